This design comes from an exercise in tuning for small area, a short achievable clock period and few clock cycles on the open sky130 flow, not from production work.
At most, simulation tests tie the RTL to the original design; equivalence was not proved.
Order is by start time. A run may have started before the one above it ended, and the first run may already hold edits.
Some runs may be left out. An edit can pass the tests and still lose a function that they never use.
Only the layout flow was run in runs 1 to 8; the RTL was not checked for function there.
No driver is modelled on the clock port, so clocking that relies on it looks cheaper here than on a real chip.
Power is estimated from default activity; no workload was simulated.

==> flow/design.v <==
module rx_framer (
    input  wire        clk,
    input  wire        rst,             
    input  wire        poll_valid,
    output wire        poll_ready,
    input  wire        poll_has_byte,   
    input  wire [7:0]  poll_byte,
    input  wire [31:0] poll_now,        
    output reg         resp_valid,
    output reg         resp_inact,      
    output reg         resp_frame_ok,   
    output reg         resp_crc_err,    
    output reg         fo_valid,
    output reg  [7:0]  fo_data
);
    localparam [7:0]  HEADER1     = 8'hAA;
    localparam [7:0]  HEADER2     = 8'h55;
    localparam [7:0]  ACKV        = 8'h00;
    localparam [7:0]  NOACKV      = 8'h01;
    localparam [7:0]  TERMINATOR  = 8'h0D;
    localparam [7:0]  MAX_PAYLOAD = 8'd121;
    localparam        BUF_SIZE    = 128;
    localparam [31:0] INACT_MS    = 32'd1500;
    localparam [2:0] F_IDLE = 3'd0, F_SH1 = 3'd1, F_SH2 = 3'd2,
                     F_SLEN = 3'd3, F_ACC = 3'd4;
    localparam [1:0] C_POLL = 2'd0, C_CHECK = 2'd1, C_OUT = 2'd2;
    reg [2:0]  fst;
    reg [7:0]  rxidx;
    reg [7:0]  rxexp;
    reg [31:0] t_lastrx;
    reg [7:0]  rxbuf [0:BUF_SIZE-1];
    reg [1:0]  ctl;
    reg [7:0]  ptr;
    reg [15:0] crc;
    reg        pend_inact;
    reg        crc_lo_ok;
    assign poll_ready = (ctl == C_POLL);
    wire accept = poll_valid && poll_ready;
    wire [31:0] elapsed = poll_now - t_lastrx;
    wire        inact   = (fst != F_IDLE) && (elapsed > INACT_MS);
    wire [2:0]  fst0   = inact ? F_IDLE : fst;
    wire [7:0]  rxidx0 = inact ? 8'd0   : rxidx;
    wire [7:0]  rxexp0 = inact ? 8'd0   : rxexp;
    reg  [2:0]  fst_n;
    reg  [7:0]  rxidx_n;
    reg  [7:0]  rxexp_n;
    reg         clr;         
    reg         wr;          
    reg  [7:0]  wr_idx;
    reg         complete;    
    wire [7:0]  b = poll_byte;
    always @(*) begin
        fst_n    = fst0;
        rxidx_n  = rxidx0;
        rxexp_n  = rxexp0;
        clr      = inact;
        wr       = 1'b0;
        wr_idx   = rxidx0;
        complete = 1'b0;
        if (poll_has_byte) begin
            case (fst0)
                F_IDLE: begin
                    if (b == HEADER1) begin
                        clr = 1'b1; wr = 1'b1; wr_idx = 8'd0;
                        rxidx_n = 8'd1; rxexp_n = 8'd0; fst_n = F_SH1;
                    end
                end
                F_SH1: begin
                    if (b == HEADER2) begin
                        wr = 1'b1; rxidx_n = rxidx0 + 8'd1; fst_n = F_SH2;
                    end else if (b == HEADER1) begin
                        clr = 1'b1; wr = 1'b1; wr_idx = 8'd0;
                        rxidx_n = 8'd1; rxexp_n = 8'd0; fst_n = F_SH1;
                    end else begin
                        clr = 1'b1; rxidx_n = 8'd0; rxexp_n = 8'd0; fst_n = F_IDLE;
                    end
                end
                F_SH2: begin
                    if (b == ACKV || b == NOACKV) begin
                        wr = 1'b1; rxidx_n = rxidx0 + 8'd1; fst_n = F_SLEN;
                    end else if (b == HEADER1) begin
                        clr = 1'b1; wr = 1'b1; wr_idx = 8'd0;
                        rxidx_n = 8'd1; rxexp_n = 8'd0; fst_n = F_SH1;
                    end
                end
                F_SLEN: begin
                    if (b <= MAX_PAYLOAD) begin
                        wr = 1'b1; rxidx_n = rxidx0 + 8'd1;
                        rxexp_n = b + 8'd7; fst_n = F_ACC;
                    end else if (b == HEADER1) begin
                        clr = 1'b1; wr = 1'b1; wr_idx = 8'd0;
                        rxidx_n = 8'd1; rxexp_n = 8'd0; fst_n = F_SH1;
                    end else begin
                        clr = 1'b1; rxidx_n = 8'd0; rxexp_n = 8'd0; fst_n = F_IDLE;
                    end
                end
                default: begin  
                    if (rxidx0 < rxexp0) begin
                        wr = 1'b1; rxidx_n = rxidx0 + 8'd1;
                        if (rxidx0 + 8'd1 == rxexp0 && b == TERMINATOR)
                            complete = 1'b1;
                    end else if (b == HEADER1) begin
                        clr = 1'b1; wr = 1'b1; wr_idx = 8'd0;
                        rxidx_n = 8'd1; rxexp_n = 8'd0; fst_n = F_SH1;
                    end
                end
            endcase
        end
    end
    wire [7:0] rd_byte = rxbuf[ptr[6:0]];    
    reg [15:0] crc_next;
    integer k;
    always @(*) begin
        crc_next = crc ^ {8'h00, rd_byte};
        for (k = 0; k < 8; k = k + 1)
            crc_next = crc_next[0] ? ((crc_next >> 1) ^ 16'hA001) : (crc_next >> 1);
    end
    wire done_check_bad = (ctl == C_CHECK) && (ptr == rxexp - 8'd2) &&
                          !(crc_lo_ok && rd_byte == crc[15:8]);
    wire done_out       = (ctl == C_OUT)   && (ptr == rxexp - 8'd1);
    wire buf_clr        = rst || (accept && clr) || done_check_bad || done_out;
    integer i;
    always @(posedge clk) begin
        for (i = 0; i < BUF_SIZE; i = i + 1) begin
            if (buf_clr)
                rxbuf[i] <= 8'h00;
            if (!rst && accept && wr && wr_idx == i)
                rxbuf[i] <= b;
        end
    end
    always @(posedge clk) begin
        if (rst) begin
            fst           <= F_IDLE;
            rxidx         <= 8'd0;
            rxexp         <= 8'd0;
            t_lastrx      <= 32'd0;
            ctl           <= C_POLL;
            ptr           <= 8'd0;
            crc           <= 16'hFFFF;
            pend_inact    <= 1'b0;
            crc_lo_ok     <= 1'b0;
            resp_valid    <= 1'b0;
            resp_inact    <= 1'b0;
            resp_frame_ok <= 1'b0;
            resp_crc_err  <= 1'b0;
            fo_valid      <= 1'b0;
            fo_data       <= 8'h00;
        end else begin
            resp_valid    <= 1'b0;
            resp_inact    <= 1'b0;
            resp_frame_ok <= 1'b0;
            resp_crc_err  <= 1'b0;
            fo_valid      <= 1'b0;
            case (ctl)
                C_POLL: begin
                    if (accept) begin
                        fst   <= fst_n;
                        rxidx <= rxidx_n;
                        rxexp <= rxexp_n;
                        if (poll_has_byte)
                            t_lastrx <= poll_now;
                        if (complete) begin
                            ctl        <= C_CHECK;
                            ptr        <= 8'd0;
                            crc        <= 16'hFFFF;
                            pend_inact <= inact;
                        end else begin
                            resp_valid <= 1'b1;
                            resp_inact <= inact;
                        end
                    end
                end
                C_CHECK: begin
                    ptr <= ptr + 8'd1;
                    if (ptr < rxexp - 8'd3) begin
                        crc <= crc_next;
                    end else if (ptr == rxexp - 8'd3) begin
                        crc_lo_ok <= (rd_byte == crc[7:0]);
                    end else begin
                        if (crc_lo_ok && rd_byte == crc[15:8]) begin
                            ctl <= C_OUT;
                            ptr <= 8'd0;
                        end else begin
                            resp_valid   <= 1'b1;
                            resp_inact   <= pend_inact;
                            resp_crc_err <= 1'b1;
                            fst   <= F_IDLE;
                            rxidx <= 8'd0;
                            rxexp <= 8'd0;
                            ctl   <= C_POLL;
                        end
                    end
                end
                default: begin  
                    fo_valid <= 1'b1;
                    fo_data  <= rd_byte;
                    ptr      <= ptr + 8'd1;
                    if (ptr == rxexp - 8'd1) begin
                        resp_valid    <= 1'b1;
                        resp_inact    <= pend_inact;
                        resp_frame_ok <= 1'b1;
                        fst   <= F_IDLE;
                        rxidx <= 8'd0;
                        rxexp <= 8'd0;
                        ctl   <= C_POLL;
                    end
                end
            endcase
        end
    end
endmodule
==> flow/run.sh <==
#!/bin/bash
# synth_recipe.tcl (not shown) runs the flow's synth.tcl, then flattens the netlist and writes it again
# the make line also repeats each setting of config.mk as NAME=value (left out here)
make -C /OpenROAD-flow-scripts/flow DESIGN_CONFIG=/design/flow/config.mk WORK_HOME=/design/flow/orfs CLKGATE_MAP_FILE= SYNTH_SCRIPT=/design/flow/synth_recipe.tcl finish
==> flow/config.mk <==
export PLATFORM = sky130hd
export DESIGN_NAME = rx_framer
export DESIGN_NICKNAME = rx_framer
export VERILOG_FILES = /design/flow/design.v
export SDC_FILE = /design/flow/constraint.sdc
export NUM_CORES = 4
export LEC_CHECK = 0
export CAP_MARGIN = 20
export CORE_MARGIN = 2
export CORE_UTILIZATION = 22
export SLEW_MARGIN = 20
==> flow/constraint.sdc <==
create_clock -name core_clock -period 10.0 [get_ports {clk}]
set_input_delay 2.0000 -clock core_clock [delete_from_list [all_inputs] [get_ports {clk}]]
set_output_delay 2.0000 -clock core_clock [all_outputs]
set_load 0.01 [all_outputs]
==> summary.txt, run 1 <==
status: finished clean
fmax: 0.112 GHz
Seq/Total Area, Yosys: 60.1%
Setup Skew: 0.0601 ns
Setup TNS Final: 0 ns
Worst slew margin: 6.34%
Cells after Synth: 4980
ranking of synthesized cells by area: edfxtp_1 (57%), and3_1 (7.5%), nor2_1 (4.6%), a22oi_1 (3.6%), dfxtp_1 (3.4%)
TritonCTS buffer count: 133
Final nets: 5389
HP Class: flop to flop
Die X: 501 um
cell with the most instances after synthesis: edfxtp_1
Yosys reg bits: 1116
CTS tree: done
Setup Fix Bufs, Post-CTS: 0
mux cell area share after synthesis: 0.498%
Die ar.: 251000 sq um
H-tree levels: 4
Power Density: 162 nW/um^2
CP required: 10.51 ns
Psw: 2810 uW
Mapped Nets: 5088
Clock transition at path regs: 0.05 ns
I/O pins: 58
post-synth top area share: 56.7%
Final ANT Viol Nets: 0
Starting Density: 22.1%
Comb pwr share: 5.1%
core box area: 245000 sq um
Final Hold Viols: 0
setup violators final: 0
Vias: 52100
Core Rows: 182
crit start category: primary input
initial antenna violation count: 95
Residual DRC: 0
simple-gate area share of the yosys netlist: 21.7%
largest family of logic cells by synthesized area: simple AND/OR/NAND/NOR gates
area grow syn2layout: 23.3%
Cell Int Power: 8060 uW
root buf cell: clkbuf_16
first-pass GRT wire length: 504 mm
vias in the first global route: 46400
PostCTS Resize Cnt: 0
Warnings, synthesis: 2
register share of total power: 49.6%
CP Capture Type: flop
Max clock buf depth: 3
RSZ-0062 raised after global routing: no
wire per inst: 46.3 um
Compound-Gate Fraction of Synth Area: 10.9%
CP max stage cell: o21ai_0
adder-cell share of the synthesized area: 1.49%
Async SR Flop Fraction: 0%
DR pass1 iterations: 9
number of synthesized flops with an enable pin: 1024
max cap viols: 0
Avg Inst Size Synth: 10.9 sq um
share of cells above drive strength 1: 16.7%
clock share of power: 45.3%
Lkg Pwr: 0.0250 uW
main flop type after synthesis: edfxtp_1
Starting DRT DRC Count: 11300
Cell Area, Synth: 54300 sq um
Worst-Margin Slew: 1.40 ns
most frequent CP cell: o21a_1
gr ovfl total: 0
Post-CTS Hold Fix Bufs: 0
final period utilization: 89.5%
cell taking the most area after synthesis: edfxtp_1
critical path type: primary input to flop
Total GRT Usage: 31.0%
hpwl dp: 300 mm
crit path time final: 8.95 ns
CP max stage delay: 0.61 ns
Port Buffer Count: 57
Sw Share: 25.8%
worst-case vdd ir drop: 186 uV
final worst setup slack: 1.05 ns
routed wire length: 401 mm
die height: 501 um
XOR/XNOR Fraction of Synth Area: 1.49%
crit-path max FO: 16
Cell variety after synth: 84
Routability Congestion: 1.10
commonest cells in the netlist: edfxtp_1 (1024), nor2_1 (671), and3_1 (647)
CTS Sinks: 1116
Slew Viols, Final: 0
vias per std cell: 6.01
Place WS: 0.333 ns
clock latency (worst-skew pair): 0.86 ns
pin count of the biggest net entering global routing: 91
Worst EP arrival: 9.47 ns
Fillers: 25600
-- cell usage in the layout, fill, tap and decap left out, types with 20 or more instances in the layout --
cell / synthesis / final
nor2_2: 0 / 32
dfxtp_1: 92 / 89
nor2_1: 671 / 634
edfxtp_1: 1024 / 1024
o21ai_1: 16 / 43
nor4_1: 56 / 50
xor2_1: 30 / 30
diode_2: 0 / 57
a21o_1: 25 / 25
xnor2_1: 60 / 60
nand2b_1: 21 / 20
a2111oi_0: 76 / 49
nand2_1: 288 / 287
o21ai_0: 189 / 161
and3_1: 647 / 645
buf_12: 0 / 57
buf_4: 1 / 519
ha_1: 63 / 60
nand3_1: 170 / 169
a32oi_1: 55 / 55
nor3_1: 181 / 170
clkbuf_16: 0 / 133
clkinv_2: 0 / 22
inv_1: 64 / 64
a21oi_1: 113 / 113
clkbuf_1: 410 / 26
clkdlybuf4s50_1: 0 / 50
a22oi_1: 258 / 258
clkinv_1: 1 / 32
nand4_1: 117 / 117
-- final timing paths --
| check | from | end | slack (ns) | cells after the start |
|---|---|---|---|---|
| setup reg to reg | ptr[1] | rxbuf[76][5] | 1.52 | 20 |
| setup / recovery | poll_now[0] | rxbuf[76][5] | 1.05 | 35 |
| hold / removal | t_lastrx[27] | t_lastrx[27] | 0.45 | 2 |
| hold reg to reg | t_lastrx[27] | t_lastrx[27] | 0.45 | 2 |
-- critical path: cells and delay by family --
family	cells	cell delay, ns
fa+ha+maj	3	0.72
compound gates	15	3.64
mux	1	0.26
simple gates	7	0.91
buf+inv	9	1.86
-- logic make-up (layout without fill, tap and decap cells) --
kind of cell / count (synthesis) / after routing
multiplexers: 26 / 26
flip-flops: 1116 / 1116
AO/OA/AOI/OAI: 860 / 860
buffers and inverters: 531 / 937
other: 0 / 57
XOR/XNOR: 91 / 91
adder cells (fa/ha/maj): 64 / 64
AND/OR/NAND/NOR: 2292 / 2292
-- layer usage --
metal	vias up	GRT usage (%)	routed length (um)
li1	19500	-	-
met1	26600	38.6	148000
met2	4875	42.1	156000
met3	1126	13.8	59800
met4	42	22.0	36200
met5	-	0.656	533
-- final cells by class --
cell class | instances | area, sq um | area share (%)
sequential | 1116 | 32600 | 48.7
multi-input combinational | 3333 | 20100 | 30.1
timing repair buffer | 630 | 5560 | 8.31
tap | 3220 | 4030 | 6.02
clock buffer | 161 | 3450 | 5.16
clock inverter | 79 | 726 | 1.08
inverter | 67 | 254 | 0.380
antenna | 57 | 143 | 0.213
-- flip-flops by register name, summed over array words and instances, names as in the netlist, 2 cells and up --
name      flops
rxidx         8
crc          16
fst           3
rxbuf      1024
rxexp         8
ctl           2
fo_data       8
t_lastrx     32
ptr           8
-- through the flow --
| step | hold slack (ns) | total power, uW | utilization [%] | cell area [sq um] | cells |
|---|---|---|---|---|---|
| 2_1_floorplan | 0.436 | 5600 | - | 54300 | 4980 |
| 3_3_place_gp | 0.443 | 6000 | 25.5 | 62500 | 8362 |
| 3_5_place_dp | 0.448 | 6000 | 25.5 | 62600 | 8366 |
| 4_1_cts | 0.456 | 10800 | 27.2 | 66800 | 8606 |
| 5_1_grt | 0.471 | 11000 | 27.2 | 66800 | 8630 |
| 6_report | 0.454 | 10900 | 27.3 | 66900 | 8663 |
-- power groups by stage --
stage / combinational, uW / clock [uW] / sequential, uW
3_5_place_dp: 534 / 0 / 5470
5_1_grt: 568 / 5070 / 5380
6_report: 552 / 4920 / 5390
2_1_floorplan: 254 / 0 / 5350
4_1_cts: 537 / 4920 / 5370
3_3_place_gp: 535 / 0 / 5470
==> run 2, diff against run 1 <==
==> flow/design.v (replaced) <==
module rx_framer (
    input  wire        clk,
    input  wire        rst,             
    input  wire        poll_valid,
    output reg         poll_ready,
    input  wire        poll_has_byte,   
    input  wire [7:0]  poll_byte,
    input  wire [31:0] poll_now,        
    output reg         resp_valid,
    output reg         resp_inact,      
    output reg         resp_frame_ok,   
    output reg         resp_crc_err,    
    output reg         fo_valid,
    output reg  [7:0]  fo_data
);
    localparam [7:0]  HEADER1     = 8'hAA;
    localparam [7:0]  HEADER2     = 8'h55;
    localparam [7:0]  TERMINATOR  = 8'h0D;
    localparam [7:0]  MAX_PAYLOAD = 8'd121;
    localparam [31:0] INACT_MS    = 32'd1500;
    localparam        NCH         = 123;    
    localparam [2:0]  MAXOUT      = 3'd4;   
    reg        s0_v, s0_has;
    reg [7:0]  s0_b;
    reg [31:0] s0_now;
    always @(posedge clk) begin
        s0_v   <= poll_valid & poll_ready & ~rst;
        s0_has <= poll_has_byte;
        s0_b   <= poll_byte;
        s0_now <= poll_now;
    end
    reg [31:0] t_last;
    always @(posedge clk)
        if (s0_v & s0_has)
            t_last <= s0_now;
    wire [31:0] elapsed = s0_now - t_last;
    reg       s1_v, s1_has, s1_e;
    reg [7:0] s1_b;
    reg       s1_h1, s1_h2, s1_ack, s1_len, s1_term;
    always @(posedge clk) begin
        s1_v    <= s0_v & ~rst;
        s1_has  <= s0_has;
        s1_e    <= elapsed > INACT_MS;
        s1_b    <= s0_b;
        s1_h1   <= s0_b == HEADER1;
        s1_h2   <= s0_b == HEADER2;
        s1_ack  <= s0_b[7:1] == 7'd0;
        s1_len  <= s0_b <= MAX_PAYLOAD;
        s1_term <= s0_b == TERMINATOR;
    end
    localparam [3:0] F_IDLE = 4'd0, F_SH1 = 4'd1, F_SH2 = 4'd2, F_SLEN = 4'd3,
                     F_PAY  = 4'd4, F_CLO = 4'd5, F_CHI = 4'd6, F_TERM = 4'd7,
                     F_DISC = 4'd8;
    reg [3:0] fst;
    reg [6:0] rem;           
    reg [6:0] len;           
    reg       ack;           
    reg       fack;          
    reg       s2_v, s2_inact, s2_wr, s2_crst, s2_cstep, s2_done;
    reg [7:0] s2_b;
    wire      inact = s1_v && (fst != F_IDLE) && s1_e;
    wire [3:0] fst0 = inact ? F_IDLE : fst;
    reg [3:0] fst_n;
    reg       wr_n, crst_n, cstep_n, done_n;
    always @(*) begin
        fst_n   = fst0;
        wr_n    = 1'b0;
        crst_n  = 1'b0;
        cstep_n = 1'b0;
        done_n  = 1'b0;
        if (s1_has) begin
            case (fst0)
                F_IDLE: if (s1_h1) begin fst_n = F_SH1; crst_n = 1'b1; end
                F_SH1:
                    if (s1_h2)      begin fst_n = F_SH2; cstep_n = 1'b1; end
                    else if (s1_h1) begin fst_n = F_SH1; crst_n = 1'b1; end
                    else            fst_n = F_IDLE;
                F_SH2:
                    if (s1_ack)     begin fst_n = F_SLEN; cstep_n = 1'b1; end
                    else if (s1_h1) begin fst_n = F_SH1; crst_n = 1'b1; end
                F_SLEN:
                    if (s1_len) begin
                        fst_n = (s1_b[6:0] == 7'd0) ? F_CLO : F_PAY;
                        cstep_n = 1'b1;
                    end else if (s1_h1) begin fst_n = F_SH1; crst_n = 1'b1; end
                    else fst_n = F_IDLE;
                F_PAY: begin
                    if (rem == 7'd1) fst_n = F_CLO;
                    cstep_n = 1'b1; wr_n = 1'b1;
                end
                F_CLO: begin fst_n = F_CHI; cstep_n = 1'b1; wr_n = 1'b1; end
                F_CHI: begin fst_n = F_TERM; cstep_n = 1'b1; wr_n = 1'b1; end
                F_TERM:
                    if (s1_term) begin fst_n = F_IDLE; done_n = 1'b1; end
                    else fst_n = F_DISC;
                default:  
                    if (s1_h1) begin fst_n = F_SH1; crst_n = 1'b1; end
            endcase
        end
    end
    always @(posedge clk) begin
        if (rst) begin
            fst  <= F_IDLE;
            s2_v <= 1'b0;
        end else begin
            s2_v <= s1_v;
            if (s1_v) begin
                fst <= fst_n;
                if (s1_has && fst0 == F_SH2) ack <= s1_b[0];
                if (s1_has && fst0 == F_SLEN) begin
                    len <= s1_b[6:0];
                    rem <= s1_b[6:0];
                end
                if (s1_has && fst0 == F_PAY)
                    rem <= rem - 7'd1;
                if (done_n)
                    fack <= ack;
            end
        end
        s2_inact <= inact;
        s2_wr    <= s1_v & wr_n;
        s2_crst  <= s1_v & crst_n;
        s2_cstep <= s1_v & cstep_n;
        s2_done  <= s1_v & done_n;
        s2_b     <= s1_b;
    end
    reg [15:0] crc;
    reg [15:0] crc_step;
    integer k;
    always @(*) begin
        crc_step = crc ^ {8'h00, s2_b};
        for (k = 0; k < 8; k = k + 1)
            crc_step = crc_step[0] ? ((crc_step >> 1) ^ 16'hA001) : (crc_step >> 1);
    end
    localparam [15:0] CRC_H1 = 16'h3F3F;
    always @(posedge clk) begin
        if (s2_crst)
            crc <= CRC_H1;
        else if (s2_cstep)
            crc <= crc_step;
    end
    wire oshift;                               
    reg [8*NCH-1:0] chain;
    always @(posedge clk)
        if (s2_wr | oshift)
            chain <= {chain[8*NCH-9:0], s2_b};
    wire r_v     = s2_v;
    wire r_inact = s2_inact;
    wire r_ok    = s2_done & (crc == 16'h0000);
    wire r_err   = s2_done & (crc != 16'h0000);
    reg [2:0] q_inact, q_ok, q_err;    
    reg [1:0] q_n;
    reg       busy;
    reg [4:0] ph;                      
    reg [6:0] ocr;                     
    reg       pend_inact;
    reg [2:0] nout;                    
    wire q_ne = (q_n != 2'd0);
    wire src_v     = q_ne | r_v;
    wire src_inact = q_ne ? q_inact[0] : r_inact;
    wire src_ok    = q_ne ? q_ok[0]    : r_ok;
    wire src_err   = q_ne ? q_err[0]   : r_err;
    wire take = ~busy & src_v;         
    wire pop  = take & q_ne;
    wire push = r_v & (busy | q_ne);
    assign oshift = busy & ph[3];
    reg [7:0] ch_rd;
    integer j;
    always @(*) begin
        ch_rd = 8'h00;
        for (j = 1; j < NCH; j = j + 1)
            if (len == j - 1)
                ch_rd = chain[8*j +: 8];
    end
    wire resp_n = busy ? ph[4] : (take & ~src_ok);
    always @(posedge clk) begin
        if (rst) begin
            q_n        <= 2'd0;
            busy       <= 1'b0;
            resp_valid <= 1'b0;
            fo_valid   <= 1'b0;
            nout       <= 3'd0;
            poll_ready <= 1'b1;
        end else begin
            if (pop) begin
                q_inact <= {1'b0, q_inact[2:1]};
                q_ok    <= {1'b0, q_ok[2:1]};
                q_err   <= {1'b0, q_err[2:1]};
            end
            if (push) begin
                case (q_n - {1'b0, pop})
                    2'd0: begin q_inact[0] <= r_inact; q_ok[0] <= r_ok; q_err[0] <= r_err; end
                    2'd1: begin q_inact[1] <= r_inact; q_ok[1] <= r_ok; q_err[1] <= r_err; end
                    default: begin q_inact[2] <= r_inact; q_ok[2] <= r_ok; q_err[2] <= r_err; end
                endcase
            end
            q_n <= q_n + {1'b0, push} - {1'b0, pop};
            resp_valid <= resp_n;
            fo_valid   <= 1'b0;
            if (busy) begin
                fo_valid <= 1'b1;
                if (ph[3]) begin
                    ocr <= ocr - 7'd1;
                    if (ocr == 7'd1) ph <= 5'b10000;
                end else begin
                    ph <= {ph[3:0], 1'b0};
                end
                if (ph[4]) busy <= 1'b0;
            end else if (take & src_ok) begin
                busy       <= 1'b1;
                fo_valid   <= 1'b1;
                ph         <= 5'b00001;
                ocr        <= len + 7'd2;
                pend_inact <= src_inact;
            end
            nout       <= nout + {2'd0, s0_v} - {2'd0, resp_n};
            poll_ready <= (nout + {2'd0, s0_v} - {2'd0, resp_n} + {2'd0, poll_ready}) < MAXOUT;
        end
    end
    always @(posedge clk) begin
        if (busy) begin
            resp_inact    <= pend_inact;
            resp_frame_ok <= 1'b1;
            resp_crc_err  <= 1'b0;
        end else begin
            resp_inact    <= src_inact;
            resp_frame_ok <= 1'b0;
            resp_crc_err  <= src_err;
        end
        case (1'b1)
            ~busy:  fo_data <= HEADER1;
            ph[0]:  fo_data <= HEADER2;
            ph[1]:  fo_data <= {7'd0, fack};
            ph[2]:  fo_data <= {1'b0, len};
            ph[3]:  fo_data <= ch_rd;
            default: fo_data <= TERMINATOR;
        endcase
    end
endmodule
--- a/flow/config.mk
+++ b/flow/config.mk
@@ -7,5 +7,5 @@
 export LEC_CHECK = 0
 export CAP_MARGIN = 20
 export CORE_MARGIN = 2
-export CORE_UTILIZATION = 22
+export CORE_UTILIZATION = 50
 export SLEW_MARGIN = 20
==> summary.txt, run 2 <==
Hold Crit Start: s1_b[7]
CP max stage delay: 0.86 ns (+0.25 ns)
Starting Density: 50.2% (+28 points)
worst-path cell chain: buf_4, buf_4, nor2b_2, nand2_1, buf_4, nor2_1, a222oi_1, nand3_1, a211oi_1, nand4_1, or4b_1, o211ai_1, a21oi_1
most frequent CP cell: buf_4
share of cells above drive strength 1: 8.99% (-7.7 points)
first-pass GRT wire length: 240 mm (-52%)
Setup Fix Bufs, Post-CTS: 0 (unchanged)
Worst Hold Endpoint: s2_b[7]
setup violators final: 0 (unchanged)
max FFs per register: 984 (-3.9%)
GRT met2 Usage: 48.5% (+6.4 points)
ranking of synthesized cells by area: edfxtp_1 (64%), dfxtp_1 (4.6%), o21ai_0 (2.5%), a21oi_1 (2.4%), nand2_1 (2.2%)
hpwl dp: 107 mm (-64%)
Die ar.: 101000 sq um (-60%)
Cell Area, Synth: 49200 sq um (-9.4%)
number of synthesized flops with an enable pin: 1054 (+2.9%)
vias in the first global route: 34700 (-25%)
clock latency (worst-skew pair): 0.76 ns (-0.10 ns)
I/O pins: 58 (unchanged)
Total GRT Usage: 32.2% (+1.3 points)
core box area: 97800 sq um (-60%)
critical path type: flop to flop
commonest cells in the netlist: edfxtp_1 (1054), nand2_1 (293), nor2_1 (280)
pin count of the biggest net entering global routing: 193 (+110%)
Yosys reg bits: 1166 (+4.5%)
most frequent cells in the layout: edfxtp_1 (1054), nand2_1 (293), nor2_1 (280)
Die X: 318 um (-37%)
Slew Viols, Final: 0 (unchanged)
Core Rows: 115 (-37%)
Starting DRT DRC Count: 5949 (-47%)
Setup TNS Final: 0 ns (unchanged)
Clock transition at path regs: 0.06 ns (about the same)
Post-CTS Hold Fix Bufs: 0 (unchanged)
R2R Path Start: len[0]
Reg with most FFs: chain
top flop regs: chain (984), s0_now (32), t_last (32)
Worst slew margin: 12.0% (+5.7 points)
Power Density: 203 nW/um^2 (+25%)
Worst EP arrival: 7.03 ns (-2.44 ns)
main flop type after synthesis: edfxtp_1
DR pass1 iterations: 8 (-1)
Max clock buf depth: 3 (unchanged)
Final nets: 3863 (-28%)
Port Buffer Count: 57 (unchanged)
met1 usage: 43.3% (+4.8 points)
RSZ-0062 raised after global routing: no
H-tree levels: 4 (unchanged)
Cell variety after synth: 104 (+24%)
Top delay family on crit path: simple AND/OR/NAND/NOR gates
CP Capture Type: flop
Routability Congestion: 0.959 (-13%)
cell taking the most area after synthesis: edfxtp_1
crit path time final: 6.43 ns (-2.52 ns)
Vias: 35400 (-32%)
hold slack: 0.334 ns (-0.120 ns)
area grow syn2layout: 12.9%
worst-case vdd ir drop: 161 uV (-14%)
Cells after Synth: 3701 (-26%)
vias per std cell: 6.86 (+14%)
Lkg Pwr: 0.0161 uW (-36%)
CP required: 10.60 ns (+0.09 ns)
initial antenna violation count: 6 (-94%)
Final Hold Viols: 0 (unchanged)
Seq/Total Area, Yosys: 69.0% (+8.9 points)
crit start category: flop
max cap viols: 0 (unchanged)
Reg2Reg Setup Slack: 3.57 ns (+2.05 ns)
HP Class: flop to flop
Warnings, synthesis: 1 (-1)
Residual DRC: 0 (unchanged)
crit-path max FO: 59 (+43)
Worst-Margin Slew: 1.31 ns (-0.0956 ns)
TritonCTS buffer count: 131 (-1.5%)
hold path depth: 0 (-2)
Async SR Flop Fraction: 0% (unchanged)
Setup Skew: 0.0452 ns (-0.0149 ns)
wire per inst: 31.9 um (-31%)
grt met3 use: 7.79% (-6.0 points)
CP max stage cell: a211oi_1
Final ANT Viol Nets: 0 (unchanged)
Mapped Nets: 3788 (-26%)
Avg Inst Size Synth: 13.3 sq um (+22%)
fmax: 0.155 GHz (+39%)
cell with the most instances after synthesis: edfxtp_1
PostCTS Resize Cnt: 0 (unchanged)
die height: 318 um (-37%)
buffering stage count on the worst path with inverters included: 3 (-6)
FF-to-FF End: fo_data[5]
final period utilization: 64.3% (-25 points)
FF-to-FF path depth: 13 (-35%)
root buf cell: clkbuf_16
CTS tree: done
status: finished clean
commonest non-fill, non-tap cell in the layout: edfxtp_1
gr ovfl total: 0 (unchanged)
routed wire length: 165 mm (-59%)
post-synth top area share: 64.4% (+7.7 points)
GR peak layer: met2
CTS Sinks: 1166 (+4.5%)
run 2: cell count changes in the layout (fill, tap and decap cells not counted), moves of 46 or more:
cell      before  now
and3_1       645   15
buf_4        519   82
nor2_1       634  280
a22oi_1      258   82
a21oi_1      113  236
o22ai_1       12  127
nand3_1      169   55
nor3_1       170   65
nand4_1      117   19
o21ai_0      161  250
diode_2       57    2
buf_12        57    3
a221oi_1       9   55
run 2: per-layer routing:
layer	part of all wire, %	wire length, um
met5	0.032	53
met4	6.1	10000
met3	12	19800
met2	44	73100
met1	37	61800
run 2: through the flow:
stage          util [%]  instances  setup WS, ns  cell area [sq um]  total power (uW)
6_report           56.7       5161          3.57              55500             11300
5_1_grt            56.7       5159          3.63              55500             11600
4_1_cts            56.7       5159          3.90              55500             11300
3_5_place_dp       52.3       4930          3.92              51200              6490
3_3_place_gp       52.3       4928          4.08              51200              6460
2_1_floorplan         -       3701          1.74              49200              6370
run 2: worst max path at each step:
stage	from	end	slack [ns]	cells past startpoint
after global placement	len[0]	fo_data[5]	4.08	13
after CTS	len[0]	fo_data[5]	3.90	13
after global routing	len[0]	fo_data[5]	3.63	13
final	len[0]	fo_data[5]	3.57	13
after detailed placement	len[0]	fo_data[5]	3.92	13
after floorplan	busy	chain[0]	1.74	4
run 2: kinds of logic after synthesis:
group                      synth area share (%)
buffers and inverters                      2.56
and+or+nand+nor                            9.15
DFF                                        69.0
adders and majority gates                  1.13
muxes                                      1.10
xor gates and xnor gates                  0.998
AOI/OAI and AO/OA                          16.1
run 2: cell type report:
type	count	area, sq um
fill	7917	42400
antenna	2	5.00
timing repair buffer	145	1270
inverter	74	278
multi-input combinational	2258	14100
clock inverter	55	596
sequential	1166	33900
tap	1287	1610
clock buffer	174	3680
run 2: power by group:
part | total [uW] | internal, uW | switching, uW
Sequential | 5740 | 5600 | 132
Clock | 4870 | 2890 | 1980
Combinational | 664 | 218 | 445
==> run 3, diff against run 2 <==
--- a/flow/design.v
+++ b/flow/design.v
@@ -18,7 +18,7 @@
     localparam [7:0]  TERMINATOR  = 8'h0D;
     localparam [7:0]  MAX_PAYLOAD = 8'd121;
     localparam [31:0] INACT_MS    = 32'd1500;
-    localparam        NCH         = 123;    
+    localparam        NCH         = 121;    
     localparam [2:0]  MAXOUT      = 3'd4;   
     reg        s0_v, s0_has;
     reg [7:0]  s0_b;
@@ -56,48 +56,53 @@
     reg [6:0] len;           
     reg       ack;           
     reg       fack;          
-    reg       s2_v, s2_inact, s2_wr, s2_crst, s2_cstep, s2_done;
+    reg [7:0] rsel_lo;       
+    reg [15:0] rsel_hi;      
+    reg       s2_v, s2_inact, s2_wr, s2_cload, s2_cstep, s2_clo, s2_chi, s2_done;
     reg [7:0] s2_b;
     wire      inact = s1_v && (fst != F_IDLE) && s1_e;
     wire [3:0] fst0 = inact ? F_IDLE : fst;
     reg [3:0] fst_n;
-    reg       wr_n, crst_n, cstep_n, done_n;
+    reg       wr_n, cload_n, cstep_n, clo_n, chi_n, done_n;
     always @(*) begin
         fst_n   = fst0;
         wr_n    = 1'b0;
-        crst_n  = 1'b0;
+        cload_n = 1'b0;
         cstep_n = 1'b0;
+        clo_n   = 1'b0;
+        chi_n   = 1'b0;
         done_n  = 1'b0;
         if (s1_has) begin
             case (fst0)
-                F_IDLE: if (s1_h1) begin fst_n = F_SH1; crst_n = 1'b1; end
+                F_IDLE: if (s1_h1) fst_n = F_SH1;
                 F_SH1:
-                    if (s1_h2)      begin fst_n = F_SH2; cstep_n = 1'b1; end
-                    else if (s1_h1) begin fst_n = F_SH1; crst_n = 1'b1; end
+                    if (s1_h2)      fst_n = F_SH2;
+                    else if (s1_h1) fst_n = F_SH1;
                     else            fst_n = F_IDLE;
                 F_SH2:
-                    if (s1_ack)     begin fst_n = F_SLEN; cstep_n = 1'b1; end
-                    else if (s1_h1) begin fst_n = F_SH1; crst_n = 1'b1; end
+                    if (s1_ack)     fst_n = F_SLEN;
+                    else if (s1_h1) fst_n = F_SH1;
                 F_SLEN:
                     if (s1_len) begin
                         fst_n = (s1_b[6:0] == 7'd0) ? F_CLO : F_PAY;
-                        cstep_n = 1'b1;
-                    end else if (s1_h1) begin fst_n = F_SH1; crst_n = 1'b1; end
+                        cload_n = 1'b1;
+                    end else if (s1_h1) fst_n = F_SH1;
                     else fst_n = F_IDLE;
                 F_PAY: begin
                     if (rem == 7'd1) fst_n = F_CLO;
                     cstep_n = 1'b1; wr_n = 1'b1;
                 end
-                F_CLO: begin fst_n = F_CHI; cstep_n = 1'b1; wr_n = 1'b1; end
-                F_CHI: begin fst_n = F_TERM; cstep_n = 1'b1; wr_n = 1'b1; end
+                F_CLO: begin fst_n = F_CHI; clo_n = 1'b1; end
+                F_CHI: begin fst_n = F_TERM; chi_n = 1'b1; end
                 F_TERM:
                     if (s1_term) begin fst_n = F_IDLE; done_n = 1'b1; end
                     else fst_n = F_DISC;
                 default:  
-                    if (s1_h1) begin fst_n = F_SH1; crst_n = 1'b1; end
+                    if (s1_h1) fst_n = F_SH1;
             endcase
         end
     end
+    wire [6:0] lm1 = s1_b[6:0] - 7'd1;
     always @(posedge clk) begin
         if (rst) begin
             fst  <= F_IDLE;
@@ -110,6 +115,8 @@
                 if (s1_has && fst0 == F_SLEN) begin
                     len <= s1_b[6:0];
                     rem <= s1_b[6:0];
+                    rsel_lo <= 8'd1 << lm1[2:0];
+                    rsel_hi <= 16'd1 << lm1[6:3];
                 end
                 if (s1_has && fst0 == F_PAY)
                     rem <= rem - 7'd1;
@@ -119,25 +126,30 @@
         end
         s2_inact <= inact;
         s2_wr    <= s1_v & wr_n;
-        s2_crst  <= s1_v & crst_n;
+        s2_cload <= s1_v & cload_n;
         s2_cstep <= s1_v & cstep_n;
+        s2_clo   <= s1_v & clo_n;
+        s2_chi   <= s1_v & chi_n;
         s2_done  <= s1_v & done_n;
         s2_b     <= s1_b;
     end
+    localparam [15:0] CRC_A0 = 16'hB06E, CRC_A1 = 16'h70AF;
     reg [15:0] crc;
+    reg        crc_ok;
     reg [15:0] crc_step;
     integer k;
     always @(*) begin
-        crc_step = crc ^ {8'h00, s2_b};
+        crc_step = (s2_cload ? (ack ? CRC_A1 : CRC_A0) : crc) ^ {8'h00, s2_b};
         for (k = 0; k < 8; k = k + 1)
             crc_step = crc_step[0] ? ((crc_step >> 1) ^ 16'hA001) : (crc_step >> 1);
     end
-    localparam [15:0] CRC_H1 = 16'h3F3F;
-    always @(posedge clk) begin
-        if (s2_crst)
-            crc <= CRC_H1;
-        else if (s2_cstep)
+    always @(posedge clk) begin
+        if (s2_cload | s2_cstep)
             crc <= crc_step;
+        if (s2_clo)
+            crc_ok <= (s2_b == crc[7:0]);
+        if (s2_chi)
+            crc_ok <= crc_ok & (s2_b == crc[15:8]);
     end
     wire oshift;                               
     reg [8*NCH-1:0] chain;
@@ -146,12 +158,12 @@
             chain <= {chain[8*NCH-9:0], s2_b};
     wire r_v     = s2_v;
     wire r_inact = s2_inact;
-    wire r_ok    = s2_done & (crc == 16'h0000);
-    wire r_err   = s2_done & (crc != 16'h0000);
+    wire r_ok    = s2_done & crc_ok;
+    wire r_err   = s2_done & ~crc_ok;
     reg [2:0] q_inact, q_ok, q_err;    
     reg [1:0] q_n;
     reg       busy;
-    reg [4:0] ph;                      
+    reg [6:0] ph;                      
     reg [6:0] ocr;                     
     reg       pend_inact;
     reg [2:0] nout;                    
@@ -163,20 +175,28 @@
     wire take = ~busy & src_v;         
     wire pop  = take & q_ne;
     wire push = r_v & (busy | q_ne);
-    assign oshift = busy & ph[3];
+    assign oshift = ph[3];
+    reg [8*16-1:0] ch_grp;
     reg [7:0] ch_rd;
-    integer j;
+    integer j, g;
     always @(*) begin
+        for (g = 0; g < 16; g = g + 1) begin
+            ch_grp[8*g +: 8] = 8'h00;
+            for (j = 0; j < 8; j = j + 1)
+                if (8*g + j < NCH)
+                    ch_grp[8*g +: 8] = ch_grp[8*g +: 8] |
+                                       (chain[8*(8*g+j) +: 8] & {8{rsel_lo[j]}});
+        end
         ch_rd = 8'h00;
-        for (j = 1; j < NCH; j = j + 1)
-            if (len == j - 1)
-                ch_rd = chain[8*j +: 8];
-    end
-    wire resp_n = busy ? ph[4] : (take & ~src_ok);
+        for (g = 0; g < 16; g = g + 1)
+            ch_rd = ch_rd | (ch_grp[8*g +: 8] & {8{rsel_hi[g]}});
+    end
+    wire resp_n = busy ? ph[6] : (take & ~src_ok);
     always @(posedge clk) begin
         if (rst) begin
             q_n        <= 2'd0;
             busy       <= 1'b0;
+            ph         <= 7'd0;
             resp_valid <= 1'b0;
             fo_valid   <= 1'b0;
             nout       <= 3'd0;
@@ -201,16 +221,21 @@
                 fo_valid <= 1'b1;
                 if (ph[3]) begin
                     ocr <= ocr - 7'd1;
-                    if (ocr == 7'd1) ph <= 5'b10000;
+                    if (ocr == 7'd1) ph <= 7'b0010000;
+                end else if (ph[2] && len == 7'd0) begin
+                    ph <= 7'b0010000;
                 end else begin
-                    ph <= {ph[3:0], 1'b0};
-                end
-                if (ph[4]) busy <= 1'b0;
+                    ph <= {ph[5:0], 1'b0};
+                end
+                if (ph[6]) begin
+                    busy <= 1'b0;
+                    ph   <= 7'd0;
+                end
             end else if (take & src_ok) begin
                 busy       <= 1'b1;
                 fo_valid   <= 1'b1;
-                ph         <= 5'b00001;
-                ocr        <= len + 7'd2;
+                ph         <= 7'b0000001;
+                ocr        <= len;
                 pend_inact <= src_inact;
             end
             nout       <= nout + {2'd0, s0_v} - {2'd0, resp_n};
@@ -233,6 +258,8 @@
             ph[1]:  fo_data <= {7'd0, fack};
             ph[2]:  fo_data <= {1'b0, len};
             ph[3]:  fo_data <= ch_rd;
+            ph[4]:  fo_data <= crc[7:0];
+            ph[5]:  fo_data <= crc[15:8];
             default: fo_data <= TERMINATOR;
         endcase
     end
--- a/flow/config.mk
+++ b/flow/config.mk
@@ -8,4 +8,5 @@
 export CAP_MARGIN = 20
 export CORE_MARGIN = 2
 export CORE_UTILIZATION = 50
+export SETUP_SLACK_MARGIN = 5
 export SLEW_MARGIN = 20
==> summary.txt, run 3 <==
Seq/Total Area, Yosys: 77.0% (+8.1 points)
Setup Fix Bufs, Post-CTS: 0 (unchanged)
Cell variety after synth: 75 (-28%)
area grow syn2layout: 12.9% (about the same)
CP required: 8.00 ns (-2.60 ns)
Worst EP arrival: 1.77 ns (-5.26 ns)
FF-to-FF path depth: 11 (-2)
Avg Inst Size Synth: 16.1 sq um (+22%)
Worst Hold Endpoint: s2_b[7]
Mapped Nets: 2846 (-25%)
Warnings, synthesis: 1 (unchanged)
Comb pwr share: 4.5% (-1.4 points)
CP max stage cell: clkdlybuf4s50_1
FF-to-FF End: fo_data[4]
Starting DRT DRC Count: 3112 (-48%)
crit-path max FO: 1 (-98%)
hpwl dp: 57.1 mm (-47%)
Core Rows: 109 (-5.2%)
Final ANT Viol Nets: 0 (unchanged)
most frequent cells in the layout: edfxtp_1 (1074), a22oi_1 (535), nand4_1 (141)
TritonCTS buffer count: 118 (-9.9%)
die height: 303 um (-4.7%)
core box area: 88400 sq um (-9.7%)
Worst-Margin Slew: 1.09 ns (-0.220 ns)
Worst slew margin: 27.5% (+15 points)
cell taking the most area after synthesis: edfxtp_1
Sw Share: 21.0% (-1.7 points)
top sig layer: met4
PostCTS Resize Cnt: 0 (unchanged)
setup violators final: 0 (unchanged)
Reg with most FFs: chain
I/O pins: 58 (unchanged)
Cell Area, Synth: 44600 sq um (-9.3%)
routed wire length: 105 mm (-36%)
number of synthesized flops with an enable pin: 1074 (+1.9%)
Setup TNS Final: 0 ns (unchanged)
CP Capture Type: output port
Hold Crit Start: s1_b[7]
R2R Path Start: rsel_lo[1]
max FFs per register: 968 (-1.6%)
Starting Density: 50.4% (+0.19 points)
gr ovfl total: 0 (unchanged)
buffering stage count on the worst path with inverters included: 1 (-2)
DRT met1 WL: 45.0 mm (-27%)
vias in the first global route: 25800 (-26%)
Psw: 2170 uW (-15%)
worst-case vdd ir drop: 163 uV (+1.2%)
clock latency (worst-skew pair): 0.69 ns (-0.07 ns)
Lkg Pwr: 0.0163 uW (+1.6%)
Die X: 303 um (-4.7%)
Vias: 25800 (-27%)
Final Hold Viols: 0 (unchanged)
DR pass1 iterations: 5 (-3)
worst-path cell chain: clkdlybuf4s50_1
RSZ-0062 raised after global routing: no
ranking of synthesized cells by area: edfxtp_1 (72%), a22oi_1 (9.0%), dfxtp_1 (4.7%), nand4_1 (2.0%), ha_1 (1.1%)
mux cell area share after synthesis: 0.331% (-0.77 points)
vias per std cell: 6.31 (-8.0%)
clock share of power: 42.8% (-0.4 points)
Slew Viols, Final: 0 (unchanged)
diode count: 0 (-2)
Max clock buf depth: 3 (unchanged)
utilization after layout: 56.9% (+0.24 points)
Post-CTS Hold Fix Bufs: 0 (unchanged)
CTS tree: done
initial antenna violation count: 1 (-5)
Die ar.: 91500 sq um (-9.2%)
Top delay family on crit path: buffers and inverters
wire per inst: 25.7 um (-20%)
register share of total power: 52.7% (+1.8 points)
Port Buffer Count: 57 (unchanged)
commonest cells in the netlist: edfxtp_1 (1074), a22oi_1 (535), nand4_1 (141)
Residual DRC: 0 (unchanged)
Compound-Gate Fraction of Synth Area: 12.2% (-4.0 points)
hold path depth: 0 (unchanged)
crit path time final: 3.77 ns (-2.66 ns)
Post-Layout Cell Count: 4081 (-21%)
Power Density: 206 nW/um^2 (+1.2%)
top flop regs: chain (968), s0_now (32), t_last (32)
simple-gate area share of the yosys netlist: 5.76% (-3.4 points)
CP max stage delay: 0.62 ns (-0.24 ns)
post-synth top area share: 72.4% (+8.0 points)
Final nets: 2908 (-25%)
main flop type after synthesis: edfxtp_1
first-pass GRT wire length: 160 mm (-34%)
Async SR Flop Fraction: 0% (unchanged)
share of cells above drive strength 1: 8.68% (-0.31 points)
Cells after DPL: 3866 (-22%)
CTS Sinks: 1178 (+1.0%)
max cap viols: 0 (unchanged)
Yosys reg bits: 1178 (+1.0%)
pin count of the biggest net entering global routing: 222 (+15%)
Routability Congestion: 0.867 (-9.6%)
XOR/XNOR Fraction of Synth Area: 1.55% (+0.55 points)
met3 routed WL: 7.22 mm (-64%)
cell with the most instances after synthesis: edfxtp_1
Setup Skew: 0.0207 ns (-0.0245 ns)
final period utilization: 37.7% (-27 points)
root buf cell: clkbuf_16
crit start category: flop
largest family of logic cells by synthesized area: compound AO/OA/AOI/OAI gates
adder-cell share of the synthesized area: 1.21% (+0.088 points)
fmax: 0.265 GHz (+71%)
Place WS: 6.11 ns (+2.19 ns)
critical path type: flop to output port
H-tree levels: 3 (-1)
met2 WL: 49.1 mm (-33%)
Reg2Reg Setup Slack: 6.27 ns (+2.70 ns)
HP Class: flop to flop
Cells after Synth: 2760 (-25%)
Total GRT Usage: 22.8% (-9.4 points)
commonest non-fill, non-tap cell in the layout: edfxtp_1
Cell Int Power: 8170 uW (-6.2%)
final worst setup slack: 6.23 ns (+2.66 ns)
status: finished clean
Clock transition at path regs: 0.06 ns (about the same)
-- run 3: cell count changes after synthesis, moves of 36 or more --
cell	before	now
nand4_1	19	141
a211oi_1	48	9
a31oi_1	42	6
o22ai_1	127	7
nor2_1	280	84
buf_2	64	18
o21ai_0	250	46
a21oi_1	236	59
a22oi_1	82	535
a221oi_1	55	14
nand2_1	293	89
nor3_1	67	25
-- run 3: cells by family (layout without fill, tap and decap cells) --
family,after synthesis,in the layout
xor gates and xnor gates,79,79
AOI/OAI and AO/OA,745,745
DFF,1178,1178
adders and majority gates,42,42
muxes,14,14
buffers and inverters,225,381
and+or+nand+nor,477,477
-- run 3: power by group through the flow --
stage          Clock (uW)  Sequential [uW]  Combinational (uW)
2_1_floorplan           0             5540                 325
5_1_grt              4670             5450                 521
3_5_place_dp            0             5550                 466
4_1_cts              4500             5450                 469
3_3_place_gp            0             5550                 452
6_report             4430             5450                 468
-- run 3: worst max-delay path by stage --
| stage | from | to | depth (start not counted) |
|---|---|---|---|
| finish | fo_data[4] | fo_data[4] | 1 |
| global route | rsel_lo[1] | fo_data[4] | 11 |
| CTS | fo_data[4] | fo_data[4] | 1 |
| detailed placement | rst | rem[1] | 3 |
| global placement | rst | rem[0] | 3 |
| floorplan | ph[3] | chain[0] | 3 |
-- run 3: metal layers --
layer | global-route usage, % | vias to the layer above
li1 | - | 11300
met1 | 33.3 | 13200
met2 | 35.4 | 1062
met3 | 3.50 | 200
met4 | 7.67 | 0
met5 | 0 | -
-- run 3: final cells by class --
cell class                 count  area (sq um)
sequential                  1178         34300
clock inverter                66           673
fill                        6839         38100
timing repair buffer         104          1050
clock buffer                 148          3180
multi-input combinational   1357          9380
tap                         1165          1460
inverter                      63           236
-- run 3: metrics by stage --
stage	cell area, sq um	power (uW)	hold WS [ns]
after global placement	46400	6000	0.315
after global routing	50300	10600	0.348
after detailed placement	46400	6020	0.322
final	50300	10300	0.335
after CTS	50300	10400	0.337
after floorplan	44600	5860	0.310
==> run 4, diff against run 3 <==
==> flow/flow/run.sh (new file) <==
#!/bin/bash
# The standard layout (standard synthesis, floorplan, placement, CTS,
# routing), with timing repair aiming below the clock period: repair_timing
# is asked for a setup margin of MARGIN ns at the design's own clock.
set -uo pipefail
MARGIN=${MARGIN:-6.7}
bash standard.sh SETUP_SLACK_MARGIN=$MARGIN finish > standard_flow.log 2>&1
==> flow/standard.sh (new file) <==
#!/bin/bash
# synth_recipe.tcl (not shown) runs the flow's synth.tcl, then flattens the netlist and writes it again
# the make line also repeats each setting of config.mk as NAME=value (left out here)
make -C /OpenROAD-flow-scripts/flow DESIGN_CONFIG=/design/flow/config.mk WORK_HOME=/design/flow/orfs CLKGATE_MAP_FILE= SYNTH_SCRIPT=/design/flow/synth_recipe.tcl "${@:-finish}"
removed: flow/run.sh
==> summary.txt, run 4 <==
I/O pins: 58 (unchanged)
Die X: 303 um (unchanged)
pin count of the biggest net entering global routing: 220 (-0.90%)
CP Capture Type: output port
Async SR Flop Fraction: 0% (unchanged)
share of cells above drive strength 1: 9.28% (+0.60 points)
Cell Area, Synth: 44600 sq um (unchanged)
Final nets: 2902 (-0.21%)
Setup TNS Final: 0 ns (unchanged)
Worst EP arrival: 1.25 ns (-0.52 ns)
Worst-Margin Slew: 1.04 ns (-0.0441 ns)
RSZ-0062 raised after global routing: no
Die ar.: 91500 sq um (unchanged)
crit start category: flop
H-tree levels: 3 (unchanged)
main flop type after synthesis: edfxtp_1
DR pass1 iterations: 6 (+1)
max FFs per register: 968 (unchanged)
commonest non-fill, non-tap cell in the layout: edfxtp_1
Worst slew margin: 30.4% (+2.9 points)
area grow syn2layout: 12.3%
Seq/Total Area, Yosys: 77.0% (unchanged)
wire per inst: 25.6 um (-0.11%)
fmax: 0.307 GHz (+16%)
worst-path cell chain: buf_2
CP required: 8.00 ns (about the same)
Warnings, synthesis: 1 (unchanged)
cell with the most instances after synthesis: edfxtp_1
routed wire length: 104 mm (-0.23%)
ranking of synthesized cells by area: edfxtp_1 (72%), a22oi_1 (9.0%), dfxtp_1 (4.7%), nand4_1 (2.0%), ha_1 (1.1%)
Cell variety after synth: 75 (unchanged)
top flop regs: chain (968), s0_now (32), t_last (32)
Total GRT Usage: 22.8% (-0.023 points)
buffering stage count on the worst path with inverters included: 1 (unchanged)
Setup Skew: 0.0160 ns (-0.00468 ns)
max cap viols: 0 (unchanged)
Routability Congestion: 0.860 (-0.78%)
Mapped Nets: 2846 (unchanged)
diode count: 0 (unchanged)
GR peak layer: met2
post-synth top area share: 72.4% (unchanged)
Starting Density: 50.4% (unchanged)
Vias: 25700 (-0.19%)
status: finished clean
die height: 303 um (unchanged)
Post-CTS Hold Fix Bufs: 0 (unchanged)
Lkg Pwr: 0.0162 uW (-0.74%)
Yosys reg bits: 1178 (unchanged)
Clock transition at path regs: 0.06 ns (about the same)
Core Rows: 109 (unchanged)
Residual DRC: 0 (unchanged)
setup violators final: 0 (unchanged)
Fillers: 6837 (-0.029%)
Cells after Synth: 2760 (unchanged)
gr ovfl total: 0 (unchanged)
clock latency (worst-skew pair): 0.70 ns (about the same)
initial antenna violation count: 3 (+2)
CP max stage delay: 0.40 ns (-0.22 ns)
vias in the first global route: 25700 (-0.19%)
Reg with most FFs: chain
Slew Viols, Final: 0 (unchanged)
CP max stage cell: dfxtp_4
Final ANT Viol Nets: 0 (unchanged)
Final Hold Viols: 0 (unchanged)
critical path type: flop to output port
final period utilization: 32.5% (-5.1 points)
grt met3 use: 4.08% (+0.58 points)
crit path time final: 3.25 ns (-0.513 ns)
Top delay family on crit path: flip-flops
CTS Sinks: 1178 (unchanged)
root buf cell: clkbuf_16
TritonCTS buffer count: 116 (-1.7%)
CTS tree: done
Max clock buf depth: 3 (unchanged)
Port Buffer Count: 57 (unchanged)
core box area: 88400 sq um (unchanged)
most frequent cells in the layout: edfxtp_1 (1074), a22oi_1 (535), nand4_1 (141)
cell taking the most area after synthesis: edfxtp_1
GRT met2 Usage: 35.2% (-0.26 points)
crit-path max FO: 1 (unchanged)
first-pass GRT wire length: 159 mm (-0.36%)
commonest cells in the netlist: edfxtp_1 (1074), a22oi_1 (535), nand4_1 (141)
Avg Inst Size Synth: 16.1 sq um (unchanged)
hpwl dp: 57.3 mm (+0.34%)
worst-case vdd ir drop: 164 uV (+0.35%)
met1 usage: 33.7% (+0.36 points)
vias per std cell: 6.31 (about the same)
total power: 10100 uW (-2.2%)
Starting DRT DRC Count: 2719 (-13%)
HP Class: flop to flop
Power Density: 202 nW/um^2 (-1.7%)
number of synthesized flops with an enable pin: 1074 (unchanged)
==> run 4: routing by layer <==
metal | share of wire (%) | vias to the layer above
met4 | 2.2 | 2
met3 | 7.4 | 154
met5 | 0.0096 | -
li1 | - | 11300
met1 | 43 | 13200
met2 | 47 | 1070
==> run 4: area by class of cell <==
cell class                      count  area (sq um)  area share [%]
Tap cell                         1165          1460            2.91
Multi-Input combinational cell   1357          9400            18.8
Clock inverter                     66           577            1.15
Inverter                           63           236           0.472
Timing Repair Buffer              100           981            1.96
Clock buffer                      147          3060            6.11
Sequential cell                  1178         34400            68.6
==> run 4: path summary, 6_finish.rpt <==
| kind | start | end | slack, ns | cells past startpoint |
|---|---|---|---|---|
| hold reg to reg | s0_b[0] | s1_b[0] | 0.37 | 0 |
| setup reg to reg | rsel_lo[0] | fo_data[2] | 6.80 | 10 |
| setup / recovery | fo_data[3] | fo_data[3] | 6.75 | 1 |
| hold / removal | s0_b[0] | s1_b[0] | 0.37 | 0 |
==> run 4: what timing repair did <==
item / in CTS / in global routing
resized for setup: 58 / 17
cloned: 0 / 1
setup endpoints to repair: 399 / 390
hold endpoints to repair: 0 / 0
setup buffers: 1 / 0
pin swaps: 0 / 0
==> run 4: kinds of logic (layout without fill, tap and decap cells) <==
group	after synthesis	in the layout	share of synthesized area [%]
flip-flops	1178	1178	77.0
adder cells (fa/ha/maj)	42	42	1.21
multiplexers	14	14	0.331
AND/OR/NAND/NOR	477	477	5.76
XOR/XNOR	79	79	1.55
AO/OA/AOI/OAI	745	745	12.2
buffers and inverters	225	376	1.96
==> run 4: through the flow <==
stage          setup slack (ns)  cell area [sq um]  utilization (%)  hold WS (ns)  instances
2_1_floorplan              1.90              44600                -         0.310       2760
3_5_place_dp               6.14              46400             52.5         0.365       3861
4_1_cts                    6.54              50000             56.6         0.370       4075
6_report                   6.75              50100             56.7         0.368       4076
3_3_place_gp               6.20              46400             52.5         0.364       3861
5_1_grt                    6.70              50100             56.7         0.375       4076
==> run 4: worst register-to-register path, cell delays in order, from the launching register on <==
cell and delay [ns]:
edfxtp_1 0.32, buf_4 0.41, buf_12 0.60, and2_2 0.63
nand2_1 0.22, nand3_1 0.14, a221oi_1 0.06, nand3_1 0.20
o221ai_1 0.21, a21oi_1 0.20, o21a_1 0.15
==> run 4: power breakdown <==
part	internal (uW)	switching [uW]
logic	195	264
clock network	2350	1850
registers	5390	63.8
==> run 5, diff against run 4 <==
==> flow/design.v (replaced) <==
module rx_framer (
    input  wire        clk,
    input  wire        rst,             
    input  wire        poll_valid,
    output reg         poll_ready,
    input  wire        poll_has_byte,   
    input  wire [7:0]  poll_byte,
    input  wire [31:0] poll_now,        
    output reg         resp_valid,
    output reg         resp_inact,      
    output reg         resp_frame_ok,   
    output reg         resp_crc_err,    
    output reg         fo_valid,
    output reg  [7:0]  fo_data
);
    localparam [7:0]  HEADER1     = 8'hAA;
    localparam [7:0]  HEADER2     = 8'h55;
    localparam [7:0]  TERMINATOR  = 8'h0D;
    localparam [7:0]  MAX_PAYLOAD = 8'd121;
    localparam [31:0] INACT_MS    = 32'd1500;
    localparam        NCH         = 121;    
    localparam [1:0]  MAXOUT      = 2'd3;   
    wire accept = poll_valid & poll_ready & ~rst;
    reg [31:0] t_last;
    always @(posedge clk)
        if (accept & poll_has_byte)
            t_last <= poll_now;
    wire [31:0] elapsed = poll_now - t_last;
    reg       s0_v, s0_has, s0_e;
    reg [7:0] s0_b;
    reg       s0_h1, s0_h2, s0_ack, s0_len, s0_term;
    always @(posedge clk) begin
        s0_v    <= accept;
        s0_has  <= poll_has_byte;
        s0_e    <= elapsed > INACT_MS;
        s0_b    <= poll_byte;
        s0_h1   <= poll_byte == HEADER1;
        s0_h2   <= poll_byte == HEADER2;
        s0_ack  <= poll_byte[7:1] == 7'd0;
        s0_len  <= poll_byte <= MAX_PAYLOAD;
        s0_term <= poll_byte == TERMINATOR;
    end
    localparam [3:0] F_IDLE = 4'd0, F_SH1 = 4'd1, F_SH2 = 4'd2, F_SLEN = 4'd3,
                     F_PAY  = 4'd4, F_CLO = 4'd5, F_CHI = 4'd6, F_TERM = 4'd7,
                     F_DISC = 4'd8;
    reg [3:0] fst;
    reg [6:0] rem;           
    reg [6:0] len;           
    reg       ack;           
    reg       s1_v, s1_inact, s1_wr, s1_cload, s1_cstep, s1_clo, s1_chi, s1_done;
    reg [7:0] s1_b;
    wire      inact = s0_v && (fst != F_IDLE) && s0_e;
    wire [3:0] fst0 = inact ? F_IDLE : fst;
    reg [3:0] fst_n;
    reg       wr_n, cload_n, cstep_n, clo_n, chi_n, done_n;
    always @(*) begin
        fst_n   = fst0;
        wr_n    = 1'b0;
        cload_n = 1'b0;
        cstep_n = 1'b0;
        clo_n   = 1'b0;
        chi_n   = 1'b0;
        done_n  = 1'b0;
        if (s0_has) begin
            case (fst0)
                F_IDLE: if (s0_h1) fst_n = F_SH1;
                F_SH1:
                    if (s0_h2)      fst_n = F_SH2;
                    else if (s0_h1) fst_n = F_SH1;
                    else            fst_n = F_IDLE;
                F_SH2:
                    if (s0_ack)     fst_n = F_SLEN;
                    else if (s0_h1) fst_n = F_SH1;
                F_SLEN:
                    if (s0_len) begin
                        fst_n = (s0_b[6:0] == 7'd0) ? F_CLO : F_PAY;
                        cload_n = 1'b1;
                    end else if (s0_h1) fst_n = F_SH1;
                    else fst_n = F_IDLE;
                F_PAY: begin
                    if (rem == 7'd1) fst_n = F_CLO;
                    cstep_n = 1'b1; wr_n = 1'b1;
                end
                F_CLO: begin fst_n = F_CHI; clo_n = 1'b1; end
                F_CHI: begin fst_n = F_TERM; chi_n = 1'b1; end
                F_TERM:
                    if (s0_term) begin fst_n = F_IDLE; done_n = 1'b1; end
                    else fst_n = F_DISC;
                default:  
                    if (s0_h1) fst_n = F_SH1;
            endcase
        end
    end
    wire rem_load = s0_v && s0_has && fst0 == F_SLEN;
    wire rem_dec  = s0_v && s0_has && fst0 == F_PAY;
    always @(posedge clk) begin
        if (rst) begin
            fst  <= F_IDLE;
            s1_v <= 1'b0;
        end else begin
            s1_v <= s0_v;
            if (s0_v) begin
                fst <= fst_n;
                if (s0_has && fst0 == F_SH2) ack <= s0_b[0];
                if (s0_has && fst0 == F_SLEN) len <= s0_b[6:0];
            end
        end
        s1_inact <= inact;
        s1_wr    <= s0_v & wr_n;
        s1_cload <= s0_v & cload_n;
        s1_cstep <= s0_v & cstep_n;
        s1_clo   <= s0_v & clo_n;
        s1_chi   <= s0_v & chi_n;
        s1_done  <= s0_v & done_n;
        s1_b     <= s0_b;
    end
    localparam [15:0] CRC_A0 = 16'hB06E, CRC_A1 = 16'h70AF;
    reg [15:0] crc;
    reg        crc_ok;
    reg [15:0] crc_step;
    integer k;
    always @(*) begin
        crc_step = (s1_cload ? (ack ? CRC_A1 : CRC_A0) : crc) ^ {8'h00, s1_b};
        for (k = 0; k < 8; k = k + 1)
            crc_step = crc_step[0] ? ((crc_step >> 1) ^ 16'hA001) : (crc_step >> 1);
    end
    always @(posedge clk) begin
        if (s1_cload | s1_cstep)
            crc <= crc_step;
        if (s1_clo)
            crc_ok <= (s1_b == crc[7:0]);
        if (s1_chi)
            crc_ok <= crc_ok & (s1_b == crc[15:8]);
    end
    reg [6:0] ph;                      
    wire oshift = ph[3];               
    reg [8*NCH-1:0] chain;
    always @(posedge clk)
        if (s1_wr | oshift)
            chain <= {chain[8*NCH-9:0], s1_b};
    wire r_v     = s1_v;
    wire r_inact = s1_inact;
    wire r_ok    = s1_done & crc_ok;
    wire r_err   = s1_done & ~crc_ok;
    reg [1:0] q_inact, q_ok, q_err;    
    reg [1:0] q_n;
    reg       busy;
    reg       pend_inact;
    reg [1:0] nout;                    
    wire q_ne = (q_n != 2'd0);
    wire src_v     = q_ne | r_v;
    wire src_inact = q_ne ? q_inact[0] : r_inact;
    wire src_ok    = q_ne ? q_ok[0]    : r_ok;
    wire src_err   = q_ne ? q_err[0]   : r_err;
    wire take  = ~busy & src_v;        
    wire pop   = take & q_ne;
    wire push  = r_v & (busy | q_ne);
    wire start = take & src_ok;
    wire [6:0]  lm1     = len - 7'd1;
    wire [7:0]  rsel_lo = 8'd1 << lm1[2:0];
    wire [15:0] rsel_hi = 16'd1 << lm1[6:3];
    reg [8*16-1:0] ch_grp;
    reg [7:0] ch_rd;
    integer j, g;
    always @(*) begin
        for (g = 0; g < 16; g = g + 1) begin
            ch_grp[8*g +: 8] = 8'h00;
            for (j = 0; j < 8; j = j + 1)
                if (8*g + j < NCH)
                    ch_grp[8*g +: 8] = ch_grp[8*g +: 8] |
                                       (chain[8*(8*g+j) +: 8] & {8{rsel_lo[j]}});
        end
        ch_rd = 8'h00;
        for (g = 0; g < 16; g = g + 1)
            ch_rd = ch_rd | (ch_grp[8*g +: 8] & {8{rsel_hi[g]}});
    end
    wire resp_n = busy ? ph[6] : (take & ~src_ok);
    always @(posedge clk) begin
        if (start)
            rem <= len;
        else if (oshift)
            rem <= rem - 7'd1;
        else if (rem_load)
            rem <= s0_b[6:0];
        else if (rem_dec)
            rem <= rem - 7'd1;
    end
    always @(posedge clk) begin
        if (rst) begin
            q_n        <= 2'd0;
            busy       <= 1'b0;
            ph         <= 7'd0;
            resp_valid <= 1'b0;
            fo_valid   <= 1'b0;
            nout       <= 2'd0;
            poll_ready <= 1'b1;
        end else begin
            if (pop) begin
                q_inact <= {1'b0, q_inact[1]};
                q_ok    <= {1'b0, q_ok[1]};
                q_err   <= {1'b0, q_err[1]};
            end
            if (push) begin
                if (q_n - {1'b0, pop} == 2'd0) begin
                    q_inact[0] <= r_inact; q_ok[0] <= r_ok; q_err[0] <= r_err;
                end else begin
                    q_inact[1] <= r_inact; q_ok[1] <= r_ok; q_err[1] <= r_err;
                end
            end
            q_n <= q_n + {1'b0, push} - {1'b0, pop};
            resp_valid <= resp_n;
            fo_valid   <= busy | start;
            if (busy) begin
                if (ph[3]) begin
                    if (rem == 7'd1) ph <= 7'b0010000;
                end else if (ph[2] && len == 7'd0) begin
                    ph <= 7'b0010000;
                end else begin
                    ph <= {ph[5:0], 1'b0};
                end
                if (ph[6]) busy <= 1'b0;
            end else if (start) begin
                busy       <= 1'b1;
                ph         <= 7'b0000001;
                pend_inact <= src_inact;
            end
            nout       <= nout + {1'b0, s0_v} - {1'b0, resp_n};
            poll_ready <= ({1'b0, nout} + {2'b0, s0_v} - {2'b0, resp_n} + {2'b0, poll_ready})
                          < {1'b0, MAXOUT};
        end
    end
    always @(posedge clk) begin
        if (busy) begin
            resp_inact    <= pend_inact;
            resp_frame_ok <= 1'b1;
            resp_crc_err  <= 1'b0;
        end else begin
            resp_inact    <= src_inact;
            resp_frame_ok <= 1'b0;
            resp_crc_err  <= src_err;
        end
        case (1'b1)
            ~busy:  fo_data <= HEADER1;
            ph[0]:  fo_data <= HEADER2;
            ph[1]:  fo_data <= {7'd0, ack};
            ph[2]:  fo_data <= {1'b0, len};
            ph[3]:  fo_data <= ch_rd;
            ph[4]:  fo_data <= crc[7:0];
            ph[5]:  fo_data <= crc[15:8];
            default: fo_data <= TERMINATOR;
        endcase
    end
endmodule
==> summary.txt, run 5 <==
crit-path max FO: 5 (+4)
Setup Skew: 0.0323 ns (+0.0163 ns)
Cell Int Power: 7530 uW (-5.1%)
Warnings, synthesis: 1 (unchanged)
utilization after layout: 60.9% (+4.3 points)
Worst-Margin Slew: 0.991 ns (-0.0524 ns)
critical path type: primary input to flop
Sw Share: 21.6% (+0.068 points)
gr ovfl total: 0 (unchanged)
top flop regs: chain (968), t_last (32), crc (16)
Hold Crit Start: s0_b[7]
hold path depth: 0 (unchanged)
clock latency (worst-skew pair): 0.69 ns (about the same)
commonest cells in the netlist: edfxtp_1 (1039), a22oi_1 (224), a221oi_1 (121)
worst-case vdd ir drop: 170 uV (+3.9%)
status: finished clean
initial antenna violation count: 2 (-1)
Vias: 26200 (+1.9%)
CP max stage cell: or4_4
Max clock buf depth: 3 (unchanged)
Die ar.: 87700 sq um (-4.2%)
Top delay family on crit path: simple AND/OR/NAND/NOR gates
core box area: 84900 sq um (-4.0%)
crit start category: primary input
CP Capture Type: flop
Total GRT Usage: 26.5% (+3.7 points)
register share of total power: 53.0% (-0.9 points)
number of synthesized flops with an enable pin: 1039 (-3.3%)
CP max stage delay: 0.46 ns (+0.06 ns)
Comb pwr share: 4.9% (+0.4 points)
routed wire length: 118 mm (+13%)
root buf cell: clkbuf_16
main flop type after synthesis: edfxtp_1
Lkg Pwr: 0.0167 uW (+3.0%)
Clock transition at path regs: 0.06 ns (about the same)
Reg with most FFs: chain
diode count: 0 (unchanged)
most frequent cells in the layout: edfxtp_1 (1039), a22oi_1 (216), clkbuf_16 (118)
Cell variety after synth: 88 (+17%)
FF-to-FF End: fo_data[0]
pin count of the biggest net entering global routing: 199 (-9.5%)
ranking of synthesized cells by area: edfxtp_1 (73%), a22oi_1 (3.9%), dfxtp_1 (2.9%), a221oi_1 (2.5%), a22o_1 (2.2%)
crit path time final: 4.36 ns (+1.11 ns)
Starting Density: 50.3% (-0.17 points)
share of cells above drive strength 1: 20.0% (+11 points)
Worst slew margin: 33.0% (+2.6 points)
Mapped Nets: 2695 (-5.3%)
FF/Latch Area: 32400 sq um (-5.6%)
Avg Inst Size Synth: 16.3 sq um (+1.2%)
vias in the first global route: 25300 (-1.6%)
clock share of power: 42.1% (+0.6 points)
first-pass GRT wire length: 171 mm (+7.7%)
Power Density: 186 nW/um^2 (-8.0%)
Seq/Total Area, Yosys: 76.0% (-1.0 points)
max FFs per register: 968 (unchanged)
max cap viols: 0 (unchanged)
Place WS: 4.42 ns (-1.72 ns)
worst-path cell chain: clkdlybuf4s50_1, ha_1, o21a_1, nor2_1, nor2_1, nand4_1, nand3_1, a2111oi_4, o2111ai_2, or4_4, nor4_2, nand4_1
RSZ-0062 raised after global routing: yes
buffering stage count on the worst path with inverters included: 1 (unchanged)
CP required: 10.53 ns (+2.53 ns)
fmax: 0.229 GHz (-25%)
I/O pins: 58 (unchanged)
HP Class: flop to flop
Post-CTS Hold Fix Bufs: 0 (unchanged)
Die X: 296 um (-2.1%)
Psw: 2080 uW (-4.7%)
Final Hold Viols: 0 (unchanged)
die height: 296 um (-2.1%)
CTS tree: done
R2R Path Start: len[2]
area grow syn2layout: 21.2%
Core Rows: 107 (-1.8%)
commonest non-fill, non-tap cell in the layout: edfxtp_1
cell with the most instances after synthesis: edfxtp_1
setup violators final: 0 (unchanged)
Cell Area, Synth: 42700 sq um (-4.3%)
Final nets: 2931 (+1.0%)
FF-to-FF path depth: 14 (+4)
Cells after Synth: 2610 (-5.4%)
Fillers: 6195 (-9.4%)
CTS Sinks: 1100 (-6.6%)
cell taking the most area after synthesis: edfxtp_1
DR pass1 iterations: 6 (unchanged)
post-synth top area share: 73.1% (+0.77 points)
Starting DRT DRC Count: 3078 (+13%)
Reg2Reg Setup Slack: 6.55 ns (-0.25 ns)
Final ANT Viol Nets: 0 (unchanged)
Setup TNS Final: 0 ns (unchanged)
final period utilization: 43.6% (+11 points)
Residual DRC: 0 (unchanged)
TritonCTS buffer count: 109 (-6.0%)
Async SR Flop Fraction: 0% (unchanged)
area occupied by multi-input gates: 10700 sq um (+14%)
wire per inst: 28.9 um (+13%)
vias per std cell: 6.41 (+1.7%)
H-tree levels: 3 (unchanged)
hpwl dp: 57.7 mm (+0.59%)
Worst EP arrival: 4.89 ns (+3.64 ns)
Yosys reg bits: 1100 (-6.6%)
Port Buffer Count: 57 (unchanged)
Slew Viols, Final: 0 (unchanged)
Worst Hold Endpoint: s1_b[7]
Routability Congestion: 0.837 (-2.6%)
final worst setup slack: 5.64 ns (-1.11 ns)
[run 5: changes by cell type in the layout (fill, tap and decap cells not counted), sizes merged, moves of 16 or more]
cell,change
buf,+133
a22oi,-311
dfxtp,-43
mux2i,+16
a31oi,+102
a22o,+106
clkdlybuf4s50,-20
nor4,+17
nand4,-127
dlygate4sd2,+23
a221oi,+107
edfxtp,-35
[run 5: metrics by stage]
stage / instance area, sq um / hold WS (ns) / cells / total power (uW)
2_1_floorplan: 42700 / 0.310 / 2610 / 5500
3_3_place_gp: 44500 / 0.315 / 3715 / 5620
3_5_place_dp: 44500 / 0.339 / 3715 / 5640
4_1_cts: 50700 / 0.343 / 4038 / 9650
5_1_grt: 51700 / 0.347 / 4084 / 9910
6_report: 51700 / 0.349 / 4084 / 9610
[run 5: logic make-up after synthesis]
family / after synthesis / synth area share, %
flip-flops: 1100 / 76.0
adder cells (fa/ha/maj): 41 / 1.26
AO/OA/AOI/OAI: 784 / 13.6
buffers and inverters: 209 / 2.12
AND/OR/NAND/NOR: 360 / 4.24
XOR/XNOR: 70 / 1.45
multiplexers: 46 / 1.30
[run 5: layer usage]
metal  part of all wire, %  track usage, %  vias up
li1                      -               -    11200
met1                    41            38.7    13400
met2                    46            41.1     1335
met3                   8.8            3.64      246
met4                   4.0            9.41        2
met5                 0.011               0        -
[run 5: timing repair]
action / CTS / global route
setup buffers: 87 / 38
gates cloned: 31 / 8
pin swaps: 61 / 74
gates resized for setup: 292 / 107
endpoints found under the setup margin: 653 / 611
[run 5: worst max-delay path by stage]
stage / to / slack (ns) / cells past startpoint / from
6_report: s0_e / 5.64 / 12 / poll_now[19]
5_1_grt: s0_e / 5.57 / 15 / poll_now[0]
4_1_cts: s0_e / 5.77 / 15 / poll_now[0]
3_5_place_dp: s0_e / 4.42 / 14 / poll_now[0]
3_3_place_gp: s0_e / 4.47 / 14 / poll_now[0]
2_1_floorplan: chain[0] / 1.92 / 3 / ph[3]
[run 5: power by group through the flow]
stage,logic (uW),registers (uW),clock network (uW)
2_1_floorplan,321,5180,0
5_1_grt,531,5100,4280
6_report,470,5100,4050
3_3_place_gp,432,5190,0
3_5_place_dp,444,5190,0
4_1_cts,462,5100,4100
[run 5: layout make-up]
cell class / count / share of cell area (%)
timing repair buffer: 258 / 6.61
tap: 1144 / 2.77
sequential: 1100 / 62.7
multi-input combinational: 1310 / 20.7
inverter: 67 / 0.501
clock inverter: 67 / 1.16
clock buffer: 138 / 5.63
==> run 6, diff against run 5 <==
--- a/flow/design.v
+++ b/flow/design.v
@@ -134,10 +134,17 @@
     end
     reg [6:0] ph;                      
     wire oshift = ph[3];               
+    wire [6:0] lm1  = len - 7'd1;
+    wire [3:0] rm   = lm1[6:3] + {3'd0, lm1[2:0] != 3'd0};
+    wire [2:0] pins = 3'd0 - lm1[2:0];
     reg [8*NCH-1:0] chain;
+    integer i;
     always @(posedge clk)
-        if (s1_wr | oshift)
-            chain <= {chain[8*NCH-9:0], s1_b};
+        if (s1_wr | oshift) begin
+            chain[7:0] <= s1_b;
+            for (i = 1; i < NCH; i = i + 1)
+                chain[8*i +: 8] <= (i < 8 && i <= pins) ? s1_b : chain[8*(i-1) +: 8];
+        end
     wire r_v     = s1_v;
     wire r_inact = s1_inact;
     wire r_ok    = s1_done & crc_ok;
@@ -156,23 +163,13 @@
     wire pop   = take & q_ne;
     wire push  = r_v & (busy | q_ne);
     wire start = take & src_ok;
-    wire [6:0]  lm1     = len - 7'd1;
-    wire [7:0]  rsel_lo = 8'd1 << lm1[2:0];
-    wire [15:0] rsel_hi = 16'd1 << lm1[6:3];
-    reg [8*16-1:0] ch_grp;
+    wire [15:0] rsel = 16'd1 << rm;
     reg [7:0] ch_rd;
-    integer j, g;
+    integer g;
     always @(*) begin
-        for (g = 0; g < 16; g = g + 1) begin
-            ch_grp[8*g +: 8] = 8'h00;
-            for (j = 0; j < 8; j = j + 1)
-                if (8*g + j < NCH)
-                    ch_grp[8*g +: 8] = ch_grp[8*g +: 8] |
-                                       (chain[8*(8*g+j) +: 8] & {8{rsel_lo[j]}});
-        end
         ch_rd = 8'h00;
         for (g = 0; g < 16; g = g + 1)
-            ch_rd = ch_rd | (ch_grp[8*g +: 8] & {8{rsel_hi[g]}});
+            ch_rd = ch_rd | (chain[64*g +: 8] & {8{rsel[g]}});
     end
     wire resp_n = busy ? ph[6] : (take & ~src_ok);
     always @(posedge clk) begin
==> summary.txt, run 6 <==
status: finished clean
CP Capture Type: flop
vias per std cell: 5.42 (-16%)
root buf cell: clkbuf_16
gr ovfl total: 0 (unchanged)
Starting DRT DRC Count: 1881 (-39%)
utilization after layout: 59.5% (-1.5 points)
Avg Inst Size Synth: 18.7 sq um (+15%)
cell taking the most area after synthesis: edfxtp_1
crit start category: primary input
Total GRT Usage: 18.2% (-8.3 points)
Cell Area, Synth: 38800 sq um (-9.0%)
Reg with most FFs: chain
Power Density: 210 nW/um^2 (+13%)
Die X: 283 um (-4.5%)
ranking of synthesized cells by area: edfxtp_1 (80%), dfxtp_1 (3.1%), mux2_2 (2.0%), ha_1 (1.5%), xnor2_1 (1.2%)
final period utilization: 40.5% (-3.1 points)
Async SR Flop Fraction: 0% (unchanged)
Warnings, synthesis: 1 (unchanged)
Worst EP arrival: 4.58 ns (-0.31 ns)
max FFs per register: 968 (unchanged)
Hold Crit Start: s0_b[7]
final worst setup slack: 5.95 ns (+0.313 ns)
worst-case vdd ir drop: 163 uV (-4.0%)
initial antenna violation count: 2 (unchanged)
CP max stage cell: or4_4
commonest cells in the netlist: edfxtp_1 (1039), nor2_1 (88), a21oi_1 (79)
Port Buffer Count: 57 (unchanged)
register share of total power: 53.0% (about the same)
commonest non-fill, non-tap cell in the layout: edfxtp_1
main flop type after synthesis: edfxtp_1
Residual DRC: 0 (unchanged)
CTS tree: done
core box area: 77200 sq um (-9.0%)
Cell Int Power: 7620 uW (+1.1%)
Cells after DPL: 3124 (-16%)
I/O pins: 58 (unchanged)
Worst slew margin: 26.7% (-6.3 points)
Yosys reg bits: 1100 (unchanged)
critical path startpoint: poll_now[7]
clock latency (worst-skew pair): 0.67 ns (-0.02 ns)
Starting Density: 50.3% (about the same)
Setup Skew: 0.0245 ns (-0.00783 ns)
Final nets: 2367 (-19%)
area grow syn2layout: 18.3%
Sw Share: 21.1% (-0.49 points)
Core Rows: 102 (-4.7%)
Reg2Reg Setup Slack: 6.35 ns (-0.20 ns)
cell with the most instances after synthesis: edfxtp_1
CP max stage delay: 0.46 ns (about the same)
Setup TNS Final: 0 ns (unchanged)
Final Hold Viols: 0 (unchanged)
die height: 283 um (-4.5%)
Place WS: 4.67 ns (+0.250 ns)
pin count of the biggest net entering global routing: 205 (+3.0%)
Seq/Total Area, Yosys: 83.5% (+7.5 points)
total power: 9660 uW (+0.51%)
Die ar.: 79900 sq um (-8.9%)
Post-Layout Cell Count: 3408 (-17%)
FF-to-FF End: fo_data[0]
CTS Sinks: 1100 (unchanged)
vias in the first global route: 18000 (-29%)
number of synthesized flops with an enable pin: 1039 (unchanged)
FF-to-FF path depth: 19 (+5)
DR pass1 iterations: 5 (-1)
max cap viols: 0 (unchanged)
Comb pwr share: 5.3% (+0.4 points)
critical path type: primary input to flop
RSZ-0062 raised after global routing: yes
CP required: 10.53 ns (about the same)
wire per inst: 21.1 um (-27%)
diode count: 0 (unchanged)
Vias: 18500 (-30%)
Mapped Nets: 2166 (-20%)
Routability Congestion: 0.845 (+0.96%)
TritonCTS buffer count: 107 (-1.8%)
R2R Path Start: len[1]
hpwl dp: 42.6 mm (-26%)
crit path capture: s0_e
Worst-Margin Slew: 1.10 ns (+0.108 ns)
post-synth top area share: 80.4% (+7.2 points)
share of cells above drive strength 1: 20.9% (+0.90 points)
fmax: 0.247 GHz (+7.7%)
Slew Viols, Final: 0 (unchanged)
most frequent cells in the layout: edfxtp_1 (1039), clkbuf_16 (110), nor2_1 (84)
Cell variety after synth: 76 (-14%)
Psw: 2040 uW (-1.8%)
clock share of power: 41.7% (-0.4 points)
crit path time final: 4.05 ns (-0.313 ns)
Clock transition at path regs: 0.06 ns (about the same)
worst-path cell chain: clkdlybuf4s15_2, ha_4, a21oi_2, buf_4, buf_4, buf_4, buf_4, nor3_1, or4_4, o21bai_4, a31oi_4, buf_4, a21oi_2, o31ai_2, xor2_1, nor4_2, nand4_1
H-tree levels: 3 (unchanged)
setup violators final: 0 (unchanged)
crit-path max FO: 4 (-1)
Cells after Synth: 2073 (-21%)
Max clock buf depth: 3 (unchanged)
Lkg Pwr: 0.0150 uW (-10%)
HP Class: flop to flop
routed wire length: 72.0 mm (-39%)
first-pass GRT wire length: 109 mm (-37%)
Final ANT Viol Nets: 0 (unchanged)
most frequent CP cell: buf_4
top flop regs: chain (968), t_last (32), crc (16)
[run 6: per-layer routing]
layer | vias up | global-route usage [%] | wire, um
met5 | - | 0 | 0
met4 | 0 | 6.21 | 2270
met3 | 162 | 3.24 | 3520
met2 | 503 | 26.5 | 32000
met1 | 9339 | 27.7 | 34200
li1 | 8459 | - | -
[run 6: power groups by stage]
stage / Sequential [uW] / Combinational (uW) / Clock, uW
2_1_floorplan: 5180 / 328 / 0
5_1_grt: 5120 / 570 / 4320
6_report: 5120 / 508 / 4030
4_1_cts: 5120 / 504 / 4150
3_5_place_dp: 5210 / 469 / 0
3_3_place_gp: 5210 / 458 / 0
[run 6: kinds of logic after synthesis]
| group | share of synthesized area, % |
|---|---|
| AOI/OAI and AO/OA | 4.83 |
| xor gates and xnor gates | 1.87 |
| adders and majority gates | 1.64 |
| buffers and inverters | 1.39 |
| DFF | 83.5 |
| muxes | 2.62 |
| and+or+nand+nor | 4.14 |
[run 6: final cells by class]
cell class                      count  area, sq um
Clock inverter                     69          682
Fill cell                        5704        31300
Timing Repair Buffer              156         1560
Multi-Input combinational cell    842         6780
Clock buffer                      134         2910
Inverter                           67          255
Sequential cell                  1100        32400
Tap cell                         1040         1300
[run 6: how the worst min path moves through the flow]
stage,depth (start not counted),end,slack [ns]
floorplan,0,s1_b[7],0.31
global placement,0,s1_b[7],0.31
detailed placement,0,s1_b[7],0.31
CTS,0,s1_b[7],0.33
global route,0,s1_b[7],0.34
finish,0,s1_b[7],0.33
[run 6: per-stage QoR]
step,cell area [sq um],hold slack (ns)
2_1_floorplan,38900,0.310
3_3_place_gp,40700,0.313
3_5_place_dp,40700,0.315
4_1_cts,45500,0.329
5_1_grt,45900,0.339
6_report,45900,0.327
[run 6: what timing repair did]
item	4_1_cts	5_1_grt
hold buffers	0	0
setup endpoints to repair	55	42
pin swaps	66	39
gates cloned	6	0
gates resized for setup	233	48
setup buffers	57	17
[run 6: critical path: cells and delay by family]
family	cells	cell delay, ns
simple gates	4	0.84
buf+inv	6	0.78
compound gates	5	0.63
fa+ha+maj	1	0.18
xor+xnor	1	0.16
==> run 7, diff against run 6 <==
--- a/flow/design.v
+++ b/flow/design.v
@@ -25,14 +25,18 @@
     always @(posedge clk)
         if (accept & poll_has_byte)
             t_last <= poll_now;
-    wire [31:0] elapsed = poll_now - t_last;
+    wire [11:0] d_lo   = {1'b0, poll_now[10:0]} - {1'b0, t_last[10:0]};
+    wire [20:0] t_hi1  = t_last[31:11] + 21'd1;
+    wire        hi_eq0 = poll_now[31:11] == t_last[31:11];
+    wire        hi_eq1 = poll_now[31:11] == t_hi1;
+    wire        near   = (d_lo[11] ? hi_eq1 : hi_eq0) && (d_lo[10:0] <= INACT_MS[10:0]);
     reg       s0_v, s0_has, s0_e;
     reg [7:0] s0_b;
     reg       s0_h1, s0_h2, s0_ack, s0_len, s0_term;
     always @(posedge clk) begin
         s0_v    <= accept;
         s0_has  <= poll_has_byte;
-        s0_e    <= elapsed > INACT_MS;
+        s0_e    <= ~near;
         s0_b    <= poll_byte;
         s0_h1   <= poll_byte == HEADER1;
         s0_h2   <= poll_byte == HEADER2;
@@ -47,6 +51,8 @@
     reg [6:0] rem;           
     reg [6:0] len;           
     reg       ack;           
+    reg [3:0] rm;            
+    reg [2:0] pins;          
     reg       s1_v, s1_inact, s1_wr, s1_cload, s1_cstep, s1_clo, s1_chi, s1_done;
     reg [7:0] s1_b;
     wire      inact = s0_v && (fst != F_IDLE) && s0_e;
@@ -91,6 +97,7 @@
             endcase
         end
     end
+    wire [6:0] lm1 = s0_b[6:0] - 7'd1;
     wire rem_load = s0_v && s0_has && fst0 == F_SLEN;
     wire rem_dec  = s0_v && s0_has && fst0 == F_PAY;
     always @(posedge clk) begin
@@ -102,7 +109,11 @@
             if (s0_v) begin
                 fst <= fst_n;
                 if (s0_has && fst0 == F_SH2) ack <= s0_b[0];
-                if (s0_has && fst0 == F_SLEN) len <= s0_b[6:0];
+                if (s0_has && fst0 == F_SLEN) begin
+                    len  <= s0_b[6:0];
+                    rm   <= lm1[6:3] + {3'd0, lm1[2:0] != 3'd0};
+                    pins <= 3'd0 - lm1[2:0];
+                end
             end
         end
         s1_inact <= inact;
@@ -134,9 +145,6 @@
     end
     reg [6:0] ph;                      
     wire oshift = ph[3];               
-    wire [6:0] lm1  = len - 7'd1;
-    wire [3:0] rm   = lm1[6:3] + {3'd0, lm1[2:0] != 3'd0};
-    wire [2:0] pins = 3'd0 - lm1[2:0];
     reg [8*NCH-1:0] chain;
     integer i;
     always @(posedge clk)
--- a/flow/config.mk
+++ b/flow/config.mk
@@ -8,5 +8,7 @@
 export CAP_MARGIN = 20
 export CORE_MARGIN = 2
 export CORE_UTILIZATION = 50
+export CTS_CLUSTER_DIAMETER = 150
+export CTS_CLUSTER_SIZE = 25
 export SETUP_SLACK_MARGIN = 5
 export SLEW_MARGIN = 20
==> summary.txt, run 7 <==
initial antenna violation count: 1 (-1)
R2R Path Start: rm[1]
vias per std cell: 5.39 (-0.50%)
DR pass1 iterations: 5 (unchanged)
Setup TNS Final: 0 ns (unchanged)
TritonCTS buffer count: 50 (-53%)
max cap viols: 0 (unchanged)
Core Rows: 101 (-0.98%)
cell taking the most area after synthesis: edfxtp_1
Max clock buf depth: 3 (unchanged)
Mapped Nets: 2009 (-7.2%)
worst-path cell chain: clkbuf_2, inv_1, ha_2, fa_2, buf_4, nor3b_1, mux2i_1, o31ai_1, a211oi_2, nor4_2, o21ai_1, nand4_1
hold path depth: 0 (unchanged)
worst-case vdd ir drop: 159 uV (-2.8%)
Cell variety after synth: 78 (+2.6%)
Worst EP arrival: 4.11 ns (-0.47 ns)
crit path time final: 3.51 ns (-0.535 ns)
hold slack: 0.353 ns (+0.0264 ns)
Reg2Reg Setup Slack: 6.89 ns (+0.54 ns)
cell with the most instances after synthesis: edfxtp_1
Residual DRC: 0 (unchanged)
Avg Inst Size Synth: 19.8 sq um (+5.6%)
max FFs per register: 968 (unchanged)
status: finished clean
CTS Sinks: 1107 (+0.64%)
I/O pins: 58 (unchanged)
Routability Congestion: 0.838 (-0.93%)
Yosys reg bits: 1107 (+0.64%)
crit-path max FO: 3 (-1)
Final ANT Viol Nets: 0 (unchanged)
FF-to-FF path depth: 9 (-10)
commonest non-fill, non-tap cell in the layout: edfxtp_1
CP required: 10.59 ns (+0.06 ns)
Power Density: 186 nW/um^2 (-12%)
Final nets: 2111 (-11%)
HP Class: flop to flop
buffering stage count on the worst path with inverters included: 3 (-3)
number of synthesized flops with an enable pin: 1046 (+0.67%)
CP max stage delay: 0.39 ns (-0.07 ns)
Final Hold Viols: 0 (unchanged)
area grow syn2layout: 9.65%
Port Buffer Count: 57 (unchanged)
hpwl dp: 36.7 mm (-14%)
Worst Hold Endpoint: s1_b[7]
vias in the first global route: 16000 (-11%)
CTS tree: done
Hold Crit Start: s0_b[7]
H-tree levels: 2 (-1)
diode count: 0 (unchanged)
Seq/Total Area, Yosys: 85.1% (+1.6 points)
Post-CTS Hold Fix Bufs: 0 (unchanged)
top flop regs: chain (968), t_last (32), crc (16)
Starting Density: 50.5% (+0.19 points)
Warnings, synthesis: 1 (unchanged)
core box area: 75900 sq um (-1.6%)
die height: 281 um (-0.63%)
gr ovfl total: 0 (unchanged)
FF-to-FF End: fo_data[2]
CP Capture Type: flop
final period utilization: 35.1% (-5.4 points)
Final Cell Area: 42000 sq um (-8.5%)
Slew Viols, Final: 0 (unchanged)
Top delay family on crit path: compound AO/OA/AOI/OAI gates
RSZ-0062 raised after global routing: yes
commonest cells in the netlist: edfxtp_1 (1046), nor2_1 (73), nand2_1 (66)
CP max stage cell: fa_2
first-pass GRT wire length: 95.0 mm (-13%)
clock latency (worst-skew pair): 0.64 ns (-0.03 ns)
Lkg Pwr: 0.0132 uW (-12%)
post-synth top area share: 81.9% (+1.6 points)
most frequent cells in the layout: edfxtp_1 (1046), nor2_1 (72), mux2_2 (65)
Cells after Synth: 1938 (-6.5%)
routed wire length: 62.4 mm (-13%)
wire per inst: 20.2 um (-4.4%)
Die X: 281 um (-0.63%)
Total GRT Usage: 15.8% (-2.4 points)
Worst slew margin: 24.3% (-2.4 points)
Async SR Flop Fraction: 0% (unchanged)
Clock transition at path regs: 0.11 ns (+0.05 ns)
Fillers: 5750 (+0.81%)
pin count of the biggest net entering global routing: 209 (+2.0%)
fmax: 0.285 GHz (+15%)
main flop type after synthesis: edfxtp_1
ranking of synthesized cells by area: edfxtp_1 (82%), dfxtp_1 (3.2%), mux2_2 (1.9%), xnor2_1 (1.3%), xor2_1 (0.85%)
Starting DRT DRC Count: 1684 (-10%)
Setup Skew: 0.0236 ns (-0.000861 ns)
crit start category: primary input
setup violators final: 0 (unchanged)
Post-DP Area: 40300 sq um (-1.0%)
Die ar.: 78900 sq um (-1.3%)
Reg with most FFs: chain
critical path type: primary input to flop
Cell Area, Synth: 38300 sq um (-1.3%)
total power: 7820 uW (-19%)
Vias: 16700 (-9.8%)
share of cells above drive strength 1: 11.8% (-9.0 points)
Worst-Margin Slew: 1.13 ns (+0.0353 ns)
root buf cell: clkbuf_16
## run 7: changes by cell type in the layout (fill, tap and decap cells not counted), moves of 14 or more
| cell | change |
|---|---|
| inv_1 | -17 |
| buf_4 | -31 |
| ha_4 | -16 |
| o21ai_0 | -17 |
| clkbuf_16 | -60 |
| buf_6 | -14 |
| clkinv_2 | -27 |
| clkinv_1 | -17 |
## run 7: repair_timing
item,in CTS,in global routing
pin swaps,16,32
resized for setup,49,48
endpoints found under the setup margin,62,124
setup buffers,6,24
## run 7: layout make-up
class                      instances  area [sq um]  area share (%)
clock inverter                     4          76.3           0.182
tap                             1030          1290            3.07
multi-input combinational        735          5630            13.4
clock buffer                      68          1320            3.14
inverter                          46           173           0.411
sequential                      1107         32600            77.6
timing repair buffer             100           910            2.16
## run 7: worst max path at each step
stage                       startpoint        end  slack, ns  cells past startpoint
after floorplan                  ph[3]   chain[0]       1.92                      3
after global placement             rst  t_last[3]       5.33                      4
after detailed placement   poll_now[0]       s0_e       5.22                     11
after CTS                 poll_now[10]       s0_e       6.37                      8
after global routing       poll_now[0]       s0_e       6.40                     12
final                      poll_now[0]       s0_e       6.49                     12
## run 7: layer usage
| metal | share of wire, % | routed length [um] | global-route usage (%) | vias up |
|---|---|---|---|---|
| met1 | 49 | 30500 | 25.1 | 8591 |
| met5 | 0 | 0 | 0 | - |
| li1 | - | - | - | 7693 |
| met2 | 45 | 28200 | 22.9 | 285 |
| met3 | 3.9 | 2440 | 2.39 | 87 |
| met4 | 2.0 | 1280 | 4.11 | 0 |
## run 7: stage by stage
step | setup slack [ns] | instances | util, %
2_1_floorplan | 1.92 | 1938 | -
6_report | 6.49 | 3090 | 55.3
5_1_grt | 6.40 | 3090 | 55.3
4_1_cts | 6.37 | 3065 | 55.0
3_5_place_dp | 5.22 | 2987 | 53.0
3_3_place_gp | 5.33 | 2987 | 53.0
## run 7: cells by family after synthesis
| family | Yosys count | share of synthesized area, % |
|---|---|---|
| muxes | 91 | 2.75 |
| buffers and inverters | 96 | 1.00 |
| AOI/OAI and AO/OA | 231 | 4.08 |
| and+or+nand+nor | 290 | 3.88 |
| adders and majority gates | 27 | 0.940 |
| xor gates and xnor gates | 96 | 2.21 |
| DFF | 1107 | 85.1 |
## run 7: power by group
| part | switching (uW) | internal, uW |
|---|---|---|
| sequential | 55.4 | 5070 |
| clock | 1340 | 941 |
| combinational | 219 | 195 |
==> run 8, diff against run 7 <==
==> flow/flow/run.sh (replaced) <==
#!/bin/bash
# The standard layout (standard synthesis, floorplan, placement, CTS,
# routing), with timing repair aiming below the clock period: repair_timing
# is asked for a setup margin of MARGIN ns at the design's own clock.
set -uo pipefail
MARGIN=${MARGIN:-7.0}
bash standard.sh SETUP_SLACK_MARGIN=$MARGIN finish > standard_flow.log 2>&1
==> summary.txt, run 8 <==
post-synth top area share: 81.9% (unchanged)
max cap viols: 0 (unchanged)
Final nets: 2115 (+0.19%)
number of synthesized flops with an enable pin: 1046 (unchanged)
Cell Area, Synth: 38300 sq um (unchanged)
Cells after Synth: 1938 (unchanged)
Post-Layout Cell Count: 3094 (+0.13%)
core box area: 75900 sq um (unchanged)
TritonCTS buffer count: 50 (unchanged)
first-pass GRT wire length: 96.7 mm (+1.8%)
vias per std cell: 5.36 (-0.58%)
CP max stage cell: a2111oi_1
area grow syn2layout: 9.99%
Reg with most FFs: chain
Cells after DPL: 2985 (-0.067%)
Starting Density: 50.5% (unchanged)
gr ovfl total: 0 (unchanged)
Die ar.: 78900 sq um (unchanged)
Clock transition at path regs: 0.11 ns (about the same)
largest family of logic cells by synthesized area: compound AO/OA/AOI/OAI gates
Lkg Pwr: 0.0132 uW (+0.15%)
worst-path cell chain: buf_2, ha_4, a21oi_2, o21ai_2, a22oi_4, o21a_1, a41oi_1, a2111oi_1, and4_1, nand4_1
RSZ-0062 raised after global routing: yes
Worst EP arrival: 4.08 ns (-0.03 ns)
Residual DRC: 0 (unchanged)
crit path time final: 3.60 ns (+0.0877 ns)
Die X: 281 um (unchanged)
top flop regs: chain (968), t_last (32), crc (16)
Final ANT Viol Nets: 0 (unchanged)
CTS tree: done
vias in the first global route: 16000 (+0.61%)
die height: 281 um (unchanged)
Setup Skew: 0.0582 ns (+0.0346 ns)
Seq/Total Area, Yosys: 85.1% (unchanged)
Max clock buf depth: 3 (unchanged)
pin count of the biggest net entering global routing: 204 (-2.4%)
Final Hold Viols: 0 (unchanged)
critical path type: primary input to flop
HP Class: flop to flop
clock latency (worst-skew pair): 0.65 ns (about the same)
Compound-Gate Fraction of Synth Area: 4.08% (unchanged)
Power Density: 186 nW/um^2 (-0.27%)
setup violators final: 0 (unchanged)
Slew Viols, Final: 0 (unchanged)
Vias: 16600 (-0.45%)
share of cells above drive strength 1: 13.1% (+1.3 points)
CTS Sinks: 1107 (unchanged)
crit start category: primary input
commonest non-fill, non-tap cell in the layout: edfxtp_1
buffering stage count on the worst path with inverters included: 1 (-2)
crit-path max FO: 5 (+2)
H-tree levels: 2 (unchanged)
XOR/XNOR Fraction of Synth Area: 2.21% (unchanged)
Core Rows: 101 (unchanged)
Starting DRT DRC Count: 1784 (+5.9%)
Mapped Nets: 2009 (unchanged)
commonest cells in the netlist: edfxtp_1 (1046), nor2_1 (73), nand2_1 (66)
mux cell area share after synthesis: 2.75% (unchanged)
worst-case vdd ir drop: 188 uV (+18%)
CP required: 10.47 ns (-0.12 ns)
Warnings, synthesis: 1 (unchanged)
CP max stage delay: 0.42 ns (+0.03 ns)
initial antenna violation count: 1 (unchanged)
cell taking the most area after synthesis: edfxtp_1
Avg Inst Size Synth: 19.8 sq um (unchanged)
diode count: 0 (unchanged)
Top delay family on crit path: compound AO/OA/AOI/OAI gates
DR pass1 iterations: 5 (unchanged)
I/O pins: 58 (unchanged)
most frequent cells in the layout: edfxtp_1 (1046), nor2_1 (72), mux2_2 (65)
wire per inst: 20.4 um (+0.96%)
Worst slew margin: 20.1% (-4.2 points)
Worst-Margin Slew: 1.20 ns (+0.0631 ns)
routed wire length: 63.1 mm (+1.1%)
cell with the most instances after synthesis: edfxtp_1
Cell variety after synth: 78 (unchanged)
CP Capture Type: flop
root buf cell: clkbuf_16
ranking of synthesized cells by area: edfxtp_1 (82%), dfxtp_1 (3.2%), mux2_2 (1.9%), xnor2_1 (1.3%), xor2_1 (0.85%)
final period utilization: 36.0% (+0.88 points)
Setup TNS Final: 0 ns (unchanged)
Post-CTS Hold Fix Bufs: 0 (unchanged)
main flop type after synthesis: edfxtp_1
Total GRT Usage: 16.0% (+0.25 points)
Async SR Flop Fraction: 0% (unchanged)
fmax: 0.278 GHz (-2.4%)
status: finished clean
simple-gate area share of the yosys netlist: 3.88% (unchanged)
max FFs per register: 968 (unchanged)
Port Buffer Count: 57 (unchanged)
hpwl dp: 36.3 mm (-1.1%)
Routability Congestion: 0.837 (about the same)
Yosys reg bits: 1107 (unchanged)
adder-cell share of the synthesized area: 0.940% (unchanged)
run 8: cell counts after synthesis:
No cell type changed its count.
run 8: layout make-up:
type,count,area (sq um)
Sequential cell,1107,32600
Multi-Input combinational cell,738,5650
Timing Repair Buffer,101,1010
Clock buffer,70,1350
Inverter,46,184
Tap cell,1030,1290
Fill cell,5751,33800
Clock inverter,2,28.8
run 8: worst paths after layout:
path,from,endpoint,slack [ns],depth (start not counted)
worst max-delay path,poll_now[6],s0_e,6.40,10
worst min-delay path,s0_b[7],s1_b[7],0.34,0
worst max register to register,rm[2],fo_data[6],7.10,8
worst min register to register,s0_b[7],s1_b[7],0.34,0
run 8: routing by layer:
layer | GRT usage [%] | part of all wire [%] | vias to the layer above | routed length [um]
li1 | - | - | 7708 | -
met1 | 25.5 | 50 | 8527 | 31400
met2 | 23.8 | 45 | 278 | 28300
met3 | 2.11 | 3.5 | 68 | 2190
met4 | 3.78 | 1.9 | 0 | 1210
met5 | 0 | 0 | - | 0
run 8: what timing repair did:
action	4_1_cts	5_1_grt
gates resized for setup	139	33
endpoints found under the setup margin	437	129
pin swaps	34	17
cloned	5	0
setup buffers	29	3
run 8: report_power, final:
part           switching [uW]  total, uW  internal (uW)
Clock                    1320       2270            949
Sequential               58.2       5130           5070
Combinational             221        427            206
Total                    1600       7820           6230
run 8: stage by stage:
step	utilization, %	cell area, sq um	hold slack (ns)	worst slack [ns]	total power [uW]
CTS	55.3	42000	0.332	6.53	7900
global placement	53.0	40300	0.364	5.35	5610
finish	55.5	42200	0.338	6.40	7820
floorplan	-	38500	0.310	1.92	5490
global route	55.5	42200	0.351	6.22	8120
detailed placement	53.0	40300	0.361	5.29	5630
run 8: logic make-up (layout without fill, tap and decap cells):
group | Yosys count | in the layout
AO/OA/AOI/OAI | 231 | 232
XOR/XNOR | 96 | 96
adder cells (fa/ha/maj) | 27 | 27
buffers and inverters | 96 | 219
flip-flops | 1107 | 1107
multiplexers | 91 | 91
AND/OR/NAND/NOR | 290 | 292
==> run 9, diff against run 8 <==
--- a/flow/design.v
+++ b/flow/design.v
@@ -25,18 +25,26 @@
     always @(posedge clk)
         if (accept & poll_has_byte)
             t_last <= poll_now;
-    wire [11:0] d_lo   = {1'b0, poll_now[10:0]} - {1'b0, t_last[10:0]};
     wire [20:0] t_hi1  = t_last[31:11] + 21'd1;
-    wire        hi_eq0 = poll_now[31:11] == t_last[31:11];
-    wire        hi_eq1 = poll_now[31:11] == t_hi1;
-    wire        near   = (d_lo[11] ? hi_eq1 : hi_eq0) && (d_lo[10:0] <= INACT_MS[10:0]);
-    reg       s0_v, s0_has, s0_e;
+    wire [11:0] t_up   = {1'b0, t_last[10:0]} + 12'd1500;
+    wire [11:0] t_dn   = {1'b0, t_last[10:0]} - 12'd548;
+    wire        c_eq0  = poll_now[31:11] == t_last[31:11];
+    wire        c_eq1  = poll_now[31:11] == t_hi1;
+    wire        c_ge   = poll_now[10:0] >= t_last[10:0];
+    wire        c_up   = t_up[11] || poll_now[10:0] <= t_up[10:0];
+    wire        c_dn   = !t_dn[11] && poll_now[10:0] <= t_dn[10:0];
+    reg       s0_v, s0_has;
+    reg       s0_eq0, s0_eq1, s0_ge, s0_up, s0_dn;
     reg [7:0] s0_b;
     reg       s0_h1, s0_h2, s0_ack, s0_len, s0_term;
     always @(posedge clk) begin
         s0_v    <= accept;
         s0_has  <= poll_has_byte;
-        s0_e    <= ~near;
+        s0_eq0  <= c_eq0;
+        s0_eq1  <= c_eq1;
+        s0_ge   <= c_ge;
+        s0_up   <= c_up;
+        s0_dn   <= c_dn;
         s0_b    <= poll_byte;
         s0_h1   <= poll_byte == HEADER1;
         s0_h2   <= poll_byte == HEADER2;
@@ -55,7 +63,8 @@
     reg [2:0] pins;          
     reg       s1_v, s1_inact, s1_wr, s1_cload, s1_cstep, s1_clo, s1_chi, s1_done;
     reg [7:0] s1_b;
-    wire      inact = s0_v && (fst != F_IDLE) && s0_e;
+    wire      near  = (s0_eq0 & s0_ge & s0_up) | (s0_eq1 & ~s0_ge & s0_dn);
+    wire      inact = s0_v && (fst != F_IDLE) && !near;
     wire [3:0] fst0 = inact ? F_IDLE : fst;
     reg [3:0] fst_n;
     reg       wr_n, cload_n, cstep_n, clo_n, chi_n, done_n;
==> flow/flow/run.sh (replaced) <==
#!/bin/bash
# The standard layout (standard synthesis, floorplan, placement, CTS,
# routing), with timing repair aiming below the clock period: repair_timing
# is asked for a setup margin of MARGIN ns at the design's own clock.
set -uo pipefail
MARGIN=${MARGIN:-6.7}
bash standard.sh SETUP_SLACK_MARGIN=$MARGIN finish > standard_flow.log 2>&1
--- a/flow/config.mk
+++ b/flow/config.mk
@@ -7,7 +7,7 @@
 export LEC_CHECK = 0
 export CAP_MARGIN = 20
 export CORE_MARGIN = 2
-export CORE_UTILIZATION = 50
+export CORE_UTILIZATION = 65
 export CTS_CLUSTER_DIAMETER = 150
 export CTS_CLUSTER_SIZE = 25
 export SETUP_SLACK_MARGIN = 5
==> summary.txt, run 9 <==
critical path type: primary input to flop
commonest cells in the netlist: edfxtp_1 (1046), mux2_2 (67), nor2_1 (67)
Warnings, synthesis: 1 (unchanged)
main flop type after synthesis: edfxtp_1
CTS Sinks: 1111 (+0.36%)
Clock transition at path regs: 0.10 ns (about the same)
H-tree levels: 2 (unchanged)
Slew Viols, Final: 0 (unchanged)
most frequent cells in the layout: edfxtp_1 (1046), mux2_2 (67), nor2_1 (66)
gr ovfl total: 0 (unchanged)
first-pass GRT wire length: 94.7 mm (-2.0%)
Cell variety after synth: 77 (-1.3%)
Setup Skew: 0.0247 ns (-0.0334 ns)
Power Density: 188 nW/um^2 (+1.4%)
fmax: 0.307 GHz (+10%)
FF-to-FF path depth: 8 (unchanged)
cell with the most instances after synthesis: edfxtp_1
vias per std cell: 5.88 (+9.7%)
crit-path max FO: 2 (-3)
hold path depth: 0 (unchanged)
setup violators final: 0 (unchanged)
Port Buffer Count: 57 (unchanged)
Top delay family on crit path: buffers and inverters
Die ar.: 61100 sq um (-23%)
Routability Congestion: 0.881 (+5.2%)
Starting DRT DRC Count: 1666 (-6.6%)
CP Capture Type: flop
RSZ-0062 raised after global routing: yes
Final ANT Viol Nets: 0 (unchanged)
pin count of the biggest net entering global routing: 197 (-3.4%)
die height: 247 um (-12%)
ranking of synthesized cells by area: edfxtp_1 (82%), dfxtp_1 (3.4%), mux2_2 (2.0%), xnor2_1 (1.3%), ha_1 (1.1%)
Reg with most FFs: chain
number of synthesized flops with an enable pin: 1046 (unchanged)
Starting Density: 65.5% (+15 points)
DR pass1 iterations: 7 (+2)
CP required: 10.55 ns (+0.08 ns)
R2R Path Start: rm[0]
clock latency (worst-skew pair): 0.63 ns (-0.02 ns)
HP Class: flop to flop
Residual DRC: 0 (unchanged)
Worst EP arrival: 3.81 ns (-0.27 ns)
GR peak layer: met1
wire per inst: 22.5 um (+10%)
Vias: 16500 (-0.62%)
Seq/Total Area, Yosys: 85.1% (about the same)
grt met3 use: 4.18% (+2.1 points)
Final Hold Viols: 0 (unchanged)
CP max stage cell: clkdlybuf4s50_1
vias in the first global route: 15700 (-2.1%)
hpwl dp: 38.2 mm (+5.2%)
Total GRT Usage: 21.1% (+5.0 points)
crit path time final: 3.26 ns (-0.342 ns)
worst-path cell chain: clkdlybuf4s50_1, xor2_2, xnor2_1, or4_4, a221oi_2, o221a_1
top flop regs: chain (968), t_last (32), crc (16)
max cap viols: 0 (unchanged)
buffering stage count on the worst path with inverters included: 1 (unchanged)
CP max stage delay: 0.52 ns (+0.10 ns)
Worst Hold Endpoint: s1_b[7]
Lkg Pwr: 0.0131 uW (-1.0%)
I/O pins: 58 (unchanged)
Cells after Synth: 1928 (-0.52%)
share of cells above drive strength 1: 8.72% (-4.4 points)
hold slack: 0.352 ns (+0.0141 ns)
GRT met2 Usage: 31.6% (+7.9 points)
root buf cell: clkbuf_16
routed wire length: 63.1 mm (about the same)
Fillers: 3533 (-39%)
post-synth top area share: 81.7% (-0.19 points)
Async SR Flop Fraction: 0% (unchanged)
core box area: 58700 sq um (-23%)
FF-to-FF End: fo_data[0]
crit start category: primary input
Die X: 247 um (-12%)
met1 usage: 32.2% (+6.8 points)
cell taking the most area after synthesis: edfxtp_1
commonest non-fill, non-tap cell in the layout: edfxtp_1
Final nets: 2091 (-1.1%)
Hold Crit Start: s0_b[7]
WP depth: 6 (-4)
Reg2Reg Setup Slack: 6.79 ns (-0.31 ns)
Mapped Nets: 2008 (-0.050%)
Yosys reg bits: 1111 (+0.36%)
TritonCTS buffer count: 50 (unchanged)
CTS tree: done
Worst-Margin Slew: 1.02 ns (-0.182 ns)
Core Rows: 89 (-12%)
diode count: 0 (unchanged)
worst-case vdd ir drop: 221 uV (+17%)
status: finished clean
Worst slew margin: 32.0% (+12 points)
max FFs per register: 968 (unchanged)
Max clock buf depth: 3 (unchanged)
Avg Inst Size Synth: 19.9 sq um (+0.76%)
Cell Area, Synth: 38400 sq um (+0.24%)
initial antenna violation count: 2 (+1)
Setup TNS Final: 0 ns (unchanged)
final period utilization: 32.6% (-3.4 points)
area grow syn2layout: 7.91%
==> run 9: changes by cell type after synthesis, sizes merged, moves of 7 or more <==
cell and delta:
o21ai -15, a21oi -20, a211oi +8, ha +10
xor2 +9, and3 -8, nand4 +9, a22o +7
==> run 9: routing by layer <==
layer  vias to the layer above  part of all wire, %
met5                         -                    0
met4                         0                  2.1
met3                        79                  6.1
met2                       451                   46
met1                      8305                   46
li1                       7644                    -
==> run 9: metrics by stage <==
step	utilization, %	instance area (sq um)	worst slack, ns	std cells	total power (uW)
2_1_floorplan	-	38500	1.90	1928	5510
3_3_place_gp	68.0	39900	5.76	2726	5640
3_5_place_dp	68.0	39900	5.72	2726	5660
4_1_cts	70.5	41400	6.70	2800	7880
5_1_grt	70.7	41500	6.61	2803	8080
6_report	70.7	41500	6.74	2803	7800
==> run 9: repair_timing <==
| action | 4_1_cts | 5_1_grt |
|---|---|---|
| gates resized for setup | 26 | 17 |
| hold buffers | 0 | 0 |
| setup buffers | 2 | 3 |
| setup endpoints to repair | 378 | 366 |
| pin swaps | 5 | 3 |
| gates cloned | 1 | 0 |
| endpoints found under the hold margin | 0 | 0 |
==> run 9: cell type report <==
cell class / count / area, sq um / share of cell area (%)
clock buffer: 68 / 1340 / 3.23
clock inverter: 3 / 45.0 / 0.109
inverter: 43 / 165 / 0.398
multi-input combinational: 727 / 5420 / 13.1
sequential: 1111 / 32700 / 78.9
tap: 773 / 967 / 2.33
timing repair buffer: 78 / 811 / 1.96
==> run 9: kinds of logic (layout without fill, tap and decap cells) <==
logic type | Yosys count | count (layout) | share of synthesized area, %
AOI/OAI and AO/OA | 215 | 215 | 3.88
xor gates and xnor gates | 103 | 103 | 2.39
adders and majority gates | 36 | 36 | 1.21
buffers and inverters | 91 | 192 | 0.961
DFF | 1111 | 1111 | 85.1
muxes | 89 | 89 | 2.67
and+or+nand+nor | 283 | 284 | 3.76
==> run 9: power by group <==
part / total [uW] / leakage, uW / switching, uW / internal [uW]
logic: 395 / 0.00246 / 215 / 180
registers: 5150 / 0.00994 / 62.5 / 5090
clock network: 2260 / 0.000670 / 1310 / 950
==> run 9: worst max-delay path by stage <==
stage | startpoint | endpoint | slack, ns
floorplan | ph[3] | chain[0] | 1.90
global placement | rst | t_last[14] | 5.76
global route | ph[3] | chain[834] | 6.61
finish | poll_now[28] | s0_eq1 | 6.74
detailed placement | rst | t_last[13] | 5.72
CTS | rst | t_last[4] | 6.70
Testbench counts for the RTL of run 9, summed over its fixed seeds: cycles 13,352.
==> run 10, diff against run 9 <==
--- a/flow/config.mk
+++ b/flow/config.mk
@@ -7,7 +7,7 @@
 export LEC_CHECK = 0
 export CAP_MARGIN = 20
 export CORE_MARGIN = 2
-export CORE_UTILIZATION = 65
+export CORE_UTILIZATION = 50
 export CTS_CLUSTER_DIAMETER = 150
 export CTS_CLUSTER_SIZE = 25
 export SETUP_SLACK_MARGIN = 5
==> summary.txt, run 10 <==
worst-path cell chain: clkdlybuf4s50_1, xor2_2, xnor2_1, or4_4, a221oi_4, o221a_1
clock latency (worst-skew pair): 0.63 ns (about the same)
H-tree levels: 2 (unchanged)
pin count of the biggest net entering global routing: 206 (+4.6%)
post-synth top area share: 81.7% (unchanged)
FF/Latch Area: 32700 sq um (about the same)
Reg with most FFs: chain
met3 routed WL: 2.77 mm (-29%)
gr ovfl total: 0 (unchanged)
Total GRT Usage: 16.0% (-5.0 points)
share of cells above drive strength 1: 8.78% (+0.058 points)
Hold Crit Start: s0_b[7]
Comb pwr share: 5.0% (about the same)
commonest non-fill, non-tap cell in the layout: edfxtp_1
hold path depth: 0 (unchanged)
CP Capture Type: flop
DR pass1 iterations: 5 (-2)
Worst EP arrival: 3.83 ns (+0.02 ns)
number of synthesized flops with an enable pin: 1046 (unchanged)
R2R Path Start: ph[3]
Vias: 16400 (-0.33%)
met2 WL: 27.9 mm (-4.1%)
vias per std cell: 5.37 (-8.6%)
CTS tree: done
hold slack: 0.341 ns (-0.0112 ns)
Starting Density: 50.6% (-15 points)
Clock transition at path regs: 0.10 ns (about the same)
CP max stage cell: clkdlybuf4s50_1
wire per inst: 20.6 um (-8.4%)
Psw: 1590 uW (+0.52%)
total power: 7810 uW (about the same)
Max clock buf depth: 3 (unchanged)
first-pass GRT wire length: 95.7 mm (+1.0%)
Setup TNS Final: 0 ns (unchanged)
core box area: 75900 sq um (+29%)
crit path time final: 3.26 ns (-0.00376 ns)
FF-to-FF path depth: 3 (-5)
register share of total power: 66.0% (about the same)
Final nets: 2088 (-0.14%)
Yosys reg bits: 1111 (unchanged)
Cell Area, Synth: 38400 sq um (unchanged)
crit-path max FO: 2 (unchanged)
Die ar.: 79100 sq um (+29%)
routed wire length: 63.1 mm (about the same)
CP required: 10.58 ns (+0.03 ns)
Cells after Synth: 1928 (unchanged)
main flop type after synthesis: edfxtp_1
Final Hold Viols: 0 (unchanged)
cell taking the most area after synthesis: edfxtp_1
Mapped Nets: 2008 (unchanged)
diode count: 0 (unchanged)
Sw Share: 20.4% (+0.086 points)
cell with the most instances after synthesis: edfxtp_1
commonest cells in the netlist: edfxtp_1 (1046), mux2_2 (67), nor2_1 (67)
status: finished clean
CP max stage delay: 0.54 ns (+0.02 ns)
die height: 281 um (+14%)
Die X: 281 um (+14%)
CTS Sinks: 1111 (unchanged)
most frequent cells in the layout: edfxtp_1 (1046), mux2_2 (67), nor2_1 (65)
crit start category: primary input
Lkg Pwr: 0.0131 uW (about the same)
root buf cell: clkbuf_16
top flop regs: chain (968), t_last (32), crc (16)
Fillers: 5838 (+65%)
Routability Congestion: 0.821 (-6.8%)
Power Density: 187 nW/um^2 (-0.67%)
I/O pins: 58 (unchanged)
Reg2Reg Setup Slack: 6.74 ns (-0.05 ns)
RSZ-0062 raised after global routing: yes
ranking of synthesized cells by area: edfxtp_1 (82%), dfxtp_1 (3.4%), mux2_2 (2.0%), xnor2_1 (1.3%), ha_1 (1.1%)
Worst slew margin: 29.7% (-2.3 points)
Core Rows: 101 (+13%)
max FFs per register: 968 (unchanged)
HP Class: flop to flop
Cell variety after synth: 77 (unchanged)
utilization after layout: 55.0% (-16 points)
top sig layer: met5
Setup Skew: 0.0291 ns (+0.00432 ns)
Async SR Flop Fraction: 0% (unchanged)
setup violators final: 0 (unchanged)
hpwl dp: 38.4 mm (+0.46%)
critical path type: primary input to flop
vias in the first global route: 16000 (+2.0%)
Seq/Total Area, Yosys: 85.1% (unchanged)
DRT met1 WL: 30.6 mm (+6.4%)
worst-case vdd ir drop: 133 uV (-40%)
Cell Int Power: 6220 uW (about the same)
clock share of power: 29.1% (+0.2 points)
Final ANT Viol Nets: 0 (unchanged)
initial antenna violation count: 3 (+1)
TritonCTS buffer count: 50 (unchanged)
Worst-Margin Slew: 1.05 ns (+0.0325 ns)
Warnings, synthesis: 1 (unchanged)
area occupied by multi-input gates: 5440 sq um (+0.25%)
Post-CTS Hold Fix Bufs: 0 (unchanged)
FF-to-FF End: chain[495]
Port Buffer Count: 57 (unchanged)
fmax: 0.307 GHz (+0.12%)
final period utilization: 32.6% (-0.038 points)
area grow syn2layout: 8.74%
Residual DRC: 0 (unchanged)
max cap viols: 0 (unchanged)
Avg Inst Size Synth: 19.9 sq um (unchanged)
Slew Viols, Final: 0 (unchanged)
Starting DRT DRC Count: 1700 (+2.0%)
Worst Hold Endpoint: s1_b[7]
-- run 10: what timing repair did --
item,in CTS,in global routing
pin swaps,2,5
setup buffers,1,2
setup endpoints to repair,401,360
resized for setup,30,22
gates cloned,1,0
hold endpoints to repair,0,0
-- run 10: how the worst max path moves through the flow --
| stage | slack [ns] | endpoint | from | cells past startpoint |
|---|---|---|---|---|
| finish | 6.74 | s0_eq1 | poll_now[24] | 6 |
| global route | 6.58 | chain[807] | ph[3] | 3 |
| CTS | 6.68 | chain[204] | ph[3] | 3 |
| detailed placement | 5.24 | t_last[13] | rst | 4 |
| global placement | 5.36 | t_last[16] | rst | 4 |
| floorplan | 1.90 | chain[0] | ph[3] | 3 |
-- run 10: final cells by class --
| cell class | count | area share [%] |
|---|---|---|
| flip-flops and latches | 1111 | 78.3 |
| multi-input cells | 727 | 13.0 |
| clock buffers | 69 | 3.22 |
| well taps | 1030 | 3.08 |
| repair buffers | 75 | 1.88 |
| inverters | 43 | 0.404 |
| clock inverters | 3 | 0.108 |
-- run 10: cells by family (layout without fill, tap and decap cells) --
group	after synthesis	after routing	share of synthesized area, %
AOI/OAI and AO/OA	215	215	3.88
xor gates and xnor gates	103	103	2.39
adders and majority gates	36	36	1.21
buffers and inverters	91	190	0.961
DFF	1111	1111	85.1
muxes	89	89	2.67
and+or+nand+nor	283	284	3.76
-- run 10: routing by layer --
layer  GRT usage [%]  vias to the layer above
met5               0                        -
met4            4.86                        2
met3            2.68                      101
met2            23.5                      314
met1            24.8                     8374
li1                -                     7634
-- run 10: critical path: cells and delay by family --
kind / cells / cell delay, ns
xor gates and xnor gates: 2 / 0.31
AOI/OAI and AO/OA: 2 / 0.49
and+or+nand+nor: 1 / 0.50
buffers and inverters: 1 / 0.54
-- run 10: metrics by stage --
step | cells | area, sq um | setup slack [ns]
3_3_place_gp | 2981 | 40200 | 5.36
3_5_place_dp | 2981 | 40200 | 5.24
5_1_grt | 3058 | 41800 | 6.58
4_1_cts | 3055 | 41600 | 6.68
6_report | 3058 | 41800 | 6.74
2_1_floorplan | 1928 | 38500 | 1.90
-- run 10: power groups by stage --
stage / sequential [uW] / clock [uW] / combinational [uW]
3_3_place_gp: 5260 / 0 / 387
4_1_cts: 5150 / 2360 / 391
5_1_grt: 5160 / 2510 / 442
3_5_place_dp: 5260 / 0 / 399
2_1_floorplan: 5230 / 0 / 276
6_report: 5150 / 2270 / 389
==> run 11, diff against run 10 <==
--- a/flow/design.v
+++ b/flow/design.v
@@ -57,11 +57,12 @@
                      F_DISC = 4'd8;
     reg [3:0] fst;
     reg [6:0] rem;           
-    reg [6:0] len;           
     reg       ack;           
     reg [3:0] rm;            
     reg [2:0] pins;          
-    reg       s1_v, s1_inact, s1_wr, s1_cload, s1_cstep, s1_clo, s1_chi, s1_done;
+    wire [6:0] len = {rm, 3'd0} - {4'd0, pins} + 7'd1;    
+    reg       s1_v, s1_inact, s1_cload, s1_cstep, s1_clo, s1_chi, s1_done;
+    reg       ch_en;         
     reg [7:0] s1_b;
     wire      near  = (s0_eq0 & s0_ge & s0_up) | (s0_eq1 & ~s0_ge & s0_dn);
     wire      inact = s0_v && (fst != F_IDLE) && !near;
@@ -119,14 +120,12 @@
                 fst <= fst_n;
                 if (s0_has && fst0 == F_SH2) ack <= s0_b[0];
                 if (s0_has && fst0 == F_SLEN) begin
-                    len  <= s0_b[6:0];
                     rm   <= lm1[6:3] + {3'd0, lm1[2:0] != 3'd0};
                     pins <= 3'd0 - lm1[2:0];
                 end
             end
         end
         s1_inact <= inact;
-        s1_wr    <= s0_v & wr_n;
         s1_cload <= s0_v & cload_n;
         s1_cstep <= s0_v & cstep_n;
         s1_clo   <= s0_v & clo_n;
@@ -157,7 +156,7 @@
     reg [8*NCH-1:0] chain;
     integer i;
     always @(posedge clk)
-        if (s1_wr | oshift) begin
+        if (ch_en) begin
             chain[7:0] <= s1_b;
             for (i = 1; i < NCH; i = i + 1)
                 chain[8*i +: 8] <= (i < 8 && i <= pins) ? s1_b : chain[8*(i-1) +: 8];
@@ -189,6 +188,17 @@
             ch_rd = ch_rd | (chain[64*g +: 8] & {8{rsel[g]}});
     end
     wire resp_n = busy ? ph[6] : (take & ~src_ok);
+    reg [6:0] ph_n;
+    always @(*) begin
+        if (~busy)
+            ph_n = start ? 7'b0000001 : 7'b0000000;
+        else if (ph[3])
+            ph_n = (rem == 7'd1) ? 7'b0010000 : 7'b0001000;
+        else if (ph[2] && len == 7'd0)
+            ph_n = 7'b0010000;
+        else
+            ph_n = {ph[5:0], 1'b0};
+    end
     always @(posedge clk) begin
         if (start)
             rem <= len;
@@ -204,6 +214,7 @@
             q_n        <= 2'd0;
             busy       <= 1'b0;
             ph         <= 7'd0;
+            ch_en      <= 1'b0;
             resp_valid <= 1'b0;
             fo_valid   <= 1'b0;
             nout       <= 2'd0;
@@ -224,18 +235,12 @@
             q_n <= q_n + {1'b0, push} - {1'b0, pop};
             resp_valid <= resp_n;
             fo_valid   <= busy | start;
+            ph         <= ph_n;
+            ch_en      <= (s0_v & wr_n) | ph_n[3];
             if (busy) begin
-                if (ph[3]) begin
-                    if (rem == 7'd1) ph <= 7'b0010000;
-                end else if (ph[2] && len == 7'd0) begin
-                    ph <= 7'b0010000;
-                end else begin
-                    ph <= {ph[5:0], 1'b0};
-                end
                 if (ph[6]) busy <= 1'b0;
             end else if (start) begin
                 busy       <= 1'b1;
-                ph         <= 7'b0000001;
                 pend_inact <= src_inact;
             end
             nout       <= nout + {1'b0, s0_v} - {1'b0, resp_n};
==> flow/flow/run.sh (replaced) <==
#!/bin/bash
# The standard layout (standard synthesis, floorplan, placement, CTS,
# routing) with two changes: timing repair is asked for a setup margin of
# MARGIN ns at the design's own clock, and the port buffers that placement
# inserts on every input and output are buf_2 cells.
set -uo pipefail
MARGIN=${MARGIN:-6.7}
bash standard.sh SETUP_SLACK_MARGIN=$MARGIN \
    "BUFFER_PORTS_ARGS=-buffer_cell sky130_fd_sc_hd__buf_2" \
    finish > standard_flow.log 2>&1
==> summary.txt, run 11 <==
CP max stage cell: dfxtp_2
post-synth top area share: 81.5% (-0.30 points)
Worst slew margin: 24.8% (-4.9 points)
Worst Hold Endpoint: s1_b[7]
first-pass GRT wire length: 96.1 mm (+0.38%)
Cell Area, Synth: 38300 sq um (-0.31%)
crit start category: flop
vias per std cell: 5.38 (+0.15%)
crit path time final: 3.19 ns (-0.0695 ns)
R2R Path Start: ch_en
Vias: 16500 (+0.21%)
Mapped Nets: 2017 (+0.45%)
max FFs per register: 968 (unchanged)
Post-CTS Hold Fix Bufs: 0 (unchanged)
Lkg Pwr: 0.0111 uW (-15%)
Setup Skew: 0.0387 ns (+0.00962 ns)
H-tree levels: 2 (unchanged)
Final nets: 2091 (+0.14%)
Final ANT Viol Nets: 0 (unchanged)
Port Buffer Count: 57 (unchanged)
fmax: 0.314 GHz (+2.2%)
wire per inst: 20.7 um (about the same)
final period utilization: 31.9% (-0.70 points)
critical path type: flop to output port
Yosys reg bits: 1105 (-0.54%)
Reg with most FFs: chain
Die ar.: 78800 sq um (-0.30%)
Post-DP Area: 39800 sq um (-0.92%)
Warnings, synthesis: 1 (unchanged)
Power Density: 187 nW/um^2 (about the same)
main flop type after synthesis: edfxtp_1
CP Capture Type: output port
Seq/Total Area, Yosys: 84.9% (-0.24 points)
Async SR Flop Fraction: 0% (unchanged)
ranking of synthesized cells by area: edfxtp_1 (81%), dfxtp_1 (3.4%), mux2_2 (2.0%), xnor2_1 (1.5%), ha_1 (1.2%)
Clock transition at path regs: 0.10 ns (about the same)
crit-path max FO: 1 (-1)
root buf cell: clkbuf_16
commonest non-fill, non-tap cell in the layout: edfxtp_1
Cells after Synth: 1933 (+0.26%)
Avg Inst Size Synth: 19.8 sq um (-0.56%)
commonest cells in the netlist: edfxtp_1 (1039), nand2_1 (70), mux2_2 (69)
worst-case vdd ir drop: 137 uV (+3.2%)
cell with the most instances after synthesis: edfxtp_1
CTS tree: done
Die X: 281 um (-0.15%)
most frequent cells in the layout: edfxtp_1 (1039), nand2_1 (70), mux2_2 (69)
number of synthesized flops with an enable pin: 1039 (-0.67%)
hpwl dp: 38.3 mm (-0.23%)
pin count of the biggest net entering global routing: 230 (+12%)
top flop regs: chain (968), t_last (32), crc (16)
Hold Crit Start: s0_b[7]
hold path depth: 0 (unchanged)
die height: 281 um (-0.15%)
gr ovfl total: 0 (unchanged)
buffering stage count on the worst path with inverters included: 1 (unchanged)
WP depth: 1 (-5)
area grow syn2layout: 7.79%
Setup TNS Final: 0 ns (unchanged)
Fillers: 5865 (+0.46%)
Reg2Reg Setup Slack: 7.00 ns (+0.26 ns)
Starting Density: 50.4% (-0.15 points)
Routability Congestion: 0.865 (+5.4%)
HP Class: flop to flop
core box area: 75900 sq um (unchanged)
vias in the first global route: 15700 (-2.0%)
utilization after layout: 54.4% (-0.65 points)
hold slack: 0.336 ns (-0.00474 ns)
setup violators final: 0 (unchanged)
Total GRT Usage: 16.1% (+0.028 points)
DR pass1 iterations: 5 (unchanged)
Top delay family on crit path: flip-flops
Core Rows: 101 (unchanged)
TritonCTS buffer count: 50 (unchanged)
Residual DRC: 0 (unchanged)
FF-to-FF End: chain[185]
clock latency (worst-skew pair): 0.65 ns (+0.02 ns)
max cap viols: 0 (unchanged)
Max clock buf depth: 3 (unchanged)
share of cells above drive strength 1: 11.0% (+2.3 points)
status: finished clean
Final Cell Area: 41300 sq um (-1.2%)
Worst EP arrival: 1.19 ns (-2.64 ns)
I/O pins: 58 (unchanged)
CP required: 8.00 ns (-2.58 ns)
worst-path cell chain: buf_2
CP max stage delay: 0.39 ns (-0.15 ns)
cell taking the most area after synthesis: edfxtp_1
RSZ-0062 raised after global routing: no
initial antenna violation count: 4 (+1)
Starting DRT DRC Count: 1610 (-5.3%)
routed wire length: 63.2 mm (+0.15%)
FF-to-FF path depth: 3 (unchanged)
CTS Sinks: 1105 (-0.54%)
Final Hold Viols: 0 (unchanged)
Worst-Margin Slew: 1.13 ns (+0.0794 ns)
Cell variety after synth: 77 (unchanged)
Slew Viols, Final: 0 (unchanged)
## run 11: cell types whose count changed after synthesis, moves of 6 or more
| cell | change |
|---|---|
| a22o_1 | -8 |
| a22oi_1 | -6 |
| a31oi_1 | +6 |
| buf_2 | -7 |
| clkbuf_1 | +14 |
| edfxtp_1 | -7 |
| nand2_1 | +6 |
| nor2_1 | -10 |
| o21ai_0 | +7 |
| xnor2_1 | +10 |
## run 11: how the worst max path moves through the flow
stage	startpoint	endpoint	slack, ns
floorplan	ch_en	chain[0]	2.65
global placement	rst	t_last[3]	6.16
detailed placement	rst	t_last[2]	6.07
CTS	rst	t_last[6]	6.75
global route	fo_data[5]	fo_data[5]	6.75
finish	fo_data[5]	fo_data[5]	6.81
## run 11: cells by family (layout without fill, tap and decap cells)
family / count (synthesis) / in the layout / synth area share [%]
multiplexers: 92 / 92 / 2.83
AO/OA/AOI/OAI: 209 / 209 / 3.72
adder cells (fa/ha/maj): 40 / 40 / 1.35
flip-flops: 1105 / 1105 / 84.9
buffers and inverters: 101 / 197 / 1.01
other: 0 / 1 / 0
AND/OR/NAND/NOR: 280 / 280 / 3.78
XOR/XNOR: 106 / 106 / 2.42
## run 11: metrics by stage
stage	power (uW)	worst slack, ns	cells
2_1_floorplan	5440	2.65	1933
3_3_place_gp	5540	6.16	2983
3_5_place_dp	5560	6.07	2983
4_1_cts	7820	6.75	3057
5_1_grt	8010	6.75	3060
6_report	7720	6.81	3060
## run 11: repair_timing
item                                    4_1_cts  5_1_grt
resized for setup                             1        1
endpoints found under the setup margin        1       32
setup buffers                                 0        0
## run 11: routing by layer
layer  GRT usage, %  up-vias  part of all wire, %
met5              0        -                0.032
met4           4.32        4                  2.2
met3           2.54       84                  4.4
met2           23.4      331                   45
met1           25.3     8417                   49
li1               -     7624                    -
## run 11: power breakdown
group	internal, uW	total, uW	switching (uW)
clock	938	2260	1320
combinational	152	342	190
sequential	5050	5110	58.5
## run 11: cell type report
class	instances	area [sq um]	area share, %
tap	1030	1290	3.12
clock buffer	70	1330	3.21
multi-input combinational	727	5410	13.1
antenna	1	2.50	0.00606
inverter	48	180	0.436
sequential	1105	32500	78.8
clock inverter	4	53.8	0.130
timing repair buffer	75	498	1.21
Testbench counts for the RTL of run 11, summed over its fixed seeds: cycles 13,352.
==> run 12, diff against run 11 <==
--- a/flow/flow/run.sh
+++ b/flow/flow/run.sh
@@ -4,7 +4,7 @@
 # MARGIN ns at the design's own clock, and the port buffers that placement
 # inserts on every input and output are buf_2 cells.
 set -uo pipefail
-MARGIN=${MARGIN:-6.7}
+MARGIN=${MARGIN:-7.0}
 bash standard.sh SETUP_SLACK_MARGIN=$MARGIN \
     "BUFFER_PORTS_ARGS=-buffer_cell sky130_fd_sc_hd__buf_2" \
     finish > standard_flow.log 2>&1
==> summary.txt, run 12 <==
Port Buffer Count: 57 (unchanged)
Worst EP arrival: 1.16 ns (-0.03 ns)
Lkg Pwr: 0.0112 uW (+0.64%)
I/O pins: 58 (unchanged)
setup violators final: 0 (unchanged)
FF-to-FF path depth: 8 (+5)
critical path type: flop to output port
routed wire length: 64.1 mm (+1.4%)
pin count of the biggest net entering global routing: 206 (-10%)
status: finished clean
final period utilization: 31.6% (-0.25 points)
crit start category: flop
utilization after layout: 54.7% (+0.30 points)
crit path time final: 3.16 ns (-0.0248 ns)
Worst slew margin: 35.4% (+11 points)
Vias: 16500 (+0.43%)
Residual DRC: 0 (unchanged)
hpwl dp: 39.6 mm (+3.6%)
hold path depth: 0 (unchanged)
Final nets: 2097 (+0.29%)
XOR/XNOR Fraction of Synth Area: 2.42% (unchanged)
Max clock buf depth: 3 (unchanged)
Reg2Reg Setup Slack: 7.17 ns (+0.17 ns)
total power: 7760 uW (+0.61%)
critical path startpoint: fo_data[5]
Avg Inst Size Synth: 19.8 sq um (unchanged)
Starting Density: 50.4% (unchanged)
Top delay family on crit path: flip-flops
H-tree levels: 2 (unchanged)
clock latency (worst-skew pair): 0.64 ns (about the same)
simple-gate area share of the yosys netlist: 3.78% (unchanged)
Hold Crit Start: s0_b[7]
Final Hold Viols: 0 (unchanged)
Setup TNS Final: 0 ns (unchanged)
Die X: 281 um (unchanged)
Place WS: 6.28 ns (+0.205 ns)
Total GRT Usage: 16.2% (+0.11 points)
Setup Skew: 0.0360 ns (-0.00266 ns)
CP required: 8.00 ns (about the same)
Mapped Nets: 2017 (unchanged)
adder-cell share of the synthesized area: 1.35% (unchanged)
largest family of logic cells by synthesized area: simple AND/OR/NAND/NOR gates
RSZ-0062 raised after global routing: yes
fmax: 0.316 GHz (+0.78%)
most frequent cells in the layout: edfxtp_1 (1039), nand2_1 (70), mux2_2 (69)
cell with the most instances after synthesis: edfxtp_1
core box area: 75900 sq um (unchanged)
Async SR Flop Fraction: 0% (unchanged)
R2R Path Start: rm[2]
Worst Hold Endpoint: s1_b[7]
Die ar.: 78800 sq um (unchanged)
Final ANT Viol Nets: 0 (unchanged)
initial antenna violation count: 5 (+1)
Starting DRT DRC Count: 1567 (-2.7%)
Yosys reg bits: 1105 (unchanged)
root buf cell: clkbuf_16
commonest cells in the netlist: edfxtp_1 (1039), nand2_1 (70), mux2_2 (69)
area grow syn2layout: 8.39%
vias per std cell: 5.39 (+0.17%)
buffering stage count on the worst path with inverters included: 1 (unchanged)
cell taking the most area after synthesis: edfxtp_1
Worst-Margin Slew: 0.969 ns (-0.159 ns)
number of synthesized flops with an enable pin: 1039 (unchanged)
Cells after Synth: 1933 (unchanged)
Seq/Total Area, Yosys: 84.9% (unchanged)
vias in the first global route: 15800 (+0.57%)
die height: 281 um (unchanged)
wire per inst: 20.9 um (+1.1%)
commonest non-fill, non-tap cell in the layout: edfxtp_1
Power Density: 187 nW/um^2 (about the same)
post-synth top area share: 81.5% (unchanged)
CP max stage cell: dfxtp_4
Cell Area, Synth: 38300 sq um (unchanged)
Reg with most FFs: chain
TritonCTS buffer count: 50 (unchanged)
main flop type after synthesis: edfxtp_1
Slew Viols, Final: 0 (unchanged)
Warnings, synthesis: 1 (unchanged)
Routability Congestion: 0.824 (-4.8%)
Clock transition at path regs: 0.10 ns (about the same)
gr ovfl total: 0 (unchanged)
crit-path max FO: 1 (unchanged)
mux cell area share after synthesis: 2.83% (unchanged)
CTS Sinks: 1105 (unchanged)
CP Capture Type: output port
CTS tree: done
final worst setup slack: 6.84 ns (+0.0248 ns)
ranking of synthesized cells by area: edfxtp_1 (81%), dfxtp_1 (3.4%), mux2_2 (2.0%), xnor2_1 (1.5%), ha_1 (1.2%)
share of cells above drive strength 1: 12.3% (+1.3 points)
DR pass1 iterations: 5 (unchanged)
worst-path cell chain: buf_6
HP Class: flop to flop
first-pass GRT wire length: 96.3 mm (+0.23%)
Core Rows: 101 (unchanged)
Cell variety after synth: 77 (unchanged)
CP max stage delay: 0.41 ns (+0.02 ns)
max cap viols: 0 (unchanged)
FF-to-FF End: fo_data[3]
Compound-Gate Fraction of Synth Area: 3.72% (unchanged)
top flop regs: chain (968), t_last (32), crc (16)
max FFs per register: 968 (unchanged)
worst-case vdd ir drop: 136 uV (-0.69%)
run 12: cell counts after synthesis:
No cell type changed its count.
run 12: cell type report:
type	count	area [sq um]
sequential	1105	32500
multi-input combinational	727	5500
clock buffer	70	1350
timing repair buffer	81	607
fill	5861	34400
tap	1030	1290
clock inverter	3	48.8
antenna	4	10.0
inverter	48	184
run 12: worst max path at each step:
stage | end | slack [ns] | cells past startpoint
after floorplan | chain[0] | 2.65 | 0
after global placement | s0_eq1 | 6.24 | 8
after detailed placement | s0_eq1 | 6.28 | 8
after CTS | fo_data[5] | 6.81 | 1
after global routing | fo_data[5] | 6.81 | 1
final | fo_data[5] | 6.84 | 1
run 12: logic make-up (layout without fill, tap and decap cells):
family | count (synthesis) | in the layout
other | 0 | 4
AOI/OAI and AO/OA | 209 | 209
buffers and inverters | 101 | 202
adders and majority gates | 40 | 40
and+or+nand+nor | 280 | 280
DFF | 1105 | 1105
xor gates and xnor gates | 106 | 106
muxes | 92 | 92
run 12: power breakdown:
group | switching (uW) | internal, uW
sequential | 61.3 | 5060
combinational | 192 | 169
clock | 1330 | 954
total | 1590 | 6180
run 12: metrics by stage:
stage               hold slack [ns]  cells  area [sq um]
floorplan                     0.310   1933         38400
global placement              0.313   2984         39900
detailed placement            0.317   2985         39900
CTS                           0.340   3058         41400
global route                  0.357   3065         41500
finish                        0.341   3068         41500
run 12: per-layer routing:
| layer | global-route usage (%) | up-vias | share of wire (%) |
|---|---|---|---|
| met5 | 0 | - | 0.042 |
| met4 | 4.22 | 4 | 2.1 |
| met2 | 24.0 | 353 | 45 |
| met3 | 2.43 | 86 | 4.8 |
| li1 | - | 7639 | - |
| met1 | 25.3 | 8449 | 48 |
run 12: repair_timing:
item / in CTS / in global routing
endpoints found under the setup margin: 553 / 246
pin swaps: 4 / 1
hold buffers: 0 / 0
setup buffers: 0 / 5
gates cloned: 0 / 1
gates resized for setup: 22 / 15
==> run 13, diff against run 12 <==
--- a/flow/flow/run.sh
+++ b/flow/flow/run.sh
@@ -4,7 +4,7 @@
 # MARGIN ns at the design's own clock, and the port buffers that placement
 # inserts on every input and output are buf_2 cells.
 set -uo pipefail
-MARGIN=${MARGIN:-7.0}
+MARGIN=${MARGIN:-7.3}
 bash standard.sh SETUP_SLACK_MARGIN=$MARGIN \
     "BUFFER_PORTS_ARGS=-buffer_cell sky130_fd_sc_hd__buf_2" \
     finish > standard_flow.log 2>&1
==> summary.txt, run 13 <==
gr ovfl total: 0 (unchanged)
critical path startpoint: fo_data[5]
most frequent cells in the layout: edfxtp_1 (1039), nand2_1 (70), mux2_2 (69)
buffering stage count on the worst path with inverters included: 1 (unchanged)
status: finished clean
Core Rows: 101 (unchanged)
routed wire length: 63.7 mm (-0.61%)
FF-to-FF path depth: 6 (-2)
Yosys reg bits: 1105 (unchanged)
cell with the most instances after synthesis: edfxtp_1
CP max stage cell: dfxtp_4
RSZ-0062 raised after global routing: yes
final worst setup slack: 6.87 ns (+0.0321 ns)
post-synth top area share: 81.5% (unchanged)
Port Buffer Count: 57 (unchanged)
Vias: 16700 (+0.80%)
initial antenna violation count: 2 (-3)
fmax: 0.320 GHz (+1.0%)
area grow syn2layout: 8.79%
Routability Congestion: 0.858 (+4.2%)
critical path type: flop to output port
main flop type after synthesis: edfxtp_1
Power Density: 186 nW/um^2 (-0.43%)
top flop regs: chain (968), t_last (32), crc (16)
FF-to-FF End: fo_data[4]
Async SR Flop Fraction: 0% (unchanged)
Top delay family on crit path: flip-flops
CP max stage delay: 0.38 ns (-0.03 ns)
setup violators final: 0 (unchanged)
cell taking the most area after synthesis: edfxtp_1
hold path depth: 0 (unchanged)
commonest non-fill, non-tap cell in the layout: edfxtp_1
HP Class: flop to flop
Die X: 281 um (unchanged)
top sig layer: met5
Slew Viols, Final: 0 (unchanged)
ranking of synthesized cells by area: edfxtp_1 (81%), dfxtp_1 (3.4%), mux2_2 (2.0%), xnor2_1 (1.5%), ha_1 (1.2%)
root buf cell: clkbuf_16
Die ar.: 78800 sq um (unchanged)
Setup TNS Final: 0 ns (unchanged)
first-pass GRT wire length: 97.8 mm (+1.6%)
Final nets: 2096 (-0.048%)
max FFs per register: 968 (unchanged)
Max clock buf depth: 3 (unchanged)
Worst Hold Endpoint: s1_b[7]
vias per std cell: 5.42 (+0.63%)
Cells after Synth: 1933 (unchanged)
CP Capture Type: output port
Avg Inst Size Synth: 19.8 sq um (unchanged)
share of cells above drive strength 1: 13.0% (+0.69 points)
max cap viols: 0 (unchanged)
pin count of the biggest net entering global routing: 195 (-5.3%)
worst-case vdd ir drop: 163 uV (+20%)
DR pass1 iterations: 5 (unchanged)
commonest cells in the netlist: edfxtp_1 (1039), nand2_1 (70), mux2_2 (69)
met3 routed WL: 2.54 mm (-17%)
Reg2Reg Setup Slack: 7.41 ns (+0.24 ns)
hold slack: 0.334 ns (-0.00691 ns)
DRT met1 WL: 31.4 mm (+2.3%)
clock latency (worst-skew pair): 0.63 ns (about the same)
worst-path cell chain: buf_6
core box area: 75900 sq um (unchanged)
Cell Area, Synth: 38300 sq um (unchanged)
Starting DRT DRC Count: 1779 (+14%)
Residual DRC: 0 (unchanged)
Place WS: 6.29 ns (+0.0148 ns)
final period utilization: 31.3% (-0.32 points)
CTS Sinks: 1105 (unchanged)
Clock transition at path regs: 0.11 ns (about the same)
I/O pins: 58 (unchanged)
Mapped Nets: 2017 (unchanged)
Seq/Total Area, Yosys: 84.9% (unchanged)
die height: 281 um (unchanged)
TritonCTS buffer count: 50 (unchanged)
Setup Skew: 0.0342 ns (-0.00185 ns)
Worst slew margin: 36.7% (+1.3 points)
Worst EP arrival: 1.13 ns (-0.03 ns)
crit path time final: 3.13 ns (-0.0321 ns)
Reg with most FFs: chain
Cell variety after synth: 77 (unchanged)
Worst-Margin Slew: 0.950 ns (-0.0197 ns)
Warnings, synthesis: 1 (unchanged)
H-tree levels: 2 (unchanged)
crit start category: flop
Final ANT Viol Nets: 0 (unchanged)
Total GRT Usage: 16.4% (+0.22 points)
vias in the first global route: 15900 (+0.74%)
CP required: 8.00 ns (about the same)
wire per inst: 20.7 um (-0.77%)
Fillers: 5816 (-0.77%)
number of synthesized flops with an enable pin: 1039 (unchanged)
hpwl dp: 39.6 mm (about the same)
Starting Density: 50.4% (unchanged)
R2R Path Start: rm[0]
Lkg Pwr: 0.0112 uW (+0.20%)
Hold Crit Start: s0_b[7]
CTS tree: done
met2 WL: 28.3 mm (-2.1%)
Final Hold Viols: 0 (unchanged)
crit-path max FO: 1 (unchanged)
[run 13: cell types whose count changed in the layout (fill, tap and decap cells not counted), sizes merged]
cell	before	now
buf	80	79
clkinv	1	2
clkbuf	71	79
diode	4	2
inv	49	47
and2	13	14
[run 13: kinds of logic after synthesis]
family | after synthesis | synth area share (%)
flip-flops | 1105 | 84.9
AND/OR/NAND/NOR | 280 | 3.78
AO/OA/AOI/OAI | 209 | 3.72
XOR/XNOR | 106 | 2.42
buffers and inverters | 101 | 1.01
multiplexers | 92 | 2.83
adder cells (fa/ha/maj) | 40 | 1.35
[run 13: repair_timing]
action                     in CTS  in global routing
resized for setup              28                 32
setup endpoints to repair     566                465
gates cloned                    1                  0
setup buffers                   3                  2
pin swaps                       1                  5
hold buffers                    0                  0
[run 13: how the worst max path moves through the flow]
| stage | endpoint | slack (ns) | cells past startpoint |
|---|---|---|---|
| after CTS | fo_data[5] | 6.83 | 1 |
| after floorplan | chain[0] | 2.65 | 0 |
| after global placement | s0_eq1 | 6.30 | 8 |
| after detailed placement | s0_eq1 | 6.29 | 7 |
| final | fo_data[5] | 6.87 | 1 |
| after global routing | fo_data[5] | 6.82 | 1 |
[run 13: where the power goes]
| group | internal, uW | total (uW) | leakage, uW | switching (uW) |
|---|---|---|---|---|
| combinational | 181 | 379 | 0.00247 | 198 |
| clock | 949 | 2260 | 0.000667 | 1310 |
| sequential | 5060 | 5120 | 0.00807 | 62.5 |
[run 13: metrics by stage]
step	cells	util, %	total power, uW	instance area (sq um)
4_1_cts	3069	54.6	7840	41500
3_5_place_dp	2984	52.6	5570	39900
2_1_floorplan	1933	-	5450	38400
6_report	3073	54.9	7760	41700
3_3_place_gp	2984	52.6	5550	39900
5_1_grt	3071	54.9	8060	41700
[run 13: per-layer routing]
layer / up-vias / track usage, %
met1: 8567 / 26.2
met4: 2 / 4.22
met3: 82 / 2.21
met2: 369 / 23.9
met5: - / 0
li1: 7643 / -
[run 13: layout make-up]
| class | count | area (sq um) | area share [%] |
|---|---|---|---|
| Multi-Input combinational cell | 728 | 5630 | 13.5 |
| Antenna cell | 2 | 5.00 | 0.0120 |
| Clock buffer | 79 | 1360 | 3.26 |
| Inverter | 48 | 184 | 0.441 |
| Tap cell | 1030 | 1290 | 3.09 |
| Timing Repair Buffer | 79 | 617 | 1.48 |
| Clock inverter | 2 | 36.3 | 0.0871 |
| Sequential cell | 1105 | 32500 | 78.1 |
==> run 14, diff against run 13 <==
--- a/flow/flow/run.sh
+++ b/flow/flow/run.sh
@@ -4,7 +4,7 @@
 # MARGIN ns at the design's own clock, and the port buffers that placement
 # inserts on every input and output are buf_2 cells.
 set -uo pipefail
-MARGIN=${MARGIN:-7.3}
+MARGIN=${MARGIN:-7.0}
 bash standard.sh SETUP_SLACK_MARGIN=$MARGIN \
     "BUFFER_PORTS_ARGS=-buffer_cell sky130_fd_sc_hd__buf_2" \
     finish > standard_flow.log 2>&1
--- a/flow/config.mk
+++ b/flow/config.mk
@@ -7,8 +7,9 @@
 export LEC_CHECK = 0
 export CAP_MARGIN = 20
 export CORE_MARGIN = 2
-export CORE_UTILIZATION = 50
+export CORE_UTILIZATION = 65
 export CTS_CLUSTER_DIAMETER = 150
 export CTS_CLUSTER_SIZE = 25
+export PLACE_DENSITY = 0.75
 export SETUP_SLACK_MARGIN = 5
 export SLEW_MARGIN = 20
==> summary.txt, run 14 <==
clock latency (worst-skew pair): 0.62 ns (about the same)
max cap viols: 0 (unchanged)
root buf cell: clkbuf_16
hpwl dp: 38.8 mm (-2.1%)
pin count of the biggest net entering global routing: 212 (+8.7%)
area occupied by multi-input gates: 5490 sq um (-2.5%)
routed wire length: 63.0 mm (-1.0%)
Worst slew margin: 25.9% (-11 points)
Routability Congestion: 0.850 (-0.90%)
FF/Latch Area: 32500 sq um (about the same)
CP required: 8.00 ns (about the same)
Slew Viols, Final: 0 (unchanged)
Top delay family on crit path: flip-flops
Warnings, synthesis: 1 (unchanged)
worst-path cell chain: buf_6
Cell variety after synth: 77 (unchanged)
Die ar.: 60900 sq um (-23%)
HP Class: flop to flop
mux cell area share after synthesis: 2.83% (unchanged)
TritonCTS buffer count: 50 (unchanged)
Power Density: 187 nW/um^2 (+0.63%)
vias per std cell: 5.94 (+9.5%)
final period utilization: 31.5% (+0.22 points)
ranking of synthesized cells by area: edfxtp_1 (81%), dfxtp_1 (3.4%), mux2_2 (2.0%), xnor2_1 (1.5%), ha_1 (1.2%)
Cells after DPL: 2716 (-9.0%)
Post-Layout Cell Count: 2790 (-9.2%)
Worst-Margin Slew: 1.08 ns (+0.131 ns)
Starting Density: 66.0% (+16 points)
largest family of logic cells by synthesized area: simple AND/OR/NAND/NOR gates
Compound-Gate Fraction of Synth Area: 3.72% (unchanged)
max FFs per register: 968 (unchanged)
critical path type: flop to output port
Setup Skew: 0.0314 ns (-0.00274 ns)
Final Hold Viols: 0 (unchanged)
Lkg Pwr: 0.0111 uW (-0.82%)
simple-gate area share of the yosys netlist: 3.78% (unchanged)
gr ovfl total: 0 (unchanged)
Mapped Nets: 2017 (unchanged)
Hold Crit Start: s0_b[7]
Total GRT Usage: 21.2% (+4.8 points)
Starting DRT DRC Count: 1897 (+6.6%)
final worst setup slack: 6.85 ns (-0.0217 ns)
buffering stage count on the worst path with inverters included: 1 (unchanged)
Final ANT Viol Nets: 0 (unchanged)
R2R Path Start: rm[3]
worst-case vdd ir drop: 181 uV (+11%)
Setup TNS Final: 0 ns (unchanged)
top flop regs: chain (968), t_last (32), crc (16)
CP max stage delay: 0.41 ns (+0.03 ns)
Reg with most FFs: chain
critical path startpoint: fo_data[5]
Post-DP Area: 39600 sq um (-0.91%)
Post-CTS Hold Fix Bufs: 0 (unchanged)
setup violators final: 0 (unchanged)
most frequent cells in the layout: edfxtp_1 (1039), nand2_1 (70), mux2_2 (69)
number of synthesized flops with an enable pin: 1039 (unchanged)
first-pass GRT wire length: 95.8 mm (-2.0%)
status: finished clean
CP Capture Type: output port
DR pass1 iterations: 5 (unchanged)
vias in the first global route: 16100 (+1.0%)
Setup Fix Bufs, Post-CTS: 0 (-3)
Fillers: 3443 (-41%)
share of cells above drive strength 1: 11.6% (-1.4 points)
Final nets: 2088 (-0.38%)
main flop type after synthesis: edfxtp_1
CTS Sinks: 1105 (unchanged)
adder-cell share of the synthesized area: 1.35% (unchanged)
crit path time final: 3.15 ns (+0.0217 ns)
CTS tree: done
wire per inst: 22.6 um (+9.0%)
Vias: 16600 (-0.54%)
Place WS: 6.29 ns (-0.00415 ns)
Cells after Synth: 1933 (unchanged)
crit-path max FO: 1 (unchanged)
Async SR Flop Fraction: 0% (unchanged)
Die X: 247 um (-12%)
post-synth top area share: 81.5% (unchanged)
commonest cells in the netlist: edfxtp_1 (1039), nand2_1 (70), mux2_2 (69)
CP max stage cell: dfxtp_4
core box area: 58000 sq um (-24%)
Clock transition at path regs: 0.11 ns (about the same)
Port Buffer Count: 57 (unchanged)
Final Cell Area: 41100 sq um (-1.5%)
cell taking the most area after synthesis: edfxtp_1
Worst EP arrival: 1.15 ns (+0.02 ns)
Seq/Total Area, Yosys: 84.9% (unchanged)
Avg Inst Size Synth: 19.8 sq um (unchanged)
die height: 247 um (-12%)
fmax: 0.317 GHz (-0.69%)
cell with the most instances after synthesis: edfxtp_1
XOR/XNOR Fraction of Synth Area: 2.42% (unchanged)
initial antenna violation count: 6 (+4)
RSZ-0062 raised after global routing: yes
commonest non-fill, non-tap cell in the layout: edfxtp_1
Core Rows: 88 (-13%)
Yosys reg bits: 1105 (unchanged)
Cell Area, Synth: 38300 sq um (unchanged)
I/O pins: 58 (unchanged)
area grow syn2layout: 7.18%
crit start category: flop
Max clock buf depth: 3 (unchanged)
Residual DRC: 0 (unchanged)
utilization after layout: 70.8% (+16 points)
H-tree levels: 2 (unchanged)
## run 14: cell counts after synthesis
No cell type changed its count.
## run 14: layout make-up
cell class | count | share of cell area (%)
flip-flops and latches | 1105 | 79.2
inverters | 48 | 0.448
clock inverters | 2 | 0.0884
diodes | 3 | 0.0183
well taps | 765 | 2.33
repair buffers | 72 | 1.29
clock buffers | 68 | 3.21
multi-input cells | 727 | 13.4
## run 14: cells by family after synthesis
group / Yosys count
AO/OA/AOI/OAI: 209
XOR/XNOR: 106
adder cells (fa/ha/maj): 40
buffers and inverters: 101
flip-flops: 1105
multiplexers: 92
AND/OR/NAND/NOR: 280
## run 14: timing repair
action | CTS | global route
endpoints found under the setup margin | 16 | 676
gates resized for setup | 10 | 10
pin swaps | 4 | 0
cloned | 0 | 1
hold endpoints to repair | 0 | 0
## run 14: metal layers
layer / vias to the layer above / global-route usage (%) / share of wire, %
met5: - / 0 / 0.021
li1: 7606 / - / -
met1: 8353 / 33.2 / 45
met4: 2 / 6.41 / 2.6
met2: 527 / 31.5 / 46
met3: 85 / 3.08 / 6.0
## run 14: through the flow
stage	power, uW	hold WS, ns
6_report	7690	0.336
3_3_place_gp	5540	0.315
4_1_cts	7750	0.336
5_1_grt	7950	0.340
2_1_floorplan	5450	0.310
3_5_place_dp	5560	0.312
## run 14: final timing paths
kind,endpoint,depth (start not counted),slack (ns)
max,fo_data[5],1,6.85
min,s1_b[7],0,0.34
max reg2reg,fo_data[7],8,7.05
min reg2reg,s1_b[7],0,0.34
## run 14: report_power, final
group,total (uW),internal [uW],switching (uW)
Sequential,5110,5050,59.1
Clock,2230,932,1290
Combinational,352,163,189
Total,7690,6150,1540
==> run 15, diff against run 14 <==
--- a/flow/design.v
+++ b/flow/design.v
@@ -28,13 +28,14 @@
     wire [20:0] t_hi1  = t_last[31:11] + 21'd1;
     wire [11:0] t_up   = {1'b0, t_last[10:0]} + 12'd1500;
     wire [11:0] t_dn   = {1'b0, t_last[10:0]} - 12'd548;
-    wire        c_eq0  = poll_now[31:11] == t_last[31:11];
-    wire        c_eq1  = poll_now[31:11] == t_hi1;
+    wire [1:0]  c_eq0  = {poll_now[31:22] == t_last[31:22], poll_now[21:11] == t_last[21:11]};
+    wire [1:0]  c_eq1  = {poll_now[31:22] == t_hi1[20:11],  poll_now[21:11] == t_hi1[10:0]};
     wire        c_ge   = poll_now[10:0] >= t_last[10:0];
     wire        c_up   = t_up[11] || poll_now[10:0] <= t_up[10:0];
     wire        c_dn   = !t_dn[11] && poll_now[10:0] <= t_dn[10:0];
     reg       s0_v, s0_has;
-    reg       s0_eq0, s0_eq1, s0_ge, s0_up, s0_dn;
+    reg [1:0] s0_eq0, s0_eq1;
+    reg       s0_ge, s0_up, s0_dn;
     reg [7:0] s0_b;
     reg       s0_h1, s0_h2, s0_ack, s0_len, s0_term;
     always @(posedge clk) begin
@@ -64,7 +65,7 @@
     reg       s1_v, s1_inact, s1_cload, s1_cstep, s1_clo, s1_chi, s1_done;
     reg       ch_en;         
     reg [7:0] s1_b;
-    wire      near  = (s0_eq0 & s0_ge & s0_up) | (s0_eq1 & ~s0_ge & s0_dn);
+    wire      near  = (&s0_eq0 & s0_ge & s0_up) | (&s0_eq1 & ~s0_ge & s0_dn);
     wire      inact = s0_v && (fst != F_IDLE) && !near;
     wire [3:0] fst0 = inact ? F_IDLE : fst;
     reg [3:0] fst_n;
--- a/flow/flow/run.sh
+++ b/flow/flow/run.sh
@@ -4,7 +4,7 @@
 # MARGIN ns at the design's own clock, and the port buffers that placement
 # inserts on every input and output are buf_2 cells.
 set -uo pipefail
-MARGIN=${MARGIN:-7.0}
+MARGIN=${MARGIN:-7.3}
 bash standard.sh SETUP_SLACK_MARGIN=$MARGIN \
     "BUFFER_PORTS_ARGS=-buffer_cell sky130_fd_sc_hd__buf_2" \
     finish > standard_flow.log 2>&1
==> summary.txt, run 15 <==
CTS tree: done
max FFs per register: 968 (unchanged)
cell taking the most area after synthesis: edfxtp_1
Setup TNS Final: 0 ns (unchanged)
CP max stage delay: 0.38 ns (-0.03 ns)
ranking of synthesized cells by area: edfxtp_1 (81%), dfxtp_1 (3.6%), mux2_2 (2.1%), xnor2_1 (1.5%), ha_1 (1.2%)
Cells after Synth: 1936 (+0.16%)
first-pass GRT wire length: 93.9 mm (-2.0%)
Async SR Flop Fraction: 0% (unchanged)
Final Cell Area: 41300 sq um (+0.55%)
vias in the first global route: 15900 (-1.2%)
Lkg Pwr: 0.0131 uW (+17%)
Slew Viols, Final: 0 (unchanged)
Cell variety after synth: 76 (-1.3%)
utilization after layout: 70.3% (-0.41 points)
Final Hold Viols: 0 (unchanged)
TritonCTS buffer count: 50 (unchanged)
share of cells above drive strength 1: 12.6% (+1.1 points)
Avg Inst Size Synth: 19.8 sq um (about the same)
worst-path cell chain: buf_6
Port Buffer Count: 57 (unchanged)
gr ovfl total: 0 (unchanged)
commonest non-fill, non-tap cell in the layout: edfxtp_1
crit path time final: 3.14 ns (-0.0153 ns)
wire per inst: 22.3 um (-1.3%)
status: finished clean
Mapped Nets: 2020 (+0.15%)
worst-case vdd ir drop: 191 uV (+5.2%)
crit start category: flop
Starting DRT DRC Count: 1639 (-14%)
Core Rows: 89 (+1.1%)
FF-to-FF path depth: 9 (+1)
most frequent cells in the layout: edfxtp_1 (1039), mux2_2 (71), nor2_1 (67)
routed wire length: 62.6 mm (-0.77%)
RSZ-0062 raised after global routing: yes
Vias: 16500 (-0.46%)
CP Capture Type: output port
Cell Area, Synth: 38300 sq um (about the same)
Residual DRC: 0 (unchanged)
cell with the most instances after synthesis: edfxtp_1
clock latency (worst-skew pair): 0.64 ns (+0.02 ns)
Worst-Margin Slew: 0.984 ns (-0.0963 ns)
Worst EP arrival: 1.14 ns (about the same)
Final nets: 2096 (+0.38%)
crit path capture: fo_data[3]
H-tree levels: 2 (unchanged)
pin count of the biggest net entering global routing: 201 (-5.2%)
max cap viols: 0 (unchanged)
CTS Sinks: 1107 (+0.18%)
post-synth top area share: 81.4% (about the same)
WP depth: 1 (unchanged)
Max clock buf depth: 3 (unchanged)
hpwl dp: 37.6 mm (-3.0%)
Final ANT Viol Nets: 0 (unchanged)
Top delay family on crit path: flip-flops
main flop type after synthesis: edfxtp_1
die height: 247 um (about the same)
CP max stage cell: dfxtp_4
setup violators final: 0 (unchanged)
Die X: 247 um (about the same)
number of synthesized flops with an enable pin: 1039 (unchanged)
Starting Density: 65.3% (-0.69 points)
Yosys reg bits: 1107 (+0.18%)
Total GRT Usage: 20.7% (-0.46 points)
Seq/Total Area, Yosys: 84.9% (about the same)
R2R Path Start: pins[1]
HP Class: flop to flop
Warnings, synthesis: 1 (unchanged)
initial antenna violation count: 0 (-6)
CP required: 8.00 ns (about the same)
crit-path max FO: 1 (unchanged)
Routability Congestion: 0.847 (-0.41%)
commonest cells in the netlist: edfxtp_1 (1039), mux2_2 (71), dfxtp_1 (68), nor2_1 (68), xnor2_1 (65)
buffering stage count on the worst path with inverters included: 1 (unchanged)
critical path type: flop to output port
top flop regs: chain (968), t_last (32), crc (16)
Post-CTS Hold Fix Bufs: 0 (unchanged)
FF-to-FF End: ch_en
Clock transition at path regs: 0.10 ns (about the same)
critical path startpoint: fo_data[3]
vias per std cell: 5.88 (-1.0%)
Reg2Reg Setup Slack: 7.42 ns (+0.37 ns)
Post-DP Area: 39600 sq um (+0.12%)
fmax: 0.319 GHz (+0.49%)
area grow syn2layout: 7.69%
Die ar.: 60900 sq um (about the same)
final period utilization: 31.4% (-0.15 points)
core box area: 58700 sq um (+1.1%)
I/O pins: 58 (unchanged)
DR pass1 iterations: 5 (unchanged)
Reg with most FFs: chain
root buf cell: clkbuf_16
Power Density: 187 nW/um^2 (-0.10%)
Worst slew margin: 34.4% (+8.5 points)
Setup Skew: 0.0320 ns (+0.000566 ns)
run 15: cell count changes in the layout (fill, tap and decap cells not counted), moves of 5 or more:
| cell | before | now |
|---|---|---|
| a31oi_1 | 17 | 12 |
| a32oi_1 | 3 | 9 |
| buf_2 | 51 | 46 |
| inv_1 | 45 | 40 |
| nand2_1 | 70 | 60 |
| nor2_1 | 57 | 67 |
| o21ai_0 | 42 | 28 |
| o21ai_1 | 4 | 14 |
| or3_1 | 3 | 9 |
| xnor2_2 | 0 | 5 |
run 15: how the worst min path moves through the flow:
stage / slack, ns / cells after the start / endpoint / from
final: 0.35 / 0 / s1_b[7] / s0_b[7]
after detailed placement: 0.31 / 0 / s1_b[7] / s0_b[7]
after global placement: 0.32 / 0 / s1_b[7] / s0_b[7]
after floorplan: 0.31 / 0 / s1_b[7] / s0_b[7]
after CTS: 0.34 / 0 / s1_b[7] / s0_b[7]
after global routing: 0.36 / 0 / s1_b[7] / s0_b[7]
run 15: worst register-to-register path: cells and delay by family (launching register included):
kind | cells | cell delay (ns)
simple gates | 4 | 0.85
flops | 1 | 0.54
compound gates | 2 | 0.45
fa+ha+maj | 1 | 0.25
xor+xnor | 1 | 0.22
buf+inv | 1 | 0.16
run 15: layer usage:
| metal | wire length (um) | global-route usage [%] | vias to the layer above |
|---|---|---|---|
| li1 | - | - | 7616 |
| met1 | 27800 | 31.2 | 8308 |
| met2 | 29900 | 32.4 | 469 |
| met3 | 3010 | 2.33 | 103 |
| met4 | 1870 | 6.70 | 0 |
| met5 | 0 | 0 | - |
run 15: kinds of logic after synthesis:
logic type	after synthesis	share of synthesized area, %
flops	1107	84.9
simple gates	294	3.91
compound gates	199	3.49
xor+xnor	108	2.55
buf+inv	96	0.995
mux	91	2.74
fa+ha+maj	41	1.37
run 15: final cells by class:
type                    instances  area, sq um
clock buffers                  68         1320
inverters                      45          173
fillers                      3471        17400
flip-flops and latches       1107        32600
multi-input cells             735         5580
repair buffers                 73          601
diodes                          1         2.50
clock inverters                 4         53.8
well taps                     773          967
run 15: timing repair:
action,in CTS,in global routing
setup buffers,2,0
endpoints found under the setup margin,592,379
pin swaps,1,7
cloned,3,0
gates resized for setup,24,32
run 15: per-stage QoR:
step | setup WS [ns] | power [uW] | std cells | hold slack (ns)
2_1_floorplan | 2.65 | 5460 | 1936 | 0.310
3_3_place_gp | 6.45 | 5540 | 2728 | 0.315
3_5_place_dp | 6.39 | 5560 | 2728 | 0.313
4_1_cts | 6.83 | 7780 | 2805 | 0.337
5_1_grt | 6.84 | 7970 | 2805 | 0.355
6_report | 6.86 | 7730 | 2806 | 0.345
run 15: report_power, final:
part           internal, uW  switching (uW)  leakage, uW
clock                   936            1310     0.000663
sequential             5060            58.9      0.00991
combinational           172             188      0.00248
total                  6170            1550       0.0131
Testbench counts for the RTL of run 15, summed over its fixed seeds: cycles 13,352.
==> run 16, diff against run 15 <==
--- a/flow/flow/run.sh
+++ b/flow/flow/run.sh
@@ -4,7 +4,7 @@
 # MARGIN ns at the design's own clock, and the port buffers that placement
 # inserts on every input and output are buf_2 cells.
 set -uo pipefail
-MARGIN=${MARGIN:-7.3}
+MARGIN=${MARGIN:-7.0}
 bash standard.sh SETUP_SLACK_MARGIN=$MARGIN \
     "BUFFER_PORTS_ARGS=-buffer_cell sky130_fd_sc_hd__buf_2" \
     finish > standard_flow.log 2>&1
==> summary.txt, run 16 <==
status: finished clean
Power Density: 189 nW/um^2 (+0.79%)
HP Class: flop to flop
Worst EP arrival: 1.13 ns (about the same)
vias per std cell: 5.87 (-0.14%)
CTS tree: done
Total GRT Usage: 20.6% (-0.062 points)
Starting DRT DRC Count: 1566 (-4.5%)
hold path depth: 0 (unchanged)
max cap viols: 0 (unchanged)
fmax: 0.319 GHz (about the same)
root buf cell: clkbuf_16
WP depth: 1 (unchanged)
clock share of power: 29.5% (+0.5 points)
worst-case vdd ir drop: 227 uV (+19%)
critical path type: flop to output port
diode count: 0 (-1)
pin count of the biggest net entering global routing: 190 (-5.5%)
routed wire length: 62.0 mm (-0.90%)
core box area: 58700 sq um (unchanged)
largest family of logic cells by synthesized area: simple AND/OR/NAND/NOR gates
Yosys reg bits: 1107 (unchanged)
FF-to-FF path depth: 8 (-1)
Die ar.: 60900 sq um (unchanged)
Routability Congestion: 0.845 (-0.27%)
commonest cells in the netlist: edfxtp_1 (1039), mux2_2 (71), dfxtp_1 (68), nor2_1 (68), xnor2_1 (65)
Final Hold Viols: 0 (unchanged)
Worst slew margin: 31.5% (-2.9 points)
Starting Density: 65.3% (unchanged)
Worst-Margin Slew: 1.03 ns (+0.0433 ns)
clock latency (worst-skew pair): 0.64 ns (about the same)
vias in the first global route: 16000 (+0.55%)
area grow syn2layout: 7.42%
Clock transition at path regs: 0.10 ns (about the same)
setup violators final: 0 (unchanged)
Reg with most FFs: chain
mux cell area share after synthesis: 2.74% (unchanged)
Die X: 247 um (unchanged)
worst-path cell chain: buf_6
TritonCTS buffer count: 50 (unchanged)
Lkg Pwr: 0.0130 uW (about the same)
Comb pwr share: 4.6% (about the same)
Warnings, synthesis: 1 (unchanged)
H-tree levels: 2 (unchanged)
initial antenna violation count: 0 (unchanged)
DR pass1 iterations: 5 (unchanged)
Psw: 1570 uW (+0.85%)
gr ovfl total: 0 (unchanged)
crit start category: flop
Setup TNS Final: 0 ns (unchanged)
XOR/XNOR Fraction of Synth Area: 2.55% (unchanged)
wire per inst: 22.0 um (-1.3%)
CTS Sinks: 1107 (unchanged)
CP max stage delay: 0.38 ns (about the same)
max FFs per register: 968 (unchanged)
Cell Int Power: 6200 uW (+0.46%)
Top delay family on crit path: flip-flops
Setup Skew: 0.0351 ns (+0.00310 ns)
Post-CTS Hold Fix Bufs: 0 (unchanged)
Cells after Synth: 1936 (unchanged)
Max clock buf depth: 3 (unchanged)
Mapped Nets: 2020 (unchanged)
Cell variety after synth: 76 (unchanged)
most frequent cells in the layout: edfxtp_1 (1039), mux2_2 (71), nor2_1 (68)
Vias: 16500 (+0.25%)
Place WS: 6.40 ns (+0.00890 ns)
Sw Share: 20.2% (+0.063 points)
Residual DRC: 0 (unchanged)
Slew Viols, Final: 0 (unchanged)
CP required: 8.00 ns (about the same)
register share of total power: 65.9% (-0.4 points)
adder-cell share of the synthesized area: 1.37% (unchanged)
Final nets: 2097 (+0.048%)
Final ANT Viol Nets: 0 (unchanged)
Seq/Total Area, Yosys: 84.9% (unchanged)
hpwl dp: 38.0 mm (+0.90%)
Reg2Reg Setup Slack: 7.22 ns (-0.20 ns)
final worst setup slack: 6.87 ns (+0.000910 ns)
I/O pins: 58 (unchanged)
Core Rows: 89 (unchanged)
post-synth top area share: 81.4% (unchanged)
Compound-Gate Fraction of Synth Area: 3.49% (unchanged)
top flop regs: chain (968), t_last (32), crc (16)
Avg Inst Size Synth: 19.8 sq um (unchanged)
final period utilization: 31.3% (about the same)
CP max stage cell: dfxtp_4
main flop type after synthesis: edfxtp_1
Port Buffer Count: 57 (unchanged)
Cell Area, Synth: 38300 sq um (unchanged)
Async SR Flop Fraction: 0% (unchanged)
first-pass GRT wire length: 94.2 mm (+0.32%)
cell taking the most area after synthesis: edfxtp_1
die height: 247 um (unchanged)
simple-gate area share of the yosys netlist: 3.91% (unchanged)
share of cells above drive strength 1: 11.9% (-0.71 points)
CP Capture Type: output port
commonest non-fill, non-tap cell in the layout: edfxtp_1
ranking of synthesized cells by area: edfxtp_1 (81%), dfxtp_1 (3.6%), mux2_2 (2.1%), xnor2_1 (1.5%), ha_1 (1.2%)
number of synthesized flops with an enable pin: 1039 (unchanged)
cell with the most instances after synthesis: edfxtp_1
total power: 7770 uW (+0.54%)
crit path time final: 3.13 ns (-0.000910 ns)
crit-path max FO: 1 (unchanged)
buffering stage count on the worst path with inverters included: 1 (unchanged)
RSZ-0062 raised after global routing: yes
run 16: cell counts after synthesis:
No cell type changed its count.
run 16: layout make-up:
cell class              instances  area, sq um
clock buffers                  80         1390
clock inverters                 3         48.8
fillers                      3502        17500
inverters                      45          173
multi-input cells             733         5480
flip-flops and latches       1107        32600
well taps                     773          967
repair buffers                 76          547
run 16: per-stage QoR:
step / util [%] / hold slack [ns] / instance area, sq um / std cells
floorplan: - / 0.310 / 38400 / 1936
global placement: 67.5 / 0.316 / 39600 / 2732
detailed placement: 67.5 / 0.322 / 39600 / 2732
CTS: 70.1 / 0.345 / 41100 / 2816
global route: 70.2 / 0.349 / 41200 / 2817
finish: 70.2 / 0.342 / 41200 / 2817
run 16: cell families after synthesis:
group                    Yosys count
AND/OR/NAND/NOR                  294
multiplexers                      91
AO/OA/AOI/OAI                    199
XOR/XNOR                         108
flip-flops                      1107
adder cells (fa/ha/maj)           41
buffers and inverters             96
run 16: power groups by stage:
stage	combinational (uW)	clock, uW	sequential, uW
floorplan	249	0	5200
detailed placement	342	0	5220
global route	404	2500	5130
CTS	353	2350	5120
finish	354	2290	5120
global placement	324	0	5220
run 16: worst paths after layout:
path | startpoint | endpoint
setup / recovery | fo_data[0] | fo_data[0]
hold / removal | s0_b[7] | s1_b[7]
setup reg to reg | rm[2] | fo_data[3]
hold reg to reg | s0_b[7] | s1_b[7]
run 16: per-layer routing:
layer,vias to the layer above,part of all wire [%],global-route usage [%]
met3,81,5.0,2.95
met2,415,47,31.9
li1,7614,-,-
met4,0,2.0,5.16
met5,-,0,0
met1,8427,46,31.8
run 16: worst register-to-register path, delay by kind of cell (launching register included):
family | cells | cell delay (ns)
compound gates | 6 | 1.62
buf+inv | 1 | 0.43
flops | 1 | 0.34
simple gates | 1 | 0.25
run 16: timing repair:
| action | 4_1_cts | 5_1_grt |
|---|---|---|
| setup buffers | 1 | 1 |
| pin swaps | 0 | 0 |
| setup endpoints to repair | 242 | 333 |
| gates resized for setup | 16 | 11 |
| gates cloned | 0 | 0 |
| hold endpoints to repair | 0 | 0 |
==> run 17, diff against run 16 <==
==> flow/flow/run.sh (replaced) <==
#!/bin/bash
# The standard layout (standard synthesis, floorplan, placement, CTS,
# routing) with three changes:
#  - timing repair is asked for a setup margin of MARGIN ns at the design's
#    own clock;
#  - the port buffers that placement inserts on every input and output are
#    buf_2 cells;
#  - before CTS, each register driving an output port's buffer is moved next
#    to that buffer (flow/move_outs.tcl, run as ORFS's PRE_CTS_TCL hook).
set -uo pipefail
MARGIN=${MARGIN:-7.0}
bash standard.sh SETUP_SLACK_MARGIN=$MARGIN \
    "BUFFER_PORTS_ARGS=-buffer_cell sky130_fd_sc_hd__buf_2" \
    "PRE_CTS_TCL=$PWD/flow/move_outs.tcl" \
    finish > standard_flow.log 2>&1
==> flow/flow/move_outs.tcl (new file) <==
# Sourced by ORFS's cts.tcl (PRE_CTS_TCL) right after it loads the placed
# design: each register that drives an output port's buffer is moved next to
# that buffer, and the placement is legalized again.
set block [ord::get_db_block]
set moved 0
foreach bt [$block getBTerms] {
  if {[$bt getIoType] != "OUTPUT"} { continue }
  set net [$bt getNet]
  if {$net == "NULL"} { continue }
  set drv ""
  foreach it [$net getITerms] { if {[$it isOutputSignal]} { set drv $it } }
  if {$drv == ""} { continue }
  set buf [$drv getInst]
  set in ""
  foreach it [$buf getITerms] { if {[$it isInputSignal]} { set in $it } }
  if {$in == ""} { continue }
  set n2 [$in getNet]
  set src ""
  foreach it [$n2 getITerms] { if {[$it isOutputSignal]} { set src $it } }
  if {$src == ""} { continue }
  set ff [$src getInst]
  if {![string match "*__df*" [[$ff getMaster] getName]]} { continue }
  set loc [$buf getLocation]
  $ff setLocation [lindex $loc 0] [lindex $loc 1]
  $ff setPlacementStatus PLACED
  incr moved
}
puts "move_outs: moved $moved output registers next to their port buffers"
detailed_placement
check_placement -verbose
--- a/flow/config.mk
+++ b/flow/config.mk
@@ -7,9 +7,8 @@
 export LEC_CHECK = 0
 export CAP_MARGIN = 20
 export CORE_MARGIN = 2
-export CORE_UTILIZATION = 65
+export CORE_UTILIZATION = 50
 export CTS_CLUSTER_DIAMETER = 150
 export CTS_CLUSTER_SIZE = 25
-export PLACE_DENSITY = 0.75
 export SETUP_SLACK_MARGIN = 5
 export SLEW_MARGIN = 20
==> summary.txt, run 17 <==
Final nets: 2101 (+0.19%)
CP Capture Type: output port
Sw Share: 20.1% (-0.083 points)
CP max stage delay: 0.35 ns (-0.03 ns)
Vias: 16600 (+0.15%)
main flop type after synthesis: edfxtp_1
Mapped Nets: 2020 (unchanged)
Worst EP arrival: 1.09 ns (-0.04 ns)
Comb pwr share: 4.9% (+0.3 points)
status: finished clean
Avg Inst Size Synth: 19.8 sq um (unchanged)
CTS Sinks: 1107 (unchanged)
Die X: 281 um (+14%)
routed wire length: 64.3 mm (+3.8%)
Cells after DPL: 2985 (+9.3%)
I/O pins: 58 (unchanged)
gr ovfl total: 0 (unchanged)
die height: 281 um (+14%)
most frequent cells in the layout: edfxtp_1 (1039), mux2_2 (71), nor2_1 (68)
Cell variety after synth: 76 (unchanged)
Cells after Synth: 1936 (unchanged)
R2R Path Start: rm[0]
FF-to-FF path depth: 8 (unchanged)
HP Class: flop to flop
Setup Skew: 0.0273 ns (-0.00780 ns)
Seq/Total Area, Yosys: 84.9% (unchanged)
Warnings, synthesis: 1 (unchanged)
max FFs per register: 968 (unchanged)
pin count of the biggest net entering global routing: 205 (+7.9%)
Core Rows: 101 (+13%)
hpwl dp: 40.4 mm (+6.5%)
commonest non-fill, non-tap cell in the layout: edfxtp_1
Residual DRC: 0 (unchanged)
FF-to-FF End: fo_data[3]
first-pass GRT wire length: 97.1 mm (+3.0%)
register share of total power: 66.1% (+0.2 points)
share of cells above drive strength 1: 12.4% (+0.48 points)
hold path depth: 0 (unchanged)
hold slack: 0.338 ns (-0.00430 ns)
FF/Latch Area: 32600 sq um (about the same)
Place WS: 6.36 ns (-0.0418 ns)
Cell Int Power: 6190 uW (-0.11%)
Cell Area, Synth: 38300 sq um (unchanged)
Power Density: 186 nW/um^2 (-1.1%)
area grow syn2layout: 8.42%
number of synthesized flops with an enable pin: 1039 (unchanged)
DR pass1 iterations: 5 (unchanged)
crit-path max FO: 2 (+1)
Slew Viols, Final: 0 (unchanged)
commonest cells in the netlist: edfxtp_1 (1039), mux2_2 (71), dfxtp_1 (68), nor2_1 (68), xnor2_1 (65)
core box area: 75900 sq um (+29%)
Worst Hold Endpoint: s1_b[7]
ranking of synthesized cells by area: edfxtp_1 (81%), dfxtp_1 (3.6%), mux2_2 (2.1%), xnor2_1 (1.5%), ha_1 (1.2%)
CP required: 8.00 ns (about the same)
setup violators final: 0 (unchanged)
worst-case vdd ir drop: 165 uV (-27%)
TritonCTS buffer count: 50 (unchanged)
CTS tree: done
clock share of power: 29.1% (-0.4 points)
Port Buffer Count: 57 (unchanged)
vias in the first global route: 15900 (-0.37%)
cell taking the most area after synthesis: edfxtp_1
Starting DRT DRC Count: 1743 (+11%)
vias per std cell: 5.39 (-8.1%)
Total GRT Usage: 16.3% (-4.3 points)
RSZ-0062 raised after global routing: yes
Fillers: 5791 (+65%)
area occupied by multi-input gates: 5480 sq um (about the same)
Top delay family on crit path: flip-flops
Clock transition at path regs: 0.10 ns (about the same)
worst-path cell chain: buf_6
buffering stage count on the worst path with inverters included: 1 (unchanged)
Psw: 1560 uW (-0.62%)
top flop regs: chain (968), t_last (32), crc (16)
Final ANT Viol Nets: 0 (unchanged)
post-synth top area share: 81.4% (unchanged)
initial antenna violation count: 7 (+7)
final period utilization: 30.9% (-0.41 points)
crit path time final: 3.09 ns (-0.0406 ns)
Lkg Pwr: 0.0131 uW (+0.11%)
cell with the most instances after synthesis: edfxtp_1
Worst slew margin: 21.8% (-9.7 points)
Setup TNS Final: 0 ns (unchanged)
Worst-Margin Slew: 1.17 ns (+0.146 ns)
fmax: 0.323 GHz (+1.3%)
Reg with most FFs: chain
Reg2Reg Setup Slack: 7.18 ns (-0.04 ns)
total power: 7750 uW (-0.21%)
Routability Congestion: 0.834 (-1.2%)
Hold Crit Start: s0_b[7]
final worst setup slack: 6.91 ns (+0.0406 ns)
Die ar.: 78900 sq um (+29%)
crit start category: flop
Yosys reg bits: 1107 (unchanged)
Starting Density: 50.5% (-15 points)
Post-CTS Hold Fix Bufs: 0 (unchanged)
clock latency (worst-skew pair): 0.63 ns (about the same)
critical path type: flop to output port
Final Hold Viols: 0 (unchanged)
wire per inst: 21.0 um (-4.8%)
Async SR Flop Fraction: 0% (unchanged)
Post-Layout Cell Count: 3070 (+9.0%)
CP max stage cell: dfxtp_2
max cap viols: 0 (unchanged)
==> run 17: cell counts after synthesis <==
No cell type changed its count.
==> run 17: worst max-delay path by stage <==
stage / from / endpoint / cells after the start
2_1_floorplan: ch_en / chain[0] / 0
3_3_place_gp: rst / t_last[13] / 4
3_5_place_dp: rst / t_last[14] / 4
4_1_cts: resp_inact / resp_inact / 1
5_1_grt: poll_ready / poll_ready / 1
6_report: poll_ready / poll_ready / 1
==> run 17: logic make-up after synthesis <==
family / after synthesis / synth area share [%]
simple gates: 294 / 3.91
fa+ha+maj: 41 / 1.37
compound gates: 199 / 3.49
mux: 91 / 2.74
flops: 1107 / 84.9
buf+inv: 96 / 0.995
xor+xnor: 108 / 2.55
==> run 17: final cells by class <==
class                           instances  share of cell area, %
Antenna cell                            3                 0.0181
Tap cell                             1030                   3.10
Clock buffer                           69                   3.23
Timing Repair Buffer                   80                   1.54
Inverter                               45                  0.415
Clock inverter                          3                  0.117
Sequential cell                      1107                   78.4
Multi-Input combinational cell        733                   13.2
==> run 17: per-stage QoR <==
| step | util [%] | area (sq um) |
|---|---|---|
| after detailed placement | 52.6 | 39900 |
| after CTS | 54.5 | 41400 |
| after floorplan | - | 38400 |
| after global placement | 52.6 | 39900 |
| after global routing | 54.7 | 41600 |
| final | 54.7 | 41600 |
==> run 17: power groups by stage <==
stage	sequential, uW	clock, uW	combinational, uW
after floorplan	5200	0	249
after global placement	5230	0	327
after detailed placement	5230	0	344
after CTS	5120	2330	368
after global routing	5130	2470	423
final	5120	2250	376
==> run 17: layer usage <==
layer	vias to the layer above	wire length, um	GRT usage [%]
li1	7629	-	-
met1	8453	30800	25.6
met2	386	28700	24.2
met3	87	3310	2.37
met4	6	1400	4.25
met5	-	41	0
==> run 17: what timing repair did <==
| action | CTS | global route |
|---|---|---|
| gates cloned | 0 | 1 |
| endpoints found under the setup margin | 468 | 223 |
| setup buffers | 2 | 7 |
| resized for setup | 13 | 19 |
==> run 18, diff against run 17 <==
--- a/flow/config.mk
+++ b/flow/config.mk
@@ -7,8 +7,9 @@
 export LEC_CHECK = 0
 export CAP_MARGIN = 20
 export CORE_MARGIN = 2
-export CORE_UTILIZATION = 50
+export CORE_UTILIZATION = 60
 export CTS_CLUSTER_DIAMETER = 150
 export CTS_CLUSTER_SIZE = 25
+export PLACE_DENSITY = 0.7
 export SETUP_SLACK_MARGIN = 5
 export SLEW_MARGIN = 20
==> summary.txt, run 18 <==
post-synth top area share: 81.4% (unchanged)
ranking of synthesized cells by area: edfxtp_1 (81%), dfxtp_1 (3.6%), mux2_2 (2.1%), xnor2_1 (1.5%), ha_1 (1.2%)
Clock transition at path regs: 0.10 ns (about the same)
crit start category: flop
HP Class: flop to flop
Lkg Pwr: 0.0130 uW (-0.24%)
Warnings, synthesis: 1 (unchanged)
Vias: 16500 (-0.39%)
Avg Inst Size Synth: 19.8 sq um (unchanged)
commonest cells in the netlist: edfxtp_1 (1039), mux2_2 (71), dfxtp_1 (68), nor2_1 (68), xnor2_1 (65)
DR pass1 iterations: 7 (+2)
pin count of the biggest net entering global routing: 223 (+8.8%)
crit path time final: 3.09 ns (-0.00631 ns)
CP Capture Type: output port
Slew Viols, Final: 0 (unchanged)
Starting Density: 60.8% (+10 points)
TritonCTS buffer count: 50 (unchanged)
Die ar.: 65900 sq um (-16%)
CP required: 8.00 ns (about the same)
CTS tree: done
buffering stage count on the worst path with inverters included: 1 (unchanged)
commonest non-fill, non-tap cell in the layout: edfxtp_1
wire per inst: 21.4 um (+2.2%)
first-pass GRT wire length: 93.7 mm (-3.4%)
mux cell area share after synthesis: 2.74% (unchanged)
Yosys reg bits: 1107 (unchanged)
CP max stage delay: 0.36 ns (about the same)
Cells after DPL: 2803 (-6.1%)
hpwl dp: 40.1 mm (-0.82%)
gr ovfl total: 0 (unchanged)
main flop type after synthesis: edfxtp_1
Setup Skew: 0.0175 ns (-0.00983 ns)
CTS Sinks: 1107 (unchanged)
crit-path max FO: 2 (unchanged)
initial antenna violation count: 3 (-4)
Setup TNS Final: 0 ns (unchanged)
die height: 257 um (-8.6%)
Fillers: 4238 (-27%)
worst-path cell chain: buf_6
cell with the most instances after synthesis: edfxtp_1
Total GRT Usage: 18.9% (+2.5 points)
Compound-Gate Fraction of Synth Area: 3.49% (unchanged)
final period utilization: 30.9% (-0.063 points)
fmax: 0.324 GHz (+0.20%)
top flop regs: chain (968), t_last (32), crc (16)
clock latency (worst-skew pair): 0.63 ns (about the same)
Reg with most FFs: chain
share of cells above drive strength 1: 11.9% (-0.48 points)
I/O pins: 58 (unchanged)
diode count: 0 (-3)
vias per std cell: 5.71 (+5.8%)
Worst EP arrival: 1.09 ns (about the same)
Seq/Total Area, Yosys: 84.9% (unchanged)
Place WS: 6.41 ns (+0.0564 ns)
vias in the first global route: 15800 (-0.79%)
Final ANT Viol Nets: 0 (unchanged)
Die X: 257 um (-8.6%)
simple-gate area share of the yosys netlist: 3.91% (unchanged)
Cell variety after synth: 76 (unchanged)
routed wire length: 61.9 mm (-3.8%)
status: finished clean
Worst-Margin Slew: 1.11 ns (-0.0686 ns)
Final nets: 2098 (-0.14%)
Post-DP Area: 39700 sq um (-0.60%)
max cap viols: 0 (unchanged)
area occupied by multi-input gates: 5470 sq um (-0.27%)
Power Density: 187 nW/um^2 (+0.19%)
worst-case vdd ir drop: 145 uV (-12%)
cell taking the most area after synthesis: edfxtp_1
critical path type: flop to output port
Cell Area, Synth: 38300 sq um (unchanged)
setup violators final: 0 (unchanged)
Core Rows: 92 (-8.9%)
Starting DRT DRC Count: 1820 (+4.4%)
Final Hold Viols: 0 (unchanged)
number of synthesized flops with an enable pin: 1039 (unchanged)
Cells after Synth: 1936 (unchanged)
Post-Layout Cell Count: 2889 (-5.9%)
Reg2Reg Setup Slack: 7.16 ns (-0.02 ns)
Port Buffer Count: 57 (unchanged)
FF/Latch Area: 32600 sq um (unchanged)
area grow syn2layout: 7.63%
Routability Congestion: 0.868 (+4.0%)
Final Cell Area: 41300 sq um (-0.73%)
Worst slew margin: 26.3% (+4.6 points)
final worst setup slack: 6.91 ns (+0.00631 ns)
Residual DRC: 0 (unchanged)
RSZ-0062 raised after global routing: yes
max FFs per register: 968 (unchanged)
most frequent cells in the layout: edfxtp_1 (1039), mux2_2 (71), nor2_1 (68)
Post-CTS Hold Fix Bufs: 0 (unchanged)
Mapped Nets: 2020 (unchanged)
XOR/XNOR Fraction of Synth Area: 2.55% (unchanged)
CP max stage cell: dfxtp_2
Top delay family on crit path: flip-flops
adder-cell share of the synthesized area: 1.37% (unchanged)
largest family of logic cells by synthesized area: simple AND/OR/NAND/NOR gates
total power: 7710 uW (-0.54%)
core box area: 63100 sq um (-17%)
Async SR Flop Fraction: 0% (unchanged)
==> run 18: cell count changes in the layout (fill, tap and decap cells not counted), sizes merged <==
cell	change
buf	-2
inv	-2
clkinv	+1
diode	-3
clkbuf	+9
==> run 18: where the power goes <==
| group | internal, uW | switching (uW) |
|---|---|---|
| registers | 5060 | 59.4 |
| logic | 177 | 197 |
| clock network | 947 | 1270 |
==> run 18: logic make-up after synthesis <==
kind of cell	after synthesis
muxes	91
adders and majority gates	41
buffers and inverters	96
and+or+nand+nor	294
DFF	1107
AOI/OAI and AO/OA	199
xor gates and xnor gates	108
==> run 18: layout make-up <==
type                       count  share of cell area, %
tap                          846                   2.57
clock inverter                 2                 0.0879
inverter                      45                  0.418
sequential                  1107                   79.0
multi-input combinational    733                   13.2
clock buffer                  79                   3.30
timing repair buffer          77                   1.42
==> run 18: metrics by stage <==
stage | hold WS (ns) | util (%)
after floorplan | 0.310 | -
after global placement | 0.313 | 62.9
after detailed placement | 0.342 | 62.9
after CTS | 0.355 | 65.3
after global routing | 0.360 | 65.4
final | 0.348 | 65.4
==> run 18: timing repair <==
action / in CTS / in global routing
gates cloned: 0 / 0
resized for setup: 22 / 12
endpoints found under the setup margin: 754 / 550
setup buffers: 2 / 3
==> run 18: per-layer routing <==
| layer | GRT usage (%) | share of wire (%) | vias up |
|---|---|---|---|
| li1 | - | - | 7621 |
| met3 | 2.94 | 4.8 | 88 |
| met5 | 0 | 0 | - |
| met4 | 5.81 | 2.9 | 0 |
| met2 | 28.1 | 45 | 402 |
| met1 | 29.2 | 47 | 8385 |
==> run 18: final timing paths <==
check / start / to / depth (start not counted)
setup / recovery: poll_ready / poll_ready / 1
setup reg to reg: rm[0] / fo_data[4] / 8
hold / removal: s0_b[7] / s1_b[7] / 0
hold reg to reg: s0_b[7] / s1_b[7] / 0
==> run 19, diff against run 18 <==
--- a/flow/design.v
+++ b/flow/design.v
@@ -166,16 +166,15 @@
     wire r_inact = s1_inact;
     wire r_ok    = s1_done & crc_ok;
     wire r_err   = s1_done & ~crc_ok;
-    reg [1:0] q_inact, q_ok, q_err;    
+    reg [1:0] q_inact;                 
     reg [1:0] q_n;
     reg       busy;
-    reg       pend_inact;
     reg [1:0] nout;                    
     wire q_ne = (q_n != 2'd0);
     wire src_v     = q_ne | r_v;
     wire src_inact = q_ne ? q_inact[0] : r_inact;
-    wire src_ok    = q_ne ? q_ok[0]    : r_ok;
-    wire src_err   = q_ne ? q_err[0]   : r_err;
+    wire src_ok    = ~q_ne & r_ok;
+    wire src_err   = ~q_ne & r_err;
     wire take  = ~busy & src_v;        
     wire pop   = take & q_ne;
     wire push  = r_v & (busy | q_ne);
@@ -223,15 +222,12 @@
         end else begin
             if (pop) begin
                 q_inact <= {1'b0, q_inact[1]};
-                q_ok    <= {1'b0, q_ok[1]};
-                q_err   <= {1'b0, q_err[1]};
             end
             if (push) begin
-                if (q_n - {1'b0, pop} == 2'd0) begin
-                    q_inact[0] <= r_inact; q_ok[0] <= r_ok; q_err[0] <= r_err;
-                end else begin
-                    q_inact[1] <= r_inact; q_ok[1] <= r_ok; q_err[1] <= r_err;
-                end
+                if (q_n - {1'b0, pop} == 2'd0)
+                    q_inact[0] <= r_inact;
+                else
+                    q_inact[1] <= r_inact;
             end
             q_n <= q_n + {1'b0, push} - {1'b0, pop};
             resp_valid <= resp_n;
@@ -242,7 +238,6 @@
                 if (ph[6]) busy <= 1'b0;
             end else if (start) begin
                 busy       <= 1'b1;
-                pend_inact <= src_inact;
             end
             nout       <= nout + {1'b0, s0_v} - {1'b0, resp_n};
             poll_ready <= ({1'b0, nout} + {2'b0, s0_v} - {2'b0, resp_n} + {2'b0, poll_ready})
@@ -251,7 +246,7 @@
     end
     always @(posedge clk) begin
         if (busy) begin
-            resp_inact    <= pend_inact;
+            resp_inact    <= 1'b0;
             resp_frame_ok <= 1'b1;
             resp_crc_err  <= 1'b0;
         end else begin
--- a/flow/config.mk
+++ b/flow/config.mk
@@ -7,9 +7,8 @@
 export LEC_CHECK = 0
 export CAP_MARGIN = 20
 export CORE_MARGIN = 2
-export CORE_UTILIZATION = 60
+export CORE_UTILIZATION = 50
 export CTS_CLUSTER_DIAMETER = 150
 export CTS_CLUSTER_SIZE = 25
-export PLACE_DENSITY = 0.7
 export SETUP_SLACK_MARGIN = 5
 export SLEW_MARGIN = 20
==> summary.txt, run 19 <==
status: finished clean
Starting Density: 50.4% (-10 points)
commonest non-fill, non-tap cell in the layout: edfxtp_1
Yosys reg bits: 1102 (-0.45%)
Die ar.: 78700 sq um (+19%)
FF-to-FF End: fo_data[1]
diode count: 0 (unchanged)
CP Capture Type: output port
DR pass1 iterations: 5 (-2)
clock latency (worst-skew pair): 0.65 ns (+0.02 ns)
HP Class: flop to flop
Psw: 1470 uW (-3.4%)
CP max stage delay: 0.34 ns (-0.02 ns)
R2R Path Start: rm[3]
Cells after DPL: 2936 (+4.7%)
CP max stage cell: dfxtp_2
Reg with most FFs: chain
Cell Area, Synth: 38200 sq um (-0.23%)
Reg2Reg Setup Slack: 7.15 ns (about the same)
ranking of synthesized cells by area: edfxtp_1 (81%), dfxtp_1 (3.6%), mux2_2 (2.0%), xnor2_1 (1.6%), ha_1 (1.3%)
Power Density: 183 nW/um^2 (-2.2%)
area grow syn2layout: 8.34%
Hold Crit Start: s0_b[7]
Seq/Total Area, Yosys: 84.7% (-0.20 points)
crit start category: flop
critical path type: flop to output port
CTS Sinks: 1102 (-0.45%)
initial antenna violation count: 7 (+4)
CP required: 8.00 ns (about the same)
Setup Skew: 0.0312 ns (+0.0137 ns)
share of cells above drive strength 1: 11.7% (-0.22 points)
top flop regs: chain (968), t_last (32), crc (16)
I/O pins: 58 (unchanged)
fmax: 0.325 GHz (+0.33%)
Worst Hold Endpoint: s1_b[7]
Clock transition at path regs: 0.10 ns (about the same)
Cells after Synth: 1941 (+0.26%)
vias per std cell: 5.47 (-4.2%)
Starting DRT DRC Count: 1634 (-10%)
Die X: 281 um (+9.3%)
Residual DRC: 0 (unchanged)
Vias: 16600 (+0.55%)
Warnings, synthesis: 1 (unchanged)
hold path depth: 0 (unchanged)
cell with the most instances after synthesis: edfxtp_1
Comb pwr share: 2.9% (-2.0 points)
Fillers: 5810 (+37%)
Total GRT Usage: 16.4% (-2.4 points)
core box area: 75800 sq um (+20%)
Final ANT Viol Nets: 0 (unchanged)
worst-case vdd ir drop: 157 uV (+8.3%)
Core Rows: 101 (+9.8%)
Lkg Pwr: 0.0112 uW (-14%)
Setup TNS Final: 0 ns (unchanged)
gr ovfl total: 0 (unchanged)
TritonCTS buffer count: 50 (unchanged)
first-pass GRT wire length: 97.4 mm (+3.9%)
commonest cells in the netlist: edfxtp_1 (1034), xnor2_1 (69), dfxtp_1 (68), mux2_2 (68), nor2_1 (63)
Final nets: 2099 (+0.048%)
pin count of the biggest net entering global routing: 212 (-4.9%)
register share of total power: 66.4% (about the same)
Post-CTS Hold Fix Bufs: 0 (unchanged)
Routability Congestion: 0.859 (-1.1%)
Top delay family on crit path: flip-flops
FF-to-FF path depth: 10 (+2)
max FFs per register: 968 (unchanged)
main flop type after synthesis: edfxtp_1
Port Buffer Count: 57 (unchanged)
wire per inst: 21.3 um (-0.51%)
Slew Viols, Final: 0 (unchanged)
routed wire length: 64.6 mm (+4.5%)
Worst EP arrival: 1.08 ns (about the same)
post-synth top area share: 81.2% (-0.20 points)
Cell Int Power: 6100 uW (-1.3%)
Sw Share: 19.4% (-0.33 points)
FF/Latch Area: 32400 sq um (-0.47%)
Post-Layout Cell Count: 3033 (+5.0%)
Post-DP Area: 39800 sq um (+0.16%)
Async SR Flop Fraction: 0% (unchanged)
Avg Inst Size Synth: 19.7 sq um (-0.49%)
die height: 281 um (+9.3%)
most frequent cells in the layout: edfxtp_1 (1034), xnor2_1 (68), mux2_2 (68)
cell taking the most area after synthesis: edfxtp_1
RSZ-0062 raised after global routing: yes
number of synthesized flops with an enable pin: 1034 (-0.48%)
Cell variety after synth: 73 (-3.9%)
setup violators final: 0 (unchanged)
max cap viols: 0 (unchanged)
Worst-Margin Slew: 1.02 ns (-0.0895 ns)
crit path time final: 3.08 ns (-0.0100 ns)
Mapped Nets: 2027 (+0.35%)
Worst slew margin: 30.4% (+4.0 points)
hpwl dp: 40.9 mm (+2.0%)
Final Cell Area: 41400 sq um (+0.42%)
crit-path max FO: 2 (unchanged)
CTS tree: done
area occupied by multi-input gates: 5510 sq um (+0.73%)
hold slack: 0.336 ns (-0.0118 ns)
vias in the first global route: 16100 (+1.7%)
worst-path cell chain: buf_6
buffering stage count on the worst path with inverters included: 1 (unchanged)
clock share of power: 30.7% (+2.0 points)
Final Hold Viols: 0 (unchanged)
final period utilization: 30.8% (-0.10 points)
## run 19: metrics by stage
stage / util (%) / power (uW) / setup WS, ns
3_5_place_dp: 52.4 / 5350 / 6.46
2_1_floorplan: - / 5290 / 2.65
6_report: 54.6 / 7580 / 6.92
4_1_cts: 54.5 / 7660 / 6.88
5_1_grt: 54.6 / 7840 / 6.87
3_3_place_gp: 52.4 / 5340 / 6.50
## run 19: final cells by class
type | instances | share of cell area (%)
timing repair buffer | 78 | 1.45
tap | 978 | 2.95
clock inverter | 2 | 0.145
inverter | 42 | 0.399
multi-input combinational | 739 | 13.3
clock buffer | 92 | 3.50
sequential | 1102 | 78.3
## run 19: worst max-delay path by stage
| stage | start | endpoint | slack, ns | cells after the start |
|---|---|---|---|---|
| after floorplan | ch_en | chain[0] | 2.65 | 0 |
| after global placement | rst | t_last[28] | 6.50 | 4 |
| after detailed placement | rst | t_last[27] | 6.46 | 4 |
| after CTS | fo_data[3] | fo_data[3] | 6.88 | 1 |
| after global routing | fo_data[5] | fo_data[5] | 6.87 | 1 |
| final | poll_ready | poll_ready | 6.92 | 1 |
## run 19: layer usage
metal | global-route usage [%] | vias to the layer above | wire length (um)
met3 | 2.55 | 109 | 3180
met5 | 0 | - | 26
met4 | 4.52 | 4 | 1570
li1 | - | 7640 | -
met1 | 25.0 | 8438 | 30300
met2 | 24.8 | 395 | 29500
## run 19: power by group through the flow
stage	sequential, uW	clock, uW	combinational (uW)
2_1_floorplan	5120	0	166
3_3_place_gp	5130	0	204
3_5_place_dp	5140	0	214
4_1_cts	5030	2410	223
5_1_grt	5040	2560	252
6_report	5030	2320	221
## run 19: logic make-up after synthesis
| kind of cell | count (synthesis) | synth area share [%] |
|---|---|---|
| fa+ha+maj | 42 | 1.41 |
| mux | 82 | 2.43 |
| xor+xnor | 107 | 2.45 |
| buf+inv | 100 | 1.06 |
| simple gates | 297 | 4.21 |
| flops | 1102 | 84.7 |
| compound gates | 211 | 3.69 |
## run 19: timing repair
action | CTS | global route
setup buffers | 1 | 0
cloned | 0 | 1
gates resized for setup | 17 | 14
setup endpoints to repair | 436 | 342
Testbench counts for the RTL of run 19, summed over its fixed seeds: cycles 13,352.
==> run 20, diff against run 19 <==
--- a/flow/design.v
+++ b/flow/design.v
@@ -62,9 +62,7 @@
     reg [3:0] rm;            
     reg [2:0] pins;          
     wire [6:0] len = {rm, 3'd0} - {4'd0, pins} + 7'd1;    
-    reg       s1_v, s1_inact, s1_cload, s1_cstep, s1_clo, s1_chi, s1_done;
-    reg       ch_en;         
-    reg [7:0] s1_b;
+    reg       s1_v, s1_inact, s1_done;
     wire      near  = (&s0_eq0 & s0_ge & s0_up) | (&s0_eq1 & ~s0_ge & s0_dn);
     wire      inact = s0_v && (fst != F_IDLE) && !near;
     wire [3:0] fst0 = inact ? F_IDLE : fst;
@@ -127,12 +125,7 @@
             end
         end
         s1_inact <= inact;
-        s1_cload <= s0_v & cload_n;
-        s1_cstep <= s0_v & cstep_n;
-        s1_clo   <= s0_v & clo_n;
-        s1_chi   <= s0_v & chi_n;
         s1_done  <= s0_v & done_n;
-        s1_b     <= s0_b;
     end
     localparam [15:0] CRC_A0 = 16'hB06E, CRC_A1 = 16'h70AF;
     reg [15:0] crc;
@@ -140,27 +133,28 @@
     reg [15:0] crc_step;
     integer k;
     always @(*) begin
-        crc_step = (s1_cload ? (ack ? CRC_A1 : CRC_A0) : crc) ^ {8'h00, s1_b};
+        crc_step = (cload_n ? (ack ? CRC_A1 : CRC_A0) : crc) ^ {8'h00, s0_b};
         for (k = 0; k < 8; k = k + 1)
             crc_step = crc_step[0] ? ((crc_step >> 1) ^ 16'hA001) : (crc_step >> 1);
     end
     always @(posedge clk) begin
-        if (s1_cload | s1_cstep)
+        if (s0_v & (cload_n | cstep_n))
             crc <= crc_step;
-        if (s1_clo)
-            crc_ok <= (s1_b == crc[7:0]);
-        if (s1_chi)
-            crc_ok <= crc_ok & (s1_b == crc[15:8]);
+        if (s0_v & clo_n)
+            crc_ok <= (s0_b == crc[7:0]);
+        if (s0_v & chi_n)
+            crc_ok <= crc_ok & (s0_b == crc[15:8]);
     end
     reg [6:0] ph;                      
     wire oshift = ph[3];               
+    wire ch_en  = (s0_v & wr_n) | oshift;    
     reg [8*NCH-1:0] chain;
     integer i;
     always @(posedge clk)
         if (ch_en) begin
-            chain[7:0] <= s1_b;
+            chain[7:0] <= s0_b;
             for (i = 1; i < NCH; i = i + 1)
-                chain[8*i +: 8] <= (i < 8 && i <= pins) ? s1_b : chain[8*(i-1) +: 8];
+                chain[8*i +: 8] <= (i < 8 && i <= pins) ? s0_b : chain[8*(i-1) +: 8];
         end
     wire r_v     = s1_v;
     wire r_inact = s1_inact;
@@ -214,7 +208,6 @@
             q_n        <= 2'd0;
             busy       <= 1'b0;
             ph         <= 7'd0;
-            ch_en      <= 1'b0;
             resp_valid <= 1'b0;
             fo_valid   <= 1'b0;
             nout       <= 2'd0;
@@ -233,7 +226,6 @@
             resp_valid <= resp_n;
             fo_valid   <= busy | start;
             ph         <= ph_n;
-            ch_en      <= (s0_v & wr_n) | ph_n[3];
             if (busy) begin
                 if (ph[6]) busy <= 1'b0;
             end else if (start) begin
==> summary.txt, run 20 <==
max cap viols: 0 (unchanged)
RSZ-0062 raised after global routing: yes
Slew Viols, Final: 0 (unchanged)
FF/Latch Area: 32200 sq um (-0.81%)
clock share of power: 29.9% (-0.8 points)
Setup Skew: 0.0226 ns (-0.00855 ns)
cell taking the most area after synthesis: edfxtp_1
Final ANT Viol Nets: 0 (unchanged)
buffering stage count on the worst path with inverters included: 1 (unchanged)
wire per inst: 21.3 um (+0.10%)
Starting Density: 50.3% (-0.14 points)
final period utilization: 30.7% (-0.076 points)
Final nets: 2105 (+0.29%)
core box area: 75600 sq um (-0.33%)
Port Buffer Count: 57 (unchanged)
Hold Crit Start: chain[86]
HP Class: flop to flop
FF-to-FF End: fo_data[6]
commonest cells in the netlist: edfxtp_1 (1034), nand2_1 (84), xnor2_1 (69)
Routability Congestion: 0.847 (-1.4%)
CP max stage cell: dfxtp_2
Core Rows: 101 (unchanged)
Post-CTS Hold Fix Bufs: 0 (unchanged)
Mapped Nets: 2029 (+0.099%)
Lkg Pwr: 0.0112 uW (-0.40%)
Cells after Synth: 1945 (+0.21%)
fmax: 0.326 GHz (+0.25%)
hpwl dp: 40.3 mm (-1.4%)
Psw: 1430 uW (-3.0%)
worst-case vdd ir drop: 151 uV (-3.8%)
Sw Share: 19.2% (-0.19 points)
post-synth top area share: 81.7% (+0.50 points)
share of cells above drive strength 1: 11.4% (-0.31 points)
critical path type: flop to output port
clock latency (worst-skew pair): 0.63 ns (-0.02 ns)
Fillers: 5809 (-0.017%)
commonest non-fill, non-tap cell in the layout: edfxtp_1
worst-path cell chain: buf_6
Worst slew margin: 35.7% (+5.3 points)
vias in the first global route: 15700 (-2.5%)
Residual DRC: 0 (unchanged)
Vias: 16500 (-0.59%)
Clock transition at path regs: 0.10 ns (about the same)
initial antenna violation count: 3 (-4)
Worst EP arrival: 1.07 ns (about the same)
Async SR Flop Fraction: 0% (unchanged)
utilization after layout: 54.4% (-0.22 points)
Worst Hold Endpoint: chain[94]
area occupied by multi-input gates: 5520 sq um (+0.20%)
CP required: 8.00 ns (about the same)
crit path time final: 3.07 ns (-0.00763 ns)
R2R Path Start: rm[2]
CP Capture Type: output port
Setup TNS Final: 0 ns (unchanged)
Cell Area, Synth: 38000 sq um (-0.61%)
gr ovfl total: 0 (unchanged)
vias per std cell: 5.45 (-0.43%)
area grow syn2layout: 8.21%
crit-path max FO: 2 (unchanged)
FF-to-FF path depth: 8 (-2)
number of synthesized flops with an enable pin: 1034 (unchanged)
crit start category: flop
Die X: 280 um (-0.30%)
CTS tree: done
setup violators final: 0 (unchanged)
Avg Inst Size Synth: 19.5 sq um (-0.81%)
status: finished clean
routed wire length: 64.6 mm (about the same)
max FFs per register: 968 (unchanged)
first-pass GRT wire length: 96.6 mm (-0.81%)
Warnings, synthesis: 1 (unchanged)
hold path depth: 0 (unchanged)
top flop regs: chain (968), t_last (32), crc (16)
Power Density: 180 nW/um^2 (-1.3%)
CP max stage delay: 0.34 ns (about the same)
Seq/Total Area, Yosys: 84.6% (-0.17 points)
Reg with most FFs: chain
DR pass1 iterations: 5 (unchanged)
register share of total power: 67.1% (+0.7 points)
die height: 280 um (-0.30%)
ranking of synthesized cells by area: edfxtp_1 (82%), dfxtp_1 (2.9%), mux2_2 (1.7%), xnor2_1 (1.6%), ha_1 (1.3%)
Cell variety after synth: 80 (+9.6%)
cell with the most instances after synthesis: edfxtp_1
CTS Sinks: 1089 (-1.2%)
I/O pins: 58 (unchanged)
Starting DRT DRC Count: 1599 (-2.1%)
Comb pwr share: 3.0% (about the same)
Cell Int Power: 5990 uW (-1.8%)
Yosys reg bits: 1089 (-1.2%)
Total GRT Usage: 16.4% (+0.024 points)
most frequent cells in the layout: edfxtp_1 (1034), nand2_1 (83), xnor2_1 (68)
Final Hold Viols: 0 (unchanged)
Top delay family on crit path: flip-flops
Worst-Margin Slew: 0.965 ns (-0.0506 ns)
main flop type after synthesis: edfxtp_1
TritonCTS buffer count: 49 (-2.0%)
Reg2Reg Setup Slack: 7.12 ns (-0.03 ns)
Die ar.: 78200 sq um (-0.60%)
pin count of the biggest net entering global routing: 224 (+5.7%)
[run 20: cell types whose count changed after synthesis, moves of 5 or more]
| cell | before | now |
|---|---|---|
| or2_2 | 7 | 2 |
| mux2i_1 | 12 | 23 |
| mux2_2 | 68 | 57 |
| a21oi_1 | 45 | 53 |
| clkbuf_1 | 41 | 21 |
| nand2_1 | 52 | 84 |
| buf_4 | 0 | 16 |
| dfxtp_1 | 68 | 55 |
| o21a_1 | 7 | 2 |
| and2_1 | 12 | 7 |
| a22oi_1 | 15 | 9 |
[run 20: worst max-delay path by stage]
stage / from / depth (start not counted) / to / slack, ns
global placement: ph[3] / 5 / chain[647] / 5.88
finish: poll_ready / 1 / poll_ready / 6.93
detailed placement: ph[3] / 5 / chain[759] / 5.68
global route: fo_valid / 1 / fo_valid / 6.88
CTS: fo_data[1] / 1 / fo_data[1] / 6.89
floorplan: s0_ge / 6 / chain[0] / -15.29
[run 20: final cells by class]
| class | instances | share of cell area (%) |
|---|---|---|
| sequential | 1089 | 78.2 |
| multi-input combinational | 757 | 13.4 |
| clock buffer | 77 | 3.29 |
| tap | 978 | 2.97 |
| timing repair buffer | 81 | 1.63 |
| inverter | 43 | 0.414 |
| clock inverter | 2 | 0.0791 |
| antenna | 1 | 0.00608 |
[run 20: layer usage]
| metal | vias up | share of wire, % | track usage (%) |
|---|---|---|---|
| met5 | - | 0 | 0 |
| met4 | 0 | 2.3 | 4.87 |
| met3 | 95 | 4.8 | 2.40 |
| met2 | 385 | 44 | 23.8 |
| met1 | 8382 | 48 | 26.1 |
| li1 | 7626 | - | - |
[run 20: cell families after synthesis]
| group | after synthesis | synth area share, % |
|---|---|---|
| XOR/XNOR | 115 | 2.73 |
| buffers and inverters | 99 | 1.19 |
| flip-flops | 1089 | 84.6 |
| AO/OA/AOI/OAI | 204 | 3.52 |
| multiplexers | 80 | 2.29 |
| AND/OR/NAND/NOR | 317 | 4.31 |
| adder cells (fa/ha/maj) | 41 | 1.38 |
[run 20: through the flow]
step	cell area (sq um)	setup WS [ns]	instances	total power (uW)	hold slack [ns]
6_report	41100	6.93	3028	7420	0.413
5_1_grt	41100	6.88	3027	7680	0.426
4_1_cts	41000	6.89	3026	7500	0.412
3_5_place_dp	39500	5.68	2943	5300	0.405
3_3_place_gp	39500	5.88	2943	5280	0.400
2_1_floorplan	38100	-15.29	1945	5230	0.397
[run 20: timing repair]
action                     in CTS  in global routing
pin swaps                       1                  0
cloned                          2                  1
setup endpoints to repair     801                635
setup buffers                   2                  0
gates resized for setup        16                 20
[run 20: power groups by stage]
stage               Sequential, uW  Clock [uW]  Combinational (uW)
floorplan                     5060           0                 171
global placement              5080           0                 205
detailed placement            5080           0                 217
CTS                           4980        2300                 224
global route                  4980        2440                 258
finish                        4980        2220                 224
Testbench counts for the RTL of run 20, summed over its fixed seeds: cycles 13,352.
==> run 21, diff against run 20 <==
--- a/flow/flow/run.sh
+++ b/flow/flow/run.sh
@@ -8,7 +8,7 @@
 #  - before CTS, each register driving an output port's buffer is moved next
 #    to that buffer (flow/move_outs.tcl, run as ORFS's PRE_CTS_TCL hook).
 set -uo pipefail
-MARGIN=${MARGIN:-7.0}
+MARGIN=${MARGIN:-6.8}
 bash standard.sh SETUP_SLACK_MARGIN=$MARGIN \
     "BUFFER_PORTS_ARGS=-buffer_cell sky130_fd_sc_hd__buf_2" \
     "PRE_CTS_TCL=$PWD/flow/move_outs.tcl" \
==> summary.txt, run 21 <==
core box area: 75600 sq um (unchanged)
GR peak layer: met1
fmax: 0.322 GHz (-1.1%)
Reg with most FFs: chain
Die ar.: 78200 sq um (unchanged)
die height: 280 um (unchanged)
wire per inst: 21.4 um (+0.40%)
Worst slew margin: 29.0% (-6.7 points)
commonest non-fill, non-tap cell in the layout: edfxtp_1
GRT met2 Usage: 24.3% (+0.53 points)
Worst EP arrival: 1.11 ns (+0.04 ns)
Residual DRC: 0 (unchanged)
CP max stage cell: dfxtp_2
Warnings, synthesis: 1 (unchanged)
status: finished clean
grt met3 use: 2.34% (-0.058 points)
clock latency (worst-skew pair): 0.62 ns (about the same)
critical path type: flop to output port
Mapped Nets: 2029 (unchanged)
post-synth top area share: 81.7% (unchanged)
worst-case vdd ir drop: 120 uV (-20%)
max cap viols: 0 (unchanged)
CP max stage delay: 0.36 ns (+0.02 ns)
commonest cells in the netlist: edfxtp_1 (1034), nand2_1 (84), xnor2_1 (69)
Core Rows: 101 (unchanged)
crit path time final: 3.11 ns (+0.0355 ns)
Vias: 16500 (+0.15%)
Total GRT Usage: 16.5% (+0.081 points)
vias per std cell: 5.44 (-0.18%)
Async SR Flop Fraction: 0% (unchanged)
DR pass1 iterations: 5 (unchanged)
cell taking the most area after synthesis: edfxtp_1
area grow syn2layout: 8.04%
share of cells above drive strength 1: 10.9% (-0.49 points)
cell with the most instances after synthesis: edfxtp_1
Lkg Pwr: 0.0111 uW (-0.20%)
setup violators final: 0 (unchanged)
pin count of the biggest net entering global routing: 194 (-13%)
gr ovfl total: 0 (unchanged)
Post-CTS Hold Fix Bufs: 0 (unchanged)
total power: 7430 uW (+0.15%)
I/O pins: 58 (unchanged)
CTS Sinks: 1089 (unchanged)
most frequent cells in the layout: edfxtp_1 (1034), nand2_1 (83), xnor2_1 (68)
initial antenna violation count: 7 (+4)
main flop type after synthesis: edfxtp_1
Final nets: 2103 (-0.095%)
Top delay family on crit path: flip-flops
Final Hold Viols: 0 (unchanged)
TritonCTS buffer count: 49 (unchanged)
Final ANT Viol Nets: 0 (unchanged)
crit-path max FO: 3 (+1)
buffering stage count on the worst path with inverters included: 1 (unchanged)
Setup TNS Final: 0 ns (unchanged)
top flop regs: chain (968), t_last (32), crc (16)
Starting DRT DRC Count: 1789 (+12%)
Clock transition at path regs: 0.10 ns (about the same)
ranking of synthesized cells by area: edfxtp_1 (82%), dfxtp_1 (2.9%), mux2_2 (1.7%), xnor2_1 (1.6%), ha_1 (1.3%)
Starting Density: 50.3% (unchanged)
Slew Viols, Final: 0 (unchanged)
met1 usage: 26.0% (-0.081 points)
vias in the first global route: 15700 (+0.35%)
final period utilization: 31.1% (+0.35 points)
RSZ-0062 raised after global routing: no
Worst-Margin Slew: 1.06 ns (+0.0999 ns)
number of synthesized flops with an enable pin: 1034 (unchanged)
Seq/Total Area, Yosys: 84.6% (unchanged)
CTS tree: done
Setup Fix Bufs, Post-CTS: 0 (-2)
CP Capture Type: output port
Routability Congestion: 0.819 (-3.3%)
routed wire length: 65.0 mm (+0.73%)
HP Class: flop to flop
worst-path cell chain: buf_2
CP required: 8.00 ns (about the same)
Port Buffer Count: 57 (unchanged)
Cell variety after synth: 80 (unchanged)
max FFs per register: 968 (unchanged)
hpwl dp: 41.4 mm (+2.6%)
Cell Area, Synth: 38000 sq um (unchanged)
Die X: 280 um (unchanged)
Avg Inst Size Synth: 19.5 sq um (unchanged)
first-pass GRT wire length: 96.9 mm (+0.29%)
crit start category: flop
Setup Skew: 0.0210 ns (-0.00165 ns)
Yosys reg bits: 1089 (unchanged)
Cells after Synth: 1945 (unchanged)
Power Density: 181 nW/um^2 (+0.30%)
## run 21: logic make-up after synthesis
group,share of synthesized area (%)
buf+inv,1.19
xor+xnor,2.73
compound gates,3.52
simple gates,4.31
flops,84.6
fa+ha+maj,1.38
mux,2.29
## run 21: per-layer routing
| layer | vias to the layer above | part of all wire (%) |
|---|---|---|
| met1 | 8338 | 48 |
| met4 | 0 | 2.4 |
| met3 | 84 | 5.1 |
| li1 | 7645 | - |
| met2 | 445 | 45 |
| met5 | - | 0 |
## run 21: worst paths after layout
kind	slack, ns	startpoint	end	cells after the start
hold reg to reg	0.42	chain[945]	chain[953]	0
setup / recovery	6.89	poll_ready	poll_ready	1
hold / removal	0.42	chain[945]	chain[953]	0
setup reg to reg	6.97	rm[3]	fo_data[0]	9
## run 21: stage by stage
step	area [sq um]	hold slack (ns)	utilization, %	worst slack, ns	cells
final	41100	0.416	54.3	6.89	3038
after global routing	41100	0.424	54.3	6.82	3037
after CTS	41000	0.419	54.3	6.80	3036
after detailed placement	39500	0.405	52.3	6.23	2943
after global placement	39500	0.400	52.2	6.35	2943
after floorplan	38100	0.397	-	-15.29	1945
## run 21: layout make-up
cell class | instances | area [sq um]
clock buffer | 89 | 1400
inverter | 43 | 165
tap | 978 | 1220
fill | 5828 | 34500
timing repair buffer | 79 | 604
multi-input combinational | 757 | 5490
clock inverter | 2 | 32.5
sequential | 1089 | 32200
antenna | 1 | 2.50
## run 21: power breakdown
| group | switching (uW) | internal (uW) | leakage, uW |
|---|---|---|---|
| registers | 32.9 | 4940 | 0.00797 |
| logic | 115 | 102 | 0.00248 |
| clock network | 1280 | 960 | 0.000676 |
## run 21: repair_timing
action,CTS,global route
setup endpoints to repair,761,656
resized for setup,9,12
cloned,2,1
pin swaps,0,0
==> run 22, diff against run 21 <==
--- a/flow/flow/run.sh
+++ b/flow/flow/run.sh
@@ -8,7 +8,7 @@
 #  - before CTS, each register driving an output port's buffer is moved next
 #    to that buffer (flow/move_outs.tcl, run as ORFS's PRE_CTS_TCL hook).
 set -uo pipefail
-MARGIN=${MARGIN:-6.8}
+MARGIN=${MARGIN:-7.0}
 bash standard.sh SETUP_SLACK_MARGIN=$MARGIN \
     "BUFFER_PORTS_ARGS=-buffer_cell sky130_fd_sc_hd__buf_2" \
     "PRE_CTS_TCL=$PWD/flow/move_outs.tcl" \
--- a/flow/config.mk
+++ b/flow/config.mk
@@ -7,8 +7,9 @@
 export LEC_CHECK = 0
 export CAP_MARGIN = 20
 export CORE_MARGIN = 2
-export CORE_UTILIZATION = 50
+export CORE_UTILIZATION = 55
 export CTS_CLUSTER_DIAMETER = 150
 export CTS_CLUSTER_SIZE = 25
+export PLACE_DENSITY = 0.65
 export SETUP_SLACK_MARGIN = 5
 export SLEW_MARGIN = 20
==> summary.txt, run 22 <==
ranking of synthesized cells by area: edfxtp_1 (82%), dfxtp_1 (2.9%), mux2_2 (1.7%), xnor2_1 (1.6%), ha_1 (1.3%)
Warnings, synthesis: 1 (unchanged)
pin count of the biggest net entering global routing: 105 (-46%)
FF-to-FF path depth: 5 (-4)
post-synth top area share: 81.7% (unchanged)
clock latency (worst-skew pair): 0.62 ns (about the same)
Cell Int Power: 5980 uW (-0.40%)
Post-DP Area: 39400 sq um (-0.28%)
fmax: 0.326 GHz (+1.2%)
Starting Density: 55.5% (+5.2 points)
wire per inst: 21.2 um (-0.81%)
CP max stage delay: 0.33 ns (-0.03 ns)
die height: 267 um (-4.6%)
crit start category: flop
FF-to-FF End: chain[774]
hpwl dp: 38.5 mm (-6.9%)
RSZ-0062 raised after global routing: yes
Starting DRT DRC Count: 1996 (+12%)
Cell variety after synth: 80 (unchanged)
Residual DRC: 0 (unchanged)
Psw: 1410 uW (-1.5%)
Yosys reg bits: 1089 (unchanged)
Clock transition at path regs: 0.11 ns (about the same)
cell with the most instances after synthesis: edfxtp_1
CTS tree: done
crit-path max FO: 1 (-2)
Mapped Nets: 2029 (unchanged)
CTS Sinks: 1089 (unchanged)
Reg2Reg Setup Slack: 7.09 ns (+0.12 ns)
most frequent cells in the layout: edfxtp_1 (1034), nand2_1 (83), xnor2_1 (68)
Top delay family on crit path: flip-flops
Reg with most FFs: chain
Final Hold Viols: 0 (unchanged)
grt met3 use: 2.49% (+0.15 points)
worst-case vdd ir drop: 145 uV (+20%)
critical path startpoint: fo_data[1]
top flop regs: chain (968), t_last (32), crc (16)
routed wire length: 62.1 mm (-4.6%)
core box area: 68500 sq um (-9.4%)
R2R Path Start: s0_has
CP max stage cell: dfxtp_1
cell taking the most area after synthesis: edfxtp_1
Worst-Margin Slew: 1.05 ns (-0.0104 ns)
DR pass1 iterations: 5 (unchanged)
TritonCTS buffer count: 49 (unchanged)
worst-path cell chain: buf_2
WP depth: 1 (unchanged)
max FFs per register: 968 (unchanged)
crit path time final: 3.07 ns (-0.0360 ns)
Post-CTS Hold Fix Bufs: 0 (unchanged)
Sw Share: 19.0% (-0.17 points)
Routability Congestion: 0.878 (+7.2%)
status: finished clean
commonest non-fill, non-tap cell in the layout: edfxtp_1
Power Density: 180 nW/um^2 (-0.66%)
critical path type: flop to output port
register share of total power: 67.4% (+0.4 points)
Worst EP arrival: 1.07 ns (-0.04 ns)
Comb pwr share: 3.1% (+0.2 points)
Final nets: 2104 (+0.048%)
Port Buffer Count: 57 (unchanged)
CP required: 8.00 ns (about the same)
Total GRT Usage: 17.6% (+1.1 points)
Place WS: 5.48 ns (-0.749 ns)
met1 usage: 28.6% (+2.7 points)
Vias: 16600 (+0.41%)
max cap viols: 0 (unchanged)
Worst slew margin: 29.7% (+0.69 points)
share of cells above drive strength 1: 11.6% (+0.70 points)
Hold Crit Start: chain[264]
I/O pins: 58 (unchanged)
CP Capture Type: output port
commonest cells in the netlist: edfxtp_1 (1034), nand2_1 (84), xnor2_1 (69)
setup violators final: 0 (unchanged)
Cells after Synth: 1945 (unchanged)
Post-Layout Cell Count: 2922 (-3.8%)
vias per std cell: 5.67 (+4.4%)
Final ANT Viol Nets: 0 (unchanged)
buffering stage count on the worst path with inverters included: 1 (unchanged)
Die ar.: 71200 sq um (-9.0%)
vias in the first global route: 15800 (+0.46%)
GR peak layer: met1
Core Rows: 96 (-5.0%)
final worst setup slack: 6.93 ns (+0.0360 ns)
first-pass GRT wire length: 94.7 mm (-2.2%)
number of synthesized flops with an enable pin: 1034 (unchanged)
Avg Inst Size Synth: 19.5 sq um (unchanged)
initial antenna violation count: 4 (-3)
Seq/Total Area, Yosys: 84.6% (unchanged)
final period utilization: 30.7% (-0.36 points)
crit path capture: fo_data[1]
Final Cell Area: 41100 sq um (about the same)
HP Class: flop to flop
Cell Area, Synth: 38000 sq um (unchanged)
Lkg Pwr: 0.0112 uW (+0.41%)
Die X: 267 um (-4.6%)
Async SR Flop Fraction: 0% (unchanged)
Slew Viols, Final: 0 (unchanged)
area grow syn2layout: 8.10% (about the same)
Setup Skew: 0.0163 ns (-0.00472 ns)
main flop type after synthesis: edfxtp_1
clock share of power: 29.5% (-0.6 points)
GRT met2 Usage: 25.6% (+1.3 points)
Setup TNS Final: 0 ns (unchanged)
Cells after DPL: 2845 (-3.3%)
gr ovfl total: 0 (unchanged)
## run 22: cell counts after synthesis
Identical to the previous run, type by type.
## run 22: repair_timing
| item | in CTS | in global routing |
|---|---|---|
| setup buffers | 1 | 0 |
| gates cloned | 3 | 2 |
| endpoints found under the setup margin | 743 | 467 |
| gates resized for setup | 28 | 32 |
## run 22: area by class of cell
class,instances,area (sq um)
flip-flops and latches,1089,32200
fillers,4893,27400
multi-input cells,757,5500
clock buffers,68,1320
well taps,882,1100
repair buffers,80,791
inverters,43,174
clock inverters,2,32.5
diodes,1,2.50
## run 22: per-stage QoR
stage	util (%)	total power (uW)	hold slack, ns
floorplan	-	5230	0.397
global placement	57.5	5280	0.400
detailed placement	57.5	5300	0.405
CTS	59.8	7460	0.421
global route	60.0	7650	0.425
finish	60.0	7390	0.418
## run 22: cell families after synthesis
logic type	count (synthesis)	share of synthesized area (%)
AO/OA/AOI/OAI	204	3.52
XOR/XNOR	115	2.73
adder cells (fa/ha/maj)	41	1.38
buffers and inverters	99	1.19
flip-flops	1089	84.6
multiplexers	80	2.29
AND/OR/NAND/NOR	317	4.31
## run 22: power by group through the flow
stage / clock network (uW) / logic (uW) / registers [uW]
after floorplan: 0 / 171 / 5060
after global placement: 0 / 206 / 5080
after detailed placement: 0 / 219 / 5080
after CTS: 2260 / 227 / 4980
after global routing: 2410 / 259 / 4980
final: 2180 / 227 / 4980
## run 22: per-layer routing
layer / wire (um) / vias to the layer above
li1: - / 7633
met3: 3150 / 78
met1: 30200 / 8462
met4: 1110 / 2
met2: 27600 / 405
met5: 11 / -
## run 22: worst min path at each step
| stage | end | slack, ns | depth (start not counted) |
|---|---|---|---|
| 6_report | chain[272] | 0.42 | 0 |
| 5_1_grt | chain[215] | 0.43 | 0 |
| 4_1_cts | chain[215] | 0.42 | 0 |
| 3_5_place_dp | chain[104] | 0.40 | 0 |
| 3_3_place_gp | chain[617] | 0.40 | 0 |
| 2_1_floorplan | resp_frame_ok | 0.40 | 0 |
==> run 23, diff against run 22 <==
--- a/flow/design.v
+++ b/flow/design.v
@@ -19,7 +19,7 @@
     localparam [7:0]  MAX_PAYLOAD = 8'd121;
     localparam [31:0] INACT_MS    = 32'd1500;
     localparam        NCH         = 121;    
-    localparam [1:0]  MAXOUT      = 2'd3;   
+    localparam [1:0]  MAXOUT      = 2'd2;   
     wire accept = poll_valid & poll_ready & ~rst;
     reg [31:0] t_last;
     always @(posedge clk)
@@ -62,7 +62,6 @@
     reg [3:0] rm;            
     reg [2:0] pins;          
     wire [6:0] len = {rm, 3'd0} - {4'd0, pins} + 7'd1;    
-    reg       s1_v, s1_inact, s1_done;
     wire      near  = (&s0_eq0 & s0_ge & s0_up) | (&s0_eq1 & ~s0_ge & s0_dn);
     wire      inact = s0_v && (fst != F_IDLE) && !near;
     wire [3:0] fst0 = inact ? F_IDLE : fst;
@@ -112,9 +111,7 @@
     always @(posedge clk) begin
         if (rst) begin
             fst  <= F_IDLE;
-            s1_v <= 1'b0;
         end else begin
-            s1_v <= s0_v;
             if (s0_v) begin
                 fst <= fst_n;
                 if (s0_has && fst0 == F_SH2) ack <= s0_b[0];
@@ -124,8 +121,6 @@
                 end
             end
         end
-        s1_inact <= inact;
-        s1_done  <= s0_v & done_n;
     end
     localparam [15:0] CRC_A0 = 16'hB06E, CRC_A1 = 16'h70AF;
     reg [15:0] crc;
@@ -156,17 +151,16 @@
             for (i = 1; i < NCH; i = i + 1)
                 chain[8*i +: 8] <= (i < 8 && i <= pins) ? s0_b : chain[8*(i-1) +: 8];
         end
-    wire r_v     = s1_v;
-    wire r_inact = s1_inact;
-    wire r_ok    = s1_done & crc_ok;
-    wire r_err   = s1_done & ~crc_ok;
-    reg [1:0] q_inact;                 
-    reg [1:0] q_n;
+    wire r_v     = s0_v;
+    wire r_inact = inact;
+    wire r_ok    = s0_v & done_n & crc_ok;
+    wire r_err   = s0_v & done_n & ~crc_ok;
+    reg       q_inact;
+    reg       q_ne;
     reg       busy;
     reg [1:0] nout;                    
-    wire q_ne = (q_n != 2'd0);
     wire src_v     = q_ne | r_v;
-    wire src_inact = q_ne ? q_inact[0] : r_inact;
+    wire src_inact = q_ne ? q_inact : r_inact;
     wire src_ok    = ~q_ne & r_ok;
     wire src_err   = ~q_ne & r_err;
     wire take  = ~busy & src_v;        
@@ -205,7 +199,7 @@
     end
     always @(posedge clk) begin
         if (rst) begin
-            q_n        <= 2'd0;
+            q_ne       <= 1'b0;
             busy       <= 1'b0;
             ph         <= 7'd0;
             resp_valid <= 1'b0;
@@ -213,16 +207,9 @@
             nout       <= 2'd0;
             poll_ready <= 1'b1;
         end else begin
-            if (pop) begin
-                q_inact <= {1'b0, q_inact[1]};
-            end
-            if (push) begin
-                if (q_n - {1'b0, pop} == 2'd0)
-                    q_inact[0] <= r_inact;
-                else
-                    q_inact[1] <= r_inact;
-            end
-            q_n <= q_n + {1'b0, push} - {1'b0, pop};
+            if (push)
+                q_inact <= r_inact;
+            q_ne <= push | (q_ne & ~pop);
             resp_valid <= resp_n;
             fo_valid   <= busy | start;
             ph         <= ph_n;
--- a/flow/config.mk
+++ b/flow/config.mk
@@ -7,9 +7,8 @@
 export LEC_CHECK = 0
 export CAP_MARGIN = 20
 export CORE_MARGIN = 2
-export CORE_UTILIZATION = 55
+export CORE_UTILIZATION = 50
 export CTS_CLUSTER_DIAMETER = 150
 export CTS_CLUSTER_SIZE = 25
-export PLACE_DENSITY = 0.65
 export SETUP_SLACK_MARGIN = 5
 export SLEW_MARGIN = 20
==> summary.txt, run 23 <==
Final Hold Viols: 0 (unchanged)
Seq/Total Area, Yosys: 85.0% (+0.46 points)
Die X: 279 um (+4.3%)
TritonCTS buffer count: 49 (unchanged)
Final nets: 2065 (-1.9%)
Final ANT Viol Nets: 0 (unchanged)
Clock transition at path regs: 0.11 ns (about the same)
utilization after layout: 54.9% (-5.1 points)
CP max stage cell: dfxtp_2
Die ar.: 77600 sq um (+8.9%)
Async SR Flop Fraction: 0% (unchanged)
FF-to-FF End: fo_data[7]
DR pass1 iterations: 5 (unchanged)
vias per std cell: 5.48 (-3.4%)
Power Density: 178 nW/um^2 (-1.0%)
area grow syn2layout: 8.68%
die height: 279 um (+4.3%)
Worst EP arrival: 1.08 ns (about the same)
share of cells above drive strength 1: 12.4% (+0.76 points)
Reg with most FFs: chain
initial antenna violation count: 5 (+1)
CP Capture Type: output port
Worst slew margin: 38.0% (+8.3 points)
final period utilization: 30.8% (+0.069 points)
Residual DRC: 0 (unchanged)
Core Rows: 100 (+4.2%)
crit path time final: 3.08 ns (+0.00694 ns)
FF-to-FF path depth: 7 (+2)
Cell Area, Synth: 37700 sq um (-0.88%)
Avg Inst Size Synth: 19.9 sq um (+1.8%)
pin count of the biggest net entering global routing: 92 (-12%)
Mapped Nets: 1977 (-2.6%)
vias in the first global route: 15500 (-1.7%)
CTS Sinks: 1084 (-0.46%)
hpwl dp: 39.2 mm (+1.9%)
Vias: 16300 (-1.7%)
CP max stage delay: 0.34 ns (about the same)
cell taking the most area after synthesis: edfxtp_1
total power: 7290 uW (-1.4%)
worst-case vdd ir drop: 148 uV (+2.0%)
gr ovfl total: 0 (unchanged)
setup violators final: 0 (unchanged)
main flop type after synthesis: edfxtp_1
Top delay family on crit path: flip-flops
buffering stage count on the worst path with inverters included: 1 (unchanged)
WP depth: 1 (unchanged)
most frequent cells in the layout: edfxtp_1 (1033), nand2_1 (79), nor2_1 (63)
cell with the most instances after synthesis: edfxtp_1
Cells after Synth: 1894 (-2.6%)
RSZ-0062 raised after global routing: yes
Cell variety after synth: 76 (-5.0%)
Setup Skew: 0.0441 ns (+0.0279 ns)
CTS tree: done
Lkg Pwr: 0.0111 uW (-0.65%)
Routability Congestion: 0.910 (+3.7%)
Worst-Margin Slew: 0.925 ns (-0.130 ns)
worst-path cell chain: buf_6
Yosys reg bits: 1084 (-0.46%)
critical path type: flop to output port
Reg2Reg Setup Slack: 7.07 ns (-0.02 ns)
routed wire length: 63.1 mm (+1.7%)
wire per inst: 21.2 um (about the same)
clock latency (worst-skew pair): 0.64 ns (+0.02 ns)
Setup TNS Final: 0 ns (unchanged)
number of synthesized flops with an enable pin: 1033 (-0.097%)
crit-path max FO: 1 (unchanged)
Warnings, synthesis: 1 (unchanged)
Starting DRT DRC Count: 1768 (-11%)
I/O pins: 58 (unchanged)
commonest cells in the netlist: edfxtp_1 (1033), nand2_1 (82), nor2_1 (63)
top flop regs: chain (968), t_last (32), crc (16)
max cap viols: 0 (unchanged)
Hold Crit Start: chain[284]
crit start category: flop
Port Buffer Count: 57 (unchanged)
max FFs per register: 968 (unchanged)
Slew Viols, Final: 0 (unchanged)
CP required: 8.00 ns (about the same)
commonest non-fill, non-tap cell in the layout: edfxtp_1
core box area: 74600 sq um (+8.9%)
fmax: 0.325 GHz (-0.23%)
R2R Path Start: rm[3]
HP Class: flop to flop
first-pass GRT wire length: 95.0 mm (+0.30%)
Total GRT Usage: 16.2% (-1.5 points)
post-synth top area share: 82.3% (+0.65 points)
ranking of synthesized cells by area: edfxtp_1 (82%), dfxtp_1 (2.7%), mux2_2 (1.6%), xnor2_1 (1.4%), ha_1 (1.3%)
status: finished clean
hold path depth: 0 (unchanged)
Worst Hold Endpoint: chain[292]
Starting Density: 50.5% (-5.0 points)
==> run 23: layout make-up <==
cell class,count,area [sq um]
Fill cell,5734,33600
Sequential cell,1084,32100
Multi-Input combinational cell,723,5390
Clock buffer,68,1300
Tap cell,969,1210
Timing Repair Buffer,88,791
Inverter,36,140
Clock inverter,4,53.8
Antenna cell,1,2.50
==> run 23: routing by layer <==
metal	up-vias	global-route usage, %	part of all wire (%)
li1	7467	-	-
met1	8363	25.9	49
met2	387	23.5	44
met3	82	2.41	4.9
met4	0	3.85	2.1
met5	-	0	0
==> run 23: report_power, final <==
part / switching [uW] / internal (uW)
clock network: 1270 / 920
registers: 24.6 / 4910
logic: 85.1 / 76.8
==> run 23: worst max-delay path by stage <==
stage / start / to / slack [ns]
6_report: fo_data[0] / fo_data[0] / 6.92
5_1_grt: poll_ready / poll_ready / 6.87
4_1_cts: fo_data[0] / fo_data[0] / 6.87
3_5_place_dp: s0_v / chain[387] / 5.94
3_3_place_gp: s0_v / chain[867] / 6.05
2_1_floorplan: s0_ge / chain[0] / 4.85
==> run 23: what timing repair did <==
item | CTS | global route
resized for setup | 26 | 33
setup endpoints to repair | 873 | 567
hold buffers | 0 | 0
cloned | 3 | 3
pin swaps | 1 | 4
setup buffers | 2 | 3
==> run 23: cells by family (layout without fill, tap and decap cells) <==
| logic type | count (synthesis) | in the layout | share of synthesized area (%) |
|---|---|---|---|
| AOI/OAI and AO/OA | 188 | 188 | 3.31 |
| xor gates and xnor gates | 109 | 109 | 2.61 |
| adders and majority gates | 40 | 40 | 1.34 |
| buffers and inverters | 89 | 196 | 1.02 |
| DFF | 1084 | 1084 | 85.0 |
| muxes | 85 | 85 | 2.57 |
| other | 0 | 1 | 0 |
| and+or+nand+nor | 299 | 301 | 4.11 |
==> run 23: through the flow <==
| step | instances | instance area, sq um | worst slack (ns) | hold WS [ns] |
|---|---|---|---|---|
| 2_1_floorplan | 1894 | 37800 | 4.85 | 0.387 |
| 3_3_place_gp | 2889 | 39200 | 6.05 | 0.400 |
| 3_5_place_dp | 2889 | 39200 | 5.94 | 0.405 |
| 4_1_cts | 2966 | 40700 | 6.87 | 0.415 |
| 5_1_grt | 2972 | 40900 | 6.87 | 0.415 |
| 6_report | 2973 | 40900 | 6.92 | 0.406 |
Testbench counts for the RTL of run 23, summed over its fixed seeds: cycles 13,344.

[what the ideal ports hide]
Ports are ideal in the flow. The routed layouts listed here were re-timed in OpenROAD. Step 1: set_driving_cell puts a clkbuf_16 on clk and a buf_2 on each other input, an assumption about the parent block. Step 2 times the ports against the registers' clock, not the clock port: input delays grow and output delays shrink by t, the midpoint of the rising clock arrivals with the driver on. a / b / c = ideal ports / drivers / drivers and shift; a / b = the first two.
| run | t, ns | setup slack, ns | clock arrival spread, ns | slew at the worst register clock pin (ns) | worst slew at a driven data input, ns |
|---|---|---|---|---|---|
| run 1 | 0.921 | 1.047 / 1.114 / 0.193 | 0.060 / 0.060 | 0.08 / 0.08 | 0.09 |
| run 2 | 0.804 | 3.568 / 3.568 / 3.568 | 0.051 / 0.052 | 0.07 / 0.07 | 0.05 |
| run 3 | 0.748 | 6.233 / 6.166 / 6.134 | 0.025 / 0.025 | 0.07 / 0.07 | 0.04 |
| run 4 | 0.756 | 6.746 / 6.681 / 6.179 | 0.018 / 0.019 | 0.07 / 0.07 | 0.06 |
| run 5 | 0.746 | 5.638 / 5.685 / 4.939 | 0.036 / 0.037 | 0.07 / 0.07 | 0.06 |
| run 6 | 0.730 | 5.951 / 5.996 / 5.266 | 0.025 / 0.025 | 0.07 / 0.07 | 0.05 |
| run 7 | 0.696 | 6.487 / 6.525 / 5.829 | 0.026 / 0.025 | 0.11 / 0.11 | 0.05 |
| run 8 | 0.684 | 6.399 / 6.432 / 5.748 | 0.058 / 0.058 | 0.11 / 0.11 | 0.07 |
| run 9 | 0.679 | 6.741 / 6.722 / 6.099 | 0.030 / 0.030 | 0.11 / 0.11 | 0.03 |
| run 10 | 0.681 | 6.744 / 6.704 / 6.097 | 0.032 / 0.032 | 0.10 / 0.10 | 0.04 |
| run 11 | 0.686 | 6.814 / 6.753 / 6.283 | 0.042 / 0.042 | 0.11 / 0.11 | 0.07 |
| run 12 | 0.683 | 6.839 / 6.779 / 6.359 | 0.038 / 0.038 | 0.11 / 0.11 | 0.07 |
| run 13 | 0.674 | 6.871 / 6.805 / 6.280 | 0.034 / 0.034 | 0.11 / 0.11 | 0.05 |
| run 14 | 0.671 | 6.849 / 6.786 / 6.323 | 0.032 / 0.032 | 0.11 / 0.11 | 0.06 |
| run 15 | 0.682 | 6.864 / 6.806 / 6.680 | 0.041 / 0.041 | 0.11 / 0.11 | 0.05 |
| run 16 | 0.692 | 6.865 / 6.801 / 6.493 | 0.046 / 0.045 | 0.10 / 0.10 | 0.03 |
| run 17 | 0.683 | 6.906 / 6.841 / 6.478 | 0.035 / 0.035 | 0.10 / 0.10 | 0.06 |
| run 18 | 0.682 | 6.912 / 6.850 / 6.569 | 0.022 / 0.022 | 0.10 / 0.10 | 0.05 |
| run 19 | 0.690 | 6.922 / 6.856 / 6.452 | 0.053 / 0.052 | 0.11 / 0.11 | 0.06 |
| run 20 | 0.680 | 6.930 / 6.865 / 6.492 | 0.025 / 0.025 | 0.11 / 0.11 | 0.05 |
| run 21 | 0.673 | 6.894 / 6.832 / 6.358 | 0.023 / 0.023 | 0.10 / 0.10 | 0.07 |
| run 22 | 0.670 | 6.930 / 6.868 / 6.501 | 0.018 / 0.018 | 0.11 / 0.11 | 0.06 |
| run 23 | 0.681 | 6.923 / 6.861 / 6.506 | 0.046 / 0.046 | 0.11 / 0.11 | 0.05 |
After both steps setup and hold are still met in every run listed. For run 1, which loses most, drivers alone change the setup slack by +0.067 ns; drivers and shift together by -0.854 ns.
